Context: an optimization exercise on an open-source flow, tuned for small area, a short achievable clock period and few clock cycles. The choices shown serve that exercise and are no tape-out recipe.
Where RTL was checked, it was by simulation tests only, not by an equivalence proof against the original.
Order is by start time. A run may have started before the one above it ended, and the first run may already hold edits.
Some runs may be left out. An edit can pass the tests and still lose a function that they never use.
No functional check of the RTL was part of run 2.
Power is estimated from default activity; no workload was simulated.

**flow/run.sh**
```bash
#!/bin/bash
# synth_recipe.tcl (not shown) runs the flow's synth.tcl, then flattens the netlist and writes it again
# the make line also repeats each setting of config.mk as NAME=value (left out here)
make -C /OpenROAD-flow-scripts/flow DESIGN_CONFIG=/design/flow/config.mk WORK_HOME=/design/flow/orfs CLKGATE_MAP_FILE= SYNTH_SCRIPT=/design/flow/synth_recipe.tcl finish
```
**flow/config.mk**
```make
export PLATFORM = sky130hd
export DESIGN_NAME = gdfwm_chain
export DESIGN_NICKNAME = gdfwm_chain
export VERILOG_FILES = /design/flow/design.v
export SDC_FILE = /design/flow/constraint.sdc
export NUM_CORES = 8
export LEC_CHECK = 0
export CAP_MARGIN = 20
export CORE_MARGIN = 2
export CORE_UTILIZATION = 30
export PLACE_DENSITY = 0.5
export SLEW_MARGIN = 20
```
**flow/constraint.sdc**
```tcl
create_clock -name core_clock -period 25.0 [get_ports {clk}]
set_input_delay 5.0000 -clock core_clock [delete_from_list [all_inputs] [get_ports {clk}]]
set_output_delay 5.0000 -clock core_clock [all_outputs]
set_load 0.01 [all_outputs]
```
**flow/design.v**
```verilog
module gdfwm_fmul (
    input  wire [31:0] a,
    input  wire [31:0] b,
    output reg  [31:0] y
);
    wire        sa = a[31];
    wire        sb = b[31];
    wire [7:0]  ea = a[30:23];
    wire [7:0]  eb = b[30:23];
    wire [22:0] fa = a[22:0];
    wire [22:0] fb = b[22:0];
    wire a_nan  = (ea == 8'hFF) && (fa != 0);
    wire b_nan  = (eb == 8'hFF) && (fb != 0);
    wire a_inf  = (ea == 8'hFF) && (fa == 0);
    wire b_inf  = (eb == 8'hFF) && (fb == 0);
    wire a_zero = (ea == 8'h00) && (fa == 0);
    wire b_zero = (eb == 8'h00) && (fb == 0);
    wire sy     = sa ^ sb;
    wire [23:0] ma = {(ea != 0), fa};
    wire [23:0] mb = {(eb != 0), fb};
    wire [9:0]  ea_eff = (ea != 0) ? {2'b00, ea} : 10'd1;
    wire [9:0]  eb_eff = (eb != 0) ? {2'b00, eb} : 10'd1;
    wire [47:0] prod = ma * mb;
    reg [5:0] lz;
    integer i;
    always @* begin
        lz = 6'd48;
        for (i = 0; i < 48; i = i + 1)
            if (prod[i]) lz = 6'd47 - i[5:0];
    end
    reg signed [11:0] er;      
    reg [47:0]        pn;      
    reg [71:0]        sh_in;
    reg [71:0]        sh_out;
    reg [6:0]         shamt;
    reg               sticky;
    reg [23:0]        sig;
    reg               guard;
    reg               rnd;
    reg [31:0]        pk;
    reg [8:0]         exp_m1;
    always @* begin
        pn     = prod << lz;
        er     = $signed({2'b00, ea_eff}) + $signed({2'b00, eb_eff}) - 12'sd126 - $signed({6'b0, lz});
        sh_in  = {pn, 24'b0};
        if (er < 12'sd1) begin
            if ((12'sd1 - er) > 12'sd63) shamt = 7'd63;
            else                         shamt = 7'd1 - er[6:0];
            exp_m1 = 9'd0;
        end else begin
            shamt  = 7'd0;
            exp_m1 = er[8:0] - 9'd1;
        end
        sh_out = sh_in >> shamt;
        sticky = ((sh_out << shamt) != sh_in) || (sh_out[46:0] != 0);
        sig    = sh_out[71:48];
        guard  = sh_out[47];
        rnd    = guard && (sticky || sig[0]);
        pk = {exp_m1, 23'b0} + {8'b0, sig} + {31'b0, rnd};
        if (a_nan || b_nan || (a_inf && b_zero) || (b_inf && a_zero))
            y = 32'h7FC00000;
        else if (a_inf || b_inf)
            y = {sy, 8'hFF, 23'b0};
        else if (a_zero || b_zero)
            y = {sy, 31'b0};
        else if (er > 12'sd254 || pk[31:23] >= 9'd255)
            y = {sy, 8'hFF, 23'b0};
        else
            y = {sy, pk[30:0]};
    end
endmodule
module gdfwm_fadd (
    input  wire [31:0] a,
    input  wire [31:0] b,
    output reg  [31:0] y
);
    wire a_nan = (a[30:23] == 8'hFF) && (a[22:0] != 0);
    wire b_nan = (b[30:23] == 8'hFF) && (b[22:0] != 0);
    wire a_inf = (a[30:23] == 8'hFF) && (a[22:0] == 0);
    wire b_inf = (b[30:23] == 8'hFF) && (b[22:0] == 0);
    wire        swap = (b[30:0] > a[30:0]);
    wire [31:0] x    = swap ? b : a;
    wire [31:0] z    = swap ? a : b;
    wire [7:0]  ex_eff = (x[30:23] != 0) ? x[30:23] : 8'd1;
    wire [7:0]  ez_eff = (z[30:23] != 0) ? z[30:23] : 8'd1;
    wire [26:0] mx     = {(x[30:23] != 0), x[22:0], 3'b000};
    wire [26:0] mz     = {(z[30:23] != 0), z[22:0], 3'b000};
    wire [7:0]  d      = ex_eff - ez_eff;
    reg  [26:0] mz_al;
    reg  [26:0] lost;
    reg  [27:0] sum;
    reg  [26:0] m;
    reg  [8:0]  e;
    reg  [4:0]  lz;
    reg  [4:0]  lsh;
    reg  [23:0] sig;
    reg         rnd;
    reg  [31:0] pk;
    reg         sy;
    integer i;
    always @* begin
        lost = 27'd0;
        lz   = 5'd0;
        lsh  = 5'd0;
        if (d > 8'd27) begin
            mz_al = {26'b0, (mz != 0)};
        end else begin
            mz_al = mz >> d;
            lost  = mz & ((27'd1 << d) - 27'd1);
            mz_al[0] = mz_al[0] | (lost != 0);
        end
        sy = x[31];
        e  = {1'b0, ex_eff};
        if (x[31] == z[31]) begin
            sum = {1'b0, mx} + {1'b0, mz_al};
            if (sum[27]) begin
                m = sum[27:1];
                m[0] = m[0] | sum[0];
                e = e + 9'd1;
            end else begin
                m = sum[26:0];
            end
        end else begin
            sum = {1'b0, mx} - {1'b0, mz_al};
            m   = sum[26:0];
            lz = 5'd27;
            for (i = 0; i < 27; i = i + 1)
                if (m[i]) lz = 5'd26 - i[4:0];
            if ({4'b0, lz} > (e - 9'd1)) lsh = e[4:0] - 5'd1;
            else                         lsh = lz;
            m = m << lsh;
            e = e - {4'b0, lsh};
            if (sum[26:0] == 0) begin         
                sy = 1'b0;
                e  = 9'd1;
            end
        end
        sig    = m[26:3];
        rnd    = m[2] && (m[1] || m[0] || sig[0]);
        pk = {e - 9'd1, 23'b0} + {8'b0, sig} + {31'b0, rnd};
        if (a_nan || b_nan || (a_inf && b_inf && (a[31] != b[31])))
            y = 32'h7FC00000;
        else if (a_inf)
            y = a;
        else if (b_inf)
            y = b;
        else if (pk[31:23] >= 9'd255)
            y = {sy, 8'hFF, 23'b0};
        else
            y = {sy, pk[30:0]};
    end
endmodule
module gdfwm_chain (
    input  wire        clk,
    input  wire        rst,
    input  wire        cfg_we,
    input  wire [5:0]  cfg_addr,
    input  wire [31:0] cfg_wdata,
    input  wire        in_valid,
    output wire        in_ready,
    input  wire        in_ch,
    input  wire [31:0] in_data,
    output reg         out_valid,
    input  wire        out_ready,
    output reg         out_ch,
    output reg  [31:0] out_data
);
    localparam [31:0] F_ONE = 32'h3F800000;
    localparam [5:0] A_SLOPE = 6'd45;
    localparam [5:0] A_PREG  = 6'd46;
    localparam [5:0] A_BIAS  = 6'd47;
    localparam [5:0] A_AMT   = 6'd48;
    localparam [5:0] A_POSTG = 6'd49;
    localparam [5:0] A_MIX   = 6'd50;
    localparam [5:0] A_CLEAR = 6'd51;
    localparam [1:0] S_IDLE = 2'd0;
    localparam [1:0] S_SEC  = 2'd1;
    localparam [1:0] S_POST = 2'd2;
    localparam [1:0] S_OUT  = 2'd3;
    reg [31:0] coef [0:44];         
    reg [31:0] z0   [0:17];         
    reg [31:0] z1   [0:17];         
    reg [1:0]  qlo, qhi;
    reg [31:0] preg, bias, amt, postg, mix;
    reg [1:0]  state;
    reg [3:0]  sec;                 
    reg [3:0]  step;                
    reg        ch;
    reg [31:0] dry;                 
    reg [31:0] xs;                  
    reg [31:0] ys;                  
    reg [31:0] p, q;                
    reg [31:0] u;                   
    reg [31:0] om;                  
    assign in_ready = (state == S_IDLE);
    wire [4:0] zi = ch ? (5'd9 + {1'b0, sec}) : {1'b0, sec};
    wire [5:0] ci = {2'b00, sec} * 6'd5;
    wire [31:0] b0 = coef[ci];
    wire [31:0] b1 = coef[ci + 6'd1];
    wire [31:0] b2 = coef[ci + 6'd2];
    wire [31:0] a1 = coef[ci + 6'd3];
    wire [31:0] a2 = coef[ci + 6'd4];
    reg  [31:0] mul_a, mul_b, add_a, add_b;
    wire [31:0] mul_y, add_y;
    gdfwm_fmul u_mul (.a(mul_a), .b(mul_b), .y(mul_y));
    gdfwm_fadd u_add (.a(add_a), .b(add_b), .y(add_y));
    always @* begin
        mul_a = 32'b0;
        mul_b = 32'b0;
        add_a = 32'b0;
        add_b = 32'b0;
        if (state == S_SEC) begin
            case (step)
                4'd0: begin mul_a = b0; mul_b = xs; end
                4'd1: begin add_a = p;  add_b = z0[zi]; end
                4'd2: begin mul_a = b1; mul_b = xs; end
                4'd3: begin mul_a = a1; mul_b = ys; end
                4'd4: begin add_a = p;  add_b = {~q[31], q[30:0]}; end
                4'd5: begin add_a = p;  add_b = z1[zi]; end
                4'd6: begin mul_a = b2; mul_b = xs; end
                4'd7: begin mul_a = a2; mul_b = ys; end
                4'd8: begin add_a = p;  add_b = {~q[31], q[30:0]}; end
                default: ;
            endcase
        end else if (state == S_POST) begin
            case (step)
                4'd0: begin mul_a = xs;    mul_b = preg; end
                4'd1: begin add_a = xs;    add_b = bias; end
                4'd2: begin add_a = F_ONE; add_b = {~amt[31], amt[30:0]}; end
                4'd4: begin mul_a = xs;    mul_b = postg; end
                4'd5: begin add_a = F_ONE; add_b = {~mix[31], mix[30:0]}; end
                4'd6: begin mul_a = dry;   mul_b = om; end
                4'd7: begin mul_a = xs;    mul_b = mix; end
                4'd8: begin add_a = p;     add_b = q; end
                default: ;
            endcase
        end
    end
    function is_nan(input [31:0] v);
        is_nan = (v[30:23] == 8'hFF) && (v[22:0] != 0);
    endfunction
    function f_lt(input [31:0] a, input [31:0] b);
        reg a_zero, b_zero;
        begin
            a_zero = (a[30:0] == 0);
            b_zero = (b[30:0] == 0);
            if (is_nan(a) || is_nan(b))
                f_lt = 1'b0;
            else if (a_zero && b_zero)
                f_lt = 1'b0;
            else if (a[31] != b[31])
                f_lt = a[31];
            else if (!a[31])
                f_lt = (a[30:0] < b[30:0]);
            else
                f_lt = (a[30:0] > b[30:0]);
        end
    endfunction
    reg [31:0] clip_v;
    reg [31:0] shaped;
    wire [31:0] neg_u = {~u[31], u[30:0]};
    always @* begin
        if (is_nan(xs))              clip_v = xs;
        else if (f_lt(u, xs))        clip_v = u;
        else if (f_lt(xs, neg_u))    clip_v = neg_u;
        else                         clip_v = xs;
        if (is_nan(clip_v))                 shaped = 32'h00000000;
        else if (f_lt(F_ONE, clip_v))       shaped = F_ONE;
        else if (f_lt(clip_v, 32'hBF800000)) shaped = 32'hBF800000;
        else                                shaped = clip_v;
    end
    reg [3:0] next_sec;
    reg       last_sec;
    always @* begin
        next_sec = sec + 4'd1;
        last_sec = 1'b0;
        if (sec < 4'd4) begin
            if (sec >= {2'b00, qlo}) next_sec = 4'd4;
        end else if (sec == 4'd4) begin
            next_sec = 4'd5;
        end else begin
            if ((sec - 4'd5) >= {2'b00, qhi}) last_sec = 1'b1;
        end
    end
    integer k;
    always @(posedge clk) begin
        if (rst) begin
            state     <= S_IDLE;
            sec       <= 4'd0;
            step      <= 4'd0;
            ch        <= 1'b0;
            out_valid <= 1'b0;
            out_ch    <= 1'b0;
            out_data  <= 32'b0;
            for (k = 0; k < 45; k = k + 1)
                coef[k] <= (k % 5 == 0) ? F_ONE : 32'b0;
            for (k = 0; k < 18; k = k + 1) begin
                z0[k] <= 32'b0;
                z1[k] <= 32'b0;
            end
            qlo   <= 2'd0;
            qhi   <= 2'd0;
            preg  <= F_ONE;
            bias  <= 32'b0;
            amt   <= 32'b0;
            postg <= F_ONE;
            mix   <= F_ONE;
        end else begin
            case (state)
                S_IDLE: begin
                    if (cfg_we) begin
                        if (cfg_addr < 6'd45)
                            coef[cfg_addr] <= cfg_wdata;
                        else case (cfg_addr)
                            A_SLOPE: begin qlo <= cfg_wdata[1:0]; qhi <= cfg_wdata[3:2]; end
                            A_PREG:  preg  <= cfg_wdata;
                            A_BIAS:  bias  <= cfg_wdata;
                            A_AMT:   amt   <= cfg_wdata;
                            A_POSTG: postg <= cfg_wdata;
                            A_MIX:   mix   <= cfg_wdata;
                            A_CLEAR: begin
                                for (k = 0; k < 18; k = k + 1) begin
                                    z0[k] <= 32'b0;
                                    z1[k] <= 32'b0;
                                end
                            end
                            default: ;
                        endcase
                    end else if (in_valid) begin
                        ch    <= in_ch;
                        dry   <= in_data;
                        xs    <= in_data;
                        sec   <= 4'd0;
                        step  <= 4'd0;
                        state <= S_SEC;
                    end
                end
                S_SEC: begin
                    case (step)
                        4'd0: p  <= mul_y;
                        4'd1: ys <= add_y;
                        4'd2: p  <= mul_y;
                        4'd3: q  <= mul_y;
                        4'd4: p  <= add_y;
                        4'd5: z0[zi] <= add_y;
                        4'd6: p  <= mul_y;
                        4'd7: q  <= mul_y;
                        default: ;
                    endcase
                    if (step == 4'd8) begin
                        z1[zi] <= add_y;
                        xs     <= ys;
                        step   <= 4'd0;
                        if (last_sec) state <= S_POST;
                        else          sec   <= next_sec;
                    end else begin
                        step <= step + 4'd1;
                    end
                end
                S_POST: begin
                    case (step)
                        4'd0: xs <= mul_y;      
                        4'd1: xs <= add_y;      
                        4'd2: u  <= add_y;      
                        4'd3: xs <= shaped;     
                        4'd4: xs <= mul_y;      
                        4'd5: om <= add_y;      
                        4'd6: p  <= mul_y;      
                        4'd7: q  <= mul_y;      
                        default: ;
                    endcase
                    if (step == 4'd8) begin
                        out_valid <= 1'b1;
                        out_ch    <= ch;
                        out_data  <= add_y;
                        state     <= S_OUT;
                    end else begin
                        step <= step + 4'd1;
                    end
                end
                S_OUT: begin
                    if (out_ready) begin
                        out_valid <= 1'b0;
                        state     <= S_IDLE;
                    end
                end
            endcase
        end
    end
endmodule
```
==> metrics.md, run 1 <==
| Metric | Value |
|---|---|
| Worst Tran Pin Value | `around 1.3 ns` |
| Die Y | `roughly 990 um` |
| Drt initial violations | `slightly above 30000` |
| CP required | `around 26 ns` |
| Netlist Area Pre-Place | `approximately 0.29 mm^2` |
| Final Hold Fails | `0` |
| Worst R2R Path Depth | `between 60 and 70` |
| Synth unique cells | `~150` |
| Top-count cell post-synth | `edfxtp_1` |
| Hold Path Sink | `bias[5]` |
| Grt ovf | `0` |
| Synth area leaders | `edfxtp_1 44%, mux4_2 24%, fa_1 3.4%, and2_1 3.3%, nor2_1 2.4%` |
| Hold path cells | `2` |
| Die footprint | `roughly 0.98 mm^2` |
| Flop2flop setup slack | `between 0.8 and 0.9 ns` |
| RR Startpoint | `sec[2]` |
| Number of synthesized flops with an enable pin | `roughly 4200` |
| Wire per inst | `35.01 um` |
| Fin nets | `about 23000` |
| CTS Buffer Depth | `4` |
| DR pass1 iterations | `6` |
| Setup tns final | `0 ns` |
| CTS Buf Count | `470` |
| Worst Skew | `~0.12 ns` |
| Max Cap Violations | `0` |
| Crit path DAT | `24.89 ns` |
| FMAX | `roughly 41 MHz` |
| Max-slew violations | `0` |
| Min Tclk post-route | `24.10 ns` |
| Hpwl dp | `800.2 mm` |
| Drt total wl | `about 1200 mm` |
| Skew-Pair Late Insertion Delay | `between 1 and 1.5 ns` |
| Startpoint type of the worst setup path | `register` |
| Via-to-Cell Ratio | `6.064` |
| H-Tree Depth | `5` |
| Endpoint of the lowest-slack register-to-register path | `xs[3]` |
| Commonest register cell after synthesis | `edfxtp_1` |
| Setup crit end kind | `register` |
| Initial antenna violation count | `roughly 140` |
| Largest net degree at the start of global routing | `149` |
| CORE AREA | `slightly below 1 mm^2` |
| Most area-hungry cell type in the Yosys netlist | `edfxtp_1` |
| Area Overhead vs Synth | `12.42%` |
| Sink Count | `approximately 4400` |
| Root Driver | `clkbuf_16` |
| Slew headroom | `14.26%` |
| Starting Density | `between 30% and 40%` |
| Async S/R FF share, synth | `0%` |
| Slowest-stage cell, CP | `dfxtp_1` |
| Vias in the first global route | `roughly 200k` |
| I/O pin count | `~110` |
| Beginning of the worst hold path | `bias[5]` |
| Unrepaired setup endpoints after global routing | `no` |
| Syn_area_per_cell | `between 10 and 15 um^2` |
| Final core occ | `33.80%` |
| Yosys warns | `3` |
| Die X | `~990 um` |
| GRT Resource Usage Total | `roughly a quarter` |
| Worst setup path class | `reg2reg` |
| Hold-fix buffers, CTS | `0` |
| # DRC | `0` |
| CTS tree | `built` |
| DR vias | `213200` |
| Final period util | `a little over nine tenths` |
| Hold Path Class | `reg2reg` |
| # setup viols final | `0` |
| Port bufs | `110` |
| Run status | `no timing/DRC/antenna violations` |
| Crit-path most repeated cell | `fa_1` |
| Gate Count Post-Synth | `between 20000 and 25000` |
| First-pass GRT wire length | `~1700 mm` |
| Clock-pin slew on the worst setup and hold paths | `about 0.07 ns` |
| Synth Register Bits | `between 4000 and 5000` |
| Critical path's largest stage delay | `about 0.87 ns` |
| Routability-driven placement congestion ratio | `around 0.96` |
| ANT nets after route | `0` |
| Ratio of cells with drive above 1 in the final layout | `between 20% and 30%` |
| Post-synth top cells | `4207 x edfxtp_1, 3143 x mux4_2, 1840 x nor2_1` |
| Yosys top cell area share | `a little over two fifths` |
| Crit-path max FO | `41` |
| Placement row count | `approximately 360` |
| Sequential share of the synthesized area | `44.98%` |
==> final cells by class <==
type	instances	area, um^2
fill	94020	639000
clock buffer	579	12260
multi-input combinational	15240	152800
inverter	575	2163
tap	12890	16120
timing repair buffer	1008	8977
antenna	149	372.9
clock inverter	300	3025
sequential	4416	130500
==> worst max-delay path by stage <==
| stage | from | end | slack (ns) | cells past startpoint |
|---|---|---|---|---|
| 3_5_place_dp | sec[0] | om[27] | 0.84 | 86 |
| 4_1_cts | sec[0] | u[27] | 0.75 | 88 |
| 2_1_floorplan | sec[1] | xs[5] | 2.55 | 97 |
| 3_3_place_gp | sec[0] | om[27] | 0.33 | 88 |
| 6_report | sec[2] | xs[3] | 0.90 | 68 |
| 5_1_grt | sec[0] | u[27] | 0.03 | 88 |
==> cells by family (layout without fill, tap and decap cells) <==
family	after synthesis	after routing	share of synthesized area (%)
buf+inv	2606	2462	3.886
compound gates	3128	3128	7.470
other cells	1	772	0.001292
xor+xnor	224	224	0.6929
mux	3944	3944	27.21
simple gates	6479	6479	10.86
flops	4416	4416	44.98
fa+ha+maj	844	844	4.902
==> routing by layer <==
layer  track usage, %  vias to the layer above  part of all wire, %
met5                0                        -                0.026
met4            13.92                       48                  6.8
met3            6.646                     2732                   11
met2            36.93                    13880                   44
met1            31.55                   112100                   38
li1                 -                    84440                    -
==> registers in the layout (all words and copies together) (netlist names), 32 cells and up <==
name,cells
xs,32
q,32
om,32
ys,32
z0,966
p,32
preg,32
postg,32
out_data,32
dry,32
u,32
mix,32
coef,2048
bias,32
amt,32
z1,969
==> timing repair <==
item | 4_1_cts | 5_1_grt
hold endpoints to repair | 0 | 0
endpoints found under the setup margin | 0 | 1802
setup buffers | 0 | 14
gates resized for setup | 0 | 17
==> per-stage QoR <==
stage | hold slack (ns) | instance area (um^2) | instances | setup slack (ns)
detailed placement | 0.4461 | 310100 | 34110 | 0.8446
global placement | 0.4415 | 310000 | 34100 | 0.3263
CTS | 0.4551 | 325400 | 34990 | 0.7479
global route | 0.4726 | 326000 | 35060 | 0.02688
finish | 0.4550 | 326200 | 35160 | 0.8978
floorplan | 0.4357 | 292500 | 22260 | 2.552
==> critical path: cells and delay by family (launching register included) <==
family | cells | cell delay [ns]
mux | 4 | 1.54
fa+ha+maj | 14 | 6.39
compound gates | 16 | 5.16
xor+xnor | 3 | 1.05
buf+inv | 11 | 2.04
flops | 1 | 0.87
simple gates | 20 | 6.59
==> cell usage in the layout (no fill, tap or decap), types with 95 or more instances in the layout <==
master     count
a211oi_1     220
a21o_1        95
a21oi_1      710
a22oi_1      298
a31oi_1       96
and2_1      1539
buf_4        789
clkbuf_1     101
clkbuf_16    471
clkinv_1     121
conb_1       623
dfxtp_1      205
diode_2      149
edfxtp_1    4207
fa_1         487
ha_1         350
inv_1        543
mux2_2       110
mux2i_1      682
mux4_2      3143
nand2_1     1677
nand3_1      317
nor2_1      1753
nor2b_1      119
nor3_1       224
o211ai_1     133
o21ai_0      337
o22ai_1      228
or3_1        107
xnor2_1      143
Testbench counts, summed over its fixed seeds: cycles 189,312.
Power of run 1 is not shown: default switching activity piles up to over one toggle a cycle in this logic, so the estimate is an artifact.
==> run 2: too many edits to list; what changed since run 1 <==
flow/design.v: 390 -> 3680 lines; modules unchanged: 0
  gdfwm_fmul: edited, 71 -> 79 lines
  gdfwm_mul24: new, 3185 lines, shown in part
  gdfwm_fadd: edited, 81 -> 99 lines
  gdfwm_chain: edited, 238 -> 317 lines
==> module gdfwm_fmul as of run 2 <==
module gdfwm_fmul (
    input  wire        clk,
    input  wire [31:0] a,
    input  wire [31:0] b,
    output wire [31:0] y
);
    wire [7:0]  ea = a[30:23];
    wire [7:0]  eb = b[30:23];
    wire        a_enz = (ea != 8'd0);
    wire        b_enz = (eb != 8'd0);
    wire [23:0] ma = {a_enz, a[22:0]};
    wire [23:0] mb = {b_enz, b[22:0]};
    wire a_nan  = (ea == 8'hFF) && (a[22:0] != 0);
    wire b_nan  = (eb == 8'hFF) && (b[22:0] != 0);
    wire a_inf  = (ea == 8'hFF) && (a[22:0] == 0);
    wire b_inf  = (eb == 8'hFF) && (b[22:0] == 0);
    wire a_zero = !a_enz && (a[22:0] == 0);
    wire b_zero = !b_enz && (b[22:0] == 0);
    function [4:0] lzc24(input [23:0] v);
        integer i;
        begin
            lzc24 = 5'd24;
            for (i = 0; i < 24; i = i + 1)
                if (v[i]) lzc24 = 5'd23 - i[4:0];
        end
    endfunction
    function [4:0] tzc24(input [23:0] v);
        integer i;
        begin
            tzc24 = 5'd24;
            for (i = 23; i >= 0; i = i - 1)
                if (v[i]) tzc24 = i[4:0];
        end
    endfunction
    wire [5:0] lzt = {1'b0, lzc24(ma)} + {1'b0, lzc24(mb)};
    wire [5:0] tzt = {1'b0, tzc24(ma)} + {1'b0, tzc24(mb)};
    wire [8:0] ea_eff = {1'b0, a_enz ? ea : 8'd1};
    wire [8:0] eb_eff = {1'b0, b_enz ? eb : 8'd1};
    wire signed [10:0] base = 11'sd151 - $signed({2'b0, ea_eff}) - $signed({2'b0, eb_eff});
    wire signed [10:0] t    = 11'sd23 - $signed({5'b0, lzt});
    wire               nrm  = (t >= base);
    wire signed [10:0] i0   = nrm ? t : base;
    wire [5:0]         sh   = (i0 > 11'sd50) ? 6'd50 : i0[5:0];
    wire signed [10:0] em1  = t - base;
    wire        stk = ({1'b0, tzt} + 7'd1 < {1'b0, sh});
    wire        sy  = a[31] ^ b[31];
    wire [47:0] s0, s1;
    gdfwm_mul24 u_pp (.a(ma), .b(mb), .s0(s0), .s1(s1));
    reg [47:0] s0_q, s1_q;
    reg [5:0]  sh_q;
    reg [9:0]  em1_q;
    reg        nrm_q, stk_q, sy_q, nan_q, inf_q, zero_q;
    always @(posedge clk) begin
        s0_q   <= s0;
        s1_q   <= s1;
        sh_q   <= sh;
        em1_q  <= em1[9:0];
        nrm_q  <= nrm;
        stk_q  <= stk;
        sy_q   <= sy;
        nan_q  <= a_nan || b_nan || (a_inf && b_zero) || (b_inf && a_zero);
        inf_q  <= a_inf || b_inf;
        zero_q <= a_zero || b_zero;
    end
    wire [47:0] p_q = s0_q + s1_q;
    wire [48:0] q  = {p_q, 1'b0} >> sh_q;
    wire        ov = q[25];
    wire [23:0] sig = ov ? q[25:2] : q[24:1];
    wire        g   = ov ? q[1] : q[0];
    wire        s   = ov ? (q[0] | stk_q) : stk_q;
    wire        rnd = g && (s || sig[0]);
    wire [9:0]  e   = nrm_q ? (em1_q + {9'd0, ov}) : 10'd0;
    wire [32:0] pk  = {e, 23'b0} + {9'd0, sig} + {32'd0, rnd};
    assign y = nan_q  ? 32'h7FC00000 :
               inf_q  ? {sy_q, 8'hFF, 23'b0} :
               zero_q ? {sy_q, 31'b0} :
               (pk[32:23] >= 10'd255) ? {sy_q, 8'hFF, 23'b0} :
               {sy_q, pk[30:0]};
endmodule
==> module gdfwm_mul24 as of run 2, first 124 of 3185 lines <==
module gdfwm_mul24 (
    input  wire [23:0] a,
    input  wire [23:0] b,
    output wire [47:0] s0,
    output wire [47:0] s1
);
    wire x1;
    wire x2;
    wire x3;
    wire x4;
    wire x5;
    wire x6;
    wire x7;
    wire x8;
    wire x9;
    wire x10;
    wire x11;
    wire x12;
    wire x13;
    wire x14;
    wire x15;
    wire x16;
    wire x17;
    wire x18;
    wire x19;
    wire x20;
    wire x21;
    wire x22;
    wire x23;
    wire x24;
    wire x25;
    wire x26;
    wire x27;
    wire x28;
    wire x29;
    wire x30;
    wire x31;
    wire x32;
    wire x33;
    wire x34;
    wire x35;
    wire x36;
    wire x37;
    wire x38;
    wire x39;
    wire x40;
    wire x41;
    wire x42;
    wire x43;
    wire x44;
    wire x45;
    wire x46;
    wire x47;
    wire x48;
    wire x49;
    wire x50;
    wire x51;
    wire x52;
    wire x53;
    wire x54;
    wire x55;
    wire x56;
    wire x57;
    wire x58;
    wire x59;
    wire x60;
    wire x61;
    wire x62;
    wire x63;
    wire x64;
    wire x65;
    wire x66;
    wire x67;
    wire x68;
    wire x69;
    wire x70;
    wire x71;
    wire x72;
    wire x73;
    wire x74;
    wire x75;
    wire x76;
    wire x77;
    wire x78;
    wire x79;
    wire x80;
    wire x81;
    wire x82;
    wire x83;
    wire x84;
    wire x85;
    wire x86;
    wire x87;
    wire x88;
    wire x89;
    wire x90;
    wire x91;
    wire x92;
    wire x93;
    wire x94;
    wire x95;
    wire x96;
    wire x97;
    wire x98;
    wire x99;
    wire x100;
    wire x101;
    wire x102;
    wire x103;
    wire x104;
    wire x105;
    wire x106;
    wire x107;
    wire x108;
    wire x109;
    wire x110;
    wire x111;
    wire x112;
    wire x113;
    wire x114;
    wire x115;
    wire x116;
    wire x117;
    wire x118;
==> module gdfwm_fadd as of run 2 <==
module gdfwm_fadd (
    input  wire        clk,
    input  wire [31:0] a,
    input  wire [31:0] b,
    output wire [31:0] y
);
    wire [7:0]  ea = a[30:23];
    wire [7:0]  eb = b[30:23];
    wire        a_nz = (ea != 8'd0);
    wire        b_nz = (eb != 8'd0);
    wire        a_max = (ea == 8'hFF);
    wire        b_max = (eb == 8'hFF);
    wire        a_fz = (a[22:0] == 23'd0);
    wire        b_fz = (b[22:0] == 23'd0);
    wire        a_nan = a_max && !a_fz;
    wire        b_nan = b_max && !b_fz;
    wire        a_inf = a_max && a_fz;
    wire        b_inf = b_max && b_fz;
    wire [7:0]  ea1 = a_nz ? ea : 8'd1;
    wire [7:0]  eb1 = b_nz ? eb : 8'd1;
    wire [8:0]  dab = {1'b0, ea1} - {1'b0, eb1};
    wire [8:0]  dba = {1'b0, eb1} - {1'b0, ea1};
    wire [23:0] ma = {a_nz, a[22:0]};
    wire [23:0] mb = {b_nz, b[22:0]};
    wire        swap = dab[8] || ((dab == 9'd0) && (mb > ma));
    wire [7:0]  d    = swap ? dba[7:0] : dab[7:0];
    wire [23:0] mx = swap ? mb : ma;
    wire [23:0] mz = swap ? ma : mb;
    wire [7:0]  ex = swap ? eb1 : ea1;
    wire        sx = swap ? b[31] : a[31];
    function [4:0] tzc24(input [23:0] v);
        integer i;
        begin
            tzc24 = 5'd24;
            for (i = 23; i >= 0; i = i - 1)
                if (v[i]) tzc24 = i[4:0];
        end
    endfunction
    wire [4:0]  tza = tzc24(ma);
    wire [4:0]  tzb = tzc24(mb);
    wire [4:0]  tzz = swap ? tza : tzb;
    wire        big  = (d > 8'd26);
    wire [26:0] zal0 = {mz, 3'b000} >> (big ? 5'd27 : d[4:0]);
    wire        lost = (mz != 24'd0) && ({3'b0, tzz} + 8'd3 < d);
    reg [23:0] mx_q;
    reg [26:0] zal_q;
    reg [7:0]  ex1_q;
    reg        sub1_q, sx1_q, nan1_q, inf1_q, sinf1_q;
    always @(posedge clk) begin
        mx_q    <= mx;
        zal_q   <= {zal0[26:1], zal0[0] | lost};
        ex1_q   <= ex;
        sub1_q  <= a[31] ^ b[31];
        sx1_q   <= sx;
        nan1_q  <= a_nan || b_nan || (a_inf && b_inf && (a[31] != b[31]));
        inf1_q  <= a_inf || b_inf;
        sinf1_q <= a_inf ? a[31] : b[31];
    end
    wire [27:0] sum = sub1_q ? ({1'b0, mx_q, 3'b000} - {1'b0, zal_q})
                             : ({1'b0, mx_q, 3'b000} + {1'b0, zal_q});
    function [4:0] lzc27(input [26:0] v);
        integer i;
        begin
            lzc27 = 5'd27;
            for (i = 0; i < 27; i = i + 1)
                if (v[i]) lzc27 = 5'd26 - i[4:0];
        end
    endfunction
    wire [4:0]  lz   = lzc27(sum[26:0]);
    wire [7:0]  emax = ex1_q - 8'd1;
    wire [4:0]  lsh  = ({3'b0, lz} > emax) ? emax[4:0] : lz;
    reg [27:0] sum_q;
    reg [4:0]  lsh_q;
    reg [7:0]  ex2_q;
    reg        sub2_q, sx2_q, nan2_q, inf2_q, sinf2_q;
    always @(posedge clk) begin
        sum_q   <= sum;
        lsh_q   <= lsh;
        ex2_q   <= ex1_q;
        sub2_q  <= sub1_q;
        sx2_q   <= sx1_q;
        nan2_q  <= nan1_q;
        inf2_q  <= inf1_q;
        sinf2_q <= sinf1_q;
    end
    wire        zero = (sum_q == 28'd0);
    wire [26:0] mn   = sum_q[27] ? {sum_q[27:2], sum_q[1] | sum_q[0]} : (sum_q[26:0] << lsh_q);
    wire [8:0]  em1  = sum_q[27] ? {1'b0, ex2_q} :
                       zero      ? 9'd0 :
                       ({1'b0, ex2_q} - {4'b0, lsh_q} - 9'd1);
    wire [23:0] sig  = mn[26:3];
    wire        rnd  = mn[2] && (mn[1] || mn[0] || sig[0]);
    wire [32:0] pk   = {1'b0, em1, 23'b0} + {9'd0, sig} + {32'd0, rnd};
    wire        sy   = (zero && sub2_q) ? 1'b0 : sx2_q;
    assign y = nan2_q ? 32'h7FC00000 :
               inf2_q ? {sinf2_q, 8'hFF, 23'b0} :
               (pk[32:23] >= 10'd255) ? {sy, 8'hFF, 23'b0} :
               {sy, pk[30:0]};
endmodule
==> module gdfwm_chain as of run 2 <==
module gdfwm_chain (
    input  wire        clk,
    input  wire        rst,
    input  wire        cfg_we,
    input  wire [5:0]  cfg_addr,
    input  wire [31:0] cfg_wdata,
    input  wire        in_valid,
    output wire        in_ready,
    input  wire        in_ch,
    input  wire [31:0] in_data,
    output reg         out_valid,
    input  wire        out_ready,
    output reg         out_ch,
    output reg  [31:0] out_data
);
    localparam [31:0] F_ONE   = 32'h3F800000;
    localparam [31:0] F_MONE  = 32'hBF800000;
    localparam [31:0] F_MZERO = 32'h80000000;
    localparam integer CMAX = 7;      
    reg        cw_q, cw_qq;
    reg [5:0]  ca_q;
    reg [31:0] cd_q;
    always @(posedge clk) begin
        cw_q  <= cfg_we && !rst;
        cw_qq <= cw_q && !rst;
        ca_q  <= cfg_addr;
        cd_q  <= cfg_wdata;
    end
    reg [31:0] coef [0:44];       
    reg        cdef [0:44];       
    reg [1:0]  qlo, qhi;
    reg [31:0] preg, bias, amt, postg, mix;
    reg [31:0] u, om;             
    reg        cfg_pend;          
    integer k;
    always @(posedge clk) begin
        if (cw_q && ca_q < 6'd45)
            coef[ca_q] <= cd_q;
        for (k = 0; k < 45; k = k + 1)
            if (rst) cdef[k] <= 1'b1;
            else if (cw_q && ca_q == k) cdef[k] <= 1'b0;
    end
    wire        iss_cfg;
    wire        t10_cfg;
    wire [31:0] p1, z1n;
    always @(posedge clk) begin
        if (rst) begin
            qlo <= 2'd0; qhi <= 2'd0;
            preg <= F_ONE; bias <= 32'b0; amt <= 32'b0;
            postg <= F_ONE; mix <= F_ONE;
            u <= F_ONE; om <= 32'b0;
            cfg_pend <= 1'b0;
        end else begin
            if (cw_q) begin
                case (ca_q)
                    6'd45: begin qlo <= cd_q[1:0]; qhi <= cd_q[3:2]; end
                    6'd46: preg  <= cd_q;
                    6'd47: bias  <= cd_q;
                    6'd48: amt   <= cd_q;
                    6'd49: postg <= cd_q;
                    6'd50: mix   <= cd_q;
                    default: ;
                endcase
            end
            if (cw_q && (ca_q == 6'd48 || ca_q == 6'd50))
                cfg_pend <= 1'b1;
            else if (iss_cfg)
                cfg_pend <= 1'b0;
            if (t10_cfg) begin
                u  <= p1;
                om <= z1n;
            end
        end
    end
    function [31:0] cread(input [3:0] s, input integer kk);
        integer m;
        reg [31:0] v;
        reg        dflt;
        begin
            v = 32'b0;
            dflt = 1'b0;
            for (m = 0; m < 9; m = m + 1)
                if (s == m) begin
                    v = coef[5 * m + kk];
                    dflt = cdef[5 * m + kk];
                end
            cread = dflt ? ((kk == 0) ? F_ONE : 32'b0) : v;
        end
    endfunction
    reg [4:0] S_m1;               
    reg [4:0] O;                  
    always @(posedge clk) begin
        case ({1'b0, qlo} + {1'b0, qhi})
            3'd0: begin S_m1 <= 5'd10; O <= 5'd9; end
            3'd1: begin S_m1 <= 5'd10; O <= 5'd3; end
            3'd2: begin S_m1 <= 5'd11; O <= 5'd6; end
            3'd3: begin S_m1 <= 5'd13; O <= 5'd7; end
            3'd4: begin S_m1 <= 5'd15; O <= 5'd8; end
            3'd5: begin S_m1 <= 5'd17; O <= 5'd9; end
            default: begin S_m1 <= 5'd20; O <= 5'd8; end
        endcase
    end
    reg [31:0] z0 [0:17];         
    reg [31:0] z1 [0:17];
    reg        z0v [0:17];        
    reg        z1v [0:17];
    wire       clr = cw_q && (ca_q == 6'd51);
    reg        buf_full;
    reg        buf_ch;
    reg [31:0] buf_d;
    assign in_ready = !buf_full;
    wire       iss_start;
    always @(posedge clk) begin
        if (!buf_full) begin
            buf_ch <= in_ch;
            buf_d  <= in_data;
        end
        if (rst)            buf_full <= 1'b0;
        else if (!buf_full) buf_full <= in_valid;
        else if (iss_start) buf_full <= 1'b0;
    end
    reg        tv [1:12];
    reg        tc [1:12];
    reg        tp [1:12];
    reg        tch[1:12];
    reg [3:0]  ts [1:12];
    function [3:0] nxt(input [3:0] s, input [1:0] lo);
        begin
            if (s < 4'd4) nxt = (s < {2'b0, lo}) ? s + 4'd1 : 4'd4;
            else          nxt = s + 4'd1;
        end
    endfunction
    function lastsec(input [3:0] s, input [1:0] hi);
        lastsec = (s >= 4'd5) && ((s - 4'd5) >= {2'b0, hi});
    endfunction
    reg [4:0]  r;                 
    reg [3:0]  eng_cnt;           
    reg [3:0]  cnt;               
    wire       eng_idle = (eng_cnt == 4'd0);
    reg [31:0] yv;                
    wire       cont     = tv[5] && !tp[5];
    wire       slot_ok  = eng_idle || (r == (buf_ch ? O : 5'd0));
    assign iss_start = !cont && buf_full && !cfg_pend && !cw_q && !cw_qq &&
                       (cnt < CMAX) && slot_ok;
    assign iss_cfg   = !cont && cfg_pend && eng_idle;
    wire        i_v    = cont || iss_start;
    wire        i_post = cont && lastsec(ts[5], qhi);
    wire        i_ch   = cont ? tch[5] : buf_ch;
    wire [3:0]  i_sec  = cont ? nxt(ts[5], qlo) : 4'd0;
    wire [31:0] i_x    = cont ? yv : buf_d;
    wire        res_push;         
    wire        pop = out_valid && out_ready;
    always @(posedge clk) begin
        if (rst) begin
            r <= 5'd0;
            eng_cnt <= 4'd0;
            cnt <= 4'd0;
        end else begin
            if (iss_start && eng_idle)
                r <= ((buf_ch ? O : 5'd0) == S_m1) ? 5'd0 : (buf_ch ? O : 5'd0) + 5'd1;
            else
                r <= (r == S_m1) ? 5'd0 : r + 5'd1;
            eng_cnt <= eng_cnt + {3'b0, iss_start} - {3'b0, res_push};
            cnt     <= cnt + {3'b0, iss_start} - {3'b0, pop};
        end
    end
    integer j;
    always @(posedge clk) begin
        if (rst) begin
            for (j = 1; j <= 12; j = j + 1) begin tv[j] <= 1'b0; tc[j] <= 1'b0; end
        end else begin
            tv[1] <= i_v;
            tc[1] <= iss_cfg;
            for (j = 2; j <= 12; j = j + 1) begin tv[j] <= tv[j-1]; tc[j] <= tc[j-1]; end
        end
        tp[1] <= i_post; tch[1] <= i_ch; ts[1] <= i_sec;
        for (j = 2; j <= 12; j = j + 1) begin tp[j] <= tp[j-1]; tch[j] <= tch[j-1]; ts[j] <= ts[j-1]; end
    end
    reg [31:0] x1, x2, x3, x4, x5;
    reg [31:0] d1, d2, d3, d4, d5;
    always @(posedge clk) begin
        x1 <= i_x; x2 <= x1; x3 <= x2; x4 <= x3; x5 <= x4;
        d1 <= cont ? d5 : buf_d; d2 <= d1; d3 <= d2; d4 <= d3; d5 <= d4;
    end
    reg  [31:0] b0_pre;
    wire        n_cont = tv[4] && !tp[4];
    always @(posedge clk)
        b0_pre <= (n_cont && lastsec(ts[4], qhi)) ? preg :
                  cread(n_cont ? nxt(ts[4], qlo) : 4'd0, 0);
    wire [31:0] ma_y;
    gdfwm_fmul u_ma (.clk(clk), .a(i_x), .b(b0_pre), .y(ma_y));
    reg  [31:0] m0;
    always @(posedge clk) m0 <= ma_y;                       
    wire [31:0] ae_o;
    wire [4:0]  zi1  = (tch[1] ? 5'd9 : 5'd0) + {1'b0, ts[1]};
    wire [4:0]  zi12 = (tch[12] ? 5'd9 : 5'd0) + {1'b0, ts[12]};
    wire        wr0  = tv[12] && !tp[12];
    reg  [31:0] zr0;
    always @(posedge clk)
        zr0 <= tp[1] ? bias :
               (wr0 && zi12 == zi1) ? ae_o :
               z0v[zi1] ? z0[zi1] : 32'b0;
    wire [31:0] ab_y;
    gdfwm_fadd u_ab (.clk(clk), .a(m0), .b(zr0), .y(ab_y));
    function is_nan(input [31:0] v);
        is_nan = (v[30:23] == 8'hFF) && (v[22:0] != 0);
    endfunction
    function f_lt(input [31:0] a, input [31:0] b);
        reg a_zero, b_zero;
        begin
            a_zero = (a[30:0] == 0);
            b_zero = (b[30:0] == 0);
            if (is_nan(a) || is_nan(b))  f_lt = 1'b0;
            else if (a_zero && b_zero)   f_lt = 1'b0;
            else if (a[31] != b[31])     f_lt = a[31];
            else if (!a[31])             f_lt = (a[30:0] < b[30:0]);
            else                         f_lt = (a[30:0] > b[30:0]);
        end
    endfunction
    function [31:0] sat1(input [31:0] v);
        if (is_nan(v))              sat1 = 32'h00000000;
        else if (f_lt(F_ONE, v))    sat1 = F_ONE;
        else if (f_lt(v, F_MONE))   sat1 = F_MONE;
        else                        sat1 = v;
    endfunction
    wire [31:0] neg_u = {~u[31], u[30:0]};
    wire [31:0] sat_u = sat1(u);
    wire [31:0] sat_nu = sat1(neg_u);
    wire [31:0] shaped = is_nan(ab_y)      ? 32'h00000000 :
                         f_lt(u, ab_y)     ? sat_u :
                         f_lt(ab_y, neg_u) ? sat_nu :
                         sat1(ab_y);
    always @(posedge clk) yv <= tp[4] ? shaped : ab_y;      
    reg [31:0] c1, c2, c3, c4;
    always @(posedge clk) begin
        c1 <= tp[4] ? postg : cread(ts[4], 1);
        c2 <= tp[4] ? om    : cread(ts[4], 2);
        c3 <= cread(ts[4], 3);
        c4 <= cread(ts[4], 4);
    end
    wire [31:0] mc1_y, mc2_y, mc3_y, mc4_y;
    gdfwm_fmul u_mc1 (.clk(clk), .a(tp[5] ? yv : x5), .b(c1), .y(mc1_y));
    gdfwm_fmul u_mc2 (.clk(clk), .a(tp[5] ? d5 : x5), .b(c2), .y(mc2_y));
    gdfwm_fmul u_mc3 (.clk(clk), .a(yv), .b(c3), .y(mc3_y));
    gdfwm_fmul u_mc4 (.clk(clk), .a(yv), .b(c4), .y(mc4_y));
    reg [31:0] m1, m2, m3, m4;
    always @(posedge clk) begin                             
        m1 <= mc1_y; m2 <= mc2_y; m3 <= mc3_y; m4 <= mc4_y;
    end
    wire [31:0] ad1_a = tc[7] ? F_ONE : tp[7] ? m2 : m1;
    wire [31:0] ad1_b = tc[7] ? {~amt[31], amt[30:0]} : tp[7] ? F_MZERO : {~m3[31], m3[30:0]};
    wire [31:0] ad2_a = tc[7] ? F_ONE : m2;
    wire [31:0] ad2_b = tc[7] ? {~mix[31], mix[30:0]} : {~m4[31], m4[30:0]};
    wire [31:0] ad1_o, ad2_o, f_o;
    gdfwm_fadd u_ad1 (.clk(clk), .a(ad1_a), .b(ad1_b), .y(ad1_o));
    gdfwm_fadd u_ad2 (.clk(clk), .a(ad2_a), .b(ad2_b), .y(ad2_o));
    gdfwm_fmul u_f   (.clk(clk), .a(m1), .b(mix), .y(f_o));
    reg [31:0] w, p1_q, z1n_q;
    always @(posedge clk) begin
        w     <= f_o;                                       
        p1_q  <= ad1_o;                                     
        z1n_q <= ad2_o;
    end
    assign p1  = p1_q;
    assign z1n = z1n_q;
    assign t10_cfg = tc[10];
    wire [4:0]  zi9  = (tch[9] ? 5'd9 : 5'd0) + {1'b0, ts[9]};
    wire [4:0]  zi10 = (tch[10] ? 5'd9 : 5'd0) + {1'b0, ts[10]};
    reg  [31:0] zr1;
    always @(posedge clk)
        zr1 <= tp[9] ? w : z1v[zi9] ? z1[zi9] : 32'b0;
    gdfwm_fadd u_ae (.clk(clk), .a(p1_q), .b(zr1), .y(ae_o));
    wire wr1 = tv[10] && !tp[10];
    always @(posedge clk) begin
        for (j = 0; j < 18; j = j + 1) begin
            if (rst || clr) begin
                z0v[j] <= 1'b0;
                z1v[j] <= 1'b0;
            end else begin
                if (wr1 && zi10 == j) z1v[j] <= 1'b1;
                if (wr0 && zi12 == j) z0v[j] <= 1'b1;
            end
        end
        if (wr1) z1[zi10] <= z1n_q;
        if (wr0) z0[zi12] <= ae_o;
    end
    assign res_push = tv[12] && tp[12];
    reg [32:0] fq [0:CMAX-2];
    reg [2:0]  fwp, frp;
    reg [3:0]  fn;
    wire       f_empty = (fn == 4'd0);
    wire       take = !out_valid || pop;    
    always @(posedge clk) begin
        if (rst) begin
            out_valid <= 1'b0;
            fwp <= 3'd0; frp <= 3'd0; fn <= 4'd0;
        end else begin
            if (res_push && !(take && f_empty)) begin
                fq[fwp] <= {tch[12], ae_o};
                fwp <= (fwp == CMAX - 2) ? 3'd0 : fwp + 3'd1;
            end
            if (take) begin
                if (!f_empty) begin
                    {out_ch, out_data} <= fq[frp];
                    out_valid <= 1'b1;
                    frp <= (frp == CMAX - 2) ? 3'd0 : frp + 3'd1;
                end else if (res_push) begin
                    {out_ch, out_data} <= {tch[12], ae_o};
                    out_valid <= 1'b1;
                end else begin
                    out_valid <= 1'b0;
                end
            end
            fn <= fn + {3'b0, res_push && !(take && f_empty)} - {3'b0, take && !f_empty};
        end
    end
endmodule
--- a/flow/config.mk
+++ b/flow/config.mk
@@ -6,4 +6,5 @@
 export NUM_CORES = 8
 export LEC_CHECK = 0
+export ABC_AREA = 1
 export CAP_MARGIN = 20
 export CORE_MARGIN = 2
==> run 2 against run 1 <==
Net effect:
- largest cell class unchanged
- core utilization shrank 0.38 points
- fmax grew to 2.6 times the previous value
- global-route usage fell by 2.0 points
- critical path depth down 21
- count of clock-buffer cells in the layout rose by 236
- die area is 27% higher
- clock skew increased by 0.013 ns
- sequential share of layout area decreased by 7.0 points
- flip-flop and latch count increased by 883
==> metrics.md, run 2 <==
| Metric | Value |
|---|---|
| Run status | `no timing/DRC/antenna violations` |
| Final period util | `37.01%` |
| Most common cell after layout, fill and taps aside | `nand2_1` |
| Area Overhead vs Synth | `11.05%` |
| Sw frac | `47.41%` |
| Gate Count Post-Synth | `between 40000 and 50000` |
| Largest register FFs | `1440` |
| Root Driver | `clkbuf_16` |
| Number of synthesized flops with an enable pin | `between 2000 and 3000` |
| Top delay family on crit path | `compound AO/OA/AOI/OAI gates` |
| Resize count post-CTS | `0` |
| Final Hold Fails | `0` |
| Via-to-Cell Ratio | `4.906` |
| Syn_area_per_cell | `between 8 and 9 um^2` |
| Port bufs | `between 100 and 150` |
| I/O pin count | `around 110` |
| Worst Tran Pin Value | `~1.4 ns` |
| Worst Skew | `around 0.13 ns` |
| Routability-driven placement congestion ratio | `~0.96` |
| DR pass1 iterations | `7` |
| Fin nets | `49080` |
| CTS Buf Count | `approximately 600` |
| Crit path DAT | `approximately 10 ns` |
| # DRC | `0` |
| H-Tree Depth | `6` |
| Grt ovf | `0` |
| Commonest register cell after synthesis | `edfxtp_1` |
| Sink Count | `roughly 5300` |
| Max-slew violations | `0` |
| CP required | `roughly 26 ns` |
| Synth unique cells | `between 90 and 100` |
| Drt initial violations | `29830` |
| Pwr Density | `about 100 mW/mm^2` |
| Drt total wl | `roughly 1400 mm` |
| Worst ir drop on vdd | `around 0.17 mV` |
| Non-Filler Instances | `62030` |
| # setup viols final | `0` |
| Most area-hungry cell type in the Yosys netlist | `edfxtp_1` |
| Initial antenna violation count | `roughly 150` |
| Startpoint type of the worst setup path | `register` |
| Slowest-stage cell, CP | `inv_1` |
| Switch Pwr | `19320 uW` |
| Synth Register Bits | `5299` |
| Fin area | `between 0.4 and 0.5 mm^2` |
| Wire per inst | `between 20 and 25 um` |
| Hold Path Class | `reg2reg` |
| Ratio of cells with drive above 1 in the final layout | `5.719%` |
| Netlist Area Pre-Place | `0.3678 mm^2` |
| Internal power component | `between 20000 and 25000 uW` |
| Die footprint | `about 1.2 mm^2` |
| CTS Buffer Depth | `5` |
| Hold_ws | `around 0.31 ns` |
| Combinational share of power | `between 40% and 50%` |
| CORE AREA | `between 1 and 1.5 mm^2` |
| Slew headroom | `under 10%` |
| Min Tclk post-route | `just over 9 ns` |
| GRT Resource Usage Total | `~22%` |
| Placed cell area | `roughly 0.39 mm^2` |
| P_leak | `0.1908 uW` |
| Die Y | `about 1.1 mm` |
| Yosys top cell area share | `a little under a quarter` |
| Critical path's largest stage delay | `roughly 0.56 ns` |
| Async S/R FF share, synth | `0%` |
| Sequential share of the synthesized area | `a little over a third` |
| FMAX | `between 100 and 150 MHz` |
| CTS tree | `built` |
| Top register by number of flip-flops | `coef` |
| Max Cap Violations | `0` |
| Vias in the first global route | `around 290k` |
| Flop pwr share | `around 28%` |
| Post-synth top cells | `10590 x nand2_1, 7946 x inv_1, 4493 x nor2_1` |
| Die X | `1.111 mm` |
| Yosys warns | `11` |
| Clock group share of total power | `between 20 and 25%` |
| Synth area leaders | `edfxtp_1 23%, fa_1 16%, dfxtp_1 13%, nand2_1 11%, inv_1 8.1%` |
| Top-count cell post-synth | `nand2_1` |
| Most frequent cells in the layout | `10580 x nand2_1, 7932 x inv_1, 4378 x nor2_1` |
| DR vias | `304300` |
| Crit path buf inv count | `8` |
| Hold-fix buffers, CTS | `0` |
| Clock-pin slew on the worst setup and hold paths | `about 0.060 ns` |
| Hpwl dp | `1046 mm` |
| ANT nets after route | `0` |
| Post-CTS Setup Repair Bufs | `0` |
| Setup tns final | `0 ns` |
| Starting Density | `~30%` |
| Unrepaired setup endpoints after global routing | `no` |
| First-pass GRT wire length | `just over 2000 mm` |
| Post-Place Cells | `60590` |
| Worst setup path class | `reg2reg` |
| Top Registers | `coef (1440), z0 (576), z1 (576)` |
| Placement row count | `406` |
| Crit-path max FO | `20` |
| Largest net degree at the start of global routing | `approximately 130` |
| Crit-path most repeated cell | `a21oi_1` |
| Skew-Pair Late Insertion Delay | `approximately 1.2 ns` |
| Setup crit end kind | `register` |
## run 2: cell families (layout without fill, tap and decap cells)
kind of cell,count (synthesis),in the layout,synth area share (%)
AO/OA/AOI/OAI,5611,5611,8.838
XOR/XNOR,592,592,1.416
adder cells (fa/ha/maj),4115,4115,20.01
buffers and inverters,10160,9968,10.51
flip-flops,5299,5299,36.61
multiplexers,61,61,0.1660
other,1,342,0.001020
AND/OR/NAND/NOR,19720,19720,22.45
## run 2: layer usage
layer | vias up | global-route usage, % | share of wire [%]
met3 | 2057 | 4.012 | 7.7
met5 | - | 0 | 0.022
met2 | 11040 | 34.80 | 44
met4 | 48 | 9.667 | 4.6
li1 | 142900 | - | -
met1 | 148300 | 30.46 | 43
## run 2: final cells by class
type                     count  area [um^2]
inverters                 8108        30480
repair buffers             765         6138
clock inverters            280         3412
well taps                16320        20420
fillers                 129600       813700
diodes                     338        845.8
flip-flops and latches    5299       134900
clock buffers              815        16790
multi-input cells        30110       195500
## run 2: per-stage QoR
step / setup slack (ns) / util [%] / power, uW
floorplan: 15.57 / - / 24600
global placement: 15.71 / 31.69 / 31540
detailed placement: 15.95 / 31.69 / 31450
CTS: 15.87 / 33.35 / 40640
global route: 14.90 / 33.41 / 43420
finish: 15.75 / 33.42 / 40740
## run 2: power by group through the flow
stage | registers, uW | logic [uW] | clock network, uW
floorplan | 11100 | 13500 | 0
global placement | 11800 | 19800 | 0
detailed placement | 11800 | 19700 | 0
CTS | 11600 | 19800 | 9280
global route | 11600 | 22200 | 9600
finish | 11600 | 20000 | 9110
## run 2: worst register-to-register path, delay by kind of cell, from the launching register on
family,cells,cell delay [ns]
flops,1,0.32
xor+xnor,1,0.31
fa+ha+maj,5,1.50
simple gates,11,1.45
buf+inv,8,1.36
compound gates,22,4.25
## run 2: path summary, 6_finish.rpt
check              from         end  slack, ns  depth (start not counted)
hold reg to reg   d2[5]       d3[5]       0.31                          0
setup / recovery  tv[5]  u_ma.stk_q      15.75                         47
setup reg to reg  tv[5]  u_ma.stk_q      15.75                         47
hold / removal    d2[5]       d3[5]       0.31                          0
==> inputs of run 3 (changes only) <==
--- a/flow/design.v
+++ b/flow/design.v
@@ -5,4 +5,48 @@
     output wire [31:0] y
 );
+    function [5:0] lzc32(input [31:0] x);
+        reg       a1 [0:15]; reg v1 [0:15];
+        reg [1:0] a2 [0:7];  reg v2 [0:7];
+        reg [2:0] a3 [0:3];  reg v3 [0:3];
+        reg [3:0] a4 [0:1];  reg v4 [0:1];
+        integer i;
+        begin
+            for (i = 0; i < 16; i = i + 1) begin
+                v1[i] = x[2*i+1] | x[2*i];
+                a1[i] = ~x[2*i+1];
+            end
+            for (i = 0; i < 8; i = i + 1) begin
+                v2[i] = v1[2*i+1] | v1[2*i];
+                a2[i] = v1[2*i+1] ? {1'b0, a1[2*i+1]} : {1'b1, a1[2*i]};
+            end
+            for (i = 0; i < 4; i = i + 1) begin
+                v3[i] = v2[2*i+1] | v2[2*i];
+                a3[i] = v2[2*i+1] ? {1'b0, a2[2*i+1]} : {1'b1, a2[2*i]};
+            end
+            for (i = 0; i < 2; i = i + 1) begin
+                v4[i] = v3[2*i+1] | v3[2*i];
+                a4[i] = v3[2*i+1] ? {1'b0, a3[2*i+1]} : {1'b1, a3[2*i]};
+            end
+            lzc32 = v4[1] ? {1'b0, a4[1]} : (v4[0] ? {2'b01, a4[0]} : 6'd32);
+        end
+    endfunction
+    function [4:0] lzc24(input [23:0] v);
+        reg [5:0] r;
+        begin
+            r = lzc32({v, 8'hFF});
+            lzc24 = r[4:0];
+        end
+    endfunction
+    function [4:0] tzc24(input [23:0] v);
+        reg [31:0] x;
+        reg [5:0]  r;
+        integer i;
+        begin
+            for (i = 0; i < 24; i = i + 1) x[31 - i] = v[i];
+            x[7:0] = 8'hFF;
+            r = lzc32(x);
+            tzc24 = r[4:0];
+        end
+    endfunction
     wire [7:0]  ea = a[30:23];
     wire [7:0]  eb = b[30:23];
@@ -17,64 +61,53 @@
     wire a_zero = !a_enz && (a[22:0] == 0);
     wire b_zero = !b_enz && (b[22:0] == 0);
-    function [4:0] lzc24(input [23:0] v);
-        integer i;
-        begin
-            lzc24 = 5'd24;
-            for (i = 0; i < 24; i = i + 1)
-                if (v[i]) lzc24 = 5'd23 - i[4:0];
-        end
-    endfunction
-    function [4:0] tzc24(input [23:0] v);
-        integer i;
-        begin
-            tzc24 = 5'd24;
-            for (i = 23; i >= 0; i = i - 1)
-                if (v[i]) tzc24 = i[4:0];
-        end
-    endfunction
-    wire [5:0] lzt = {1'b0, lzc24(ma)} + {1'b0, lzc24(mb)};
-    wire [5:0] tzt = {1'b0, tzc24(ma)} + {1'b0, tzc24(mb)};
-    wire [8:0] ea_eff = {1'b0, a_enz ? ea : 8'd1};
-    wire [8:0] eb_eff = {1'b0, b_enz ? eb : 8'd1};
-    wire signed [10:0] base = 11'sd151 - $signed({2'b0, ea_eff}) - $signed({2'b0, eb_eff});
-    wire signed [10:0] t    = 11'sd23 - $signed({5'b0, lzt});
-    wire               nrm  = (t >= base);
-    wire signed [10:0] i0   = nrm ? t : base;
-    wire [5:0]         sh   = (i0 > 11'sd50) ? 6'd50 : i0[5:0];
-    wire signed [10:0] em1  = t - base;
-    wire        stk = ({1'b0, tzt} + 7'd1 < {1'b0, sh});
-    wire        sy  = a[31] ^ b[31];
     wire [47:0] s0, s1;
     gdfwm_mul24 u_pp (.a(ma), .b(mb), .s0(s0), .s1(s1));
     reg [47:0] s0_q, s1_q;
-    reg [5:0]  sh_q;
-    reg [9:0]  em1_q;
-    reg        nrm_q, stk_q, sy_q, nan_q, inf_q, zero_q;
+    reg [4:0]  lz_q;
+    reg [5:0]  tzt_q;
+    reg [8:0]  eab_q;
+    reg        sy_q, nan_q, inf_q, zero_q;
     always @(posedge clk) begin
         s0_q   <= s0;
         s1_q   <= s1;
-        sh_q   <= sh;
-        em1_q  <= em1[9:0];
-        nrm_q  <= nrm;
-        stk_q  <= stk;
-        sy_q   <= sy;
+        lz_q   <= lzc24(a_enz ? mb : ma);
+        tzt_q  <= {1'b0, tzc24(ma)} + {1'b0, tzc24(mb)};
+        eab_q  <= {1'b0, a_enz ? ea : 8'd1} + {1'b0, b_enz ? eb : 8'd1};
+        sy_q   <= a[31] ^ b[31];
         nan_q  <= a_nan || b_nan || (a_inf && b_zero) || (b_inf && a_zero);
         inf_q  <= a_inf || b_inf;
-        zero_q <= a_zero || b_zero;
+        zero_q <= a_zero || b_zero || (!a_enz && !b_enz);
     end
-    wire [47:0] p_q = s0_q + s1_q;
-    wire [48:0] q  = {p_q, 1'b0} >> sh_q;
+    wire signed [10:0] em1 = $signed({2'b0, eab_q}) - 11'sd128 - $signed({6'b0, lz_q});
+    wire        nrm  = !em1[10];
+    wire [8:0]  bsh  = 9'd151 - eab_q;         
+    wire [5:0]  sh   = nrm ? (6'd23 - {1'b0, lz_q}) : ((bsh > 9'd50) ? 6'd50 : bsh[5:0]);
+    wire [6:0]  tzl  = {1'b0, tzt_q} + {2'b0, lz_q};
+    wire [9:0]  tze  = {4'b0, tzt_q} + {1'b0, eab_q};
+    wire        stk  = nrm ? (tzl < 7'd22) : (tze < 10'd150);
+    wire [47:0] p  = s0_q + s1_q;
+    wire [48:0] q  = {p, 1'b0} >> sh;
     wire        ov = q[25];
-    wire [23:0] sig = ov ? q[25:2] : q[24:1];
-    wire        g   = ov ? q[1] : q[0];
-    wire        s   = ov ? (q[0] | stk_q) : stk_q;
-    wire        rnd = g && (s || sig[0]);
-    wire [9:0]  e   = nrm_q ? (em1_q + {9'd0, ov}) : 10'd0;
-    wire [32:0] pk  = {e, 23'b0} + {9'd0, sig} + {32'd0, rnd};
-    assign y = nan_q  ? 32'h7FC00000 :
-               inf_q  ? {sy_q, 8'hFF, 23'b0} :
-               zero_q ? {sy_q, 31'b0} :
-               (pk[32:23] >= 10'd255) ? {sy_q, 8'hFF, 23'b0} :
-               {sy_q, pk[30:0]};
+    reg [23:0] sig2_q;
+    reg        g2_q, s2_q;
+    reg [9:0]  e2_q;
+    reg        sy2_q, nan2_q, inf2_q, zero2_q;
+    always @(posedge clk) begin
+        sig2_q  <= ov ? q[25:2] : q[24:1];
+        g2_q    <= ov ? q[1] : q[0];
+        s2_q    <= ov ? (q[0] | stk) : stk;
+        e2_q    <= nrm ? (em1[9:0] + {9'd0, ov}) : 10'd0;
+        sy2_q   <= sy_q;
+        nan2_q  <= nan_q;
+        inf2_q  <= inf_q;
+        zero2_q <= zero_q;
+    end
+    wire        rnd = g2_q && (s2_q || sig2_q[0]);
+    wire [32:0] pk  = {e2_q, 23'b0} + {9'd0, sig2_q} + {32'd0, rnd};
+    assign y = nan2_q  ? 32'h7FC00000 :
+               inf2_q  ? {sy2_q, 8'hFF, 23'b0} :
+               zero2_q ? {sy2_q, 31'b0} :
+               (pk[32:23] >= 10'd255) ? {sy2_q, 8'hFF, 23'b0} :
+               {sy2_q, pk[30:0]};
 endmodule
 module gdfwm_mul24 (
@@ -3269,4 +3302,39 @@
     output wire [31:0] y
 );
+    function [5:0] lzc32(input [31:0] x);
+        reg       a1 [0:15]; reg v1 [0:15];
+        reg [1:0] a2 [0:7];  reg v2 [0:7];
+        reg [2:0] a3 [0:3];  reg v3 [0:3];
+        reg [3:0] a4 [0:1];  reg v4 [0:1];
+        integer i;
+        begin
+            for (i = 0; i < 16; i = i + 1) begin
+                v1[i] = x[2*i+1] | x[2*i];
+                a1[i] = ~x[2*i+1];
+            end
+            for (i = 0; i < 8; i = i + 1) begin
+                v2[i] = v1[2*i+1] | v1[2*i];
+                a2[i] = v1[2*i+1] ? {1'b0, a1[2*i+1]} : {1'b1, a1[2*i]};
+            end
+            for (i = 0; i < 4; i = i + 1) begin
+                v3[i] = v2[2*i+1] | v2[2*i];
+                a3[i] = v2[2*i+1] ? {1'b0, a2[2*i+1]} : {1'b1, a2[2*i]};
+            end
+            for (i = 0; i < 2; i = i + 1) begin
+                v4[i] = v3[2*i+1] | v3[2*i];
+                a4[i] = v3[2*i+1] ? {1'b0, a3[2*i+1]} : {1'b1, a3[2*i]};
+            end
+            lzc32 = v4[1] ? {1'b0, a4[1]} : (v4[0] ? {2'b01, a4[0]} : 6'd32);
+        end
+    endfunction
+    function [4:0] tzc24(input [23:0] v);
+        reg [31:0] r;
+        integer i;
+        begin
+            for (i = 0; i < 24; i = i + 1) r[31 - i] = v[i];
+            r[7:0] = 8'hFF;
+            tzc24 = lzc32(r);
+        end
+    endfunction
     wire [7:0]  ea = a[30:23];
     wire [7:0]  eb = b[30:23];
@@ -3283,55 +3351,38 @@
     wire [7:0]  ea1 = a_nz ? ea : 8'd1;
     wire [7:0]  eb1 = b_nz ? eb : 8'd1;
+    wire [23:0] ma  = {a_nz, a[22:0]};
+    wire [23:0] mb  = {b_nz, b[22:0]};
     wire [8:0]  dab = {1'b0, ea1} - {1'b0, eb1};
     wire [8:0]  dba = {1'b0, eb1} - {1'b0, ea1};
-    wire [23:0] ma = {a_nz, a[22:0]};
-    wire [23:0] mb = {b_nz, b[22:0]};
     wire        swap = dab[8] || ((dab == 9'd0) && (mb > ma));
-    wire [7:0]  d    = swap ? dba[7:0] : dab[7:0];
-    wire [23:0] mx = swap ? mb : ma;
-    wire [23:0] mz = swap ? ma : mb;
-    wire [7:0]  ex = swap ? eb1 : ea1;
-    wire        sx = swap ? b[31] : a[31];
-    function [4:0] tzc24(input [23:0] v);
-        integer i;
-        begin
-            tzc24 = 5'd24;
-            for (i = 23; i >= 0; i = i - 1)
-                if (v[i]) tzc24 = i[4:0];
-        end
-    endfunction
     wire [4:0]  tza = tzc24(ma);
     wire [4:0]  tzb = tzc24(mb);
-    wire [4:0]  tzz = swap ? tza : tzb;
-    wire        big  = (d > 8'd26);
-    wire [26:0] zal0 = {mz, 3'b000} >> (big ? 5'd27 : d[4:0]);
-    wire        lost = (mz != 24'd0) && ({3'b0, tzz} + 8'd3 < d);
-    reg [23:0] mx_q;
-    reg [26:0] zal_q;
+    wire        lost_a = (ma != 24'd0) && ({3'b0, tza} + 8'd3 < dba[7:0]);
+    wire        lost_b = (mb != 24'd0) && ({3'b0, tzb} + 8'd3 < dab[7:0]);
+    wire [7:0]  d    = swap ? dba[7:0] : dab[7:0];
+    reg [23:0] mx1_q, mz1_q;
+    reg [4:0]  d1_q;
+    reg        big1_q, lost1_q;
     reg [7:0]  ex1_q;
     reg        sub1_q, sx1_q, nan1_q, inf1_q, sinf1_q;
     always @(posedge clk) begin
-        mx_q    <= mx;
-        zal_q   <= {zal0[26:1], zal0[0] | lost};
-        ex1_q   <= ex;
+        mx1_q   <= swap ? mb : ma;
+        mz1_q   <= swap ? ma : mb;
+        d1_q    <= d[4:0];
+        big1_q  <= (d > 8'd26);
+        lost1_q <= swap ? lost_a : lost_b;
+        ex1_q   <= swap ? eb1 : ea1;
         sub1_q  <= a[31] ^ b[31];
-        sx1_q   <= sx;
+        sx1_q   <= swap ? b[31] : a[31];
         nan1_q  <= a_nan || b_nan || (a_inf && b_inf && (a[31] != b[31]));
         inf1_q  <= a_inf || b_inf;
         sinf1_q <= a_inf ? a[31] : b[31];
     end
-    wire [27:0] sum = sub1_q ? ({1'b0, mx_q, 3'b000} - {1'b0, zal_q})
-                             : ({1'b0, mx_q, 3'b000} + {1'b0, zal_q});
-    function [4:0] lzc27(input [26:0] v);
-        integer i;
-        begin
-            lzc27 = 5'd27;
-            for (i = 0; i < 27; i = i + 1)
-                if (v[i]) lzc27 = 5'd26 - i[4:0];
-        end
-    endfunction
-    wire [4:0]  lz   = lzc27(sum[26:0]);
+    wire [26:0] zal0 = big1_q ? 27'd0 : ({mz1_q, 3'b000} >> d1_q);
+    wire [26:0] zal  = {zal0[26:1], zal0[0] | lost1_q};
+    wire [27:0] sum  = {1'b0, mx1_q, 3'b000} + ({1'b0, zal} ^ {28{sub1_q}}) + {27'd0, sub1_q};
     wire [7:0]  emax = ex1_q - 8'd1;
-    wire [4:0]  lsh  = ({3'b0, lz} > emax) ? emax[4:0] : lz;
+    wire [26:0] lim  = (emax < 8'd27) ? (27'h4000000 >> emax[4:0]) : 27'd0;
+    wire [5:0]  lz6  = lzc32({sum[26:0] | lim, 5'b11111});
     reg [27:0] sum_q;
     reg [4:0]  lsh_q;
@@ -3340,5 +3391,5 @@
     always @(posedge clk) begin
         sum_q   <= sum;
-        lsh_q   <= lsh;
+        lsh_q   <= lz6[4:0];
         ex2_q   <= ex1_q;
         sub2_q  <= sub1_q;
@@ -3380,5 +3431,6 @@
     localparam [31:0] F_MONE  = 32'hBF800000;
     localparam [31:0] F_MZERO = 32'h80000000;
-    localparam integer CMAX = 7;      
+    localparam integer CMAX = 10;      
+    localparam integer T = 14;        
     reg        cw_q, cw_qq;
     reg [5:0]  ca_q;
@@ -3405,5 +3457,5 @@
     end
     wire        iss_cfg;
-    wire        t10_cfg;
+    wire        upd_uom;
     wire [31:0] p1, z1n;
     always @(posedge clk) begin
@@ -3430,5 +3482,5 @@
             else if (iss_cfg)
                 cfg_pend <= 1'b0;
-            if (t10_cfg) begin
+            if (upd_uom) begin
                 u  <= p1;
                 om <= z1n;
@@ -3455,11 +3507,11 @@
     always @(posedge clk) begin
         case ({1'b0, qlo} + {1'b0, qhi})
-            3'd0: begin S_m1 <= 5'd10; O <= 5'd9; end
-            3'd1: begin S_m1 <= 5'd10; O <= 5'd3; end
-            3'd2: begin S_m1 <= 5'd11; O <= 5'd6; end
-            3'd3: begin S_m1 <= 5'd13; O <= 5'd7; end
-            3'd4: begin S_m1 <= 5'd15; O <= 5'd8; end
-            3'd5: begin S_m1 <= 5'd17; O <= 5'd9; end
-            default: begin S_m1 <= 5'd20; O <= 5'd8; end
+            3'd0: begin S_m1 <= 5'd11; O <= 5'd6;  end
+            3'd1: begin S_m1 <= 5'd11; O <= 5'd6;  end
+            3'd2: begin S_m1 <= 5'd11; O <= 5'd6;  end
+            3'd3: begin S_m1 <= 5'd14; O <= 5'd4;  end
+            3'd4: begin S_m1 <= 5'd15; O <= 5'd8;  end
+            3'd5: begin S_m1 <= 5'd17; O <= 5'd9;  end
+            default: begin S_m1 <= 5'd19; O <= 5'd10; end
         endcase
     end
@@ -3469,8 +3521,8 @@
     reg        z1v [0:17];
     wire       clr = cw_q && (ca_q == 6'd51);
-    reg        buf_full;
+    reg        buf_full, rdy;
     reg        buf_ch;
     reg [31:0] buf_d;
-    assign in_ready = !buf_full;
+    assign in_ready = rdy;
     wire       iss_start;
     always @(posedge clk) begin
@@ -3479,13 +3531,22 @@
             buf_d  <= in_data;
         end
-        if (rst)            buf_full <= 1'b0;
-        else if (!buf_full) buf_full <= in_valid;
-        else if (iss_start) buf_full <= 1'b0;
+        if (rst) begin
+            buf_full <= 1'b0;
+            rdy      <= 1'b1;
+        end else if (!buf_full) begin
+            buf_full <= in_valid;
+            rdy      <= !in_valid;
+        end else if (iss_start) begin
+            buf_full <= 1'b0;
+            rdy      <= 1'b1;
+        end
     end
-    reg        tv [1:12];
-    reg        tc [1:12];
-    reg        tp [1:12];
-    reg        tch[1:12];
-    reg [3:0]  ts [1:12];
+    reg        tv [1:T];          
+    reg        tc [1:T];
+    reg        tp [1:T];          
+    reg        tj [1:T];          
+    reg        tch[1:T];          
+    reg [3:0]  ts [1:T];
+    reg        tr [9:T];          
     function [3:0] nxt(input [3:0] s, input [1:0] lo);
         begin
@@ -3498,18 +3559,29 @@
     endfunction
     reg [4:0]  r;                 
-    reg [3:0]  eng_cnt;           
-    reg [3:0]  cnt;               
-    wire       eng_idle = (eng_cnt == 4'd0);
-    reg [31:0] yv;                
-    wire       cont     = tv[5] && !tp[5];
-    wire       slot_ok  = eng_idle || (r == (buf_ch ? O : 5'd0));
+    reg [3:0]  act;               
+    reg [4:0]  cnt;               
+    reg        pend_v;            
+    reg        fl_busy;           
+    wire       idle     = (act == 4'd0);
+    reg [31:0] ybuf;              
+    wire       cont     = tv[7] && !tp[7];
+    wire       slot_ok  = idle || (r == (buf_ch ? O : 5'd0));
     assign iss_start = !cont && buf_full && !cfg_pend && !cw_q && !cw_qq &&
                        (cnt < CMAX) && slot_ok;
-    assign iss_cfg   = !cont && cfg_pend && eng_idle;
+    assign iss_cfg   = !cont && cfg_pend && idle;
+    reg        post_fl;           
+    integer    pj;
+    always @* begin
+        post_fl = 1'b0;
+        for (pj = 1; pj <= 7; pj = pj + 1) post_fl = post_fl | (tv[pj] & tp[pj]);
+    end
+    wire       iss_fl   = !cont && !iss_start && !iss_cfg && idle && pend_v &&
+                          !fl_busy && !post_fl;
+    wire       c_post   = cont && lastsec(ts[7], qhi);
     wire        i_v    = cont || iss_start;
-    wire        i_post = cont && lastsec(ts[5], qhi);
-    wire        i_ch   = cont ? tch[5] : buf_ch;
-    wire [3:0]  i_sec  = cont ? nxt(ts[5], qlo) : 4'd0;
-    wire [31:0] i_x    = cont ? yv : buf_d;
+    wire        i_post = c_post || iss_fl;
+    wire        i_ch   = cont ? tch[7] : buf_ch;
+    wire [3:0]  i_sec  = cont ? nxt(ts[7], qlo) : 4'd0;
+    wire [31:0] i_x    = cont ? ybuf : buf_d;
     wire        res_push;         
     wire        pop = out_valid && out_ready;
@@ -3517,38 +3589,57 @@
         if (rst) begin
             r <= 5'd0;
-            eng_cnt <= 4'd0;
-            cnt <= 4'd0;
+            act <= 4'd0;
+            cnt <= 5'd0;
+            fl_busy <= 1'b0;
         end else begin
-            if (iss_start && eng_idle)
+            if (iss_start && idle)
                 r <= ((buf_ch ? O : 5'd0) == S_m1) ? 5'd0 : (buf_ch ? O : 5'd0) + 5'd1;
             else
                 r <= (r == S_m1) ? 5'd0 : r + 5'd1;
-            eng_cnt <= eng_cnt + {3'b0, iss_start} - {3'b0, res_push};
-            cnt     <= cnt + {3'b0, iss_start} - {3'b0, pop};
+            act <= act + {3'b0, iss_start} - {3'b0, c_post};
+            cnt <= cnt + {4'b0, iss_start} - {4'b0, pop};
+            if (iss_fl)                             fl_busy <= 1'b1;
+            else if (tv[8] && tp[8] && !tj[8])      fl_busy <= 1'b0;
         end
     end
+    reg [31:0] pend_v8, pend_d;
+    reg        pend_ch;
+    wire [31:0] mc1_y, mc2_y, mc3_y, mc4_y;
     integer j;
     always @(posedge clk) begin
         if (rst) begin
-            for (j = 1; j <= 12; j = j + 1) begin tv[j] <= 1'b0; tc[j] <= 1'b0; end
+            for (j = 1; j <= T; j = j + 1) begin tv[j] <= 1'b0; tc[j] <= 1'b0; end
+            pend_v <= 1'b0;
         end else begin
-            tv[1] <= i_v;
+            tv[1] <= i_v || iss_fl;
             tc[1] <= iss_cfg;
-            for (j = 2; j <= 12; j = j + 1) begin tv[j] <= tv[j-1]; tc[j] <= tc[j-1]; end
+            for (j = 2; j <= T; j = j + 1) begin tv[j] <= tv[j-1]; tc[j] <= tc[j-1]; end
+            if (tv[8] && tp[8]) pend_v <= tj[8];
+        end
+        tp[1] <= i_post; tj[1] <= cont; tch[1] <= i_ch; ts[1] <= i_sec;
+        for (j = 2; j <= T; j = j + 1) begin tp[j] <= tp[j-1]; tj[j] <= tj[j-1]; ts[j] <= ts[j-1]; end
+        for (j = 2; j <= 8; j = j + 1) tch[j] <= tch[j-1];
+        tch[9] <= (tv[8] && tp[8]) ? pend_ch : tch[8];
+        tr[9]  <= tv[8] && tp[8] && pend_v;
+        for (j = 10; j <= T; j = j + 1) begin tch[j] <= tch[j-1]; tr[j] <= tr[j-1]; end
+        if (tv[8] && tp[8]) begin
+            pend_v8 <= mc1_y;
+            pend_d  <= mc2_y;
+            pend_ch <= tch[8];
         end
-        tp[1] <= i_post; tch[1] <= i_ch; ts[1] <= i_sec;
-        for (j = 2; j <= 12; j = j + 1) begin tp[j] <= tp[j-1]; tch[j] <= tch[j-1]; ts[j] <= ts[j-1]; end
     end
-    reg [31:0] x1, x2, x3, x4, x5;
-    reg [31:0] d1, d2, d3, d4, d5;
+    reg [31:0] xd [1:6];
+    reg [31:0] dd [1:7];
     always @(posedge clk) begin
-        x1 <= i_x; x2 <= x1; x3 <= x2; x4 <= x3; x5 <= x4;
-        d1 <= cont ? d5 : buf_d; d2 <= d1; d3 <= d2; d4 <= d3; d5 <= d4;
+        xd[1] <= i_x;
+        dd[1] <= cont ? dd[7] : buf_d;
+        for (j = 2; j <= 6; j = j + 1) xd[j] <= xd[j-1];
+        for (j = 2; j <= 7; j = j + 1) dd[j] <= dd[j-1];
     end
     reg  [31:0] b0_pre;
-    wire        n_cont = tv[4] && !tp[4];
+    wire        n_cont = tv[6] && !tp[6];
     always @(posedge clk)
-        b0_pre <= (n_cont && lastsec(ts[4], qhi)) ? preg :
-                  cread(n_cont ? nxt(ts[4], qlo) : 4'd0, 0);
+        b0_pre <= (n_cont && lastsec(ts[6], qhi)) ? preg :
+                  cread(n_cont ? nxt(ts[6], qlo) : 4'd0, 0);
     wire [31:0] ma_y;
     gdfwm_fmul u_ma (.clk(clk), .a(i_x), .b(b0_pre), .y(ma_y));
@@ -3556,12 +3647,12 @@
     always @(posedge clk) m0 <= ma_y;                       
     wire [31:0] ae_o;
-    wire [4:0]  zi1  = (tch[1] ? 5'd9 : 5'd0) + {1'b0, ts[1]};
-    wire [4:0]  zi12 = (tch[12] ? 5'd9 : 5'd0) + {1'b0, ts[12]};
-    wire        wr0  = tv[12] && !tp[12];
+    wire [4:0]  zi2  = (tch[2] ? 5'd9 : 5'd0) + {1'b0, ts[2]};
+    wire [4:0]  ziT  = (tch[T] ? 5'd9 : 5'd0) + {1'b0, ts[T]};
+    wire        wr0  = tv[T] && !tp[T];
     reg  [31:0] zr0;
     always @(posedge clk)
-        zr0 <= tp[1] ? bias :
-               (wr0 && zi12 == zi1) ? ae_o :
-               z0v[zi1] ? z0[zi1] : 32'b0;
+        zr0 <= tp[2] ? bias :
+               (wr0 && ziT == zi2) ? ae_o :
+               z0v[zi2] ? z0[zi2] : 32'b0;
     wire [31:0] ab_y;
     gdfwm_fadd u_ab (.clk(clk), .a(m0), .b(zr0), .y(ab_y));
@@ -3587,6 +3678,6 @@
         else                        sat1 = v;
     endfunction
-    wire [31:0] neg_u = {~u[31], u[30:0]};
-    wire [31:0] sat_u = sat1(u);
+    wire [31:0] neg_u  = {~u[31], u[30:0]};
+    wire [31:0] sat_u  = sat1(u);
     wire [31:0] sat_nu = sat1(neg_u);
     wire [31:0] shaped = is_nan(ab_y)      ? 32'h00000000 :
@@ -3594,45 +3685,45 @@
                          f_lt(ab_y, neg_u) ? sat_nu :
                          sat1(ab_y);
-    always @(posedge clk) yv <= tp[4] ? shaped : ab_y;      
+    reg [31:0] yv;
+    always @(posedge clk) begin
+        yv   <= tp[5] ? shaped : ab_y;                      
+        ybuf <= yv;                                         
+    end
     reg [31:0] c1, c2, c3, c4;
     always @(posedge clk) begin
-        c1 <= tp[4] ? postg : cread(ts[4], 1);
-        c2 <= tp[4] ? om    : cread(ts[4], 2);
-        c3 <= cread(ts[4], 3);
-        c4 <= cread(ts[4], 4);
+        c1 <= tp[5] ? postg : cread(ts[5], 1);
+        c2 <= tp[5] ? om    : cread(ts[5], 2);
+        c3 <= tp[5] ? mix : cread(ts[5], 3);
+        c4 <= cread(ts[5], 4);
     end
-    wire [31:0] mc1_y, mc2_y, mc3_y, mc4_y;
-    gdfwm_fmul u_mc1 (.clk(clk), .a(tp[5] ? yv : x5), .b(c1), .y(mc1_y));
-    gdfwm_fmul u_mc2 (.clk(clk), .a(tp[5] ? d5 : x5), .b(c2), .y(mc2_y));
-    gdfwm_fmul u_mc3 (.clk(clk), .a(yv), .b(c3), .y(mc3_y));
+    gdfwm_fmul u_mc1 (.clk(clk), .a(tp[6] ? yv : xd[6]),    .b(c1), .y(mc1_y));
+    gdfwm_fmul u_mc2 (.clk(clk), .a(tp[6] ? dd[6] : xd[6]), .b(c2), .y(mc2_y));
+    gdfwm_fmul u_mc3 (.clk(clk), .a(tp[6] ? pend_v8 : yv), .b(c3), .y(mc3_y));
     gdfwm_fmul u_mc4 (.clk(clk), .a(yv), .b(c4), .y(mc4_y));
-    reg [31:0] m1, m2, m3, m4;
-    always @(posedge clk) begin                             
-        m1 <= mc1_y; m2 <= mc2_y; m3 <= mc3_y; m4 <= mc4_y;
-    end
-    wire [31:0] ad1_a = tc[7] ? F_ONE : tp[7] ? m2 : m1;
-    wire [31:0] ad1_b = tc[7] ? {~amt[31], amt[30:0]} : tp[7] ? F_MZERO : {~m3[31], m3[30:0]};
-    wire [31:0] ad2_a = tc[7] ? F_ONE : m2;
-    wire [31:0] ad2_b = tc[7] ? {~mix[31], mix[30:0]} : {~m4[31], m4[30:0]};
-    wire [31:0] ad1_o, ad2_o, f_o;
-    gdfwm_fadd u_ad1 (.clk(clk), .a(ad1_a), .b(ad1_b), .y(ad1_o));
-    gdfwm_fadd u_ad2 (.clk(clk), .a(ad2_a), .b(ad2_b), .y(ad2_o));
-    gdfwm_fmul u_f   (.clk(clk), .a(m1), .b(mix), .y(f_o));
-    reg [31:0] w, p1_q, z1n_q;
+    reg [31:0] ad1a, ad1b, ad2a, ad2b;
     always @(posedge clk) begin
-        w     <= f_o;                                       
-        p1_q  <= ad1_o;                                     
+        ad1a <= tc[8] ? F_ONE : tp[8] ? pend_d : mc1_y;
+        ad1b <= tc[8] ? {~amt[31], amt[30:0]} : tp[8] ? F_MZERO : {~mc3_y[31], mc3_y[30:0]};
+        ad2a <= tc[8] ? F_ONE : tp[8] ? mc3_y : mc2_y;
+        ad2b <= tc[8] ? {~mix[31], mix[30:0]} : tp[8] ? F_MZERO : {~mc4_y[31], mc4_y[30:0]};
+    end
+    wire [31:0] ad1_o, ad2_o;
+    gdfwm_fadd u_ad1 (.clk(clk), .a(ad1a), .b(ad1b), .y(ad1_o));
+    gdfwm_fadd u_ad2 (.clk(clk), .a(ad2a), .b(ad2b), .y(ad2_o));
+    reg [31:0] p1_q, z1n_q;
+    always @(posedge clk) begin                             
+        p1_q  <= ad1_o;
         z1n_q <= ad2_o;
     end
     assign p1  = p1_q;
     assign z1n = z1n_q;
-    assign t10_cfg = tc[10];
-    wire [4:0]  zi9  = (tch[9] ? 5'd9 : 5'd0) + {1'b0, ts[9]};
-    wire [4:0]  zi10 = (tch[10] ? 5'd9 : 5'd0) + {1'b0, ts[10]};
+    assign upd_uom = tc[12];
+    wire [4:0]  zi11 = (tch[11] ? 5'd9 : 5'd0) + {1'b0, ts[11]};
+    wire [4:0]  zi12 = (tch[12] ? 5'd9 : 5'd0) + {1'b0, ts[12]};
     reg  [31:0] zr1;
     always @(posedge clk)
-        zr1 <= tp[9] ? w : z1v[zi9] ? z1[zi9] : 32'b0;
-    gdfwm_fadd u_ae (.clk(clk), .a(p1_q), .b(zr1), .y(ae_o));
-    wire wr1 = tv[10] && !tp[10];
+        zr1 <= z1v[zi11] ? z1[zi11] : 32'b0;
+    gdfwm_fadd u_ae (.clk(clk), .a(p1_q), .b(tp[12] ? z1n_q : zr1), .y(ae_o));
+    wire wr1 = tv[12] && !tp[12];
     always @(posedge clk) begin
         for (j = 0; j < 18; j = j + 1) begin
@@ -3641,25 +3732,25 @@
                 z1v[j] <= 1'b0;
             end else begin
-                if (wr1 && zi10 == j) z1v[j] <= 1'b1;
-                if (wr0 && zi12 == j) z0v[j] <= 1'b1;
+                if (wr1 && zi12 == j) z1v[j] <= 1'b1;
+                if (wr0 && ziT == j)  z0v[j] <= 1'b1;
             end
         end
-        if (wr1) z1[zi10] <= z1n_q;
-        if (wr0) z0[zi12] <= ae_o;
+        if (wr1) z1[zi12] <= z1n_q;
+        if (wr0) z0[ziT]  <= ae_o;
     end
-    assign res_push = tv[12] && tp[12];
+    assign res_push = tv[T] && tp[T] && tr[T];
     reg [32:0] fq [0:CMAX-2];
-    reg [2:0]  fwp, frp;
-    reg [3:0]  fn;
-    wire       f_empty = (fn == 4'd0);
+    reg [3:0]  fwp, frp;
+    reg [4:0]  fn;
+    wire       f_empty = (fn == 5'd0);
     wire       take = !out_valid || pop;    
     always @(posedge clk) begin
         if (rst) begin
             out_valid <= 1'b0;
-            fwp <= 3'd0; frp <= 3'd0; fn <= 4'd0;
+            fwp <= 4'd0; frp <= 4'd0; fn <= 5'd0;
         end else begin
             if (res_push && !(take && f_empty)) begin
-                fq[fwp] <= {tch[12], ae_o};
-                fwp <= (fwp == CMAX - 2) ? 3'd0 : fwp + 3'd1;
+                fq[fwp] <= {tch[T], ae_o};
+                fwp <= (fwp == CMAX - 2) ? 4'd0 : fwp + 4'd1;
             end
             if (take) begin
@@ -3667,7 +3758,7 @@
                     {out_ch, out_data} <= fq[frp];
                     out_valid <= 1'b1;
-                    frp <= (frp == CMAX - 2) ? 3'd0 : frp + 3'd1;
+                    frp <= (frp == CMAX - 2) ? 4'd0 : frp + 4'd1;
                 end else if (res_push) begin
-                    {out_ch, out_data} <= {tch[12], ae_o};
+                    {out_ch, out_data} <= {tch[T], ae_o};
                     out_valid <= 1'b1;
                 end else begin
@@ -3675,5 +3766,5 @@
                 end
             end
-            fn <= fn + {3'b0, res_push && !(take && f_empty)} - {3'b0, take && !f_empty};
+            fn <= fn + {4'b0, res_push && !(take && f_empty)} - {4'b0, take && !f_empty};
         end
     end
==> run 3 against run 2 <==
Net effect:
- still clean on timing, DRC and antenna
- register-to-register slack improved by 1.3 ns
- power shrank 13%
- sequential share of layout area rose by 5.2 points
- clock power increased by 5.8%
- cell area fell by 7.4%
- hold slack got worse by 0.010 ns
- synthesized area shrank 8.1%
- wire length down 6.2%
- global-route usage increased by 0.47 points
- core utilization rose by 0.29 points
- via count is 10% lower
- non-clock buffer count is 28 higher
- critical path type unchanged
- largest cell class unchanged
==> metrics.md, run 3 <==
| Metric | Value |
|---|---|
| Footprint of the multi-input gates | `between 0.15 and 0.2 mm^2` |
| Final Hold Fails | `0` |
| Worst Skew | `around 0.14 ns` |
| Pwr Density | `slightly above 90 mW/mm^2` |
| Worst Tran Pin Value | `roughly 1.3 ns` |
| Initial antenna violation count | `between 100 and 150` |
| First-pass GRT wire length | `~1900 mm` |
| Drt initial violations | `28080` |
| Largest net degree at the start of global routing | `~170` |
| Fin area | `0.3784 mm^2` |
| H-Tree Depth | `6` |
| Non-Filler Instances | `about 53000` |
| Commonest register cell after synthesis | `edfxtp_1` |
| Crit path DAT | `a little under 9 ns` |
| Area Overhead vs Synth | `12.00%` |
| Die Y | `1.065 mm` |
| CP required | `roughly 26 ns` |
| Synth unique cells | `97` |
| # setup viols final | `0` |
| Port bufs | `between 100 and 150` |
| Via-to-Cell Ratio | `5.125` |
| Register area | `around 0.14 mm^2` |
| Most frequent cells in the layout | `6800 x nand2_1, 5451 x inv_1, 4494 x nor2_1` |
| Most area-hungry cell type in the Yosys netlist | `edfxtp_1` |
| Placement row count | `389` |
| Top-count cell post-synth | `nand2_1` |
| Crit-path max FO | `30` |
| Combinational share of power | `about 38%` |
| Synth area leaders | `edfxtp_1 27%, dfxtp_1 16%, fa_1 15%, nand2_1 7.6%, inv_1 6.1%` |
| Clock group share of total power | `between 20% and 30%` |
| Post-synth top cells | `6808 x nand2_1, 5472 x inv_1, 4570 x nor2_1` |
| Number of synthesized flops with an enable pin | `3020` |
| Final WS setup | `between 15 and 20 ns` |
| Hold-fix buffers, CTS | `0` |
| Setup crit end kind | `register` |
| CTS Buf Count | `about 640` |
| Fin nets | `a little over 40000` |
| Grt ovf | `0` |
| FMAX | `roughly 130 MHz` |
| Top Registers | `coef (1440), z0 (576), z1 (576)` |
| Gate Count Post-Synth | `approximately 38000` |
| Slew headroom | `12.45%` |
| Slowest-stage cell, CP | `nand2_2` |
| DR vias | `around 270k` |
| Setup tns final | `0 ns` |
| I/O pin count | `111` |
| Vias in the first global route | `267200` |
| Min Tclk post-route | `roughly 8.0 ns` |
| Flop2flop setup slack | `approximately 17 ns` |
| DR pass1 iterations | `8` |
| Hpwl dp | `between 900 and 1000 mm` |
| Most common cell after layout, fill and taps aside | `nand2_1` |
| Startpoint type of the worst setup path | `register` |
| Clock-pin slew on the worst setup and hold paths | `around 0.06 ns` |
| Post-CTS Setup Repair Bufs | `0` |
| # DRC | `0` |
| Post-Place Cells | `between 50000 and 60000` |
| Routability-driven placement congestion ratio | `0.9634` |
| Flop pwr share | `about a third` |
| Pre-CTS WS | `around 17 ns` |
| CORE AREA | `1.122 mm^2` |
| Wire per inst | `roughly 25 um` |
| CTS Buffer Depth | `5` |
| Sink Count | `around 5700` |
| Crit-path most repeated cell | `nand2_1` |
| Resize count post-CTS | `0` |
| Max-slew violations | `0` |
| Netlist Area Pre-Place | `approximately 0.34 mm^2` |
| Run status | `no timing/DRC/antenna violations` |
| Largest register FFs | `approximately 1400` |
| Top register by number of flip-flops | `coef` |
| Sequential share of the synthesized area | `a little over two fifths` |
| Placed cell area | `between 0.3 and 0.4 mm^2` |
| Worst setup path class | `reg2reg` |
| Syn_area_per_cell | `approximately 9 um^2` |
| Root Driver | `clkbuf_16` |
| Final period util | `31.91%` |
| Drt total wl | `1338 mm` |
| Sw frac | `42.25%` |
| Ratio of cells with drive above 1 in the final layout | `slightly above 6%` |
| Critical path's largest stage delay | `between 0.4 and 0.5 ns` |
| Fillcell total | `between 100k and 150k` |
| CTS tree | `built` |
| Yosys warns | `63` |
| Starting Density | `30.10%` |
| GRT Resource Usage Total | `a little under a quarter` |
| Synth Register Bits | `~5700` |
| Internal power component | `approximately 20000 uW` |
| Unrepaired setup endpoints after global routing | `no` |
| Hold Path Class | `reg2reg` |
| Worst ir drop on vdd | `around 0.13 mV` |
| Yosys top cell area share | `approximately 27%` |
| ANT nets after route | `0` |
| Max Cap Violations | `0` |
| Die footprint | `roughly 1.1 mm^2` |
| Skew-Pair Late Insertion Delay | `around 1.1 ns` |
| P_leak | `~0.16 uW` |
| Async S/R FF share, synth | `0%` |
| Die X | `1.065 mm` |
| Final core occ | `between 30% and 40%` |
| Switch Pwr | `14900 uW` |
run 3: final timing paths:
| path | from | cells after the start | to |
|---|---|---|---|
| worst max-delay path | u_ab.lsh_q[1] | 42 | yv[23] |
| worst max register to register | u_ab.lsh_q[1] | 42 | yv[23] |
| worst min register to register | u_mc3.inf_q | 0 | u_mc3.inf2_q |
| worst min-delay path | u_mc3.inf_q | 0 | u_mc3.inf2_q |
run 3: through the flow:
stage | hold WS [ns] | power (uW)
floorplan | 0.3096 | 20300
global placement | 0.3096 | 25610
detailed placement | 0.3121 | 25580
CTS | 0.3051 | 35280
global route | 0.3184 | 37090
finish | 0.2956 | 35270
run 3: routing by layer:
layer  vias to the layer above  part of all wire (%)  global-route usage [%]
met5                         -                 0.023                 0.07910
met4                        30                   4.5                   9.096
met3                      2214                   7.7                   3.850
met2                     10990                    44                   35.07
met1                    136200                    44                   31.97
li1                     123800                     -                       -
run 3: area by class of cell:
| class | instances | share of cell area, % |
|---|---|---|
| clock inverter | 294 | 0.8392 |
| timing repair buffer | 793 | 1.694 |
| clock buffer | 867 | 4.761 |
| antenna | 122 | 0.08068 |
| inverter | 5580 | 5.545 |
| sequential | 5708 | 38.24 |
| multi-input combinational | 25070 | 43.93 |
| tap | 14860 | 4.913 |
run 3: kinds of logic after synthesis:
group | count (synthesis) | share of synthesized area (%)
AND/OR/NAND/NOR | 14910 | 18.31
buffers and inverters | 7384 | 8.370
AO/OA/AOI/OAI | 5927 | 10.27
flip-flops | 5708 | 42.77
adder cells (fa/ha/maj) | 3420 | 18.13
XOR/XNOR | 707 | 1.838
multiplexers | 104 | 0.3081
other | 1 | 0.001110
run 3: power groups by stage:
stage	registers [uW]	logic, uW	clock network, uW
after global routing	12400	14500	10200
final	12300	13300	9640
after global placement	12500	13100	0
after floorplan	11900	8430	0
after CTS	12300	13100	9820
after detailed placement	12500	13100	0
run 3: critical path, delay by kind of cell, from the launching register on:
family | cells | cell delay, ns
compound gates | 8 | 1.52
fa+ha+maj | 2 | 0.60
simple gates | 28 | 4.40
flops | 1 | 0.30
buf+inv | 4 | 1.03
Testbench counts for the RTL of run 3, summed over its fixed seeds: cycles 23,325.
## Run 4: large edit since run 3, in outline
flow/design.v: 3771 -> 2584 lines; modules unchanged: 0
  gdfwm_fmul: edited, 112 -> 113 lines
  gdfwm_mul24: edited, 3185 -> 1989 lines, shown in part
  gdfwm_fadd: edited, 117 -> 154 lines
  gdfwm_chain: edited, 357 -> 328 lines
==> module gdfwm_fmul, changes in run 4 <==
@@ -81,4 +81,5 @@
     wire signed [10:0] em1 = $signed({2'b0, eab_q}) - 11'sd128 - $signed({6'b0, lz_q});
     wire        nrm  = !em1[10];
+    wire [9:0]  em1p = em1[9:0] + 10'd1;
     wire [8:0]  bsh  = 9'd151 - eab_q;         
     wire [5:0]  sh   = nrm ? (6'd23 - {1'b0, lz_q}) : ((bsh > 9'd50) ? 6'd50 : bsh[5:0]);
@@ -97,5 +98,5 @@
         g2_q    <= ov ? q[1] : q[0];
         s2_q    <= ov ? (q[0] | stk) : stk;
-        e2_q    <= nrm ? (em1[9:0] + {9'd0, ov}) : 10'd0;
+        e2_q    <= !nrm ? 10'd0 : ov ? em1p : em1[9:0];
         sy2_q   <= sy_q;
         nan2_q  <= nan_q;
==> module gdfwm_mul24, changes in run 4, first 110 of 3758 lines <==
@@ -5,7 +5,7 @@
     output wire [47:0] s1
 );
-    wire x1;
-    wire x2;
-    wire x3;
+    wire one1;
+    wire two2;
+    wire neg3;
     wire x4;
     wire x5;
@@ -33,8 +33,8 @@
     wire x27;
     wire x28;
-    wire x29;
-    wire x30;
-    wire x31;
-    wire x32;
+    wire ns29;
+    wire one30;
+    wire two31;
+    wire neg32;
     wire x33;
     wire x34;
@@ -62,8 +62,8 @@
     wire x56;
     wire x57;
-    wire x58;
-    wire x59;
-    wire x60;
-    wire x61;
+    wire ns58;
+    wire one59;
+    wire two60;
+    wire neg61;
     wire x62;
     wire x63;
@@ -91,8 +91,8 @@
     wire x85;
     wire x86;
-    wire x87;
-    wire x88;
-    wire x89;
-    wire x90;
+    wire ns87;
+    wire one88;
+    wire two89;
+    wire neg90;
     wire x91;
     wire x92;
@@ -120,8 +120,8 @@
     wire x114;
     wire x115;
-    wire x116;
-    wire x117;
-    wire x118;
-    wire x119;
+    wire ns116;
+    wire one117;
+    wire two118;
+    wire neg119;
     wire x120;
     wire x121;
@@ -149,8 +149,8 @@
     wire x143;
     wire x144;
-    wire x145;
-    wire x146;
-    wire x147;
-    wire x148;
+    wire ns145;
+    wire one146;
+    wire two147;
+    wire neg148;
     wire x149;
     wire x150;
@@ -178,8 +178,8 @@
     wire x172;
     wire x173;
-    wire x174;
-    wire x175;
-    wire x176;
-    wire x177;
+    wire ns174;
+    wire one175;
+    wire two176;
+    wire neg177;
     wire x178;
     wire x179;
@@ -207,8 +207,8 @@
     wire x201;
     wire x202;
-    wire x203;
-    wire x204;
-    wire x205;
-    wire x206;
+    wire ns203;
+    wire one204;
+    wire two205;
+    wire neg206;
     wire x207;
     wire x208;
@@ -236,8 +236,8 @@
     wire x230;
     wire x231;
-    wire x232;
-    wire x233;
-    wire x234;
-    wire x235;
+    wire ns232;
==> module gdfwm_fadd, changes in run 4 <==
@@ -3,5 +3,7 @@
     input  wire [31:0] a,
     input  wire [31:0] b,
-    output wire [31:0] y
+    output wire [31:0] y,
+    input  wire [31:0] u,
+    output wire [31:0] yc
 );
     function [5:0] lzc32(input [31:0] x);
@@ -111,7 +113,42 @@
     wire [32:0] pk   = {1'b0, em1, 23'b0} + {9'd0, sig} + {32'd0, rnd};
     wire        sy   = (zero && sub2_q) ? 1'b0 : sx2_q;
+    wire        ovf  = (pk[32:23] >= 10'd255);
     assign y = nan2_q ? 32'h7FC00000 :
                inf2_q ? {sinf2_q, 8'hFF, 23'b0} :
-               (pk[32:23] >= 10'd255) ? {sy, 8'hFF, 23'b0} :
+               ovf    ? {sy, 8'hFF, 23'b0} :
                {sy, pk[30:0]};
+    wire [8:0]  em1p = em1 + 9'd1;
+    wire [8:0]  bexp = sig[23] ? em1p : em1;
+    wire [31:0] base = {bexp, sig[22:0]};
+    wire        big  = inf2_q || (bexp >= 9'd255);      
+    wire [30:0] U    = u[30:0];
+    wire [30:0] Um1  = U - 31'd1;
+    wire        u_nan = (u[30:23] == 8'hFF) && (u[22:0] != 0);
+    wire        u_inf = (U == 31'h7F800000);
+    wire        u_zero = (U == 31'd0);
+    wire        gtU = big ? !u_inf && !u_nan :
+                      ({1'b0, base} > {1'b0, U}) || (rnd && base == {1'b0, U});
+    wire        eqU = big ? u_inf :
+                      rnd ? (base == {1'b0, Um1}) && !u_zero : (base == {1'b0, U});
+    wire        ltU = !gtU && !eqU;
+    wire        gt1 = big || (base > 32'h3F800000) || (rnd && base == 32'h3F800000);
+    wire        ys  = inf2_q ? sinf2_q : sy;
+    wire        bz  = zero && u_zero;                    
+    wire        c_lo = !u_nan && !bz && ((u[31] != ys) ? u[31] : (ys ? ltU : gtU));
+    wire        c_hi = !u_nan && !bz && ((ys == u[31]) ? ys : (ys ? gtU : ltU));
+    function [31:0] sat1(input [31:0] v);
+        reg vn, g1;
+        begin
+            vn = (v[30:23] == 8'hFF) && (v[22:0] != 0);
+            g1 = (v[30:0] > 31'h3F800000);
+            sat1 = vn ? 32'h00000000 : g1 ? {v[31], 31'h3F800000} : v;
+        end
+    endfunction
+    wire [31:0] sat_u  = sat1(u);
+    wire [31:0] sat_nu = sat1({~u[31], u[30:0]});
+    assign yc = nan2_q ? 32'h00000000 :
+                c_lo   ? sat_u :
+                c_hi   ? sat_nu :
+                gt1    ? {ys, 31'h3F800000} :
+                y;
 endmodule
==> module gdfwm_chain, changes in run 4 <==
@@ -15,5 +15,4 @@
 );
     localparam [31:0] F_ONE   = 32'h3F800000;
-    localparam [31:0] F_MONE  = 32'hBF800000;
     localparam [31:0] F_MZERO = 32'h80000000;
     localparam integer CMAX = 10;      
@@ -156,12 +155,12 @@
                        (cnt < CMAX) && slot_ok;
     assign iss_cfg   = !cont && cfg_pend && idle;
-    reg        post_fl;           
+    reg        post_job;          
     integer    pj;
     always @* begin
-        post_fl = 1'b0;
-        for (pj = 1; pj <= 7; pj = pj + 1) post_fl = post_fl | (tv[pj] & tp[pj]);
+        post_job = 1'b0;
+        for (pj = 3; pj <= 8; pj = pj + 1) post_job = post_job | (tv[pj] & tp[pj] & tj[pj]);
     end
-    wire       iss_fl   = !cont && !iss_start && !iss_cfg && idle && pend_v &&
-                          !fl_busy && !post_fl;
+    wire       iss_fl   = !cont && !iss_start && !iss_cfg && idle && !fl_busy &&
+                          !(tv[1] && tp[1]) && !(tv[2] && tp[2]) && (pend_v || post_job);
     wire       c_post   = cont && lastsec(ts[7], qhi);
     wire        i_v    = cont || iss_start;
@@ -241,37 +240,9 @@
                (wr0 && ziT == zi2) ? ae_o :
                z0v[zi2] ? z0[zi2] : 32'b0;
-    wire [31:0] ab_y;
-    gdfwm_fadd u_ab (.clk(clk), .a(m0), .b(zr0), .y(ab_y));
-    function is_nan(input [31:0] v);
-        is_nan = (v[30:23] == 8'hFF) && (v[22:0] != 0);
-    endfunction
-    function f_lt(input [31:0] a, input [31:0] b);
-        reg a_zero, b_zero;
-        begin
-            a_zero = (a[30:0] == 0);
-            b_zero = (b[30:0] == 0);
-            if (is_nan(a) || is_nan(b))  f_lt = 1'b0;
-            else if (a_zero && b_zero)   f_lt = 1'b0;
-            else if (a[31] != b[31])     f_lt = a[31];
-            else if (!a[31])             f_lt = (a[30:0] < b[30:0]);
-            else                         f_lt = (a[30:0] > b[30:0]);
-        end
-    endfunction
-    function [31:0] sat1(input [31:0] v);
-        if (is_nan(v))              sat1 = 32'h00000000;
-        else if (f_lt(F_ONE, v))    sat1 = F_ONE;
-        else if (f_lt(v, F_MONE))   sat1 = F_MONE;
-        else                        sat1 = v;
-    endfunction
-    wire [31:0] neg_u  = {~u[31], u[30:0]};
-    wire [31:0] sat_u  = sat1(u);
-    wire [31:0] sat_nu = sat1(neg_u);
-    wire [31:0] shaped = is_nan(ab_y)      ? 32'h00000000 :
-                         f_lt(u, ab_y)     ? sat_u :
-                         f_lt(ab_y, neg_u) ? sat_nu :
-                         sat1(ab_y);
+    wire [31:0] ab_y, ab_c;
+    gdfwm_fadd u_ab (.clk(clk), .a(m0), .b(zr0), .y(ab_y), .u(u), .yc(ab_c));
     reg [31:0] yv;
     always @(posedge clk) begin
-        yv   <= tp[5] ? shaped : ab_y;                      
+        yv   <= tp[5] ? ab_c : ab_y;                        
         ybuf <= yv;                                         
     end
@@ -295,6 +266,6 @@
     end
     wire [31:0] ad1_o, ad2_o;
-    gdfwm_fadd u_ad1 (.clk(clk), .a(ad1a), .b(ad1b), .y(ad1_o));
-    gdfwm_fadd u_ad2 (.clk(clk), .a(ad2a), .b(ad2b), .y(ad2_o));
+    gdfwm_fadd u_ad1 (.clk(clk), .a(ad1a), .b(ad1b), .y(ad1_o), .u(32'b0), .yc());
+    gdfwm_fadd u_ad2 (.clk(clk), .a(ad2a), .b(ad2b), .y(ad2_o), .u(32'b0), .yc());
     reg [31:0] p1_q, z1n_q;
     always @(posedge clk) begin                             
@@ -310,5 +281,5 @@
     always @(posedge clk)
         zr1 <= z1v[zi11] ? z1[zi11] : 32'b0;
-    gdfwm_fadd u_ae (.clk(clk), .a(p1_q), .b(tp[12] ? z1n_q : zr1), .y(ae_o));
+    gdfwm_fadd u_ae (.clk(clk), .a(p1_q), .b(tp[12] ? z1n_q : zr1), .y(ae_o), .u(32'b0), .yc());
     wire wr1 = tv[12] && !tp[12];
     always @(posedge clk) begin
--- a/flow/config.mk
+++ b/flow/config.mk
@@ -7,7 +7,7 @@
 export LEC_CHECK = 0
 export ABC_AREA = 1
-export CAP_MARGIN = 20
+export CAP_MARGIN = 30
 export CORE_MARGIN = 2
 export CORE_UTILIZATION = 30
 export PLACE_DENSITY = 0.5
-export SLEW_MARGIN = 20
+export SLEW_MARGIN = 30
==> run 4 against run 3 <==
Net effect:
- die area shrank 1.4%
- power up 12%
- critical endpoint is now in_ready
- critical path depth fell by 41
- synthesized area down 1.4%
- flip-flop and latch count is 10 higher
- final cell count rose by 0.48%
- wire length up 4.7%
- synthesized cell count rose by 0.43%
- hold slack got worse by 0.030 ns
- count of clock-buffer cells in the layout down 33
==> metrics.md, run 4 <==
| Metric | Value |
|---|---|
| Drt total wl | `around 1400 mm` |
| Worst Setup SP | `rdy` |
| Setup tns final | `0 ns` |
| CTS Buf Count | `about 650` |
| Gate Count Post-Synth | `roughly 38000` |
| CTS Buffer Depth | `5` |
| Yosys warns | `63` |
| Syn_area_per_cell | `approximately 8.7 um^2` |
| Most area-hungry cell type in the Yosys netlist | `edfxtp_1` |
| Slowest-stage cell, CP | `clkdlybuf4s50_1` |
| I/O pin count | `111` |
| Netlist Area Pre-Place | `about 0.33 mm^2` |
| H-Tree Depth | `6` |
| Vias in the first global route | `roughly 270k` |
| Hold-fix buffers, CTS | `0` |
| # DRC | `0` |
| Worst ir drop on vdd | `between 0.1 and 0.15 mV` |
| Yosys top cell area share | `a little over a quarter` |
| Fin nets | `~40000` |
| Async S/R FF share, synth | `0%` |
| Die Y | `between 1 and 1.5 mm` |
| DR pass1 iterations | `6` |
| Run status | `no timing/DRC/antenna violations` |
| Beginning of the worst hold path | `tch[13]` |
| Fillcell total | `114600` |
| Largest net degree at the start of global routing | `about 170` |
| Number of synthesized flops with an enable pin | `about 3000` |
| P_leak | `~0.15 uW` |
| Hpwl dp | `1007 mm` |
| Top-count cell post-synth | `nand2_1` |
| Hold_ws | `between 0.2 and 0.3 ns` |
| Synth Register Bits | `5718` |
| Initial antenna violation count | `roughly 170` |
| Max Cap Violations | `0` |
| Post-CTS Setup Repair Bufs | `0` |
| Min Tclk post-route | `about 7 ns` |
| Resize count post-CTS | `0` |
| Worst Skew | `roughly 0.10 ns` |
| Crit path DAT | `approximately 2.0 ns` |
| CP required | `20.00 ns` |
| CTS tree | `built` |
| RR Startpoint | `tp[6]` |
| Most common cell after layout, fill and taps aside | `nand2_1` |
| Critical path's largest stage delay | `between 0.5 and 0.6 ns` |
| Final Hold Fails | `0` |
| Top Registers | `coef (1440), z0 (576), z1 (576)` |
| Synth area leaders | `edfxtp_1 27%, dfxtp_1 16%, fa_1 8.0%, nand2_1 8.0%, xor2_1 5.1%` |
| First-pass GRT wire length | `roughly 2000 mm` |
| Starting Density | `30.05%` |
| Wire per inst | `between 20 and 30 um` |
| Die footprint | `1.119 mm^2` |
| Final WS setup | `approximately 18 ns` |
| Sequential share of the synthesized area | `a little over two fifths` |
| Startpoint type of the worst setup path | `register` |
| Commonest register cell after synthesis | `edfxtp_1` |
| Clock-pin slew on the worst setup and hold paths | `roughly 0.060 ns` |
| Synth unique cells | `around 100` |
| Skew-Pair Late Insertion Delay | `between 1 and 1.5 ns` |
| Worst setup path class | `reg2out` |
| GRT Resource Usage Total | `a little under a quarter` |
| Most frequent cells in the layout | `7074 x nand2_1, 4024 x inv_1, 3110 x nand3_1` |
| Routability-driven placement congestion ratio | `around 0.96` |
| Ratio of cells with drive above 1 in the final layout | `7.050%` |
| Post-synth top cells | `7085 x nand2_1, 4059 x inv_1, 3111 x nand3_1` |
| Grt ovf | `0` |
| Port bufs | `between 100 and 150` |
| Top delay family on crit path | `buffers and inverters` |
| Pre-CTS WS | `approximately 17 ns` |
| Hold Path Class | `reg2reg` |
| Largest register FFs | `around 1400` |
| Final period util | `between 20 and 30%` |
| Unrepaired setup endpoints after global routing | `no` |
| Crit path buf inv count | `1` |
| Pwr Density | `between 100 and 150 mW/mm^2` |
| ANT nets after route | `0` |
| Crit-path max FO | `2` |
| Slew headroom | `approximately 21%` |
| DR vias | `~280k` |
| Top register by number of flip-flops | `coef` |
| Placement row count | `approximately 390` |
| Worst Tran Pin Value | `1.169 ns` |
| Root Driver | `clkbuf_16` |
| Setup crit end kind | `output pin` |
| Drt initial violations | `30970` |
| Area Overhead vs Synth | `12.82%` |
| Sink Count | `~5700` |
| # setup viols final | `0` |
| Max-slew violations | `0` |
| CORE AREA | `approximately 1.1 mm^2` |
| Via-to-Cell Ratio | `approximately 5.3` |
| FMAX | `around 140 MHz` |
| Die X | `1.058 mm` |
| Cell Chain, Critical Path | `clkdlybuf4s50_1` |
## run 4: layout make-up
class | count | area, um^2 | share of cell area (%)
Antenna cell | 348 | 870.8 | 0.2316
Clock buffer | 834 | 17730 | 4.716
Clock inverter | 334 | 3671 | 0.9765
Inverter | 4219 | 15900 | 4.229
Multi-Input combinational cell | 26390 | 166300 | 44.23
Sequential cell | 5718 | 144900 | 38.53
Tap cell | 14780 | 18500 | 4.920
Timing Repair Buffer | 931 | 8139 | 2.165
## run 4: metal layers
| layer | vias up | wire (um) | track usage, % | part of all wire (%) |
|---|---|---|---|---|
| met5 | - | 346 | 0.03820 | 0.025 |
| met4 | 52 | 68790 | 10.63 | 4.9 |
| met3 | 2407 | 115100 | 4.818 | 8.2 |
| met1 | 140000 | 607300 | 32.87 | 43 |
| met2 | 12270 | 608800 | 36.55 | 43 |
| li1 | 129100 | - | - | - |
## run 4: final timing paths
path / endpoint / slack [ns] / depth (start not counted)
max: in_ready / 18.00 / 1
min reg2reg: tch[14] / 0.27 / 0
min: tch[14] / 0.27 / 0
max reg2reg: u_mc1.s0_q[34] / 18.29 / 20
## run 4: cells by family after synthesis
logic type / share of synthesized area (%)
flops: 43.42
mux: 0.09763
simple gates: 18.91
xor+xnor: 5.719
fa+ha+maj: 11.93
buf+inv: 7.269
other cells: 0.001125
compound gates: 12.65
## run 4: where the power goes
group          switching [uW]  leakage [uW]  internal (uW)  total [uW]
sequential               1050        0.0494          11400       12500
clock                    4080        0.0104           5640        9720
combinational           12700        0.0949           4740       17400
## run 4: stage by stage
stage,instance area [um^2],std cells,util [%],total power [uW]
after floorplan,333200,38330,-,23150
after detailed placement,353300,52020,31.87,29680
final,375900,53550,33.90,39620
after global placement,352300,51980,31.77,29620
after global routing,375700,53460,33.88,41820
after CTS,374700,53190,33.80,39490
Testbench counts for the RTL of run 4, summed over its fixed seeds: cycles 23,205.
==> inputs of run 5 (changes only) <==
--- a/flow/config.mk
+++ b/flow/config.mk
@@ -9,5 +9,5 @@
 export CAP_MARGIN = 30
 export CORE_MARGIN = 2
-export CORE_UTILIZATION = 30
-export PLACE_DENSITY = 0.5
+export CORE_UTILIZATION = 45
+export PLACE_DENSITY = 0.65
 export SLEW_MARGIN = 30
==> run 5 against run 4 <==
Net effect:
- count of clock-buffer cells in the layout shrank 18
- first-iteration DRC count grew 24%
- critical path depth is the same
- combinational power shrank 3%
- critical path type unchanged
==> metrics.md, run 5 <==
| Metric | Value |
|---|---|
| # setup viols final | `0` |
| GRT Resource Usage Total | `between 30% and 40%` |
| Grt ovf | `0` |
| Max Cap Violations | `0` |
| Top-count cell post-synth | `nand2_1` |
| Combinational share of power | `around 44%` |
| Clock group share of total power | `between 20% and 30%` |
| Worst R2R Path Depth | `19` |
| # DRC | `0` |
| Drt initial violations | `just under 40000` |
| Netlist Area Pre-Place | `approximately 0.33 mm^2` |
| Routability-driven placement congestion ratio | `~1.0` |
| Resize count post-CTS | `0` |
| Async S/R FF share, synth | `0%` |
| Crit-path max FO | `3` |
| Yosys warns | `63` |
| Post-CTS Setup Repair Bufs | `0` |
| Sink Count | `between 5000 and 6000` |
| Skew-Pair Late Insertion Delay | `~1.2 ns` |
| Hpwl dp | `roughly 920 mm` |
| H-Tree Depth | `6` |
| I/O pin count | `111` |
| Switch Pwr | `17310 uW` |
| First-pass GRT wire length | `approximately 1800 mm` |
| Placed cell area | `0.3466 mm^2` |
| Sw frac | `approximately 45%` |
| Drt total wl | `1286 mm` |
| Gate Count Post-Synth | `approximately 38000` |
| Most frequent cells in the layout | `7074 x nand2_1, 4028 x inv_1, 3110 x nand3_1` |
| Crit path buf inv count | `1` |
| Worst Skew | `roughly 0.11 ns` |
| CP required | `around 20 ns` |
| ANT nets after route | `0` |
| Hold_ws | `between 0.3 and 0.4 ns` |
| Ratio of cells with drive above 1 in the final layout | `roughly 6.7%` |
| Die footprint | `around 0.75 mm^2` |
| Root Driver | `clkbuf_16` |
| Hold Path Sink | `dd[5][9]` |
| Sequential share of the synthesized area | `between 40% and 50%` |
| Wire per inst | `approximately 27 um` |
| Run status | `no timing/DRC/antenna violations` |
| Port bufs | `110` |
| Slew headroom | `20.68%` |
| Top delay family on crit path | `buffers and inverters` |
| Hold path cells | `0` |
| Largest net degree at the start of global routing | `131` |
| Flop pwr share | `~32%` |
| Placement row count | `~320` |
| RR Startpoint | `tp[6]` |
| Initial antenna violation count | `150` |
| Cell Chain, Critical Path | `clkdlybuf4s50_1` |
| Worst ir drop on vdd | `~0.20 mV` |
| Post-Place Cells | `47010` |
| Worst setup path class | `reg2out` |
| Hold-fix buffers, CTS | `0` |
| Largest register FFs | `1440` |
| DR vias | `286300` |
| Startpoint type of the worst setup path | `register` |
| Top Registers | `coef (1440), z0 (576), z1 (576)` |
| Unrepaired setup endpoints after global routing | `no` |
| Stages on the worst setup path | `1` |
| Fillcell total | `~70000` |
| Worst Tran Pin Value | `about 1.2 ns` |
| Starting Density | `45.07%` |
| Slowest-stage cell, CP | `clkdlybuf4s50_1` |
| Critical path's largest stage delay | `a little over 0.7 ns` |
| Internal power component | `21510 uW` |
| Top register by number of flip-flops | `coef` |
| Clock-pin slew on the worst setup and hold paths | `around 0.07 ns` |
| Post-synth top cells | `7085 x nand2_1, 4059 x inv_1, 3111 x nand3_1` |
| CTS Buffer Depth | `4` |
| Endpoint of the lowest-slack register-to-register path | `u_mc2.s0_q[27]` |
| Fin nets | `between 40000 and 50000` |
| CORE AREA | `~0.74 mm^2` |
| Non-Filler Instances | `between 40000 and 50000` |
| Syn_area_per_cell | `8.695 um^2` |
| Max-slew violations | `0` |
| Most area-hungry cell type in the Yosys netlist | `edfxtp_1` |
| Fin area | `between 0.3 and 0.4 mm^2` |
| Final period util | `~29%` |
| Min Tclk post-route | `7.275 ns` |
| Number of synthesized flops with an enable pin | `3020` |
| Final core occ | `between 40% and 50%` |
| DR pass1 iterations | `10` |
| Final Hold Fails | `0` |
| CTS Buf Count | `about 600` |
| Flop2flop setup slack | `18.26 ns` |
| P_leak | `roughly 0.15 uW` |
| Most common cell after layout, fill and taps aside | `nand2_1` |
| Setup crit end kind | `output pin` |
| Commonest register cell after synthesis | `edfxtp_1` |
| Die X | `between 800 and 900 um` |
| Yosys top cell area share | `around 27%` |
| FMAX | `~140 MHz` |
| Setup tns final | `0 ns` |
| Beginning of the worst hold path | `dd[4][9]` |
| Area Overhead vs Synth | `10.46%` |
| Vias in the first global route | `roughly 270k` |
| Via-to-Cell Ratio | `between 5 and 6` |
| CTS tree | `built` |
| Synth unique cells | `between 100 and 150` |
| Synth area leaders | `edfxtp_1 27%, dfxtp_1 16%, fa_1 8.0%, nand2_1 8.0%, xor2_1 5.1%` |
| Synth Register Bits | `~5700` |
| Pwr Density | `about 110 mW/mm^2` |
| Die Y | `between 800 and 900 um` |
| Hold Path Class | `reg2reg` |
| Crit path DAT | `around 2.3 ns` |
[run 5: worst reg2reg max path: stages (launching register included)]
cell and delay (ns):
dfxtp_4 0.80, inv_2 0.42, nand2_1 0.15, inv_1 0.06
a21oi_1 0.58, nand3_1 0.24, nor2_4 0.32, buf_4 0.63
o22ai_1 0.21, xor2_1 0.18, ha_1 0.29, inv_1 0.05
fa_1 0.53, inv_1 0.06, fa_1 0.53, inv_1 0.05
fa_1 0.52, inv_1 0.05, fa_1 0.51, fa_1 0.48
[run 5: cells by family after synthesis]
group           after synthesis  share of synthesized area, %
simple gates              14710                         18.91
compound gates             7089                         12.65
buf+inv                    6225                         7.269
flops                      5718                         43.42
fa+ha+maj                  2378                         11.93
xor+xnor                   2173                         5.719
mux                          32                       0.09763
other cells                   1                      0.001125
[run 5: worst max-delay path by stage]
stage / end / slack, ns / startpoint
final: out_valid / 17.72 / out_valid
after global routing: out_valid / 17.70 / out_valid
after CTS: out_valid / 17.67 / out_valid
after detailed placement: fn[4] / 17.14 / out_ready
after global placement: fn[4] / 17.03 / out_ready
after floorplan: fq[8][0] / 16.74 / out_ready
[run 5: per-stage QoR]
step	power (uW)	worst slack, ns
detailed placement	29030	17.14
global route	40850	17.70
floorplan	23150	16.74
finish	38830	17.72
CTS	38410	17.67
global placement	28860	17.03
[run 5: cell type report]
type	count	area, um^2	share of cell area (%)
Timing Repair Buffer	853	7933	2.155
Sequential cell	5718	144800	39.34
Inverter	4219	15900	4.321
Tap cell	9858	12330	3.351
Clock buffer	816	16990	4.615
Clock inverter	306	3797	1.032
Multi-Input combinational cell	26390	166100	45.13
Antenna cell	76	190.2	0.05167
[run 5: layer usage]
metal	up-vias	share of wire, %	track usage, %	routed length, um
li1	128500	-	-	-
met1	138300	40	45.12	517100
met2	16360	42	48.46	542000
met3	2944	12	9.460	158400
met4	70	5.3	15.04	68240
met5	-	0.039	0	499
[run 5: power by group through the flow]
stage                     logic, uW  registers (uW)  clock network, uW
after floorplan               11100           12100                  0
after global placement        16200           12700                  0
after detailed placement      16300           12700                  0
after CTS                     16400           12500               9470
after global routing          18400           12600               9830
final                         16900           12500               9400
==> inputs of run 6 (changes only) <==
--- a/flow/design.v
+++ b/flow/design.v
@@ -2405,5 +2405,5 @@
     reg        fl_busy;           
     wire       idle     = (act == 4'd0);
-    reg [31:0] ybuf;              
+    reg [31:0] xin;               
     wire       cont     = tv[7] && !tp[7];
     wire       slot_ok  = idle || (r == (buf_ch ? O : 5'd0));
@@ -2415,8 +2415,9 @@
     always @* begin
         post_job = 1'b0;
-        for (pj = 3; pj <= 8; pj = pj + 1) post_job = post_job | (tv[pj] & tp[pj] & tj[pj]);
+        for (pj = 4; pj <= 8; pj = pj + 1) post_job = post_job | (tv[pj] & tp[pj] & tj[pj]);
     end
     wire       iss_fl   = !cont && !iss_start && !iss_cfg && idle && !fl_busy &&
-                          !(tv[1] && tp[1]) && !(tv[2] && tp[2]) && (pend_v || post_job);
+                          !(tv[1] && tp[1]) && !(tv[2] && tp[2]) && !(tv[3] && tp[3]) &&
+                          (pend_v || post_job);
     wire       c_post   = cont && lastsec(ts[7], qhi);
     wire        i_v    = cont || iss_start;
@@ -2424,5 +2425,5 @@
     wire        i_ch   = cont ? tch[7] : buf_ch;
     wire [3:0]  i_sec  = cont ? nxt(ts[7], qlo) : 4'd0;
-    wire [31:0] i_x    = cont ? ybuf : buf_d;
+    wire [31:0] i_x    = xin;
     wire        res_push;         
     wire        pop = out_valid && out_ready;
@@ -2439,5 +2440,5 @@
                 r <= (r == S_m1) ? 5'd0 : r + 5'd1;
             act <= act + {3'b0, iss_start} - {3'b0, c_post};
-            cnt <= cnt + {4'b0, iss_start} - {4'b0, pop};
+            cnt <= pop ? cnt + {4'b0, iss_start} - 5'd1 : cnt + {4'b0, iss_start};
             if (iss_fl)                             fl_busy <= 1'b1;
             else if (tv[8] && tp[8] && !tj[8])      fl_busy <= 1'b0;
@@ -2470,10 +2471,10 @@
         end
     end
-    reg [31:0] xd [1:6];
+    reg [31:0] xd [1:5];
     reg [31:0] dd [1:7];
     always @(posedge clk) begin
         xd[1] <= i_x;
         dd[1] <= cont ? dd[7] : buf_d;
-        for (j = 2; j <= 6; j = j + 1) xd[j] <= xd[j-1];
+        for (j = 2; j <= 5; j = j + 1) xd[j] <= xd[j-1];
         for (j = 2; j <= 7; j = j + 1) dd[j] <= dd[j-1];
     end
@@ -2498,8 +2499,11 @@
     wire [31:0] ab_y, ab_c;
     gdfwm_fadd u_ab (.clk(clk), .a(m0), .b(zr0), .y(ab_y), .u(u), .yc(ab_c));
-    reg [31:0] yv;
+    reg [31:0] yv, m1a, m2a, m3a;
     always @(posedge clk) begin
-        yv   <= tp[5] ? ab_c : ab_y;                        
-        ybuf <= yv;                                         
+        yv   <= ab_y;                                       
+        xin  <= (tv[6] && !tp[6]) ? yv : buf_full ? buf_d : in_data;
+        m1a  <= tp[5] ? ab_c : xd[5];
+        m2a  <= tp[5] ? dd[5] : xd[5];
+        m3a  <= tp[5] ? pend_v8 : ab_y;
     end
     reg [31:0] c1, c2, c3, c4;
@@ -2510,7 +2514,7 @@
         c4 <= cread(ts[5], 4);
     end
-    gdfwm_fmul u_mc1 (.clk(clk), .a(tp[6] ? yv : xd[6]),    .b(c1), .y(mc1_y));
-    gdfwm_fmul u_mc2 (.clk(clk), .a(tp[6] ? dd[6] : xd[6]), .b(c2), .y(mc2_y));
-    gdfwm_fmul u_mc3 (.clk(clk), .a(tp[6] ? pend_v8 : yv), .b(c3), .y(mc3_y));
+    gdfwm_fmul u_mc1 (.clk(clk), .a(m1a), .b(c1), .y(mc1_y));
+    gdfwm_fmul u_mc2 (.clk(clk), .a(m2a), .b(c2), .y(mc2_y));
+    gdfwm_fmul u_mc3 (.clk(clk), .a(m3a), .b(c3), .y(mc3_y));
     gdfwm_fmul u_mc4 (.clk(clk), .a(yv), .b(c4), .y(mc4_y));
     reg [31:0] ad1a, ad1b, ad2a, ad2b;
@@ -2579,5 +2583,10 @@
                 end
             end
-            fn <= fn + {4'b0, res_push && !(take && f_empty)} - {4'b0, take && !f_empty};
+            if (f_empty)
+                fn <= {4'b0, res_push && !take};
+            else if (take)
+                fn <= fn + {4'b0, res_push} - 5'd1;
+            else
+                fn <= fn + {4'b0, res_push};
         end
     end
==> run 6 against run 5 <==
Net effect:
- cell area fell by 0.48%
- count of clock-buffer cells in the layout increased by 8
- core utilization about the same
- clock skew is essentially flat
- synthesized cell count fell by 0.23%
- critical path depth stayed put
- via count is 1.2% lower
- sequential power about the same
- largest cell class unchanged
- setup slack improved by 0.22 ns
- flip-flop and latch count up 64
==> metrics.md, run 6 <==
| Metric | Value |
|---|---|
| Max-slew violations | `0` |
| Grt ovf | `0` |
| Wire per inst | `approximately 26 um` |
| P_leak | `roughly 0.15 uW` |
| Post-synth top cells | `7197 x nand2_1, 3948 x inv_1, 3041 x nor2_1` |
| Max Cap Violations | `0` |
| ANT nets after route | `0` |
| # setup viols final | `0` |
| CORE AREA | `around 0.74 mm^2` |
| Final period util | `about 28%` |
| Ratio of cells with drive above 1 in the final layout | `a little over 6%` |
| Die footprint | `0.7461 mm^2` |
| Synth unique cells | `97` |
| Root Driver | `clkbuf_16` |
| Pwr Density | `106.9 mW/mm^2` |
| I/O pin count | `about 110` |
| Worst setup path class | `reg2out` |
| GRT Resource Usage Total | `between 30 and 40%` |
| Number of synthesized flops with an enable pin | `about 3000` |
| Post-Place Cells | `approximately 47000` |
| Via-to-Cell Ratio | `slightly below 6` |
| Sink Count | `around 5800` |
| Most common cell after layout, fill and taps aside | `nand2_1` |
| Largest register FFs | `1440` |
| FMAX | `roughly 140 MHz` |
| Sequential share of the synthesized area | `approximately 44%` |
| Port bufs | `between 100 and 150` |
| Synth area leaders | `edfxtp_1 27%, dfxtp_1 17%, nand2_1 8.1%, fa_1 8.0%, xor2_1 5.2%` |
| Area Overhead vs Synth | `10.13%` |
| Post-CTS Setup Repair Bufs | `0` |
| Drt total wl | `1251 mm` |
| Cell Chain, Critical Path | `clkdlybuf4s50_1` |
| CP required | `20.00 ns` |
| Top Registers | `coef (1440), z0 (576), z1 (576)` |
| Slew headroom | `21.44%` |
| Fin area | `0.3663 mm^2` |
| DR vias | `about 280k` |
| Syn_area_per_cell | `slightly below 9 um^2` |
| Top-count cell post-synth | `nand2_1` |
| First-pass GRT wire length | `approximately 1800 mm` |
| Placement row count | `about 320` |
| Die X | `roughly 860 um` |
| Gate Count Post-Synth | `38230` |
| Flop2flop setup slack | `18.61 ns` |
| Hpwl dp | `between 800 and 900 mm` |
| Largest net degree at the start of global routing | `approximately 190` |
| Most frequent cells in the layout | `7180 x nand2_1, 3920 x inv_1, 3000 x nand3_1` |
| Hold Path Class | `reg2reg` |
| Setup crit end kind | `output pin` |
| Crit path buf inv count | `1` |
| Worst ir drop on vdd | `0.1093 mV` |
| Synth Register Bits | `5782` |
| Initial antenna violation count | `95` |
| Yosys top cell area share | `about 27%` |
| Netlist Area Pre-Place | `between 0.3 and 0.4 mm^2` |
| Commonest register cell after synthesis | `edfxtp_1` |
| CTS tree | `built` |
| Clock-pin slew on the worst setup and hold paths | `about 0.060 ns` |
| Worst R2R Path Depth | `25` |
| Drt initial violations | `roughly 34000` |
| Startpoint type of the worst setup path | `register` |
| Starting Density | `between 40% and 50%` |
| H-Tree Depth | `6` |
| Hold path cells | `0` |
| Resize count post-CTS | `0` |
| Skew-Pair Late Insertion Delay | `roughly 1.2 ns` |
| Vias in the first global route | `between 200k and 300k` |
| RR Startpoint | `u_ab.lsh_q[0]` |
| Hold Path Sink | `xd[5][31]` |
| CTS Buf Count | `between 600 and 700` |
| Endpoint of the lowest-slack register-to-register path | `m1a[29]` |
| # DRC | `0` |
| Non-Filler Instances | `about 48000` |
| Worst Tran Pin Value | `around 1.2 ns` |
| Top register by number of flip-flops | `coef` |
| Min Tclk post-route | `around 7 ns` |
| DR pass1 iterations | `9` |
| Yosys warns | `63` |
| Slowest-stage cell, CP | `clkdlybuf4s50_1` |
| Run status | `no timing/DRC/antenna violations` |
| Critical path's largest stage delay | `around 0.55 ns` |
| Crit path DAT | `around 2.1 ns` |
| Top delay family on crit path | `buffers and inverters` |
| Fin nets | `roughly 40000` |
| Unrepaired setup endpoints after global routing | `no` |
| Async S/R FF share, synth | `0%` |
| Beginning of the worst hold path | `xd[4][31]` |
| Placed cell area | `about 0.34 mm^2` |
| Final Hold Fails | `0` |
| Worst Skew | `~0.11 ns` |
| CTS Buffer Depth | `4` |
| Crit-path max FO | `4` |
| Die Y | `between 800 and 900 um` |
| Setup tns final | `0 ns` |
| Total power draw | `roughly 39000 uW` |
| Hold-fix buffers, CTS | `0` |
| Most area-hungry cell type in the Yosys netlist | `edfxtp_1` |
| Routability-driven placement congestion ratio | `between 0.9 and 1` |
run 6: cell count changes in the layout (fill, tap and decap cells not counted), sizes merged, moves of 32 or more:
cell | before | now
inv | 4182 | 4043
o21ai | 2398 | 2531
nand3 | 3148 | 3021
a21oi | 1408 | 1292
dfxtp | 2698 | 2794
nand2 | 7160 | 7253
clkinv | 258 | 318
nor2 | 3152 | 3093
a221oi | 163 | 218
o22ai | 1735 | 1790
mux2i | 28 | 67
and2 | 41 | 74
edfxtp | 3020 | 2988
run 6: final cells by class:
class | count | area, um^2
fillers | 69100 | 369900
flip-flops and latches | 5782 | 145800
clock buffers | 824 | 17030
diodes | 53 | 132.6
multi-input cells | 26300 | 164400
well taps | 9827 | 12300
inverters | 4130 | 15570
repair buffers | 838 | 7148
clock inverters | 312 | 3958
run 6: per-stage QoR:
| step | hold WS (ns) | util, % | setup slack [ns] |
|---|---|---|---|
| 2_1_floorplan | 0.3096 | - | 16.32 |
| 3_3_place_gp | 0.3097 | 46.75 | 16.88 |
| 3_5_place_dp | 0.3121 | 46.84 | 17.07 |
| 4_1_cts | 0.2929 | 49.69 | 17.86 |
| 5_1_grt | 0.3024 | 49.74 | 17.87 |
| 6_report | 0.2856 | 49.76 | 17.94 |
run 6: kinds of logic after synthesis:
family / after synthesis / share of synthesized area [%]
AOI/OAI and AO/OA: 7054 / 12.51
xor gates and xnor gates: 2190 / 5.771
adders and majority gates: 2368 / 11.91
buffers and inverters: 6160 / 7.122
DFF: 5782 / 43.79
muxes: 67 / 0.2016
other: 1 / 0.001127
and+or+nand+nor: 14610 / 18.70
run 6: worst max-delay path by stage:
| stage | slack (ns) | end | cells after the start | from |
|---|---|---|---|---|
| 2_1_floorplan | 16.32 | fq[8][0] | 6 | out_ready |
| 3_3_place_gp | 16.88 | fq[7][30] | 6 | out_ready |
| 3_5_place_dp | 17.07 | fq[7][27] | 7 | out_ready |
| 4_1_cts | 17.86 | out_valid | 1 | out_valid |
| 5_1_grt | 17.87 | out_valid | 1 | out_valid |
| 6_report | 17.94 | out_valid | 1 | out_valid |
run 6: where the power goes:
part           total, uW  leakage, uW  internal (uW)  switching, uW
clock               9450       0.0102           5390           4050
combinational      17100       0.0930           4690          12400
sequential         12700       0.0499          11600           1100
run 6: layer usage:
layer | global-route usage [%] | vias to the layer above | wire length (um)
met1 | 43.02 | 136100 | 498800
met4 | 16.15 | 50 | 75240
met2 | 49.32 | 15390 | 548600
met3 | 6.581 | 3191 | 127800
met5 | 0 | - | 334
li1 | - | 128000 | -
Testbench counts for the RTL of run 6, summed over its fixed seeds: cycles 23,229.
==> inputs of run 7 (changes only) <==
==> flow/flow/run.sh (new file) <==
#!/bin/bash
set -euo pipefail
export BUFFER_PORTS_ARGS="-buffer_cell sky130_fd_sc_hd__buf_4"
bash standard.sh > standard.log 2>&1
==> flow/standard.sh (new file) <==
#!/bin/bash
# synth_recipe.tcl (not shown) runs the flow's synth.tcl, then flattens the netlist and writes it again
# the make line also repeats each setting of config.mk as NAME=value (left out here)
make -C /OpenROAD-flow-scripts/flow DESIGN_CONFIG=/design/flow/config.mk WORK_HOME=/design/flow/orfs CLKGATE_MAP_FILE= SYNTH_SCRIPT=/design/flow/synth_recipe.tcl "${@:-finish}"
removed: flow/run.sh
==> run 7 against run 6 <==
Net effect:
- still clean on timing, DRC and antenna
- register-to-register slack lost 0.19 ns
- via count is 1.2% higher
- setup slack gained 0.35 ns
- wire length increased by 3.7%
==> metrics.md, run 7 <==
| Metric | Value |
|---|---|
| Die X | `~860 um` |
| Cell Chain, Critical Path | `buf_4` |
| Initial antenna violation count | `140` |
| Sink Count | `5782` |
| Startpoint type of the worst setup path | `register` |
| Setup tns final | `0 ns` |
| Largest net degree at the start of global routing | `around 140` |
| Synth unique cells | `a little under 100` |
| Port bufs | `110` |
| Grt ovf | `0` |
| Clock-pin slew on the worst setup and hold paths | `roughly 0.060 ns` |
| CP required | `around 20 ns` |
| Worst Skew | `about 0.08 ns` |
| Die Y | `863.8 um` |
| Most common cell after layout, fill and taps aside | `nand2_1` |
| Async S/R FF share, synth | `0%` |
| Hold-fix buffers, CTS | `0` |
| Drt initial violations | `about 38000` |
| Worst setup path class | `reg2out` |
| Via-to-Cell Ratio | `a little under 6` |
| Number of synthesized flops with an enable pin | `2988` |
| Worst ir drop on vdd | `roughly 0.14 mV` |
| CTS Buf Count | `around 600` |
| Ratio of cells with drive above 1 in the final layout | `under 10%` |
| Vias in the first global route | `roughly 270k` |
| Hold_ws | `0.3073 ns` |
| Resize count post-CTS | `0` |
| Crit path DAT | `1.71 ns` |
| Final period util | `between 20% and 30%` |
| Top-count cell post-synth | `nand2_1` |
| Post-synth top cells | `7197 x nand2_1, 3948 x inv_1, 3041 x nor2_1` |
| Netlist Area Pre-Place | `~0.33 mm^2` |
| DR pass1 iterations | `9` |
| CTS tree | `built` |
| DR vias | `around 290k` |
| Gate Count Post-Synth | `around 38000` |
| Top delay family on crit path | `flip-flops` |
| P_leak | `~0.15 uW` |
| Final WS setup | `approximately 18 ns` |
| Fin nets | `roughly 40000` |
| Slew headroom | `22.61%` |
| Wire per inst | `roughly 27 um` |
| Largest register FFs | `1440` |
| Placement row count | `roughly 320` |
| Hold Path Class | `reg2reg` |
| Area Overhead vs Synth | `10.17%` |
| Root Driver | `clkbuf_16` |
| Commonest register cell after synthesis | `edfxtp_1` |
| Max-slew violations | `0` |
| Max Cap Violations | `0` |
| Routability-driven placement congestion ratio | `1.029` |
| Crit-path max FO | `2` |
| Crit path buf inv count | `1` |
| CORE AREA | `around 0.74 mm^2` |
| Syn_area_per_cell | `slightly below 9 um^2` |
| Post-CTS Setup Repair Bufs | `0` |
| Die footprint | `around 0.75 mm^2` |
| First-pass GRT wire length | `approximately 1900 mm` |
| Pwr Density | `roughly 110 mW/mm^2` |
| Setup crit end kind | `output pin` |
| ANT nets after route | `0` |
| Unrepaired setup endpoints after global routing | `no` |
| Sequential share of the synthesized area | `a little over two fifths` |
| Run status | `no timing/DRC/antenna violations` |
| CTS Buffer Depth | `4` |
| Critical path's largest stage delay | `about 0.43 ns` |
| # setup viols final | `0` |
| GRT Resource Usage Total | `approximately a third` |
| Skew-Pair Late Insertion Delay | `about 1.2 ns` |
| Most area-hungry cell type in the Yosys netlist | `edfxtp_1` |
| Top register by number of flip-flops | `coef` |
| Yosys top cell area share | `26.97%` |
| H-Tree Depth | `6` |
| FMAX | `~150 MHz` |
| Synth area leaders | `edfxtp_1 27%, dfxtp_1 17%, nand2_1 8.1%, fa_1 8.0%, xor2_1 5.2%` |
| Most frequent cells in the layout | `7177 x nand2_1, 3917 x inv_1, 3000 x nand3_1` |
| Min Tclk post-route | `6.711 ns` |
| Synth Register Bits | `5782` |
| # DRC | `0` |
| Final core occ | `approximately 50%` |
| Drt total wl | `approximately 1300 mm` |
| Starting Density | `a little under half` |
| Top Registers | `coef (1440), z0 (576), z1 (576)` |
| Total power draw | `a little under 40000 uW` |
| Hpwl dp | `~930 mm` |
| I/O pin count | `111` |
| Final Hold Fails | `0` |
| Slowest-stage cell, CP | `dfxtp_1` |
| Pre-CTS WS | `approximately 17 ns` |
| Worst Tran Pin Value | `around 1.2 ns` |
| Yosys warns | `63` |
[run 7: kinds of logic after synthesis]
| logic type | Yosys count | synth area share [%] |
|---|---|---|
| AO/OA/AOI/OAI | 7054 | 12.51 |
| XOR/XNOR | 2190 | 5.771 |
| adder cells (fa/ha/maj) | 2368 | 11.91 |
| buffers and inverters | 6160 | 7.122 |
| flip-flops | 5782 | 43.79 |
| multiplexers | 67 | 0.2016 |
| other | 1 | 0.001127 |
| AND/OR/NAND/NOR | 14610 | 18.70 |
[run 7: report_power, final]
part           leakage (uW)  internal (uW)  switching [uW]  total, uW
Clock                0.0103           5530            4090       9620
Combinational        0.0932           4720           12300      17000
Sequential           0.0499          11600            1270      12800
[run 7: per-stage QoR]
| stage | instance area (um^2) | cells |
|---|---|---|
| after floorplan | 332700 | 38240 |
| after global routing | 366300 | 48060 |
| after global placement | 344200 | 46870 |
| after detailed placement | 344600 | 46890 |
| after CTS | 365900 | 48020 |
| final | 366500 | 48120 |
[run 7: layout make-up]
class                   count  area [um^2]
fillers                 69310       369800
multi-input cells       26300       164400
flip-flops and latches   5782       145800
clock buffers             799        17180
inverters                4130        15550
well taps                9827        12300
repair buffers            868         6902
clock inverters           327         4078
diodes                     89        222.7
[run 7: path summary, 6_finish.rpt]
check	startpoint	slack [ns]	to	cells past startpoint
hold / removal	dd[2][8]	0.31	dd[3][8]	0
hold reg to reg	dd[2][8]	0.31	dd[3][8]	0
setup / recovery	rdy	18.29	in_ready	1
setup reg to reg	u_ab.lsh_q[0]	18.42	m1a[19]	29
[run 7: metal layers]
metal | part of all wire (%) | track usage (%)
met1 | 41 | 46.28
met2 | 42 | 48.51
met3 | 12 | 8.257
met4 | 6.0 | 16.52
met5 | 0.033 | 0.1524
==> inputs of run 8 (changes only) <==
--- a/flow/config.mk
+++ b/flow/config.mk
@@ -10,4 +10,6 @@
 export CORE_MARGIN = 2
 export CORE_UTILIZATION = 45
+export CTS_CLUSTER_DIAMETER = 100
+export CTS_CLUSTER_SIZE = 30
 export PLACE_DENSITY = 0.65
 export SLEW_MARGIN = 30
==> run 8 against run 7 <==
Net effect:
- setup slack better by 0.048 ns
- synthesized area stayed put
- global-route usage is 0.28 points lower
- non-clock buffer count is 1 higher
- critical path depth stayed put
- clock power is 41% lower
- sequential share of layout area is 1.3 points higher
- core utilization is 1.6 points lower
- count of clock-buffer cells in the layout is 427 lower
- register-to-register slack better by 0.02 ns
- combinational power hardly changed
- critical path type unchanged
- largest cell class unchanged
- highest routed layer unchanged
==> metrics.md, run 8 <==
| Metric | Value |
|---|---|
| Sink Count | `around 5800` |
| Netlist Area Pre-Place | `~0.33 mm^2` |
| Simple-Gate Fraction of Synth Area | `between 10% and 20%` |
| First-pass GRT wire length | `approximately 1800 mm` |
| Vias in the first global route | `265400` |
| Crit-path max FO | `1` |
| DR pass1 iterations | `9` |
| Endpoint of the lowest-slack register-to-register path | `m1a[18]` |
| Hpwl dp | `931.1 mm` |
| Fin area | `approximately 0.35 mm^2` |
| Startpoint type of the worst setup path | `register` |
| Slowest-stage cell, CP | `edfxtp_1` |
| Synth area leaders | `edfxtp_1 27%, dfxtp_1 17%, nand2_1 8.1%, fa_1 8.0%, xor2_1 5.2%` |
| Met1 usage | `between 40% and 50%` |
| Top Registers | `coef (1440), z0 (576), z1 (576)` |
| Initial antenna violation count | `roughly 150` |
| RR Startpoint | `u_ab.lsh_q[0]` |
| Synth unique cells | `between 90 and 100` |
| Gate Count Post-Synth | `about 38000` |
| ANT nets after route | `0` |
| CORE AREA | `0.7362 mm^2` |
| Gr busiest metal | `met2` |
| Number of synthesized flops with an enable pin | `between 2000 and 3000` |
| Multiplexer share of the synthesized area | `0.2016%` |
| Port bufs | `between 100 and 150` |
| Final period util | `a little over a quarter` |
| Critical path's largest stage delay | `0.44 ns` |
| Crit path buf inv count | `1` |
| Resize count post-CTS | `0` |
| Hold-fix buffers, CTS | `0` |
| Hold Path Class | `reg2reg` |
| Most frequent cells in the layout | `7177 x nand2_1, 3916 x inv_1, 3000 x nand3_1` |
| Grt ovf | `0` |
| GR Util met3 | `7.579%` |
| Total power draw | `35470 uW` |
| Slew headroom | `between 10% and 20%` |
| XOR/XNOR Fraction of Synth Area | `between 5 and 6%` |
| Met2 Track Usage GR | `48.12%` |
| Die X | `863.8 um` |
| Root Driver | `clkbuf_16` |
| # setup viols final | `0` |
| Stages on the worst setup path | `1` |
| Cell Chain, Critical Path | `buf_4` |
| CP required | `roughly 20 ns` |
| Async S/R FF share, synth | `0%` |
| Drt initial violations | `between 30000 and 40000` |
| Largest family of logic cells by synthesized area | `simple AND/OR/NAND/NOR gates` |
| Min Tclk post-route | `around 6.7 ns` |
| Complex-gate fraction of the synthesized area | `between 10% and 20%` |
| Most common cell after layout, fill and taps aside | `nand2_1` |
| Clock-pin slew on the worst setup and hold paths | `around 0.11 ns` |
| Worst ir drop on vdd | `0.1353 mV` |
| Footprint of the multi-input gates | `between 0.15 and 0.2 mm^2` |
| Placed cell area | `between 0.3 and 0.4 mm^2` |
| Crit path DAT | `1.66 ns` |
| Final Hold Fails | `0` |
| Fin nets | `about 40000` |
| Syn_area_per_cell | `about 8.7 um^2` |
| Via-to-Cell Ratio | `~6` |
| Placement row count | `roughly 320` |
| Fillcell total | `just over 70000` |
| Wire per inst | `27.12 um` |
| Adder and majority cell fraction of the synthesized area | `a little under an eighth` |
| Setup crit end kind | `output pin` |
| CTS tree | `built` |
| Area Overhead vs Synth | `6.572%` |
| # DRC | `0` |
| Skew-Pair Late Insertion Delay | `around 1.1 ns` |
| Max-slew violations | `0` |
| H-Tree Depth | `5` |
| Register area | `between 0.1 and 0.15 mm^2` |
| Pwr Density | `about 100 mW/mm^2` |
| Unrepaired setup endpoints after global routing | `no` |
| Sequential share of the synthesized area | `between 40 and 50%` |
| Commonest register cell after synthesis | `edfxtp_1` |
| Final core occ | `approximately half` |
| FMAX | `about 150 MHz` |
| P_leak | `approximately 0.15 uW` |
| Die footprint | `roughly 0.75 mm^2` |
| Top delay family on crit path | `flip-flops` |
| Hold path cells | `0` |
| Worst Skew | `between 0.09 and 0.1 ns` |
| Ratio of cells with drive above 1 in the final layout | `roughly 5.2%` |
| Beginning of the worst hold path | `dd[4][15]` |
| Run status | `no timing/DRC/antenna violations` |
| Largest register FFs | `1440` |
| Yosys top cell area share | `between 20% and 30%` |
| Flop2flop setup slack | `18.44 ns` |
| Setup tns final | `0 ns` |
| Worst R2R Path Depth | `26` |
| Max Cap Violations | `0` |
| Most area-hungry cell type in the Yosys netlist | `edfxtp_1` |
| Yosys warns | `63` |
| DR vias | `approximately 280k` |
| Synth Register Bits | `slightly below 6000` |
| CTS Buf Count | `approximately 280` |
| CTS Buffer Depth | `4` |
| Top register by number of flip-flops | `coef` |
| Hold Path Sink | `dd[5][15]` |
| Drt total wl | `roughly 1300 mm` |
| Post-synth top cells | `7197 x nand2_1, 3948 x inv_1, 3041 x nor2_1` |
| Largest net degree at the start of global routing | `139` |
| Worst setup path class | `reg2out` |
| Post-CTS Setup Repair Bufs | `0` |
| GRT Resource Usage Total | `33.05%` |
| Die Y | `roughly 860 um` |
| Worst Tran Pin Value | `roughly 1.2 ns` |
| Starting Density | `around 45%` |
| Routability-driven placement congestion ratio | `slightly above 1` |
| Top-count cell post-synth | `nand2_1` |
| I/O pin count | `111` |
-- run 8: cell counts after synthesis --
No cell type changed its count.
-- run 8: report_power, final --
group / switching, uW / internal [uW]
clock network: 3410 / 2260
logic: 12300 / 4720
registers: 1270 / 11500
total: 16900 / 18500
-- run 8: routing by layer --
layer | share of wire, % | wire length [um]
met5 | 0.024 | 310
met4 | 5.9 | 76460
met3 | 11 | 145500
met2 | 42 | 536000
met1 | 41 | 529000
-- run 8: how the worst max path moves through the flow --
stage / from / endpoint / slack, ns
after floorplan: out_ready / fq[8][0] / 16.32
after global placement: rst / fq[3][11] / 17.21
after detailed placement: rst / fq[4][18] / 17.41
after CTS: u_ab.lsh_q[0] / m1a[23] / 18.07
after global routing: u_ab.lsh_q[0] / m1a[8] / 17.90
final: out_data[28] / out_data[28] / 18.34
-- run 8: final cells by class --
class                   instances  area share, %
clock inverters               111         0.5499
flip-flops and latches       5782          41.13
diodes                         76        0.05365
clock buffers                 372          2.070
inverters                    4130          4.388
multi-input cells           26300          46.39
well taps                    9827          3.468
repair buffers                869          1.955
-- run 8: kinds of logic (layout without fill, tap and decap cells) --
| group | count (synthesis) | after routing |
|---|---|---|
| AO/OA/AOI/OAI | 7054 | 7054 |
| XOR/XNOR | 2190 | 2190 |
| adder cells (fa/ha/maj) | 2368 | 2368 |
| buffers and inverters | 6160 | 5482 |
| flip-flops | 5782 | 5782 |
| multiplexers | 67 | 67 |
| other | 1 | 84 |
| AND/OR/NAND/NOR | 14610 | 14610 |
-- run 8: metrics by stage --
stage | setup WS, ns | hold WS [ns] | instances
4_1_cts | 18.07 | 0.2956 | 47370
5_1_grt | 17.90 | 0.2912 | 47420
2_1_floorplan | 16.32 | 0.3096 | 38240
3_5_place_dp | 17.41 | 0.3121 | 46890
3_3_place_gp | 17.21 | 0.3095 | 46870
6_report | 18.34 | 0.2967 | 47470
==> inputs of run 9 (changes only) <==
--- a/flow/design.v
+++ b/flow/design.v
@@ -2195,4 +2195,6 @@
     reg [4:0]  lsh_q;
     reg [7:0]  ex2_q;
+    reg signed [9:0] dU_q, dUm1_q, d127_q, d255_q;
+    wire [30:0] Um1 = u[30:0] - 31'd1;
     reg        sub2_q, sx2_q, nan2_q, inf2_q, sinf2_q;
     always @(posedge clk) begin
@@ -2200,4 +2202,8 @@
         lsh_q   <= lz6[4:0];
         ex2_q   <= ex1_q;
+        dU_q    <= {2'b0, ex1_q} - {2'b0, u[30:23]};
+        dUm1_q  <= {2'b0, ex1_q} - {2'b0, Um1[30:23]};
+        d127_q  <= {2'b0, ex1_q} - 10'd127;
+        d255_q  <= {2'b0, ex1_q} - 10'd255;
         sub2_q  <= sub1_q;
         sx2_q   <= sx1_q;
@@ -2220,19 +2226,35 @@
                ovf    ? {sy, 8'hFF, 23'b0} :
                {sy, pk[30:0]};
-    wire [8:0]  em1p = em1 + 9'd1;
-    wire [8:0]  bexp = sig[23] ? em1p : em1;
-    wire [31:0] base = {bexp, sig[22:0]};
-    wire        big  = inf2_q || (bexp >= 9'd255);      
     wire [30:0] U    = u[30:0];
-    wire [30:0] Um1  = U - 31'd1;
     wire        u_nan = (u[30:23] == 8'hFF) && (u[22:0] != 0);
     wire        u_inf = (U == 31'h7F800000);
     wire        u_zero = (U == 31'd0);
-    wire        gtU = big ? !u_inf && !u_nan :
-                      ({1'b0, base} > {1'b0, U}) || (rnd && base == {1'b0, U});
-    wire        eqU = big ? u_inf :
-                      rnd ? (base == {1'b0, Um1}) && !u_zero : (base == {1'b0, U});
+    wire signed [9:0] k0 = $signed({5'b0, lsh_q}) + 10'sd1;    
+    wire signed [9:0] k1 = $signed({5'b0, lsh_q});             
+    function [1:0] rel(input signed [9:0] d, input signed [9:0] ka, input signed [9:0] kb,
+                       input s23, input c27, input z, input tz);
+        begin
+            if (z)        rel = {1'b0, tz};
+            else if (c27) rel = {d >= 10'sd0, d == -10'sd1};
+            else if (s23) rel = {d > kb, d == kb};
+            else          rel = {d > ka, d == ka};
+        end
+    endfunction
+    wire        c27 = sum_q[27];
+    wire [1:0]  rU   = rel(dU_q,   k0, k1, sig[23], c27, zero, u[30:23] == 8'd0);
+    wire [1:0]  rUm1 = rel(dUm1_q, k0, k1, sig[23], c27, zero, Um1[30:23] == 8'd0);
+    wire [1:0]  r127 = rel(d127_q, k0, k1, sig[23], c27, zero, 1'b0);
+    wire [1:0]  r255 = rel(d255_q, k0, k1, sig[23], c27, zero, 1'b0);
+    wire [22:0] mant = sig[22:0];
+    wire        b_gtU = rU[1] || (rU[0] && mant > U[22:0]);
+    wire        b_eqU = rU[0] && mant == U[22:0];
+    wire        b_eqUm1 = rUm1[0] && mant == Um1[22:0];
+    wire        b_gt1 = r127[1] || (r127[0] && mant != 23'd0);
+    wire        b_eq1 = r127[0] && mant == 23'd0;
+    wire        big  = inf2_q || r255[1] || r255[0];       
+    wire        gtU = big ? !u_inf && !u_nan : b_gtU || (rnd && b_eqU);
+    wire        eqU = big ? u_inf : rnd ? b_eqUm1 && !u_zero : b_eqU;
     wire        ltU = !gtU && !eqU;
-    wire        gt1 = big || (base > 32'h3F800000) || (rnd && base == 32'h3F800000);
+    wire        gt1 = big || b_gt1 || (rnd && b_eq1);
     wire        ys  = inf2_q ? sinf2_q : sy;
     wire        bz  = zero && u_zero;                    
--- a/flow/config.mk
+++ b/flow/config.mk
@@ -11,5 +11,5 @@
 export CORE_UTILIZATION = 45
 export CTS_CLUSTER_DIAMETER = 100
-export CTS_CLUSTER_SIZE = 30
+export CTS_CLUSTER_SIZE = 25
 export PLACE_DENSITY = 0.65
 export SLEW_MARGIN = 30
==> run 9 against run 8 <==
Net effect:
- flip-flop and latch count increased by 29
- fmax decreased by 1.8%
- synthesized area is 0.66% higher
- largest cell class unchanged
- wire length decreased by 2.9%
- hold slack improved by 0.010 ns
- count of clock-buffer cells in the layout is 60 higher
- final cell count up 0.55%
- global-route usage down 1.1 points
- synthesized cell count increased by 0.55%
- critical path type unchanged
==> metrics.md, run 9 <==
| Metric | Value |
|---|---|
| Netlist Area Pre-Place | `about 0.33 mm^2` |
| Pre-CTS WS | `17.57 ns` |
| Initial antenna violation count | `slightly below 100` |
| Skew-Pair Late Insertion Delay | `roughly 1.1 ns` |
| Uppermost layer routed | `met5` |
| Hpwl dp | `895.4 mm` |
| I/O pin count | `roughly 110` |
| Most area-hungry cell type in the Yosys netlist | `edfxtp_1` |
| P_leak | `roughly 0.15 uW` |
| CTS Buf Count | `slightly above 300` |
| Fillcell total | `70440` |
| Port bufs | `110` |
| Post-synth top cells | `7056 x nand2_1, 4025 x inv_1, 3180 x nand3_1` |
| Flop pwr share | `between 30 and 40%` |
| Final Hold Fails | `0` |
| Die Y | `between 800 and 900 um` |
| CORE AREA | `0.7409 mm^2` |
| Synth area leaders | `edfxtp_1 27%, dfxtp_1 17%, fa_1 8.0%, nand2_1 7.9%, xor2_1 5.1%` |
| Setup tns final | `0 ns` |
| Cell Chain, Critical Path | `buf_4` |
| Most common cell after layout, fill and taps aside | `nand2_1` |
| Largest register FFs | `1440` |
| Top delay family on crit path | `flip-flops` |
| Worst ir drop on vdd | `around 0.12 mV` |
| Max-slew violations | `0` |
| Placement row count | `~320` |
| Switch Pwr | `between 15000 and 20000 uW` |
| Wire per inst | `26.18 um` |
| Min Tclk post-route | `6.787 ns` |
| Yosys top cell area share | `26.80%` |
| FMAX | `about 150 MHz` |
| Worst Tran Pin Value | `between 1 and 1.5 ns` |
| Slowest-stage cell, CP | `dfxtp_1` |
| Area Overhead vs Synth | `6.634%` |
| Top register by number of flip-flops | `coef` |
| Yosys warns | `between 60 and 70` |
| Critical path's largest stage delay | `approximately 0.50 ns` |
| CTS tree | `built` |
| Grt ovf | `0` |
| Hold-fix buffers, CTS | `0` |
| Die X | `866.6 um` |
| Crit path buf inv count | `1` |
| Hold Path Class | `reg2reg` |
| Max Cap Violations | `0` |
| Worst setup path class | `reg2out` |
| Fin nets | `~40000` |
| Number of synthesized flops with an enable pin | `2988` |
| Post-CTS Setup Repair Bufs | `0` |
| ANT nets after route | `0` |
| Drt initial violations | `36020` |
| Clock group share of total power | `between 10% and 20%` |
| Fin area | `between 0.3 and 0.4 mm^2` |
| Setup crit end kind | `output pin` |
| # setup viols final | `0` |
| Sink Count | `approximately 5800` |
| # DRC | `0` |
| CP required | `roughly 20 ns` |
| First-pass GRT wire length | `around 1800 mm` |
| DR vias | `around 280k` |
| Resize count post-CTS | `0` |
| Async S/R FF share, synth | `0%` |
| Vias in the first global route | `269300` |
| DR WL met3 | `between 100 and 150 mm` |
| Via-to-Cell Ratio | `approximately 6` |
| Ratio of cells with drive above 1 in the final layout | `roughly 5.2%` |
| Run status | `no timing/DRC/antenna violations` |
| CTS Buffer Depth | `4` |
| Final period util | `between 20% and 30%` |
| Gate Count Post-Synth | `38450` |
| Pwr Density | `around 100 mW/mm^2` |
| Drt total wl | `1249 mm` |
| Starting Density | `between 40% and 50%` |
| Unrepaired setup endpoints after global routing | `no` |
| Synth Register Bits | `around 5800` |
| Synth unique cells | `99` |
| Placed cell area | `0.3469 mm^2` |
| Worst Skew | `0.07137 ns` |
| Final WS setup | `18.21 ns` |
| Syn_area_per_cell | `slightly below 9 um^2` |
| Largest net degree at the start of global routing | `179` |
| Sw frac | `between 40% and 50%` |
| Most frequent cells in the layout | `7041 x nand2_1, 4000 x inv_1, 3180 x nand3_1` |
| Clock-pin slew on the worst setup and hold paths | `roughly 0.090 ns` |
| Combinational share of power | `about half` |
| GRT Resource Usage Total | `31.91%` |
| H-Tree Depth | `5` |
| Slew headroom | `between 10% and 20%` |
| Die footprint | `roughly 0.75 mm^2` |
| Internal power component | `roughly 19000 uW` |
| DR pass1 iterations | `10` |
| Sequential share of the synthesized area | `a little over two fifths` |
| Routed met2 length | `~540 mm` |
| Root Driver | `clkbuf_16` |
| Crit path DAT | `roughly 1.8 ns` |
| Routability-driven placement congestion ratio | `~1` |
| Met1 wire length | `506.9 mm` |
| Startpoint type of the worst setup path | `register` |
| Crit-path max FO | `3` |
| Commonest register cell after synthesis | `edfxtp_1` |
| Top-count cell post-synth | `nand2_1` |
| Top Registers | `coef (1440), z0 (576), z1 (576)` |
run 9: cell types whose count changed in the layout (fill, tap and decap cells not counted), moves of 31 or more:
cell	change
a31oi_1	+40
and2_1	-36
dfxtp_1	+33
ha_1	+40
inv_1	+84
mux2i_1	-41
nand2_1	-136
nand3_1	+180
nor3_1	+60
nor3_2	+32
o21a_1	+33
o21ai_0	-80
or2_2	-31
xnor2_1	+31
run 9: logic make-up (layout without fill, tap and decap cells):
| group | after synthesis | count (layout) | share of synthesized area (%) |
|---|---|---|---|
| simple gates | 14650 | 14650 | 18.66 |
| compound gates | 7100 | 7100 | 12.64 |
| buf+inv | 6248 | 5614 | 7.191 |
| flops | 5811 | 5811 | 43.68 |
| fa+ha+maj | 2409 | 2409 | 11.99 |
| xor+xnor | 2206 | 2206 | 5.773 |
| mux | 26 | 26 | 0.07773 |
| other cells | 1 | 56 | 0.001120 |
run 9: final timing paths:
| path | start | to | slack, ns | depth (start not counted) |
|---|---|---|---|---|
| min | dd[1][5] | dd[2][5] | 0.31 | 0 |
| min reg2reg | dd[1][5] | dd[2][5] | 0.31 | 0 |
| max | out_valid | out_valid | 18.21 | 1 |
| max reg2reg | tp[12] | u_ae.big1_q | 18.59 | 25 |
run 9: routing by layer:
| metal | vias to the layer above | track usage (%) |
|---|---|---|
| met5 | - | 0.05080 |
| met4 | 38 | 14.57 |
| met3 | 3057 | 7.092 |
| met2 | 15890 | 48.45 |
| met1 | 137300 | 43.63 |
| li1 | 128000 | - |
run 9: through the flow:
stage               power [uW]  instances  utilization, %  hold slack, ns
finish                   35820      47730           48.19          0.3071
global route             37800      47690           48.18          0.3093
CTS                      35410      47670           48.14          0.3065
detailed placement       29600      47150           46.81          0.3121
global placement         29480      47130           46.76          0.3097
floorplan                23590      38450               -          0.3096
run 9: layout make-up:
class                           count  area, um^2  share of cell area (%)
Tap cell                         9858       12330                   3.455
Multi-Input combinational cell  26390      165700                   46.40
Sequential cell                  5811      146400                   40.99
Timing Repair Buffer              851        6770                   1.896
Antenna cell                       48       120.1                 0.03364
Clock inverter                     91        1615                  0.4524
Clock buffer                      432        8205                   2.298
Inverter                         4240       15970                   4.472
run 9: power groups by stage:
stage / registers, uW / logic [uW] / clock network (uW)
after floorplan: 12300 / 11300 / 0
after global placement: 12900 / 16600 / 0
after detailed placement: 12900 / 16700 / 0
after CTS: 12700 / 16800 / 5930
after global routing: 12800 / 18800 / 6240
final: 12700 / 17200 / 5880
Testbench counts for the RTL of run 9, summed over its fixed seeds: cycles 23,229.

## what the ideal ports hide
The results above use ideal ports. As a check the final layouts listed here were re-extracted and re-timed, cells and wires unchanged.
Step 1 (the two cells are an assumption about what drives the block):
set clk [get_ports {clk}]
set_driving_cell -lib_cell sky130_fd_sc_hd__clkbuf_16 $clk
set_driving_cell -lib_cell sky130_fd_sc_hd__buf_2 [delete_from_list [all_inputs] $clk]
Step 2, shift: input delay + t, output delay - t, t = (earliest + latest rising clock arrival at the registers) / 2. This alone moves slack from input paths to output paths.
a / b / c = ideal / step 1 / step 2; a / b = the first two.
| run | t, ns | setup WS [ns] | worst register clock-pin slew, ns | cell pins on the clock port's net |
|---|---|---|---|---|
| run 1 | 1.199 | 0.898 / 0.898 / 0.898 | 0.07 / 0.07 | 1 |
| run 2 | 1.298 | 15.747 / 15.747 / 15.747 | 0.08 / 0.08 | 1 |
| run 3 | 1.200 | 17.024 / 17.024 / 17.024 | 0.09 / 0.09 | 1 |
| run 4 | 1.204 | 18.003 / 17.851 / 17.015 | 0.08 / 0.08 | 1 |
| run 5 | 1.272 | 17.725 / 17.588 / 17.124 | 0.08 / 0.08 | 1 |
| run 6 | 1.251 | 17.943 / 17.794 / 17.108 | 0.08 / 0.08 | 1 |
| run 7 | 1.268 | 18.289 / 18.150 / 17.379 | 0.08 / 0.08 | 1 |
| run 8 | 1.211 | 18.337 / 18.197 / 17.415 | 0.12 / 0.12 | 1 |
| run 9 | 1.212 | 18.213 / 18.065 / 17.613 | 0.11 / 0.11 | 1 |
After both steps every run listed still meets setup and hold. For run 4, which loses most, drivers alone change the setup slack by -0.152 ns; drivers and shift together by -0.988 ns.
